From an optimization exercise on the open Yosys and OpenROAD flow, aimed at small area, a short achievable clock period and few clock cycles; shortcuts taken in it are not production practice.
At most, simulation tests tie the RTL to the original design; equivalence was not proved.
Order is by start time. A run may have started before the one above it ended, and the first run may already hold edits.
Some runs may be left out. An edit can pass the tests and still lose a function that they never use.
Only the layout flow was run in runs 3, 4, 10 and 14; the RTL was not checked for function there.
Power is estimated from default activity; no workload was simulated.

==> design.v <==
module epdq_dither #(
    parameter MAX_W = 12
) (
    input  wire        clk,
    input  wire        rst,
    input  wire        start,
    input  wire [1:0]  cfg_op,
    input  wire [2:0]  cfg_mode,
    input  wire [5:0]  cfg_width,
    input  wire [7:0]  cfg_thr_grey,
    input  wire [15:0] cfg_thr3,
    input  wire [15:0] cfg_thr4,
    input  wire [23:0] cfg_margin,
    input  wire [23:0] cfg_color_red,
    input  wire [23:0] cfg_color_yel,
    input  wire        in_valid,
    output wire        in_ready,
    input  wire [7:0]  in_r,
    input  wire [7:0]  in_g,
    input  wire [7:0]  in_b,
    output reg         out_valid,
    input  wire        out_ready,
    output reg  [1:0]  out_sym,
    output reg  [7:0]  out_luma,
    output reg  [23:0] out_q
);
    localparam OP_DGREY  = 2'd1;
    localparam OP_DCOLOR = 2'd2;
    localparam M_BINARY = 3'd0;
    localparam M_BWR    = 3'd1;
    localparam M_BWY    = 3'd2;
    localparam M_BWYR   = 3'd3;
    localparam M_GRAY4  = 3'd4;
    localparam NSLOT = MAX_W + 2;
    wire [48*NSLOT-1:0] ecur;
    wire [48*NSLOT-1:0] enxt;
    reg [5:0] col;           
    wire fire      = in_valid && in_ready;
    wire row_end   = (col == cfg_width - 6'd1);
    wire dither    = (cfg_op == OP_DGREY) || (cfg_op == OP_DCOLOR);
    assign in_ready = !out_valid || out_ready;
    function [7:0] luma;
        input [7:0] r, g, b;
        reg [9:0] s;
        begin
            s = {1'b0, g, 1'b0} + {2'b0, r} + {2'b0, b};
            luma = s[9:2];
        end
    endfunction
    function [7:0] clamp8;
        input signed [17:0] v;
        begin
            if (v < 0)
                clamp8 = 8'd0;
            else if (v > 255)
                clamp8 = 8'd255;
            else
                clamp8 = v[7:0];
        end
    endfunction
    function signed [9:0] diff;
        input [7:0] a, b;
        begin
            diff = $signed({2'b00, a}) - $signed({2'b00, b});
        end
    endfunction
    function gt_margin;
        input [7:0] a, b, m;
        begin
            gt_margin = diff(a, b) > $signed({2'b00, m});
        end
    endfunction
    wire [5:0] x1 = col + 6'd1;
    wire [5:0] x2 = col + 6'd2;
    wire [47:0] e_in;        
    wire [47:0] cur_x2;      
    wire [47:0] nxt_x0;      
    wire [47:0] nxt_x1;      
    wire [47:0] nxt_x2;      
    genvar c, k;
    generate
        for (c = 0; c < 3; c = c + 1) begin : g_rd
            wire [16*NSLOT-1:0] cv = ecur[c*16*NSLOT +: 16*NSLOT];
            wire [16*NSLOT-1:0] nv = enxt[c*16*NSLOT +: 16*NSLOT];
            assign e_in[c*16 +: 16]   = cv[x1*16 +: 16];
            assign cur_x2[c*16 +: 16] = cv[x2*16 +: 16];
            assign nxt_x0[c*16 +: 16] = nv[col*16 +: 16];
            assign nxt_x1[c*16 +: 16] = nv[x1*16 +: 16];
            assign nxt_x2[c*16 +: 16] = nv[x2*16 +: 16];
        end
    endgenerate
    wire [7:0] in_luma = luma(in_r, in_g, in_b);
    wire [8:0] lg_num  = {in_luma, 1'b0};
    wire [8:0] lg_q    = lg_num / 9'd3;
    wire [7:0] lg      = lg_q[7:0];           
    reg [7:0] v0, v1, v2;
    always @(*) begin
        case (cfg_op)
            OP_DGREY: begin
                v0 = clamp8($signed({10'd0, lg}) + $signed(e_in[15:0]));
                v1 = 8'd0;
                v2 = 8'd0;
            end
            OP_DCOLOR: begin
                v0 = clamp8($signed({10'd0, in_r}) + $signed(e_in[15:0]));
                v1 = clamp8($signed({10'd0, in_g}) + $signed(e_in[31:16]));
                v2 = clamp8($signed({10'd0, in_b}) + $signed(e_in[47:32]));
            end
            default: begin           
                v0 = in_r;
                v1 = in_g;
                v2 = in_b;
            end
        endcase
    end
    wire [7:0] tg  = cfg_thr_grey;
    wire [7:0] l3  = cfg_thr3[7:0];
    wire [7:0] c3  = cfg_thr3[15:8];
    wire [7:0] l4  = cfg_thr4[7:0];
    wire [7:0] c4  = cfg_thr4[15:8];
    wire [7:0] my  = cfg_margin[7:0];
    wire [7:0] mrb = cfg_margin[15:8];
    wire [7:0] mrg = cfg_margin[23:16];
    wire [7:0] gr   = luma(v0, v1, v2);
    wire       grey = (gr >= tg);
    wire is_red3 = gt_margin(v0, v2, mrb) && gt_margin(v0, v1, mrg);
    wire is_yel  = gt_margin(v0, v2, my)  && gt_margin(v1, v2, my);
    reg [1:0] sym;
    always @(*) begin
        sym = 2'd0;
        case (cfg_mode)
            M_BINARY: sym = {1'b0, grey};
            M_BWR: begin
                if (v0 > v2) begin
                    if (gr < l3 && v0 < c3)
                        sym = 2'd0;
                    else if (is_red3)
                        sym = 2'd2;
                    else
                        sym = 2'd1;
                end else
                    sym = {1'b0, grey};
            end
            M_BWY: begin
                if (v0 > v2 && v1 > v2) begin
                    if (gr < l3 && v0 < c3)
                        sym = 2'd0;
                    else if (is_yel)
                        sym = 2'd2;
                    else
                        sym = 2'd1;
                end else
                    sym = {1'b0, grey};
            end
            M_BWYR: begin
                if (v0 > v2) begin
                    if (gr < l4 || (v0 < c4 && v1 < c4))
                        sym = 2'd0;
                    else if (is_red3)
                        sym = 2'd3;
                    else if (is_yel)
                        sym = 2'd2;
                    else
                        sym = 2'd1;
                end else
                    sym = {1'b0, grey};
            end
            M_GRAY4: sym = gr[7:6];
            default: sym = 2'd0;
        endcase
    end
    reg [23:0] symc;
    always @(*) begin
        case (sym)
            2'd0: symc = 24'h000000;
            2'd1: symc = 24'hFFFFFF;
            2'd2: symc = (cfg_mode == M_BWR) ? cfg_color_red : cfg_color_yel;
            default: symc = cfg_color_red;
        endcase
    end
    wire       gbit = v0[7];
    reg  [1:0]  res_sym;
    reg  [7:0]  res_luma;
    reg  [23:0] res_q;
    always @(*) begin
        if (cfg_op == OP_DGREY) begin
            res_sym  = {1'b0, gbit};
            res_luma = v0;
            res_q    = gbit ? 24'hFFFFFF : 24'h000000;
        end else begin
            res_sym  = sym;
            res_luma = gr;
            res_q    = symc;
        end
    end
    wire [23:0] vall = {v0, v1, v2};
    generate
        for (c = 0; c < 3; c = c + 1) begin : g_ch
            wire [7:0] vc = vall[(2-c)*8 +: 8];
            wire [7:0] qc = res_q[(2-c)*8 +: 8];
            wire signed [15:0] e = $signed({8'd0, vc}) - $signed({8'd0, qc});
            wire signed [15:0] h = e >>> 1;
            wire signed [15:0] t_fwd = (h * 7) >>> 3;    
            wire signed [15:0] t_db  = (h * 3) >>> 3;    
            wire signed [15:0] t_dn  = (h * 5) >>> 3;    
            wire signed [15:0] t_df  = h >>> 3;          
            wire en = (cfg_op == OP_DCOLOR) || (cfg_op == OP_DGREY && c == 0);
            wire signed [15:0] cur_x2_new = $signed(cur_x2[c*16 +: 16]) + t_fwd;
            wire signed [15:0] nxt_x0_new = $signed(nxt_x0[c*16 +: 16]) + t_db;
            wire signed [15:0] nxt_x1_new = $signed(nxt_x1[c*16 +: 16]) + t_dn;
            wire signed [15:0] nxt_x2_new = $signed(nxt_x2[c*16 +: 16]) + t_df;
            for (k = 0; k < NSLOT; k = k + 1) begin : g_slot
                reg  [15:0] cur_r;
                reg  [15:0] nxt_r;
                wire [15:0] cur_upd = (k == x2) ? cur_x2_new : cur_r;
                wire [15:0] nxt_upd = (k == col) ? nxt_x0_new :
                                      (k == x1)  ? nxt_x1_new :
                                      (k == x2)  ? nxt_x2_new : nxt_r;
                assign ecur[(c*NSLOT + k)*16 +: 16] = cur_r;
                assign enxt[(c*NSLOT + k)*16 +: 16] = nxt_r;
                always @(posedge clk) begin
                    if (start) begin
                        cur_r <= 16'd0;
                        nxt_r <= 16'd0;
                    end else if (fire && dither && en) begin
                        if (row_end) begin
                            cur_r <= nxt_upd;
                            nxt_r <= 16'd0;
                        end else begin
                            cur_r <= cur_upd;
                            nxt_r <= nxt_upd;
                        end
                    end
                end
            end
        end
    endgenerate
    always @(posedge clk) begin
        if (rst) begin
            col       <= 6'd0;
            out_valid <= 1'b0;
        end else begin
            if (start)
                col <= 6'd0;
            else if (fire)
                col <= row_end ? 6'd0 : col + 6'd1;
            if (fire)
                out_valid <= 1'b1;
            else if (out_ready)
                out_valid <= 1'b0;
        end
    end
    always @(posedge clk) begin
        if (fire) begin
            out_sym  <= res_sym;
            out_luma <= res_luma;
            out_q    <= res_q;
        end
    end
endmodule
==> run.sh <==
#!/bin/bash
# synth_recipe.tcl (not shown) runs the flow's synth.tcl, then flattens the netlist and writes it again
# the make line also repeats each setting of config.mk as NAME=value (left out here)
make -C /OpenROAD-flow-scripts/flow DESIGN_CONFIG=/design/flow/config.mk WORK_HOME=/design/flow/orfs CLKGATE_MAP_FILE= SYNTH_SCRIPT=/design/flow/synth_recipe.tcl finish
==> config.mk <==
export PLATFORM = sky130hd
export DESIGN_NAME = epdq_dither
export DESIGN_NICKNAME = epdq_dither
export VERILOG_FILES = /design/flow/design.v
export SDC_FILE = /design/flow/constraint.sdc
export NUM_CORES = 4
export LEC_CHECK = 0
export CAP_MARGIN = 20
export CORE_MARGIN = 2
export CORE_UTILIZATION = 20
export PLACE_DENSITY = 0.35
export SLEW_MARGIN = 20
==> constraint.sdc <==
create_clock -name core_clock -period 30.0 [get_ports {clk}]
set_input_delay 6.0000 -clock core_clock [delete_from_list [all_inputs] [get_ports {clk}]]
set_output_delay 6.0000 -clock core_clock [all_outputs]
set_load 0.01 [all_outputs]
==> results.toml, run 1 <==
[synth]
synthTopCellsByCount = "2,091 x nand2_1, 1,878 x nor2_1, 1,379 x clkbuf_1, 1,351 x dfxtp_1"
yosys_most_used_dff = "dfxtp_1"
synth_most_common_cell = "nand2_1"
yosys-top-cells-area = "dfxtp_1 23%, mux4_2 7.5%, nand2_1 6.7%"
syn_nets = 16330
yosysSeqAreaShare_pct = 23.96
ys_warn_count = 1
synthesis.area_mm2 = 0.1171
syn_inst = 15660
avgSynthCellArea_um2 = 7.482
yosysUniqueCellTypes = 101
synth_edf_count = 34
synthArstFlopShare_pct = 0
yosys.area.top_type_share_pct = 23.09
synth_area_leader_cell = "dfxtp_1"
synth_seq_cells = 1385

[setup_path]
path_max_fanout = 16
worstSetupPathType = "in2reg"
cp.required_ns = 30.87
reg2reg_depth = 81
timing.rr.start = "col[1]"
r2r_slack_ns = 6.58
max_stage_delay_ns = 0.71
cp-end-kind = "flip-flop"
cp_common_cell = "a21o_1"
cp.arrival_ns = 29.14
cp-start-kind = "input port"
cpMaxStageDelayCell = "xnor2_2"
r2r_end = "g_ch[1].g_slot[7].cur_r[14]"

[drt]
drtPass1Iterations = 8
drc = 0
vias_per_cell = 6.091
wirelength_mm = 917.6
vias = 140200
drt_iter0_drc = 21200
final_antenna_net_count = 0
wl_per_cell_um = 39.85

[flow_run]
drv_cap = 0

[clocking]
htreeDepth = 4
cts_tree = "built"
postCtsSetupBuffers = 0
cts_root_buf = "clkbuf_16"
clock_latency_ns = 1.02
numCtsBuffers = 194
cts-hold-fix-buffers = 0
clk_pin_slew_ns = 0.06
clock_path_buffers = 4
clock-sinks = 1385

[place]
dp_hpwl_mm = 581.4
gp_congestion = 0.9549
port_buffers = 187
pre_cts_slack_ns = 0.4080

[global_route]
grt_pass1_vias = 125800
track_usage_pct = 29.52
grt_pass1_wl_mm = 1208
grt_max_degree = 164
grt_overflow = 0
antenna_found_initial = 126

[timing]
fin_crit_sh_pct = 94.25
grt_setup_unrepaired = "false"
setup_slack_ns = 1.726
min_period_ns = 28.27
tns_ns = 0
slew_violations = 0
final.setup_skew_ns = 0.1150
hold_viol = 0
setup_viol = 0
fmax_ghz = 0.03537
tightest_slew_ns = 1.353
slew_headroom_pct = 9.832

[min_path]
holdPathEnd = "g_ch[1].g_slot[4].cur_r[0]"
hp-class = "reg2reg"
min_path_cells = 2
hp-start = "g_ch[1].g_slot[4].cur_r[0]"

[floorplan]
rows = 281
dieWidth_um = 769.3
ioPinCount = 188
die_h_um = 769.3
coreArea_mm2 = 0.5847
start_util_pct = 20.03
die_area_mm2 = 0.5918

[finish]
fin_nets = 15670
layout-drive-gt1-share_pct = 11.56
nFillCells = 65000
syn2layout_area_growth_pct = 15.80

[run_status]
outcome = "no timing/DRC/antenna violations"
==> critical path: cells and delay by family <==
| kind | cells | cell delay [ns] |
|---|---|---|
| simple gates | 17 | 3.02 |
| xor+xnor | 6 | 2.20 |
| mux | 2 | 0.45 |
| buf+inv | 12 | 2.85 |
| compound gates | 45 | 9.57 |
| fa+ha+maj | 12 | 4.94 |
==> layout by cell type (no fill, tap or decap), types with 38 or more instances in the layout <==
cell / n
nand2_1: 2044
nor2_1: 1850
dfxtp_1: 1345
o21ai_0: 1019
a21oi_1: 1007
o211ai_1: 889
a22oi_1: 737
buf_4: 611
ha_1: 452
a311oi_1: 398
inv_1: 391
mux4_2: 390
nand3_1: 358
mux2i_1: 354
nor3_1: 303
a211oi_1: 292
xnor2_1: 225
clkbuf_16: 196
clkdlybuf4s50_1: 186
a221oi_1: 150
o22ai_1: 142
mux2_2: 114
o21bai_1: 111
diode_2: 101
and3_1: 99
a21o_1: 95
a31oi_1: 76
o221ai_1: 73
xor2_1: 65
nor2b_1: 62
fa_1: 62
clkbuf_8: 46
nor4_1: 45
clkbuf_1: 44
a221o_1: 43
nand2b_1: 42
and2_1: 39
o21a_1: 38
==> metrics by stage <==
stage          hold WS, ns  util, %  instances  cell area (um2)
4_1_cts             0.4617    23.14      22920           135300
3_5_place_dp        0.4591    22.03      22580           128800
5_1_grt             0.4866    23.17      22950           135400
3_3_place_gp        0.4473    22.01      22580           128700
6_report            0.4685    23.20      23030           135600
2_1_floorplan       0.4373        -      15660           117100
==> flip-flops by register name, summed over array words and instances (netlist names) <==
signal and flops:
col 6, g_ch.g_slot.cur_r 672, g_ch.g_slot.nxt_r 672, out_luma 8, out_q 24, out_sym 2, out_valid 1
==> cell type report <==
| class | instances | area [um2] | area share (%) |
|---|---|---|---|
| Multi-Input combinational cell | 12190 | 82610 | 60.90 |
| Sequential cell | 1385 | 28090 | 20.71 |
| Tap cell | 7782 | 9737 | 7.178 |
| Timing Repair Buffer | 823 | 6958 | 5.130 |
| Clock buffer | 286 | 5703 | 4.204 |
| Inverter | 396 | 1504 | 1.109 |
| Clock inverter | 59 | 797.0 | 0.5876 |
| Antenna cell | 101 | 252.7 | 0.1863 |
==> repair_timing <==
item / 4_1_cts / 5_1_grt
endpoints found under the setup margin: 0 / 71
hold endpoints to repair: 0 / 0
gates resized for setup: 0 / 4
==> kinds of logic after synthesis <==
group                      Yosys count  share of synthesized area [%]
xor gates and xnor gates           308                          2.325
adders and majority gates          519                          5.941
buffers and inverters             2077                          6.786
DFF                               1385                          23.96
AOI/OAI and AO/OA                 5405                          31.23
muxes                              859                          11.63
and+or+nand+nor                   5103                          18.13
==> layer usage <==
metal	track usage (%)	routed length [um]	part of all wire, %
met4	18.76	67290	7.3
met3	8.870	102500	11
met2	43.07	379700	41
met5	0.2597	263	0.029
met1	37.73	367900	40
==> worst max path at each step <==
stage,startpoint,to
global route,in_b[1],g_ch[2].g_slot[3].cur_r[15]
CTS,in_b[1],g_ch[1].g_slot[7].cur_r[14]
floorplan,in_r[1],g_ch[0].g_slot[13].cur_r[15]
detailed placement,in_b[1],g_ch[2].g_slot[3].cur_r[15]
finish,in_b[1],g_ch[1].g_slot[7].cur_r[14]
global placement,in_b[1],g_ch[1].g_slot[9].cur_r[12]
Testbench counts, summed over its fixed seeds: cycles 12,934.
Power of run 1 is not shown: the default activity estimate is doubtful for this run.
==> run 2: changes to the inputs <==
==> design.v (replaced) <==
module epdq_dither #(
    parameter MAX_W = 12
) (
    input  wire        clk,
    input  wire        rst,
    input  wire        start,
    input  wire [1:0]  cfg_op,
    input  wire [2:0]  cfg_mode,
    input  wire [5:0]  cfg_width,
    input  wire [7:0]  cfg_thr_grey,
    input  wire [15:0] cfg_thr3,
    input  wire [15:0] cfg_thr4,
    input  wire [23:0] cfg_margin,
    input  wire [23:0] cfg_color_red,
    input  wire [23:0] cfg_color_yel,
    input  wire        in_valid,
    output reg         in_ready,
    input  wire [7:0]  in_r,
    input  wire [7:0]  in_g,
    input  wire [7:0]  in_b,
    output reg         out_valid,
    input  wire        out_ready,
    output reg  [1:0]  out_sym,
    output reg  [7:0]  out_luma,
    output reg  [23:0] out_q
);
    localparam OP_DGREY  = 2'd1;
    localparam OP_DCOLOR = 2'd2;
    localparam M_BINARY = 3'd0;
    localparam M_BWR    = 3'd1;
    localparam M_BWY    = 3'd2;
    localparam M_BWYR   = 3'd3;
    localparam M_GRAY4  = 3'd4;
    localparam NST = MAX_W - 2;      
    reg [1:0]  op_q;
    reg [2:0]  mode_q;
    reg [3:0]  w_q;
    reg [7:0]  tg_q, l_q, c_q, my_q, mrb_q, mrg_q;
    reg [23:0] col2_q, red_q;
    always @(posedge clk) begin
        op_q   <= cfg_op;
        mode_q <= cfg_mode;
        w_q    <= cfg_width[3:0];
        tg_q   <= cfg_thr_grey;
        l_q    <= (cfg_mode == M_BWYR) ? cfg_thr4[7:0]  : cfg_thr3[7:0];
        c_q    <= (cfg_mode == M_BWYR) ? cfg_thr4[15:8] : cfg_thr3[15:8];
        my_q   <= cfg_margin[7:0];
        mrb_q  <= cfg_margin[15:8];
        mrg_q  <= cfg_margin[23:16];
        col2_q <= (cfg_mode == M_BWR) ? cfg_color_red : cfg_color_yel;
        red_q  <= cfg_color_red;
    end
    wire dgrey = (op_q == OP_DGREY);
    wire dith  = (op_q == OP_DGREY) || (op_q == OP_DCOLOR);
    wire w1    = (w_q == 4'd1);
    wire w2    = (w_q == 4'd2);
    function [7:0] luma;
        input [7:0] r, g, b;
        reg [9:0] s;
        begin
            s = {1'b0, g, 1'b0} + {2'b0, r} + {2'b0, b};
            luma = s[9:2];
        end
    endfunction
    function [23:0] symcol;
        input [1:0]  s;
        input [23:0] c2, c3;
        begin
            case (s)
                2'd0: symcol = 24'h000000;
                2'd1: symcol = 24'hFFFFFF;
                2'd2: symcol = c2;
                default: symcol = c3;
            endcase
        end
    endfunction
    reg v1, v2, sv;
    wire full = out_valid & sv;
    wire m2   = v2 & ~full;              
    wire m1   = v1 & (~v2 | m2);         
    wire fire = in_valid & in_ready;
    wire pop  = out_valid & out_ready;
    wire v1_n = fire | (v1 & ~m1);
    wire v2_n = m1 | (v2 & ~m2);
    wire ov_n = (pop | ~out_valid) ? (sv | m2) : 1'b1;
    wire sv_n = (pop | ~out_valid) ? (sv & m2) : (sv | m2);
    always @(posedge clk) begin
        if (rst) begin
            v1        <= 1'b0;
            v2        <= 1'b0;
            out_valid <= 1'b0;
            sv        <= 1'b0;
            in_ready  <= 1'b1;
        end else begin
            v1        <= v1_n;
            v2        <= v2_n;
            out_valid <= ov_n;
            sv        <= sv_n;
            in_ready  <= ~v1_n | ~v2_n | ~(ov_n & sv_n);
        end
    end
    reg [23:0] s1_px;
    always @(posedge clk)
        if (in_ready)
            s1_px <= {in_r, in_g, in_b};
    wire [7:0]  s1_l  = luma(s1_px[23:16], s1_px[15:8], s1_px[7:0]);
    wire [15:0] s1_lm = s1_l * 8'd171;       
    reg  [7:0]  o0, o1, o2;
    always @(posedge clk)
        if (m1) begin
            o0 <= dgrey ? s1_lm[15:8] : s1_px[23:16];
            o1 <= s1_px[15:8];
            o2 <= s1_px[7:0];
        end
    reg [3:0]  x;                
    reg        row0;             
    reg signed [7:0] hq0, hq1, hq2;      
    reg signed [7:0] a00, a01, a02;      
    reg signed [4:0] a10, a11, a12;      
    wire x0     = (x == 4'd0);
    wire rowend = (x == w_q - 4'd1);
    wire xp0    = (x == 4'd1) | w1;      
    wire sel7 = dith & ~x0;
    wire sel5 = dith & x0 & w1;
    wire sel3 = dith & x0 & w2;
    wire [26:0] dl_out;
    wire use_dl = dith & ~row0 & ~w1 & ~w2;
    wire signed [8:0] rr0 = use_dl ? $signed(dl_out[8:0])   : ((dith & w2) ? {a00[7], a00} : 9'sd0);
    wire signed [8:0] rr1 = use_dl ? $signed(dl_out[17:9])  : ((dith & w2) ? {a01[7], a01} : 9'sd0);
    wire signed [8:0] rr2 = use_dl ? $signed(dl_out[26:18]) : ((dith & w2) ? {a02[7], a02} : 9'sd0);
    function [7:0] carried;          
        input [7:0] o;
        input signed [8:0] r;
        input signed [7:0] h;
        input s7, s5, s3;
        reg signed [13:0] a1, a2, s;
        begin
            a1 = s7 ? {{3{h[7]}}, h, 3'b0} :
                 s5 ? {{4{h[7]}}, h, 2'b0} :
                 s3 ? {{5{h[7]}}, h, 1'b0} : 14'sd0;
            a2 = s7 ? -{{6{h[7]}}, h} :
                 (s5 | s3) ? {{6{h[7]}}, h} : 14'sd0;
            s  = $signed({3'b0, o, 3'b0}) + $signed({{2{r[8]}}, r, 3'b0}) + a1 + a2;
            if (s[13])
                carried = 8'd0;
            else if (s[12:11] != 2'b00)
                carried = 8'd255;
            else
                carried = s[10:3];
        end
    endfunction
    wire [7:0] v0 = carried(o0, rr0, hq0, sel7, sel5, sel3);
    wire [7:0] vg = carried(o1, rr1, hq1, sel7, sel5, sel3);
    wire [7:0] vb = carried(o2, rr2, hq2, sel7, sel5, sel3);
    wire [7:0] gr   = luma(v0, vg, vb);
    wire       grey = (gr >= tg_q);
    wire       r_gt_b = v0 > vb;
    wire       g_gt_b = vg > vb;
    wire is_red3 = ({1'b0, v0} > {1'b0, vb} + {1'b0, mrb_q}) &&
                   ({1'b0, v0} > {1'b0, vg} + {1'b0, mrg_q});
    wire is_yel  = ({1'b0, v0} > {1'b0, vb} + {1'b0, my_q}) &&
                   ({1'b0, vg} > {1'b0, vb} + {1'b0, my_q});
    wire dark3   = (gr < l_q) && (v0 < c_q);
    wire dark4   = (gr < l_q) || (v0 < c_q && vg < c_q);
    reg [1:0] msym;
    always @(*) begin
        case (mode_q)
            M_BINARY: msym = {1'b0, grey};
            M_BWR:    msym = !r_gt_b ? {1'b0, grey} : dark3 ? 2'd0 : is_red3 ? 2'd2 : 2'd1;
            M_BWY:    msym = !(r_gt_b && g_gt_b) ? {1'b0, grey} : dark3 ? 2'd0 : is_yel ? 2'd2 : 2'd1;
            M_BWYR:   msym = !r_gt_b ? {1'b0, grey} : dark4 ? 2'd0 : is_red3 ? 2'd3 :
                             is_yel ? 2'd2 : 2'd1;
            M_GRAY4:  msym = gr[7:6];
            default:  msym = 2'd0;
        endcase
    end
    wire [1:0]  rsym  = dgrey ? {1'b0, v0[7]} : msym;
    wire [7:0]  rluma = dgrey ? v0 : gr;
    wire [23:0] rq    = symcol(rsym, col2_q, red_q);
    wire signed [8:0] e0 = $signed({1'b0, v0}) - $signed({1'b0, rq[23:16]});
    wire signed [8:0] e1 = $signed({1'b0, vg}) - $signed({1'b0, rq[15:8]});
    wire signed [8:0] e2 = $signed({1'b0, vb}) - $signed({1'b0, rq[7:0]});
    function [8:0] mul3;     
        input signed [7:0] h;
        reg signed [9:0] t;
        begin
            t = {{2{h[7]}}, h} + {h[7], h, 1'b0};
            mul3 = {{2{t[9]}}, t[9:3]};
        end
    endfunction
    function [8:0] mul5;     
        input signed [7:0] h;
        reg signed [10:0] t;
        begin
            t = {{3{h[7]}}, h} + {h[7], h, 2'b0};
            mul5 = {t[10], t[10:3]};
        end
    endfunction
    wire signed [8:0] db0 = mul3(hq0), db1 = mul3(hq1), db2 = mul3(hq2);
    wire signed [8:0] dn0 = mul5(hq0), dn1 = mul5(hq1), dn2 = mul5(hq2);
    wire signed [4:0] df0 = hq0[7:3], df1 = hq1[7:3], df2 = hq2[7:3];
    wire signed [8:0] push0 = xp0 ? {a00[7], a00} : {a00[7], a00} + db0;
    wire signed [8:0] push1 = xp0 ? {a01[7], a01} : {a01[7], a01} + db1;
    wire signed [8:0] push2 = xp0 ? {a02[7], a02} : {a02[7], a02} + db2;
    wire signed [8:0] na00  = (xp0 ? 9'sd0 : {{4{a10[4]}}, a10}) + dn0;
    wire signed [8:0] na01  = (xp0 ? 9'sd0 : {{4{a11[4]}}, a11}) + dn1;
    wire signed [8:0] na02  = (xp0 ? 9'sd0 : {{4{a12[4]}}, a12}) + dn2;
    wire [26:0] push = {push2, push1, push0};
    always @(posedge clk) begin
        if (start) begin
            x    <= 4'd0;
            row0 <= 1'b1;
            hq0 <= 8'sd0; hq1 <= 8'sd0; hq2 <= 8'sd0;
            a00 <= 8'sd0; a01 <= 8'sd0; a02 <= 8'sd0;
            a10 <= 5'sd0; a11 <= 5'sd0; a12 <= 5'sd0;
        end else if (m2) begin
            x    <= rowend ? 4'd0 : x + 4'd1;
            if (rowend)
                row0 <= 1'b0;
            hq0 <= e0[8:1]; hq1 <= e1[8:1]; hq2 <= e2[8:1];
            a00 <= na00[7:0]; a01 <= na01[7:0]; a02 <= na02[7:0];
            a10 <= df0; a11 <= df1; a12 <= df2;
        end
    end
    genvar k;
    generate
        for (k = 0; k < NST; k = k + 1) begin : g_dl
            reg  [26:0] st;
            wire [26:0] nxt;
            if (k == NST - 1) begin : g_top
                assign nxt = push;
            end else begin : g_mid
                assign nxt = (w_q == k + 3) ? push : g_dl[k + 1].st;
            end
            always @(posedge clk)
                if (m2)
                    st <= nxt;
        end
    endgenerate
    assign dl_out = g_dl[0].st;
    reg [1:0] sk_sym;
    reg [7:0] sk_luma;
    always @(posedge clk) begin
        if (pop | ~out_valid) begin
            if (sv) begin
                out_sym  <= sk_sym;
                out_luma <= sk_luma;
                out_q    <= symcol(sk_sym, col2_q, red_q);
            end else begin
                out_sym  <= rsym;
                out_luma <= rluma;
                out_q    <= rq;
            end
        end
        if (m2) begin
            sk_sym  <= rsym;
            sk_luma <= rluma;
        end
    end
endmodule
==> results.toml, run 2 <==
[synth]
synth_most_common_cell = "nand2_1"
synthArstFlopShare_pct = 0
synth_area_leader_cell = "edfxtp_1"
yosysSeqAreaShare_pct = 42.66
avgSynthCellArea_um2 = 9.926
synth_seq_cells = 540
synth_edf_count = 362
yosys_most_used_dff = "edfxtp_1"
ys_warn_count = 1
syn_inst = 3409
syn_nets = 3989
yosys-top-cells-area = "edfxtp_1 32%, ha_1 12%, dfxtp_1 11%"
yosys.area.top_type_share_pct = 32.13
yosysUniqueCellTypes = 94
synthesis.area_mm2 = 0.03384
synthTopCellsByCount = "449 x nand2_1, 362 x edfxtp_1, 352 x o21ai_0, 328 x ha_1, 297 x inv_1"

[timing]
slew_violations = 0
setup_viol = 0
fin_crit_sh_pct = 49.82
tns_ns = 0
holdWs_ns = 0.4464
hold_viol = 0
grt_setup_unrepaired = "false"
fmax_ghz = 0.06691
slew_headroom_pct = 32.22
min_period_ns = 14.95
tightest_slew_ns = 1.004
final.setup_skew_ns = 0.03292

[clocking]
cts-hold-fix-buffers = 0
htreeDepth = 3
clock_latency_ns = 0.69
cts_root_buf = "clkbuf_16"
cts_resized = 0
clk_pin_slew_ns = 0.07
clock-sinks = 540
postCtsSetupBuffers = 0
numCtsBuffers = 73
clock_path_buffers = 3
cts_tree = "built"

[place]
dp_hpwl_mm = 76.38
port_buffers = 185
gp_congestion = 0.8248
placed_cells = 5720
placed_area_mm2 = 0.03839

[drt]
vias = 24470
drt_iter0_drc = 1295
drc = 0
wl_per_cell_um = 17.72
wirelength_mm = 103.8
final_antenna_net_count = 0
vias_per_cell = 4.179
drtPass1Iterations = 5

[global_route]
grt_overflow = 0
grt_pass1_vias = 24480
track_usage_pct = 11.96
grt_max_degree = 77
grt_pass1_wl_mm = 157.9
antenna_found_initial = 5

[floorplan]
die_h_um = 415.3
die_area_mm2 = 0.1725
start_util_pct = 20.19
dieWidth_um = 415.3
ioPinCount = 188
rows = 150
coreArea_mm2 = 0.1676

[finish]
multi_input_area_mm2 = 0.01783
stdcell_area_mm2 = 0.04075
seq_area_mm2 = 0.01443
final_cells = 5855
final_common_cell = "nand2_1"
largest_reg_flops = 270
fin_nets = 4171
nFillCells = 17930
syn2layout_area_growth_pct = 20.43
layout-drive-gt1-share_pct = 7.454
layout_common_cells = "441 x nand2_1, 362 x edfxtp_1, 352 x o21ai_0, 328 x ha_1, 297 x inv_1"
regMostFlops = "g_dl.st"

[power_and_ir_drop]
clkPwrFrac_pct = 19.0
p_comb_share_pct = 59.6
switching_share_pct = 45.02
seqPwrFrac_pct = 21.5
pwr_density_cell_mw_per_mm2 = 112.8
power.leakage_nw = 17.15
intPower_mw = 2.528
p_sw_mw = 2.070
ir_drop_v = 0.00007509

[setup_path]
timing.rr.start = "op_q[1]"
cp.arrival_ns = 15.52
r2r_end = "hq2[6]"
cp_common_cell = "nor2_1"
r2r_slack_ns = 15.06
cp-end-kind = "flip-flop"
cp-start-kind = "flip-flop"
reg2reg_depth = 51
cpMaxStageDelayCell = "o311ai_0"
cp.required_ns = 30.58
critPathTopFamily = "compound AO/OA/AOI/OAI gates"
path_max_fanout = 31
max_stage_delay_ns = 0.86
worstSetupPathType = "reg2reg"
crit_buf_inv = 7

[min_path]
hp-class = "reg2reg"
min_path_cells = 2
holdPathEnd = "a12[4]"
hp-start = "a12[4]"

[run_status]
outcome = "no timing/DRC/antenna violations"

[flow_run]
drv_cap = 0
## run 2: cell count changes in the layout (fill, tap and decap cells not counted), moves of 328 or more
cell	delta
edfxtp_1	+328
dfxtp_1	-1167
a21oi_1	-765
buf_4	-560
o21ai_0	-667
nor2_1	-1701
nand2_1	-1603
a311oi_1	-398
mux4_2	-390
mux2i_1	-330
o211ai_1	-874
a22oi_1	-727
nand3_1	-340
## run 2: per-layer routing
layer	vias up	wire, um	GRT usage (%)
li1	12400	-	-
met1	11500	50200	16.15
met2	406	45670	18.79
met3	149	3898	2.045
met4	6	3961	5.011
met5	-	41	0
## run 2: cells by family (layout without fill, tap and decap cells)
logic type	Yosys count	in the layout	share of synthesized area, %
buffers and inverters	430	670	4.796
AO/OA/AOI/OAI	921	921	16.44
AND/OR/NAND/NOR	859	859	11.52
flip-flops	540	540	42.66
XOR/XNOR	141	141	3.650
multiplexers	87	87	2.803
adder cells (fa/ha/maj)	431	431	18.14
other	0	2	0
## run 2: per-stage QoR
stage          power (mW)  setup WS (ns)  utilization [%]
6_report            4.598          15.06            24.31
3_3_place_gp        3.765          15.02            22.90
4_1_cts             4.696          14.90            24.31
2_1_floorplan       2.868          17.66                -
5_1_grt             5.063          14.05            24.31
3_5_place_dp        3.776          14.96            22.90
## run 2: how the worst max path moves through the flow
stage                   to    start  cells after the start
floorplan           hq0[6]  op_q[1]                     56
global placement    hq2[6]  op_q[1]                     51
detailed placement  hq2[6]  op_q[1]                     51
CTS                 hq2[6]  op_q[1]                     51
global route        hq2[6]  op_q[1]                     53
finish              hq2[6]  op_q[1]                     51
## run 2: area by class of cell
| type | count | area share (%) |
|---|---|---|
| multi-input cells | 2439 | 43.75 |
| flip-flops and latches | 540 | 35.42 |
| well taps | 2204 | 6.767 |
| repair buffers | 237 | 5.499 |
| clock buffers | 94 | 4.778 |
| inverters | 300 | 2.782 |
| clock inverters | 39 | 0.9887 |
| diodes | 2 | 0.01228 |
## run 2: worst reg2reg max path, delay by kind of cell, from the launching register on
kind,cells,cell delay (ns)
AOI/OAI and AO/OA,19,5.11
and+or+nand+nor,17,4.49
adders and majority gates,8,3.51
buffers and inverters,7,1.39
DFF,1,0.32
## run 2: power groups by stage
stage	sequential [mW]	clock, mW	combinational [mW]
floorplan	0.990	0	1.88
global placement	1.01	0	2.76
detailed placement	1.01	0	2.77
CTS	0.991	0.913	2.79
global route	0.997	0.939	3.13
finish	0.987	0.871	2.74
Testbench counts for the RTL of run 2, summed over its fixed seeds: cycles 13,062.
==> run 3: changes to the inputs <==
==> design.v (replaced) <==
module epdq_dither #(
    parameter MAX_W = 12
) (
    input  wire        clk,
    input  wire        rst,
    input  wire        start,
    input  wire [1:0]  cfg_op,
    input  wire [2:0]  cfg_mode,
    input  wire [5:0]  cfg_width,
    input  wire [7:0]  cfg_thr_grey,
    input  wire [15:0] cfg_thr3,
    input  wire [15:0] cfg_thr4,
    input  wire [23:0] cfg_margin,
    input  wire [23:0] cfg_color_red,
    input  wire [23:0] cfg_color_yel,
    input  wire        in_valid,
    output reg         in_ready,
    input  wire [7:0]  in_r,
    input  wire [7:0]  in_g,
    input  wire [7:0]  in_b,
    output reg         out_valid,
    input  wire        out_ready,
    output reg  [1:0]  out_sym,
    output reg  [7:0]  out_luma,
    output reg  [23:0] out_q
);
    localparam OP_DGREY  = 2'd1;
    localparam OP_DCOLOR = 2'd2;
    localparam M_BINARY = 3'd0;
    localparam M_BWR    = 3'd1;
    localparam M_BWY    = 3'd2;
    localparam M_BWYR   = 3'd3;
    localparam M_GRAY4  = 3'd4;
    localparam NE = MAX_W - 2;       
    reg [1:0]  op_q;
    reg [2:0]  mode_q;
    reg [3:0]  w_q;
    reg [7:0]  tg_q, l_q, c_q, my_q, mrb_q, mrg_q;
    reg [23:0] col2_q, red_q;
    always @(posedge clk) begin
        op_q   <= cfg_op;
        mode_q <= cfg_mode;
        w_q    <= cfg_width[3:0];
        tg_q   <= cfg_thr_grey;
        l_q    <= (cfg_mode == M_BWYR) ? cfg_thr4[7:0]  : cfg_thr3[7:0];
        c_q    <= (cfg_mode == M_BWYR) ? cfg_thr4[15:8] : cfg_thr3[15:8];
        my_q   <= cfg_margin[7:0];
        mrb_q  <= cfg_margin[15:8];
        mrg_q  <= cfg_margin[23:16];
        col2_q <= (cfg_mode == M_BWR) ? cfg_color_red : cfg_color_yel;
        red_q  <= cfg_color_red;
    end
    wire dgrey = (op_q == OP_DGREY);
    wire dith  = (op_q == OP_DGREY) || (op_q == OP_DCOLOR);
    wire w1    = (w_q == 4'd1);
    wire smw   = (w_q[3:2] == 2'b00);    
    function [23:0] symcol;
        input [1:0]  s;
        input [23:0] c2, c3;
        begin
            case (s)
                2'd0: symcol = 24'h000000;
                2'd1: symcol = 24'hFFFFFF;
                2'd2: symcol = c2;
                default: symcol = c3;
            endcase
        end
    endfunction
    function gtm;
        input [7:0] a, b, m;
        reg [9:0] t;
        begin
            t = {2'b0, a} - {2'b0, b} - {2'b0, m} - 10'd1;
            gtm = ~t[9];
        end
    endfunction
    reg v1, v2, sv, bub;
    wire full = out_valid & sv;
    wire m2   = v2 & ~full & ~bub;       
    wire m1   = v1 & (smw ? ~v2 & ~bub : ~v2 | m2);
    wire fire = in_valid & in_ready;
    wire pop  = out_valid & out_ready;
    wire v1_n  = fire | (v1 & ~m1);
    wire v2_n  = m1 | (v2 & ~m2);
    wire ov_n  = (pop | ~out_valid) ? (sv | m2) : 1'b1;
    wire sv_n  = (pop | ~out_valid) ? (sv & m2) : (sv | m2);
    wire bub_n = m2 & smw;
    wire m2_nn = v2_n & ~(ov_n & sv_n) & ~bub_n;
    wire rdy_n = ~v1_n | (smw ? ~v2_n & ~bub_n : ~v2_n | m2_nn);
    always @(posedge clk) begin
        if (rst) begin
            v1        <= 1'b0;
            v2        <= 1'b0;
            out_valid <= 1'b0;
            sv        <= 1'b0;
            bub       <= 1'b0;
            in_ready  <= 1'b1;
        end else begin
            v1        <= v1_n;
            v2        <= v2_n;
            out_valid <= ov_n;
            sv        <= sv_n;
            bub       <= bub_n;
            in_ready  <= rdy_n;
        end
    end
    reg [23:0] s1_px;
    always @(posedge clk)
        if (in_ready)
            s1_px <= {in_r, in_g, in_b};
    reg [3:0]  x;                
    reg        row0;             
    reg signed [7:0] h0, h1, h2;         
    reg signed [7:0] g0, g1, g2;         
    reg signed [7:0] a00, a01, a02;      
    reg signed [4:0] a10, a11, a12;      
    reg [NE-1:0] ptr;            
    wire rowend = (x == w_q - 4'd1);
    wire xp0    = (x == 4'd1) | w1;      
    wire [3:0] wrap_at = smw ? w_q - 4'd2 : w_q - 4'd3;
    wire [NE-1:0] ptr_n;
    genvar k;
    generate
        for (k = 0; k < NE; k = k + 1) begin : g_ptr
            if (k == 0) begin : g_p0
                assign ptr_n[k] = |(ptr & ({{(NE-1){1'b0}}, 1'b1} << wrap_at)) | (w_q[3:1] == 3'd0);
            end else begin : g_pk
                assign ptr_n[k] = ptr[k - 1] & (wrap_at != k - 1);
            end
        end
    endgenerate
    wire          fold = smw ? bub : m2;
    wire [NE-1:0] rptr = (m2 & ~smw) ? ptr_n : ptr;
    wire          rrow0 = row0 & ~(m2 & rowend);
    wire [26:0] ls_out;
    wire [26:0] ls_sel = (dith & ~rrow0) ? ls_out : 27'd0;
    wire signed [8:0] rr0 = w1 ? (dith ? {a00[7], a00} : 9'sd0) : $signed(ls_sel[8:0]);
    wire signed [8:0] rr1 = w1 ? (dith ? {a01[7], a01} : 9'sd0) : $signed(ls_sel[17:9]);
    wire signed [8:0] rr2 = w1 ? (dith ? {a02[7], a02} : 9'sd0) : $signed(ls_sel[26:18]);
    wire [9:0]  s1_s  = {1'b0, s1_px[15:8], 1'b0} + {2'b0, s1_px[23:16]} + {2'b0, s1_px[7:0]};
    wire [7:0]  s1_l  = s1_s[9:2];
    wire [15:0] s1_lm = s1_l * 8'd171;       
    wire [7:0]  o0    = dgrey ? s1_lm[15:8] : s1_px[23:16];
    reg signed [9:0] p0, p1, p2;
    always @(posedge clk)
        if (m1) begin
            p0 <= $signed({2'b0, o0}) + rr0;
            p1 <= $signed({2'b0, s1_px[15:8]}) + rr1;
            p2 <= $signed({2'b0, s1_px[7:0]}) + rr2;
        end
    function [7:0] carried;
        input signed [9:0] p;
        input signed [7:0] hg;
        reg signed [12:0] s;
        begin
            s  = $signed({p, 3'b0}) + $signed({{2{hg[7]}}, hg, 3'b0}) - $signed({{5{hg[7]}}, hg});
            if (s[12])
                carried = 8'd0;
            else if (s[11])
                carried = 8'd255;
            else
                carried = s[10:3];
        end
    endfunction
    wire [7:0] v0 = carried(p0, g0);
    wire [7:0] vg = carried(p1, g1);
    wire [7:0] vb = carried(p2, g2);
    wire [9:0]  gs   = {1'b0, vg, 1'b0} + {2'b0, v0} + {2'b0, vb};
    wire [7:0]  gr   = gs[9:2];
    wire [10:0] tgd  = ({3'b0, v0} - {1'b0, tg_q, 2'b0}) + ({2'b0, vg, 1'b0} + {3'b0, vb});
    wire [10:0] tld  = ({3'b0, vb} - {1'b0, l_q, 2'b0}) + ({3'b0, v0} + {2'b0, vg, 1'b0});
    wire       grey  = ~tgd[10];
    wire       lowl  = tld[10];
    wire       r_gt_b = v0 > vb;
    wire       g_gt_b = vg > vb;
    wire is_red3 = gtm(v0, vb, mrb_q) && gtm(v0, vg, mrg_q);
    wire is_yel  = gtm(v0, vb, my_q)  && gtm(vg, vb, my_q);
    wire dark3   = lowl && (v0 < c_q);
    wire dark4   = lowl || (v0 < c_q && vg < c_q);
    reg [1:0] msym;
    always @(*) begin
        case (mode_q)
            M_BINARY: msym = {1'b0, grey};
            M_BWR:    msym = !r_gt_b ? {1'b0, grey} : dark3 ? 2'd0 : is_red3 ? 2'd2 : 2'd1;
            M_BWY:    msym = !(r_gt_b && g_gt_b) ? {1'b0, grey} : dark3 ? 2'd0 : is_yel ? 2'd2 : 2'd1;
            M_BWYR:   msym = !r_gt_b ? {1'b0, grey} : dark4 ? 2'd0 : is_red3 ? 2'd3 :
                             is_yel ? 2'd2 : 2'd1;
            M_GRAY4:  msym = gr[7:6];
            default:  msym = 2'd0;
        endcase
    end
    wire [1:0]  rsym  = dgrey ? {1'b0, v0[7]} : msym;
    wire [7:0]  rluma = dgrey ? v0 : gr;
    function [7:0] hsel;
        input [7:0] v;
        input [7:0] c2, c3;
        input [1:0] s;
        reg [8:0] d1, d2, d3;
        begin
            d1 = {1'b0, v} + 9'd257;
            d2 = {1'b0, v} - {1'b0, c2};
            d3 = {1'b0, v} - {1'b0, c3};
            hsel = ({8{s == 2'd0}} & {1'b0, v[7:1]}) |
                   ({8{s == 2'd1}} & d1[8:1]) |
                   ({8{s == 2'd2}} & d2[8:1]) |
                   ({8{s == 2'd3}} & d3[8:1]);
        end
    endfunction
    wire [7:0] hn0 = hsel(v0, col2_q[23:16], red_q[23:16], rsym);
    wire [7:0] hn1 = hsel(vg, col2_q[15:8],  red_q[15:8],  rsym);
    wire [7:0] hn2 = hsel(vb, col2_q[7:0],   red_q[7:0],   rsym);
    function [8:0] acc3;
        input signed [7:0] a;
        input signed [7:0] h;
        reg signed [11:0] t;
        begin
            t = {a[7], a, 3'b0} + {{4{h[7]}}, h} + {{3{h[7]}}, h, 1'b0};
            acc3 = t[11:3];
        end
    endfunction
    function [8:0] acc5;
        input signed [4:0] b;
        input signed [7:0] h;
        reg signed [11:0] t;
        begin
            t = {{4{b[4]}}, b, 3'b0} + {{4{h[7]}}, h} + {{2{h[7]}}, h, 2'b0};
            acc5 = t[11:3];
        end
    endfunction
    wire signed [7:0] hf0 = xp0 ? 8'sd0 : h0;
    wire signed [7:0] hf1 = xp0 ? 8'sd0 : h1;
    wire signed [7:0] hf2 = xp0 ? 8'sd0 : h2;
    wire signed [8:0] push0 = acc3(a00, hf0);
    wire signed [8:0] push1 = acc3(a01, hf1);
    wire signed [8:0] push2 = acc3(a02, hf2);
    wire signed [8:0] na00  = acc5(xp0 ? 5'sd0 : a10, h0);
    wire signed [8:0] na01  = acc5(xp0 ? 5'sd0 : a11, h1);
    wire signed [8:0] na02  = acc5(xp0 ? 5'sd0 : a12, h2);
    wire [26:0] push = {push2, push1, push0};
    always @(posedge clk) begin
        if (start) begin
            x    <= 4'd0;
            row0 <= 1'b1;
            h0 <= 8'sd0; h1 <= 8'sd0; h2 <= 8'sd0;
            g0 <= 8'sd0; g1 <= 8'sd0; g2 <= 8'sd0;
            a00 <= 8'sd0; a01 <= 8'sd0; a02 <= 8'sd0;
            a10 <= 5'sd0; a11 <= 5'sd0; a12 <= 5'sd0;
            ptr <= {{(NE-1){1'b0}}, 1'b1};
        end else begin
            if (m2) begin
                x    <= rowend ? 4'd0 : x + 4'd1;
                if (rowend)
                    row0 <= 1'b0;
                h0 <= hn0; h1 <= hn1; h2 <= hn2;
                g0 <= (dith & ~rowend) ? hn0 : 8'sd0;
                g1 <= (dith & ~rowend) ? hn1 : 8'sd0;
                g2 <= (dith & ~rowend) ? hn2 : 8'sd0;
            end
            if (fold) begin
                a00 <= na00[7:0]; a01 <= na01[7:0]; a02 <= na02[7:0];
                a10 <= h0[7:3]; a11 <= h1[7:3]; a12 <= h2[7:3];
                ptr <= ptr_n;
            end
        end
    end
    wire [26:0] ls_terms [0:NE-1];
    generate
        for (k = 0; k < NE; k = k + 1) begin : g_ls
            reg [26:0] st;
            always @(posedge clk)
                if (fold & ptr[k])
                    st <= push;
            if (k == 0) begin : g_first
                assign ls_terms[k] = rptr[k] ? st : 27'd0;
            end else begin : g_next
                assign ls_terms[k] = ls_terms[k - 1] | (rptr[k] ? st : 27'd0);
            end
        end
    endgenerate
    assign ls_out = ls_terms[NE - 1];
    reg [1:0] sk_sym;
    reg [7:0] sk_luma;
    wire [1:0] q_sym = sv ? sk_sym : rsym;
    always @(posedge clk) begin
        if (pop | ~out_valid) begin
            out_sym  <= q_sym;
            out_luma <= sv ? sk_luma : rluma;
            out_q    <= symcol(q_sym, col2_q, red_q);
        end
        if (m2) begin
            sk_sym  <= rsym;
            sk_luma <= rluma;
        end
    end
endmodule
--- a/config.mk
+++ b/config.mk
@@ -7,6 +7,7 @@
 export LEC_CHECK = 0
+export ABC_AREA = 1
 export CAP_MARGIN = 20
 export CORE_MARGIN = 2
-export CORE_UTILIZATION = 20
-export PLACE_DENSITY = 0.35
+export CORE_UTILIZATION = 50
+export PLACE_DENSITY = 0.6
 export SLEW_MARGIN = 20
==> results.toml, run 3 <==
[timing]
grt_setup_unrepaired = "false"
setup_viol = 0
setup_slack_ns = 21.83
tns_ns = 0
min_period_ns = 8.168
final.setup_skew_ns = 0.05315
slew_violations = 0
tightest_slew_ns = 1.094
hold_viol = 0
fmax_ghz = 0.1224
slew_headroom_pct = 26.30
fin_crit_sh_pct = 27.23

[synth]
ys_warn_count = 1
yosys_most_used_dff = "edfxtp_1"
synth_most_common_cell = "nand2_1"
synth_simple_gate_area_share_pct = 14.32
yosys-top-cells-area = "edfxtp_1 31%, dfxtp_1 12%, ha_1 11%"
yosysUniqueCellTypes = 64
yosysSeqAreaShare_pct = 43.60
synth_compound_area_share_pct = 10.72
synthesis.area_mm2 = 0.03512
syn_inst = 3747
synth.area.mux_share_pct = 1.282
yosys.area.top_type_share_pct = 31.46
synthArstFlopShare_pct = 0
synthTopCellsByCount = "652 x nand2_1, 632 x inv_1, 368 x edfxtp_1, 300 x ha_1, 261 x a21oi_1"
avgSynthCellArea_um2 = 9.374
synth_xor_area_share_pct = 4.339
synth_comb_area_leader = "adder cells"
synth-adder-area-share_pct = 17.58
syn_nets = 4320
synth_edf_count = 368
synth_seq_cells = 581
synth_area_leader_cell = "edfxtp_1"

[setup_path]
path_max_fanout = 4
cp.arrival_ns = 8.62
max_stage_delay_ns = 0.77
cp-start-kind = "flip-flop"
cp-end-kind = "flip-flop"
cp_common_cell = "nand2_1"
cp.required_ns = 30.45
worstSetupPathType = "reg2reg"
cpMaxStageDelayCell = "o21ai_0"

[power_and_ir_drop]
pwr_density_cell_mw_per_mm2 = 106.0
ir_drop_v = 0.00009455
power.leakage_nw = 18.25

[finish]
largest_reg_flops = 270
n_antenna_cell = 0
nFillCells = 6256
layout-drive-gt1-share_pct = 6.588
regMostFlops = "g_ls.st"
syn2layout_area_growth_pct = 14.74
fin_nets = 4513
layout_common_cells = "648 x nand2_1, 632 x inv_1, 368 x edfxtp_1, 300 x ha_1, 261 x a21oi_1"
final_common_cell = "nand2_1"

[global_route]
grt_overflow = 0
grt_max_degree = 71
track_usage_pct = 25.70
grt_pass1_wl_mm = 142.0
grt_pass1_vias = 25250
antenna_found_initial = 0

[run_status]
outcome = "no timing/DRC/antenna violations"

[drt]
drtPass1Iterations = 5
final_antenna_net_count = 0
vias_per_cell = 5.228
wl_per_cell_um = 18.54
drt_iter0_drc = 1652
vias = 25780
wirelength_mm = 91.45
drc = 0

[clocking]
htreeDepth = 3
clock-sinks = 581
clock_latency_ns = 0.65
numCtsBuffers = 66
postCtsSetupBuffers = 0
cts_root_buf = "clkbuf_16"
clk_pin_slew_ns = 0.06
clock_path_buffers = 3
cts_resized = 0
cts_tree = "built"
cts-hold-fix-buffers = 0

[floorplan]
die_area_mm2 = 0.07239
die_h_um = 269.0
ioPinCount = 188
rows = 97
dieWidth_um = 269.0
coreArea_mm2 = 0.06979
start_util_pct = 50.33

[min_path]
hp-class = "reg2reg"

[place]
gp_congestion = 0.8928
dp_hpwl_mm = 65.24
pre_cts_slack_ns = 21.75
port_buffers = 185

[flow_run]
drv_cap = 0
run 3: cell count changes after synthesis, moves of 55 or more:
cell / before / now
nand3_1: 18 / 166
nand2_1: 449 / 652
xor2_1: 43 / 120
clkbuf_1: 121 / 66
o21ai_0: 352 / 169
nand4_1: 10 / 83
inv_1: 297 / 632
a21o_1: 86 / 13
run 3: cells by family after synthesis:
kind of cell               count (synthesis)
buffers and inverters                    746
muxes                                     40
xor gates and xnor gates                 174
DFF                                      581
AOI/OAI and AO/OA                        637
and+or+nand+nor                         1148
adders and majority gates                421
run 3: critical path, delay by kind of cell (launching register included):
kind / cells / cell delay (ns)
compound gates: 11 / 3.20
flops: 1 / 0.53
xor+xnor: 1 / 0.09
simple gates: 9 / 0.89
fa+ha+maj: 7 / 2.91
buf+inv: 5 / 0.38
run 3: final cells by class:
type	count	area, um2	share of cell area, %
inverters	647	2434	6.038
repair buffers	224	2160	5.358
flip-flops and latches	581	15310	38.00
clock buffers	82	1733	4.300
multi-input cells	2420	17000	42.18
clock inverters	38	485.5	1.205
well taps	940	1176	2.918
run 3: metrics by stage:
stage	hold slack [ns]	area, um2	util [%]	power [mW]	instances
5_1_grt	0.4753	40300	57.75	4.681	4932
6_report	0.4411	40300	57.75	4.272	4932
3_3_place_gp	0.4284	38060	54.53	3.420	4811
2_1_floorplan	0.4144	35120	-	2.811	3747
3_5_place_dp	0.4297	38060	54.53	3.454	4811
4_1_cts	0.4443	40270	57.71	4.295	4931
run 3: power by group:
part           internal (mW)  switching, mW
registers              0.978         0.0350
logic                  0.907           1.53
clock network          0.472          0.346
run 3: path summary, 6_finish.rpt:
path                  from     to  slack (ns)  cells after the start
hold / removal        row0   row0        0.44                      2
setup reg to reg  s1_px[1]  p0[9]       21.83                     33
hold reg to reg       row0   row0        0.44                      2
setup / recovery  s1_px[1]  p0[9]       21.83                     33
run 3: routing by layer:
layer  part of all wire [%]  track usage (%)  up-vias  routed length, um
li1                       -                -    12920                  -
met5                      0                0        -                  0
met4                    3.4            9.084        0               3070
met3                    4.3            3.370      177               3909
met1                     43            32.50    12140              39250
met2                     49            45.15      549              45220
==> run 4: changes to the inputs <==
--- a/config.mk
+++ b/config.mk
@@ -10,4 +10,4 @@
 export CORE_MARGIN = 2
-export CORE_UTILIZATION = 50
-export PLACE_DENSITY = 0.6
+export CORE_UTILIZATION = 70
+export PLACE_DENSITY = 0.8
 export SLEW_MARGIN = 20
==> results.toml, run 4 <==
[power_and_ir_drop]
ir_drop_v = 0.0001391
p_total_mw = 4.327
pwr_density_cell_mw_per_mm2 = 108.9
power.leakage_nw = 18.15

[global_route]
grt_pass1_vias = 27800
grt_max_degree = 72
antenna_found_initial = 0
grt_pass1_wl_mm = 148.2
track_usage_pct = 36.31
grt_overflow = 0

[clocking]
clock_path_buffers = 3
cts-hold-fix-buffers = 0
clk_pin_slew_ns = 0.06
clock-sinks = 581
htreeDepth = 2
cts_tree = "built"
cts_resized = 0
postCtsSetupBuffers = 0
clock_latency_ns = 0.66
cts_root_buf = "clkbuf_16"
numCtsBuffers = 58

[synth]
synthTopCellsByCount = "652 x nand2_1, 632 x inv_1, 368 x edfxtp_1, 300 x ha_1, 261 x a21oi_1"
synth_edf_count = 368
synth_seq_cells = 581
yosys-top-cells-area = "edfxtp_1 31%, dfxtp_1 12%, ha_1 11%"
synth_most_common_cell = "nand2_1"
yosys.area.top_type_share_pct = 31.46
syn_nets = 4320
synthesis.area_mm2 = 0.03512
yosysUniqueCellTypes = 64
ys_warn_count = 1
syn_inst = 3747
synthArstFlopShare_pct = 0
yosysSeqAreaShare_pct = 43.60
avgSynthCellArea_um2 = 9.374
synth_area_leader_cell = "edfxtp_1"
yosys_most_used_dff = "edfxtp_1"

[drt]
vias_per_cell = 5.931
drc = 0
wirelength_mm = 94.04
wl_per_cell_um = 20.22
final_antenna_net_count = 0
drtPass1Iterations = 6
vias = 27580
drt_iter0_drc = 2534

[finish]
final_common_cell = "nand2_1"
stdcell_area_mm2 = 0.03973
regMostFlops = "g_ls.st"
largest_reg_flops = 270
seq_area_mm2 = 0.01531
n_antenna_cell = 0
fin_nets = 4502
layout-drive-gt1-share_pct = 6.385
final_cells = 4650
multi_input_area_mm2 = 0.01700
syn2layout_area_growth_pct = 13.11
layout_common_cells = "651 x nand2_1, 631 x inv_1, 368 x edfxtp_1, 300 x ha_1, 261 x a21oi_1"
nFillCells = 3170

[place]
pre_cts_slack_ns = 21.85
gp_congestion = 0.9848
placed_area_mm2 = 0.03770
port_buffers = 185
placed_cells = 4541
dp_hpwl_mm = 65.44

[setup_path]
worstSetupPathType = "reg2reg"
path_max_fanout = 4
critPathTopFamily = "compound AO/OA/AOI/OAI gates"
cp-end-kind = "flip-flop"
r2r_end = "p0[8]"
cp.arrival_ns = 8.83
cp-start-kind = "flip-flop"
crit_path_end = "p0[8]"
crit_start = "s1_px[1]"
cpMaxStageDelayCell = "o21ai_0"
r2r_slack_ns = 21.57
cp.required_ns = 30.40
reg2reg_depth = 33
crit_buf_inv = 4
cp.depth = 33
timing.rr.start = "s1_px[1]"
max_stage_delay_ns = 0.71

[min_path]
hp-class = "reg2reg"

[run_status]
outcome = "no timing/DRC/antenna violations"

[timing]
setup_viol = 0
setup_slack_ns = 21.57
tns_ns = 0
hold_viol = 0
slew_headroom_pct = 26.84
tightest_slew_ns = 1.090
final.setup_skew_ns = 0.04277
min_period_ns = 8.427
grt_setup_unrepaired = "false"
slew_violations = 0
fin_crit_sh_pct = 28.09
fmax_ghz = 0.1187

[floorplan]
die_area_mm2 = 0.05199
start_util_pct = 70.44
ioPinCount = 188
rows = 82
dieWidth_um = 228.0
die_h_um = 228.0
coreArea_mm2 = 0.04986

[flow_run]
drv_cap = 0
-- run 4: worst min-delay path by stage --
stage	startpoint	end	slack [ns]	depth (start not counted)
after detailed placement	row0	row0	0.44	2
final	a12[4]	a12[4]	0.45	2
after global routing	a12[4]	a12[4]	0.48	2
after floorplan	row0	row0	0.41	2
after global placement	row0	row0	0.43	2
after CTS	row0	row0	0.45	2
-- run 4: where the power goes --
group | leakage [nW] | switching (mW) | internal (mW) | total (mW)
combinational | 11.9 | 1.62 | 0.921 | 2.54
clock | 0.982 | 0.333 | 0.441 | 0.774
sequential | 5.27 | 0.0363 | 0.978 | 1.01
-- run 4: per-layer routing --
metal	vias up	GRT usage (%)	routed length (um)
met5	-	0	0
met4	0	22.67	6328
met3	334	5.763	7322
met2	1347	60.99	45270
met1	13010	44.10	35120
li1	12890	-	-
-- run 4: through the flow --
step | utilization (%) | hold WS (ns)
floorplan | - | 0.4144
global placement | 75.61 | 0.4255
detailed placement | 75.61 | 0.4376
CTS | 79.68 | 0.4529
global route | 79.68 | 0.4774
finish | 79.68 | 0.4510
-- run 4: area by class of cell --
| class | instances | share of cell area [%] |
|---|---|---|
| Multi-Input combinational cell | 2420 | 42.78 |
| Timing Repair Buffer | 221 | 5.329 |
| Clock buffer | 73 | 3.899 |
| Inverter | 647 | 6.125 |
| Sequential cell | 581 | 38.55 |
| Tap cell | 672 | 2.116 |
| Clock inverter | 36 | 1.200 |
-- run 4: cell families after synthesis --
family | count (synthesis) | synth area share (%)
buf+inv | 746 | 8.150
flops | 581 | 43.60
compound gates | 637 | 10.72
xor+xnor | 174 | 4.339
mux | 40 | 1.282
fa+ha+maj | 421 | 17.58
simple gates | 1148 | 14.32
-- run 4: worst register-to-register path, delay by kind of cell, from the launching register on --
kind | cells | cell delay [ns]
compound gates | 12 | 3.21
fa+ha+maj | 7 | 2.94
simple gates | 8 | 0.93
flops | 1 | 0.52
buf+inv | 4 | 0.35
xor+xnor | 2 | 0.25
==> run 5: changes to the inputs <==
--- a/design.v
+++ b/design.v
@@ -76,6 +76,9 @@
     endfunction
-    reg v1, v2, sv, bub;
+    reg v1, vl, v2, sv, bub;
     wire full = out_valid & sv;
     wire m2   = v2 & ~full & ~bub;       
-    wire m1   = v1 & (smw ? ~v2 & ~bub : ~v2 | m2);
+    wire s2f  = smw ? ~v2 & ~bub : ~v2 | m2;
+    wire ml   = vl & s2f;                
+    wire m1   = v1 & (dgrey ? ~vl | ml : s2f);   
+    wire ld2  = dgrey ? ml : m1;         
     wire fire = in_valid & in_ready;
@@ -83,3 +86,4 @@
     wire v1_n  = fire | (v1 & ~m1);
-    wire v2_n  = m1 | (v2 & ~m2);
+    wire vl_n  = dgrey & (m1 | (vl & ~ml));
+    wire v2_n  = ld2 | (v2 & ~m2);
     wire ov_n  = (pop | ~out_valid) ? (sv | m2) : 1'b1;
@@ -88,3 +92,4 @@
     wire m2_nn = v2_n & ~(ov_n & sv_n) & ~bub_n;
-    wire rdy_n = ~v1_n | (smw ? ~v2_n & ~bub_n : ~v2_n | m2_nn);
+    wire s2f_n = smw ? ~v2_n & ~bub_n : ~v2_n | m2_nn;
+    wire rdy_n = ~v1_n | (dgrey ? ~vl_n | s2f_n : s2f_n);
     always @(posedge clk) begin
@@ -92,2 +97,3 @@
             v1        <= 1'b0;
+            vl        <= 1'b0;
             v2        <= 1'b0;
@@ -99,2 +105,3 @@
             v1        <= v1_n;
+            vl        <= vl_n;
             v2        <= v2_n;
@@ -106,5 +113,6 @@
     end
+    wire s1_en = ~v1 | m1;
     reg [23:0] s1_px;
     always @(posedge clk)
-        if (in_ready)
+        if (s1_en)
             s1_px <= {in_r, in_g, in_b};
@@ -140,9 +148,11 @@
     wire [9:0]  s1_s  = {1'b0, s1_px[15:8], 1'b0} + {2'b0, s1_px[23:16]} + {2'b0, s1_px[7:0]};
-    wire [7:0]  s1_l  = s1_s[9:2];
-    wire [15:0] s1_lm = s1_l * 8'd171;       
-    wire [7:0]  o0    = dgrey ? s1_lm[15:8] : s1_px[23:16];
+    reg  [7:0]  sl_l;
+    always @(posedge clk)
+        if (m1)
+            sl_l <= s1_s[9:2];
+    wire [17:0] sl_lr = {10'd0, sl_l} * 18'd171 + {rr0[8], rr0, 8'd0};
     reg signed [9:0] p0, p1, p2;
     always @(posedge clk)
-        if (m1) begin
-            p0 <= $signed({2'b0, o0}) + rr0;
+        if (ld2) begin
+            p0 <= dgrey ? $signed(sl_lr[17:8]) : $signed({2'b0, s1_px[23:16]}) + rr0;
             p1 <= $signed({2'b0, s1_px[15:8]}) + rr1;
--- a/config.mk
+++ b/config.mk
@@ -10,4 +10,4 @@
 export CORE_MARGIN = 2
-export CORE_UTILIZATION = 70
-export PLACE_DENSITY = 0.8
+export CORE_UTILIZATION = 50
+export PLACE_DENSITY = 0.6
 export SLEW_MARGIN = 20
==> results.toml, run 5 <==
[global_route]
grt_pass1_vias = 25700
grt_max_degree = 60
antenna_found_initial = 4
met2_usage_pct = 40.00
grt_overflow = 0
grt_most_used_layer = "met2"
use_met1_pct = 35.86
met3_usage_pct = 5.210
track_usage_pct = 25.52
grt_pass1_wl_mm = 144.3

[setup_path]
reg2reg_depth = 41
r2r_end = "out_q[23]"
cp_common_cell = "nand2_1"
cp-start-kind = "flip-flop"
cp.required_ns = 30.42
cp.arrival_ns = 8.42
path_max_fanout = 47
cp-end-kind = "flip-flop"
worstSetupPathType = "reg2reg"
cpMaxStageDelayCell = "nand2_1"
r2r_slack_ns = 22.00
max_stage_delay_ns = 0.61
timing.rr.start = "g1[6]"

[flow_run]
drv_cap = 0

[synth]
synth-adder-area-share_pct = 17.39
yosysSeqAreaShare_pct = 43.86
syn_inst = 3817
ys_warn_count = 1
synth_seq_cells = 590
syn_nets = 4390
synth_compound_area_share_pct = 10.50
yosysUniqueCellTypes = 59
synth_simple_gate_area_share_pct = 14.41
synth_comb_area_leader = "adder cells"
synth_edf_count = 376
synthTopCellsByCount = "698 x nand2_1, 609 x inv_1, 376 x edfxtp_1, 300 x ha_1, 275 x a21oi_1"
yosys.area.top_type_share_pct = 31.80
synth_area_leader_cell = "edfxtp_1"
synth.area.mux_share_pct = 1.269
synth_xor_area_share_pct = 4.391
avgSynthCellArea_um2 = 9.303
synth_most_common_cell = "nand2_1"
yosys-top-cells-area = "edfxtp_1 32%, dfxtp_1 12%, ha_1 11%"
synthArstFlopShare_pct = 0
synthesis.area_mm2 = 0.03551
yosys_most_used_dff = "edfxtp_1"

[place]
dp_hpwl_mm = 66.17
port_buffers = 185
gp_congestion = 0.9300

[power_and_ir_drop]
p_sw_mw = 1.989
ir_drop_v = 0.00008144
intPower_mw = 2.387
power.leakage_nw = 18.37
p_comb_share_pct = 57.1
switching_share_pct = 45.46
seqPwrFrac_pct = 24.4
pwr_density_cell_mw_per_mm2 = 107.8
clkPwrFrac_pct = 18.5

[clocking]
cts_root_buf = "clkbuf_16"
cts_resized = 0
cts_tree = "built"
postCtsSetupBuffers = 0
clock_latency_ns = 0.65
clk_pin_slew_ns = 0.06
cts-hold-fix-buffers = 0
htreeDepth = 3
clock-sinks = 590
clock_path_buffers = 3
numCtsBuffers = 67

[timing]
fin_crit_sh_pct = 26.68
hold_viol = 0
slew_headroom_pct = 31.39
fmax_ghz = 0.1249
grt_setup_unrepaired = "false"
holdWs_ns = 0.4414
tns_ns = 0
slew_violations = 0
tightest_slew_ns = 1.029
final.setup_skew_ns = 0.04288
min_period_ns = 8.005
setup_viol = 0

[min_path]
min_path_cells = 2
hp-class = "reg2reg"
holdPathEnd = "row0"
hp-start = "row0"

[drt]
drtPass1Iterations = 6
drc = 0
wl_per_cell_um = 18.53
final_antenna_net_count = 0
drt_iter0_drc = 1786
vias_per_cell = 5.277
vias = 26380
wirelength_mm = 92.66

[floorplan]
die_area_mm2 = 0.07316
rows = 97
coreArea_mm2 = 0.07015
dieWidth_um = 270.5
die_h_um = 270.5
start_util_pct = 50.62
ioPinCount = 188

[finish]
largest_reg_flops = 270
syn2layout_area_growth_pct = 14.36
layout_common_cells = "696 x nand2_1, 609 x inv_1, 376 x edfxtp_1, 300 x ha_1, 275 x a21oi_1"
layout-drive-gt1-share_pct = 6.355
fin_nets = 4581
nFillCells = 6426
n_antenna_cell = 0
regMostFlops = "g_ls.st"
final_common_cell = "nand2_1"

[run_status]
outcome = "no timing/DRC/antenna violations"
## run 5: changes by cell type in the layout (fill, tap and decap cells not counted), sizes merged, moves of 5 or more
cell,delta
bufinv,-5
clkbuf,+13
inv,-14
a21o,+7
a21oi,+16
edfxtp,+8
a22o,-22
a211oi,-6
nand4,-7
nor2,+11
o21ai,+12
clkinv,+18
nand2,+39
## run 5: cells by family (layout without fill, tap and decap cells)
kind of cell    count (synthesis)  after routing
compound gates                646            646
xor+xnor                      178            178
fa+ha+maj                     421            421
buf+inv                       748            991
flops                         590            590
mux                            40             40
simple gates                 1194           1194
## run 5: through the flow
step | utilization, % | setup WS (ns) | cells | power [mW] | instance area, um2
final | 57.89 | 22.00 | 5000 | 4.376 | 40610
after global routing | 57.89 | 21.13 | 5000 | 4.798 | 40610
after CTS | 57.89 | 22.10 | 5000 | 4.390 | 40610
after detailed placement | 54.76 | 22.09 | 4879 | 3.558 | 38410
after global placement | 54.73 | 22.11 | 4878 | 3.522 | 38390
after floorplan | - | 22.66 | 3817 | 2.902 | 35510
## run 5: metal layers
layer  wire length [um]  vias up
met4               2061        6
met5                120        -
met3               6847      134
met2              41050      691
met1              42580    12450
li1                   -    13100
## run 5: final cells by class
class | instances | area [um2] | area share [%]
clock inverter | 35 | 405.4 | 0.9983
tap | 940 | 1176 | 2.896
sequential | 590 | 15570 | 38.35
clock buffer | 86 | 1788 | 4.403
inverter | 645 | 2426 | 5.974
multi-input combinational | 2479 | 17080 | 42.06
timing repair buffer | 225 | 2160 | 5.318
## run 5: power groups by stage
stage	clock, mW	sequential, mW	combinational (mW)
2_1_floorplan	0	1.08	1.82
3_3_place_gp	0	1.09	2.44
3_5_place_dp	0	1.09	2.47
4_1_cts	0.828	1.07	2.49
5_1_grt	0.858	1.08	2.86
6_report	0.811	1.07	2.50
## run 5: how the worst max path moves through the flow
stage / start / endpoint / slack, ns / depth (start not counted)
3_3_place_gp: out_ready / in_ready / 22.11 / 9
6_report: g1[6] / out_q[23] / 22.00 / 41
3_5_place_dp: out_ready / in_ready / 22.09 / 9
2_1_floorplan: out_ready / in_ready / 22.66 / 8
5_1_grt: g1[6] / out_q[23] / 21.13 / 41
4_1_cts: g1[6] / out_q[23] / 22.10 / 39
## run 5: critical path, delay by kind of cell, from the launching register on
kind            cells  cell delay, ns
fa+ha+maj           4            1.60
buf+inv             8            1.14
flops               1            0.38
xor+xnor            1            0.14
simple gates       20            2.52
compound gates      8            2.02
Testbench counts for the RTL of run 5, summed over its fixed seeds: cycles 13,078.
==> run 6: changes to the inputs <==
--- a/config.mk
+++ b/config.mk
@@ -11,2 +11,4 @@
 export CORE_UTILIZATION = 50
+export CTS_BUF_LIST = sky130_fd_sc_hd__clkbuf_8
+export CTS_CLUSTER_SIZE = 20
 export PLACE_DENSITY = 0.6
==> results.toml, run 6 <==
[run_status]
outcome = "no timing/DRC/antenna violations"

[synth]
avgSynthCellArea_um2 = 9.303
syn_nets = 4390
yosysUniqueCellTypes = 59
synthArstFlopShare_pct = 0
synth_area_leader_cell = "edfxtp_1"
yosys.area.top_type_share_pct = 31.80
synthTopCellsByCount = "698 x nand2_1, 609 x inv_1, 376 x edfxtp_1, 300 x ha_1, 275 x a21oi_1"
yosys-top-cells-area = "edfxtp_1 32%, dfxtp_1 12%, ha_1 11%"
synth_most_common_cell = "nand2_1"
synth_edf_count = 376
syn_inst = 3817
synthesis.area_mm2 = 0.03551
ys_warn_count = 1
yosys_most_used_dff = "edfxtp_1"
yosysSeqAreaShare_pct = 43.86
synth_seq_cells = 590

[global_route]
grt_pass1_wl_mm = 144.8
antenna_found_initial = 5
grt_overflow = 0
grt_pass1_vias = 26010
grt_max_degree = 60
track_usage_pct = 25.56

[timing]
grt_setup_unrepaired = "false"
tightest_slew_ns = 1.011
fmax_ghz = 0.1243
final.setup_skew_ns = 0.04568
slew_headroom_pct = 32.59
tns_ns = 0
holdWs_ns = 0.4433
fin_crit_sh_pct = 26.81
setup_viol = 0
hold_viol = 0
min_period_ns = 8.042
slew_violations = 0

[drt]
final_antenna_net_count = 0
wl_per_cell_um = 18.33
vias_per_cell = 5.243
wirelength_mm = 92.93
drtPass1Iterations = 6
drt_iter0_drc = 1863
vias = 26580
drc = 0

[power_and_ir_drop]
clkPwrFrac_pct = 18.0
ir_drop_v = 0.00008262
p_comb_share_pct = 57.5
pwr_density_cell_mw_per_mm2 = 107.1
p_total_mw = 4.348
power.leakage_nw = 18.51
p_sw_mw = 1.994
switching_share_pct = 45.87
intPower_mw = 2.354
seqPwrFrac_pct = 24.6

[clocking]
clock_latency_ns = 0.75
cts_tree = "built"
cts_root_buf = "clkbuf_8"
clk_pin_slew_ns = 0.07
cts-hold-fix-buffers = 0
clock_path_buffers = 3
clock-sinks = 590
postCtsSetupBuffers = 0
numCtsBuffers = 101
cts_resized = 0
htreeDepth = 3

[finish]
stdcell_area_mm2 = 0.04059
final_cells = 5070
regMostFlops = "g_ls.st"
layout_common_cells = "696 x nand2_1, 630 x inv_1, 376 x edfxtp_1, 300 x ha_1, 275 x a21oi_1"
syn2layout_area_growth_pct = 14.32
fin_nets = 4615
largest_reg_flops = 270
final_common_cell = "nand2_1"
layout-drive-gt1-share_pct = 7.607

[floorplan]
rows = 97
ioPinCount = 188
die_area_mm2 = 0.07316
die_h_um = 270.5
coreArea_mm2 = 0.07015
start_util_pct = 50.62
dieWidth_um = 270.5

[setup_path]
critPathTopFamily = "simple AND/OR/NAND/NOR gates"
cp-end-kind = "flip-flop"
worstSetupPathType = "reg2reg"
cp.required_ns = 30.52
cpMaxStageDelayCell = "nand2_1"
path_max_fanout = 47
cp_common_cell = "nand2_1"
crit_buf_inv = 7
max_stage_delay_ns = 0.61
cp-start-kind = "flip-flop"
cp.arrival_ns = 8.56

[place]
dp_hpwl_mm = 66.17
placed_cells = 4879
placed_area_mm2 = 0.03841
port_buffers = 185
gp_congestion = 0.9300

[min_path]
hp-class = "reg2reg"

[flow_run]
drv_cap = 0
[run 6: cell counts after synthesis]
No cell type changed its count.
[run 6: per-stage QoR]
step / setup slack, ns / util, %
2_1_floorplan: 22.66 / -
3_3_place_gp: 22.11 / 54.73
3_5_place_dp: 22.09 / 54.76
4_1_cts: 22.10 / 57.86
6_report: 21.96 / 57.87
5_1_grt: 21.14 / 57.87
[run 6: per-layer routing]
metal  share of wire [%]  up-vias  track usage (%)  wire length (um)
li1                    -    13210                -                 -
met1                  46    12510            35.77             42820
met2                  44      688            39.90             41010
met3                 7.0      170            5.574              6493
met4                 2.7        6            7.255              2486
met5                0.13        -           0.9211               119
[run 6: worst min-delay path: stages (launching register included)]
cell     delay (ns)
dfxtp_1        0.31
nand2_1        0.06
nand2_1        0.05
[run 6: cells by family after synthesis]
| logic type | count (synthesis) | share of synthesized area, % |
|---|---|---|
| flops | 590 | 43.86 |
| simple gates | 1194 | 14.41 |
| compound gates | 646 | 10.50 |
| fa+ha+maj | 421 | 17.39 |
| xor+xnor | 178 | 4.391 |
| mux | 40 | 1.269 |
| buf+inv | 748 | 8.175 |
[run 6: path summary, 6_finish.rpt]
kind	slack [ns]	depth (start not counted)	end	startpoint
setup / recovery	21.96	39	out_q[23]	g1[6]
hold / removal	0.44	2	row0	row0
setup reg to reg	21.96	39	out_q[23]	g1[6]
hold reg to reg	0.44	2	row0	row0
[run 6: power groups by stage]
stage	combinational [mW]	sequential (mW)	clock, mW
2_1_floorplan	1.82	1.08	0
3_3_place_gp	2.44	1.09	0
3_5_place_dp	2.47	1.09	0
4_1_cts	2.49	1.07	0.800
5_1_grt	2.86	1.08	0.831
6_report	2.50	1.07	0.782
[run 6: layout make-up]
type | count | area (um2)
Multi-Input combinational cell | 2479 | 17080
Inverter | 645 | 2426
Timing Repair Buffer | 225 | 2160
Tap cell | 940 | 1176
Sequential cell | 590 | 15570
Clock inverter | 79 | 660.6
Clock buffer | 110 | 1514
Antenna cell | 2 | 5.005
Fill cell | 6507 | 29560
==> run 7: changes to the inputs <==
--- a/config.mk
+++ b/config.mk
@@ -8,8 +8,6 @@
 export ABC_AREA = 1
-export CAP_MARGIN = 20
+export CAP_MARGIN = 40
 export CORE_MARGIN = 2
 export CORE_UTILIZATION = 50
-export CTS_BUF_LIST = sky130_fd_sc_hd__clkbuf_8
-export CTS_CLUSTER_SIZE = 20
 export PLACE_DENSITY = 0.6
-export SLEW_MARGIN = 20
+export SLEW_MARGIN = 60
==> results.toml, run 7 <==
[place]
dp_hpwl_mm = 66.07
port_buffers = 185
placed_area_mm2 = 0.03860
gp_congestion = 0.9300
placed_cells = 4878

[setup_path]
cp.depth = 1
timing.rr.start = "g1[6]"
cp-end-kind = "output port"
cp_cell_sequence = "clkdlybuf4s50_1"
r2r_slack_ns = 22.46
crit_buf_inv = 1
r2r_end = "out_q[23]"
crit_start = "out_valid"
cpMaxStageDelayCell = "clkdlybuf4s50_1"
cp.required_ns = 24.00
crit_path_end = "out_valid"
path_max_fanout = 3
cp-start-kind = "flip-flop"
max_stage_delay_ns = 0.59
critPathTopFamily = "buffers and inverters"
worstSetupPathType = "reg2out"
cp.arrival_ns = 1.66
reg2reg_depth = 40

[timing]
tns_ns = 0
slew_violations = 0
slew_headroom_pct = 54.96
fmax_ghz = 0.1305
final.setup_skew_ns = 0.03662
tightest_slew_ns = 0.6685
setup_viol = 0
min_period_ns = 7.665
hold_viol = 0
fin_crit_sh_pct = 25.55
grt_setup_unrepaired = "false"

[power_and_ir_drop]
pwr_density_cell_mw_per_mm2 = 107.9
clkPwrFrac_pct = 18.6
intPower_mw = 2.408
p_sw_mw = 2.001
p_comb_share_pct = 57.1
ir_drop_v = 0.00008460
seqPwrFrac_pct = 24.2
p_total_mw = 4.409
switching_share_pct = 45.38
power.leakage_nw = 18.40

[drt]
drc = 0
drtPass1Iterations = 6
drt_iter0_drc = 2025
vias = 26420
wl_per_cell_um = 18.52
final_antenna_net_count = 0
wirelength_mm = 92.61
vias_per_cell = 5.283

[floorplan]
die_area_mm2 = 0.07316
die_h_um = 270.5
coreArea_mm2 = 0.07015
start_util_pct = 50.62
ioPinCount = 188
rows = 97
dieWidth_um = 270.5

[finish]
layout-drive-gt1-share_pct = 7.562
stdcell_area_mm2 = 0.04086
layout_common_cells = "691 x nand2_1, 596 x inv_1, 376 x edfxtp_1, 300 x ha_1, 275 x a21oi_1"
final_common_cell = "nand2_1"
n_antenna_cell = 0
seq_area_mm2 = 0.01557
multi_input_area_mm2 = 0.01731
fin_nets = 4580
nFillCells = 6315
syn2layout_area_growth_pct = 15.09
largest_reg_flops = 270
regMostFlops = "g_ls.st"
final_cells = 5000

[clocking]
cts-hold-fix-buffers = 0
cts_tree = "built"
cts_resized = 0
postCtsSetupBuffers = 0
clock-sinks = 590
clk_pin_slew_ns = 0.06
numCtsBuffers = 67
htreeDepth = 3
cts_root_buf = "clkbuf_16"
clock_latency_ns = 0.63
clock_path_buffers = 3

[min_path]
hp-class = "reg2reg"

[synth]
avgSynthCellArea_um2 = 9.303
synth_compound_area_share_pct = 10.50
yosysSeqAreaShare_pct = 43.86
synth_xor_area_share_pct = 4.391
synth_area_leader_cell = "edfxtp_1"
synthesis.area_mm2 = 0.03551
synthArstFlopShare_pct = 0
syn_nets = 4390
synth_most_common_cell = "nand2_1"
synth.area.mux_share_pct = 1.269
yosys.area.top_type_share_pct = 31.80
synth_edf_count = 376
synth_simple_gate_area_share_pct = 14.41
ys_warn_count = 1
synthTopCellsByCount = "698 x nand2_1, 609 x inv_1, 376 x edfxtp_1, 300 x ha_1, 275 x a21oi_1"
yosys_most_used_dff = "edfxtp_1"
yosys-top-cells-area = "edfxtp_1 32%, dfxtp_1 12%, ha_1 11%"
syn_inst = 3817
yosysUniqueCellTypes = 59
synth-adder-area-share_pct = 17.39
synth_comb_area_leader = "adder cells"
synth_seq_cells = 590

[global_route]
track_usage_pct = 25.52
grt_pass1_wl_mm = 144.6
grt_pass1_vias = 25600
grt_overflow = 0
antenna_found_initial = 2
grt_max_degree = 63

[run_status]
outcome = "no timing/DRC/antenna violations"

[flow_run]
drv_cap = 0
## run 7: cell counts after synthesis
Identical to the previous run, type by type.
## run 7: metal layers
| metal | share of wire, % | track usage, % | up-vias | wire length (um) |
|---|---|---|---|---|
| met5 | 0 | 0 | - | 0 |
| met4 | 2.0 | 5.612 | 0 | 1840 |
| met3 | 6.5 | 4.260 | 121 | 6056 |
| met2 | 45 | 40.51 | 693 | 41660 |
| met1 | 46 | 36.74 | 12500 | 43050 |
| li1 | - | - | 13100 | - |
## run 7: stage by stage
stage,setup WS (ns),util [%],hold slack [ns]
after floorplan,22.66,-,0.4144
after global placement,22.11,54.73,0.4292
after detailed placement,22.48,55.03,0.4296
after CTS,22.29,58.19,0.4467
after global routing,21.70,58.25,0.4635
final,22.34,58.25,0.4429
## run 7: worst min path at each step
stage	from	endpoint	slack (ns)	cells past startpoint
final	row0	row0	0.44	2
after global routing	row0	row0	0.46	2
after CTS	row0	row0	0.45	2
after detailed placement	row0	row0	0.43	2
after global placement	row0	row0	0.43	2
after floorplan	row0	row0	0.41	2
## run 7: power by group through the flow
stage | Sequential [mW] | Combinational (mW) | Clock (mW)
6_report | 1.07 | 2.52 | 0.822
4_1_cts | 1.07 | 2.51 | 0.841
5_1_grt | 1.08 | 2.88 | 0.873
3_5_place_dp | 1.09 | 2.49 | 0
3_3_place_gp | 1.09 | 2.44 | 0
2_1_floorplan | 1.08 | 1.82 | 0
## run 7: area by class of cell
type	instances	share of cell area (%)
clock buffer	88	4.421
timing repair buffer	224	5.263
multi-input combinational	2479	42.37
sequential	590	38.11
clock inverter	34	1.007
tap	940	2.878
inverter	645	5.949
## run 7: cells by family after synthesis
logic type,count (synthesis)
simple gates,1194
buf+inv,748
compound gates,646
flops,590
fa+ha+maj,421
xor+xnor,178
mux,40
==> run 8: changes to the inputs <==
--- a/config.mk
+++ b/config.mk
@@ -8,3 +8,3 @@
 export ABC_AREA = 1
-export CAP_MARGIN = 40
+export CAP_MARGIN = 50
 export CORE_MARGIN = 2
@@ -12,2 +12,2 @@
 export PLACE_DENSITY = 0.6
-export SLEW_MARGIN = 60
+export SLEW_MARGIN = 80
==> results.toml, run 8 <==
[run_status]
outcome = "no timing/DRC/antenna violations"

[finish]
syn2layout_area_growth_pct = 21.12
final_common_cell = "nand2_1"
nFillCells = 6117
fin_nets = 4652
n_antenna_cell = 0
layout_common_cells = "673 x nand2_1, 581 x inv_1, 376 x edfxtp_1, 298 x ha_1, 271 x a21oi_1"
regMostFlops = "g_ls.st"
largest_reg_flops = 270
layout-drive-gt1-share_pct = 12.46

[clocking]
clock_latency_ns = 0.62
cts_tree = "built"
clock_path_buffers = 3
htreeDepth = 3
clock-sinks = 590
clk_pin_slew_ns = 0.06
cts_resized = 0
cts_root_buf = "clkbuf_16"
cts-hold-fix-buffers = 0
numCtsBuffers = 68
postCtsSetupBuffers = 0

[place]
dp_hpwl_mm = 68.55
gp_congestion = 0.9300
port_buffers = 185
pre_cts_slack_ns = 22.53

[drt]
drt_iter0_drc = 2023
wirelength_mm = 94.15
final_antenna_net_count = 0
wl_per_cell_um = 18.56
vias_per_cell = 5.280
vias = 26780
drtPass1Iterations = 6
drc = 0

[timing]
slew_headroom_pct = 78.39
final.setup_skew_ns = 0.02617
fin_crit_sh_pct = 25.52
fmax_ghz = 0.1306
tns_ns = 0
tightest_slew_ns = 0.3242
setup_slack_ns = 22.34
slew_violations = 0
grt_setup_unrepaired = "false"
min_period_ns = 7.657
hold_viol = 0
setup_viol = 0

[synth]
yosysUniqueCellTypes = 59
syn_inst = 3817
synth_compound_area_share_pct = 10.50
ys_warn_count = 1
yosysSeqAreaShare_pct = 43.86
synthesis.area_mm2 = 0.03551
synthArstFlopShare_pct = 0
synth.area.mux_share_pct = 1.269
synth-adder-area-share_pct = 17.39
synth_simple_gate_area_share_pct = 14.41
synth_most_common_cell = "nand2_1"
yosys_most_used_dff = "edfxtp_1"
yosys.area.top_type_share_pct = 31.80
synth_comb_area_leader = "adder cells"
synth_edf_count = 376
syn_nets = 4390
synth_area_leader_cell = "edfxtp_1"
synthTopCellsByCount = "698 x nand2_1, 609 x inv_1, 376 x edfxtp_1, 300 x ha_1, 275 x a21oi_1"
synth_xor_area_share_pct = 4.391
yosys-top-cells-area = "edfxtp_1 32%, dfxtp_1 12%, ha_1 11%"
avgSynthCellArea_um2 = 9.303
synth_seq_cells = 590

[setup_path]
critPathTopFamily = "buffers and inverters"
cp.required_ns = 24.00
cp-start-kind = "flip-flop"
r2r_slack_ns = 22.97
crit_buf_inv = 1
cp-end-kind = "output port"
path_max_fanout = 3
max_stage_delay_ns = 0.59
cp.arrival_ns = 1.66
worstSetupPathType = "reg2out"
cpMaxStageDelayCell = "clkdlybuf4s50_1"
cp_cell_sequence = "clkdlybuf4s50_1"

[global_route]
antenna_found_initial = 2
grt_overflow = 0
grt_pass1_wl_mm = 147.2
grt_pass1_vias = 26240
track_usage_pct = 25.96
grt_max_degree = 48

[floorplan]
die_h_um = 270.5
rows = 97
start_util_pct = 50.62
ioPinCount = 188
dieWidth_um = 270.5
die_area_mm2 = 0.07316
coreArea_mm2 = 0.07015

[power_and_ir_drop]
p_total_mw = 4.620
ir_drop_v = 0.00008149
pwr_density_cell_mw_per_mm2 = 107.4
power.leakage_nw = 19.15

[flow_run]
drv_cap = 0

[min_path]
hp-class = "reg2reg"
run 8: cell counts after synthesis:
No cell type changed its count.
run 8: area by class of cell:
| type | count | area [um2] | share of cell area, % |
|---|---|---|---|
| tap | 940 | 1176 | 2.735 |
| inverter | 645 | 2485 | 5.778 |
| clock buffer | 80 | 1808 | 4.204 |
| timing repair buffer | 295 | 3279 | 7.625 |
| clock inverter | 44 | 469.2 | 1.091 |
| sequential | 590 | 15580 | 36.23 |
| multi-input combinational | 2479 | 18210 | 42.33 |
run 8: metal layers:
metal | track usage, % | up-vias | share of wire, %
met5 | 0.8553 | - | 0.10
met4 | 6.862 | 4 | 2.5
met3 | 5.840 | 146 | 7.4
met2 | 40.73 | 717 | 45
met1 | 36.27 | 12670 | 45
li1 | - | 13250 | -
run 8: power by group:
group	leakage (nW)	total, mW	internal [mW]	switching, mW
sequential	5.35	1.06	1.02	0.0450
combinational	12.7	2.72	1.03	1.69
clock	1.10	0.839	0.490	0.350
run 8: logic make-up (layout without fill, tap and decap cells):
logic type | after synthesis | after routing
and+or+nand+nor | 1194 | 1194
xor gates and xnor gates | 178 | 178
DFF | 590 | 590
buffers and inverters | 748 | 1064
adders and majority gates | 421 | 421
AOI/OAI and AO/OA | 646 | 646
muxes | 40 | 40
run 8: per-stage QoR:
stage | hold WS, ns | area [um2] | util, % | instances
floorplan | 0.4144 | 35510 | - | 3817
global placement | 0.4292 | 38390 | 54.73 | 4878
detailed placement | 0.4298 | 40170 | 57.27 | 4929
CTS | 0.4466 | 42450 | 60.52 | 5053
global route | 0.4648 | 43010 | 61.31 | 5073
finish | 0.4416 | 43010 | 61.31 | 5073
run 8: final timing paths:
check             startpoint        end  depth (start not counted)
setup / recovery   out_valid  out_valid                          1
hold reg to reg         row0       row0                          2
setup reg to reg       g0[6]      g1[6]                         46
hold / removal          row0       row0                          2
run 8: worst min-delay path, cell delays in order (launching register included):
cell and delay (ns):
dfxtp_1 0.31, nand2_1 0.06, nand2_1 0.05
==> run 9: changes to the inputs <==
==> flow/run.sh (new file) <==
#!/bin/bash
# The standard layout, with every port buffered by a buf_2 cell instead of
# the default port buffer. The make output goes to standard.log, each tool's
# own log to orfs/logs/.
set -euo pipefail
export BUFFER_PORTS_ARGS="-buffer_cell sky130_fd_sc_hd__buf_2"
bash standard.sh > standard.log 2>&1
==> standard.sh (new file) <==
#!/bin/bash
# synth_recipe.tcl (not shown) runs the flow's synth.tcl, then flattens the netlist and writes it again
# the make line also repeats each setting of config.mk as NAME=value (left out here)
make -C /OpenROAD-flow-scripts/flow DESIGN_CONFIG=/design/flow/config.mk WORK_HOME=/design/flow/orfs CLKGATE_MAP_FILE= SYNTH_SCRIPT=/design/flow/synth_recipe.tcl "${@:-finish}"
--- a/config.mk
+++ b/config.mk
@@ -8,3 +8,3 @@
 export ABC_AREA = 1
-export CAP_MARGIN = 50
+export CAP_MARGIN = 20
 export CORE_MARGIN = 2
@@ -12,2 +12,2 @@
 export PLACE_DENSITY = 0.6
-export SLEW_MARGIN = 80
+export SLEW_MARGIN = 20
removed: run.sh
==> results.toml, run 9 <==
[run_status]
outcome = "no timing/DRC/antenna violations"

[clocking]
cts-hold-fix-buffers = 0
cts_tree = "built"
clk_pin_slew_ns = 0.06
clock_path_buffers = 3
cts_resized = 0
clock-sinks = 590
clock_latency_ns = 0.62
postCtsSetupBuffers = 0
numCtsBuffers = 68
htreeDepth = 3
cts_root_buf = "clkbuf_16"

[finish]
fin_nets = 4581
regMostFlops = "g_ls.st"
layout_common_cells = "695 x nand2_1, 609 x inv_1, 376 x edfxtp_1, 300 x ha_1, 275 x a21oi_1"
stdcell_area_mm2 = 0.03974
final_cells = 5006
largest_reg_flops = 270
layout-drive-gt1-share_pct = 11.00
final_common_cell = "nand2_1"
syn2layout_area_growth_pct = 11.91

[synth]
yosysSeqAreaShare_pct = 43.86
synth_edf_count = 376
synthArstFlopShare_pct = 0
yosys-top-cells-area = "edfxtp_1 32%, dfxtp_1 12%, ha_1 11%"
synth_most_common_cell = "nand2_1"
synth_seq_cells = 590
yosys.area.top_type_share_pct = 31.80
syn_nets = 4390
ys_warn_count = 1
synthesis.area_mm2 = 0.03551
syn_inst = 3817
yosys_most_used_dff = "edfxtp_1"
avgSynthCellArea_um2 = 9.303
yosysUniqueCellTypes = 59
synth_area_leader_cell = "edfxtp_1"
synthTopCellsByCount = "698 x nand2_1, 609 x inv_1, 376 x edfxtp_1, 300 x ha_1, 275 x a21oi_1"

[global_route]
grt_overflow = 0
grt_pass1_vias = 25660
track_usage_pct = 25.17
grt_pass1_wl_mm = 142.7
grt_max_degree = 71
antenna_found_initial = 2

[drt]
wl_per_cell_um = 18.18
drt_iter0_drc = 1943
vias_per_cell = 5.236
drc = 0
drtPass1Iterations = 5
wirelength_mm = 91.02
vias = 26210
final_antenna_net_count = 0

[place]
gp_congestion = 0.9287
pre_cts_slack_ns = 22.01
dp_hpwl_mm = 64.98
placed_cells = 4877
port_buffers = 185
placed_area_mm2 = 0.03746

[setup_path]
cp.arrival_ns = 8.49
path_max_fanout = 44
cp-start-kind = "flip-flop"
cp.required_ns = 30.42
max_stage_delay_ns = 0.66
cp-end-kind = "flip-flop"
cpMaxStageDelayCell = "nand2_2"
worstSetupPathType = "reg2reg"
cp_common_cell = "nand2_1"

[timing]
slew_headroom_pct = 30.62
setup_slack_ns = 21.93
fmax_ghz = 0.1239
final.setup_skew_ns = 0.02166
tns_ns = 0
grt_setup_unrepaired = "false"
hold_viol = 0
tightest_slew_ns = 1.041
fin_crit_sh_pct = 26.90
slew_violations = 0
min_period_ns = 8.070
setup_viol = 0

[floorplan]
coreArea_mm2 = 0.07015
die_h_um = 270.5
die_area_mm2 = 0.07316
start_util_pct = 50.62
rows = 97
ioPinCount = 188
dieWidth_um = 270.5

[power_and_ir_drop]
ir_drop_v = 0.00008793
pwr_density_cell_mw_per_mm2 = 109.8
power.leakage_nw = 18.45
p_total_mw = 4.365

[min_path]
hp-class = "reg2reg"

[flow_run]
drv_cap = 0
==> run 9: cell counts after synthesis <==
No cell type changed its count.
==> run 9: path summary, 6_finish.rpt <==
check / from / slack (ns) / cells past startpoint / end
max: g1[6] / 21.93 / 40 / out_q[23]
min: row0 / 0.45 / 2 / row0
max reg2reg: g1[6] / 21.93 / 40 / out_q[23]
min reg2reg: row0 / 0.45 / 2 / row0
==> run 9: critical path: cells and delay by family, from the launching register on <==
kind	cells	cell delay, ns
AOI/OAI and AO/OA	8	1.70
xor gates and xnor gates	1	0.13
adders and majority gates	4	1.60
buffers and inverters	6	0.83
DFF	1	0.38
and+or+nand+nor	21	3.18
==> run 9: metrics by stage <==
stage | util (%) | hold WS (ns)
final | 56.65 | 0.4529
after global placement | 53.40 | 0.4324
after global routing | 56.64 | 0.4814
after detailed placement | 53.40 | 0.4400
after CTS | 56.60 | 0.4550
after floorplan | - | 0.4144
==> run 9: cell type report <==
cell class	count	area, um2
Timing Repair Buffer	224	1239
Inverter	645	2426
Clock buffer	87	1876
Multi-Input combinational cell	2479	17070
Fill cell	6402	30410
Tap cell	940	1176
Clock inverter	39	369.1
Antenna cell	2	5.005
Sequential cell	590	15570
==> run 9: kinds of logic (layout without fill, tap and decap cells) <==
logic type / after synthesis / in the layout / share of synthesized area [%]
AOI/OAI and AO/OA: 646 / 646 / 10.50
xor gates and xnor gates: 178 / 178 / 4.391
adders and majority gates: 421 / 421 / 17.39
buffers and inverters: 748 / 995 / 8.175
DFF: 590 / 590 / 43.86
muxes: 40 / 40 / 1.269
other: 0 / 2 / 0
and+or+nand+nor: 1194 / 1194 / 14.41
==> run 9: layer usage <==
metal | global-route usage, % | up-vias | share of wire, %
met5 | 0 | - | 0.014
met4 | 6.339 | 2 | 2.3
met3 | 5.680 | 123 | 6.8
met2 | 39.11 | 669 | 44
met1 | 35.67 | 12310 | 47
li1 | - | 13110 | -
==> run 9: power by group <==
part           total, mW  internal (mW)  switching, mW
Sequential          1.07           1.02         0.0454
Clock              0.831          0.484          0.347
Combinational       2.47          0.878           1.59
==> run 10: changes to the inputs <==
--- a/design.v
+++ b/design.v
@@ -76,3 +76,3 @@
     endfunction
-    reg v1, vl, v2, sv, bub;
+    reg vl, v2, sv, bub;
     wire full = out_valid & sv;
@@ -81,8 +81,7 @@
     wire ml   = vl & s2f;                
-    wire m1   = v1 & (dgrey ? ~vl | ml : s2f);   
-    wire ld2  = dgrey ? ml : m1;         
     wire fire = in_valid & in_ready;
+    wire ld2  = dgrey ? ml : fire;       
+    wire en2  = dgrey ? ml : in_ready;
     wire pop  = out_valid & out_ready;
-    wire v1_n  = fire | (v1 & ~m1);
-    wire vl_n  = dgrey & (m1 | (vl & ~ml));
+    wire vl_n  = dgrey & (fire | (vl & ~ml));
     wire v2_n  = ld2 | (v2 & ~m2);
@@ -91,8 +90,7 @@
     wire bub_n = m2 & smw;
-    wire m2_nn = v2_n & ~(ov_n & sv_n) & ~bub_n;
-    wire s2f_n = smw ? ~v2_n & ~bub_n : ~v2_n | m2_nn;
-    wire rdy_n = ~v1_n | (dgrey ? ~vl_n | s2f_n : s2f_n);
+    wire full_n = (out_valid & ~out_ready) ? (sv | m2) : (sv & m2);
+    wire s2f_n  = smw ? ~v2_n & ~bub_n : ~(v2_n & full_n);
+    wire rdy_n  = dgrey ? ~vl_n | s2f_n : s2f_n;
     always @(posedge clk) begin
         if (rst) begin
-            v1        <= 1'b0;
             vl        <= 1'b0;
@@ -104,3 +102,2 @@
         end else begin
-            v1        <= v1_n;
             vl        <= vl_n;
@@ -113,7 +110,2 @@
     end
-    wire s1_en = ~v1 | m1;
-    reg [23:0] s1_px;
-    always @(posedge clk)
-        if (s1_en)
-            s1_px <= {in_r, in_g, in_b};
     reg [3:0]  x;                
@@ -147,7 +139,7 @@
     wire signed [8:0] rr2 = w1 ? (dith ? {a02[7], a02} : 9'sd0) : $signed(ls_sel[26:18]);
-    wire [9:0]  s1_s  = {1'b0, s1_px[15:8], 1'b0} + {2'b0, s1_px[23:16]} + {2'b0, s1_px[7:0]};
+    wire [9:0]  in_s  = {1'b0, in_g, 1'b0} + {2'b0, in_r} + {2'b0, in_b};
     reg  [7:0]  sl_l;
     always @(posedge clk)
-        if (m1)
-            sl_l <= s1_s[9:2];
+        if (in_ready)
+            sl_l <= in_s[9:2];
     wire [17:0] sl_lr = {10'd0, sl_l} * 18'd171 + {rr0[8], rr0, 8'd0};
@@ -155,6 +147,6 @@
     always @(posedge clk)
-        if (ld2) begin
-            p0 <= dgrey ? $signed(sl_lr[17:8]) : $signed({2'b0, s1_px[23:16]}) + rr0;
-            p1 <= $signed({2'b0, s1_px[15:8]}) + rr1;
-            p2 <= $signed({2'b0, s1_px[7:0]}) + rr2;
+        if (en2) begin
+            p0 <= dgrey ? $signed(sl_lr[17:8]) : $signed({2'b0, in_r}) + rr0;
+            p1 <= $signed({2'b0, in_g}) + rr1;
+            p2 <= $signed({2'b0, in_b}) + rr2;
         end
==> run.sh (new file) <==
#!/bin/bash
# synth_recipe.tcl (not shown) runs the flow's synth.tcl, then flattens the netlist and writes it again
# the make line also repeats each setting of config.mk as NAME=value (left out here)
make -C /OpenROAD-flow-scripts/flow DESIGN_CONFIG=/design/flow/config.mk WORK_HOME=/design/flow/orfs CLKGATE_MAP_FILE= SYNTH_SCRIPT=/design/flow/synth_recipe.tcl finish
--- a/config.mk
+++ b/config.mk
@@ -8,3 +8,3 @@
 export ABC_AREA = 1
-export CAP_MARGIN = 20
+export CAP_MARGIN = 40
 export CORE_MARGIN = 2
@@ -12,2 +12,2 @@
 export PLACE_DENSITY = 0.6
-export SLEW_MARGIN = 20
+export SLEW_MARGIN = 60
removed: flow/run.sh
removed: standard.sh
==> results.toml, run 10 <==
[global_route]
grt_overflow = 0
grt_max_degree = 68
use_met1_pct = 37.77
grt_pass1_wl_mm = 144.1
grt_pass1_vias = 25460
met2_usage_pct = 41.77
antenna_found_initial = 1
track_usage_pct = 26.31
met3_usage_pct = 4.261
grt_most_used_layer = "met2"

[floorplan]
coreArea_mm2 = 0.06883
ioPinCount = 188
start_util_pct = 50.65
dieWidth_um = 268.0
rows = 96
die_area_mm2 = 0.07185
die_h_um = 268.0

[finish]
n_antenna_cell = 0
final_common_cell = "nand2_1"
layout_common_cells = "686 x nand2_1, 604 x inv_1, 352 x edfxtp_1, 299 x ha_1, 283 x a21oi_1"
layout-drive-gt1-share_pct = 8.085
regMostFlops = "g_ls.st"
fin_nets = 4557
syn2layout_area_growth_pct = 15.30
nFillCells = 6095
largest_reg_flops = 270

[timing]
slew_violations = 0
grt_setup_unrepaired = "false"
holdWs_ns = 0.4468
tightest_slew_ns = 0.6431
tns_ns = 0
final.setup_skew_ns = 0.02451
setup_viol = 0
fmax_ghz = 0.1168
slew_headroom_pct = 57.08
fin_crit_sh_pct = 28.53
min_period_ns = 8.560
hold_viol = 0

[drt]
vias_per_cell = 5.329
wirelength_mm = 93.65
drtPass1Iterations = 5
final_antenna_net_count = 0
vias = 26450
wl_per_cell_um = 18.87
drc = 0
drt_iter0_drc = 2030

[synth]
syn_inst = 3796
yosys.area.top_type_share_pct = 30.32
synthesis.area_mm2 = 0.03486
synth_area_leader_cell = "edfxtp_1"
synth_seq_cells = 565
yosysUniqueCellTypes = 61
synthArstFlopShare_pct = 0
yosys-top-cells-area = "edfxtp_1 30%, dfxtp_1 12%, ha_1 11%"
synth_edf_count = 352
yosys_most_used_dff = "edfxtp_1"
ys_warn_count = 1
synth_most_common_cell = "nand2_1"
synthTopCellsByCount = "692 x nand2_1, 613 x inv_1, 352 x edfxtp_1, 300 x ha_1, 283 x a21oi_1"
syn_nets = 4369
yosysSeqAreaShare_pct = 42.55
avgSynthCellArea_um2 = 9.183

[clocking]
clock_latency_ns = 0.60
postCtsSetupBuffers = 0
cts_resized = 0
cts-hold-fix-buffers = 0
htreeDepth = 3
clock_path_buffers = 3
numCtsBuffers = 66
clk_pin_slew_ns = 0.06
clock-sinks = 565
cts_tree = "built"
cts_root_buf = "clkbuf_16"

[setup_path]
reg2reg_depth = 38
path_max_fanout = 4
cp.required_ns = 30.34
cp_common_cell = "a21oi_1"
cp-end-kind = "flip-flop"
cp.arrival_ns = 8.90
critPathTopFamily = "adder cells"
crit_buf_inv = 2
cp.depth = 12
cp_cell_sequence = "clkdlybuf4s50_1, fa_1, ha_1, a21oi_1, o21ai_0, a21oi_1, inv_1, a21oi_1, nor2_1, o21ai_0, nand2_1, xor2_1"
max_stage_delay_ns = 0.78
cp-start-kind = "input port"
worstSetupPathType = "in2reg"
cpMaxStageDelayCell = "clkdlybuf4s50_1"

[place]
gp_congestion = 0.9025
port_buffers = 185
dp_hpwl_mm = 67.41

[flow_run]
drv_cap = 0

[min_path]
min_path_cells = 2
hp-class = "reg2reg"

[run_status]
outcome = "no timing/DRC/antenna violations"
## run 10: cell types whose count changed after synthesis, moves of 8 or more
cell,delta
a211oi_1,-10
a21oi_1,+8
a22o_1,-9
buf_2,+8
clkbuf_1,-9
clkinv_1,-8
edfxtp_1,-24
nand2_2,+11
nand3_1,-12
nand3_2,+11
nor2_1,-11
o211ai_1,+11
o21ai_0,-8
o21ai_1,+32
## run 10: cell type report
class / instances / area (um2) / share of cell area [%]
clock buffer: 82 / 1824 / 4.539
tap: 931 / 1165 / 2.898
clock inverter: 34 / 394.1 / 0.9806
inverter: 641 / 2409 / 5.993
sequential: 565 / 14840 / 36.91
timing repair buffer: 225 / 2166 / 5.389
multi-input combinational: 2485 / 17400 / 43.29
## run 10: path summary, 6_finish.rpt
| path | from | end | slack [ns] |
|---|---|---|---|
| hold / removal | row0 | row0 | 0.45 |
| setup / recovery | in_b[3] | sl_l[6] | 21.44 |
| setup reg to reg | g1[6] | out_q[23] | 22.08 |
| hold reg to reg | row0 | row0 | 0.45 |
## run 10: cells by family (layout without fill, tap and decap cells)
logic type / after synthesis / after routing / synth area share [%]
muxes: 40 / 40 / 1.292
DFF: 565 / 565 / 42.55
and+or+nand+nor: 1197 / 1197 / 15.05
adders and majority gates: 421 / 421 / 17.72
AOI/OAI and AO/OA: 649 / 649 / 10.49
buffers and inverters: 746 / 982 / 8.428
xor gates and xnor gates: 178 / 178 / 4.472
## run 10: worst reg2reg max path, delay by kind of cell, from the launching register on
kind	cells	cell delay, ns
buf+inv	6	0.94
flops	1	0.43
fa+ha+maj	4	1.77
xor+xnor	1	0.15
simple gates	19	2.40
compound gates	8	1.96
## run 10: stage by stage
| step | cells | utilization (%) | worst slack [ns] | area, um2 |
|---|---|---|---|---|
| after floorplan | 3796 | - | 21.96 | 34860 |
| after global placement | 4842 | 54.69 | 20.97 | 37640 |
| after detailed placement | 4847 | 55.10 | 20.89 | 37920 |
| after CTS | 4963 | 58.32 | 21.51 | 40140 |
| after global routing | 4963 | 58.40 | 21.37 | 40190 |
| final | 4963 | 58.40 | 21.44 | 40190 |
## run 10: per-layer routing
metal	vias to the layer above	wire (um)
li1	13010	-
met1	12620	43520
met2	697	42310
met3	122	5895
met4	0	1921
met5	-	0
Power of run 10 is not shown: default switching activity piles up to over one toggle a cycle in this logic, so the estimate is an artifact.
==> run 11: changes to the inputs <==
--- a/design.v
+++ b/design.v
@@ -76,3 +76,3 @@
     endfunction
-    reg vl, v2, sv, bub;
+    reg v1, vl, v2, sv, bub;
     wire full = out_valid & sv;
@@ -81,7 +81,8 @@
     wire ml   = vl & s2f;                
+    wire m1   = v1 & (dgrey ? ~vl | ml : s2f);   
+    wire ld2  = dgrey ? ml : m1;         
     wire fire = in_valid & in_ready;
-    wire ld2  = dgrey ? ml : fire;       
-    wire en2  = dgrey ? ml : in_ready;
     wire pop  = out_valid & out_ready;
-    wire vl_n  = dgrey & (fire | (vl & ~ml));
+    wire v1_n  = fire | (v1 & ~m1);
+    wire vl_n  = dgrey & (m1 | (vl & ~ml));
     wire v2_n  = ld2 | (v2 & ~m2);
@@ -90,7 +91,8 @@
     wire bub_n = m2 & smw;
-    wire full_n = (out_valid & ~out_ready) ? (sv | m2) : (sv & m2);
-    wire s2f_n  = smw ? ~v2_n & ~bub_n : ~(v2_n & full_n);
-    wire rdy_n  = dgrey ? ~vl_n | s2f_n : s2f_n;
+    wire m2_nn = v2_n & ~(ov_n & sv_n) & ~bub_n;
+    wire s2f_n = smw ? ~v2_n & ~bub_n : ~v2_n | m2_nn;
+    wire rdy_n = ~v1_n | (dgrey ? ~vl_n | s2f_n : s2f_n);
     always @(posedge clk) begin
         if (rst) begin
+            v1        <= 1'b0;
             vl        <= 1'b0;
@@ -102,2 +104,3 @@
         end else begin
+            v1        <= v1_n;
             vl        <= vl_n;
@@ -110,2 +113,7 @@
     end
+    wire s1_en = ~v1 | m1;
+    reg [23:0] s1_px;
+    always @(posedge clk)
+        if (s1_en)
+            s1_px <= {in_r, in_g, in_b};
     reg [3:0]  x;                
@@ -139,7 +147,7 @@
     wire signed [8:0] rr2 = w1 ? (dith ? {a02[7], a02} : 9'sd0) : $signed(ls_sel[26:18]);
-    wire [9:0]  in_s  = {1'b0, in_g, 1'b0} + {2'b0, in_r} + {2'b0, in_b};
+    wire [9:0]  s1_s  = {1'b0, s1_px[15:8], 1'b0} + {2'b0, s1_px[23:16]} + {2'b0, s1_px[7:0]};
     reg  [7:0]  sl_l;
     always @(posedge clk)
-        if (in_ready)
-            sl_l <= in_s[9:2];
+        if (m1)
+            sl_l <= s1_s[9:2];
     wire [17:0] sl_lr = {10'd0, sl_l} * 18'd171 + {rr0[8], rr0, 8'd0};
@@ -147,6 +155,6 @@
     always @(posedge clk)
-        if (en2) begin
-            p0 <= dgrey ? $signed(sl_lr[17:8]) : $signed({2'b0, in_r}) + rr0;
-            p1 <= $signed({2'b0, in_g}) + rr1;
-            p2 <= $signed({2'b0, in_b}) + rr2;
+        if (ld2) begin
+            p0 <= dgrey ? $signed(sl_lr[17:8]) : $signed({2'b0, s1_px[23:16]}) + rr0;
+            p1 <= $signed({2'b0, s1_px[15:8]}) + rr1;
+            p2 <= $signed({2'b0, s1_px[7:0]}) + rr2;
         end
==> flow/run.sh (new file) <==
#!/bin/bash
# The standard layout, with every port buffered by a buf_2 cell instead of
# the default port buffer. The make output goes to standard.log, each tool's
# own log to orfs/logs/.
set -euo pipefail
export BUFFER_PORTS_ARGS="-buffer_cell sky130_fd_sc_hd__buf_2"
bash standard.sh > standard.log 2>&1
==> standard.sh (new file) <==
#!/bin/bash
# synth_recipe.tcl (not shown) runs the flow's synth.tcl, then flattens the netlist and writes it again
# the make line also repeats each setting of config.mk as NAME=value (left out here)
make -C /OpenROAD-flow-scripts/flow DESIGN_CONFIG=/design/flow/config.mk WORK_HOME=/design/flow/orfs CLKGATE_MAP_FILE= SYNTH_SCRIPT=/design/flow/synth_recipe.tcl "${@:-finish}"
removed: run.sh
==> results.toml, run 11 <==
[power_and_ir_drop]
power.leakage_nw = 18.44
clkPwrFrac_pct = 18.7
intPower_mw = 2.387
pwr_density_cell_mw_per_mm2 = 109.7
p_sw_mw = 1.993
p_comb_share_pct = 57.0
switching_share_pct = 45.50
ir_drop_v = 0.00008618
p_total_mw = 4.380
seqPwrFrac_pct = 24.3

[floorplan]
die_area_mm2 = 0.07316
start_util_pct = 50.62
die_h_um = 270.5
coreArea_mm2 = 0.07015
rows = 97
ioPinCount = 188
dieWidth_um = 270.5

[clocking]
clock_latency_ns = 0.63
postCtsSetupBuffers = 0
clock_path_buffers = 3
numCtsBuffers = 69
cts_root_buf = "clkbuf_16"
cts-hold-fix-buffers = 0
cts_resized = 0
clk_pin_slew_ns = 0.06
cts_tree = "built"
clock-sinks = 590
htreeDepth = 3

[synth]
synth_edf_count = 376
synthesis.area_mm2 = 0.03551
yosysSeqAreaShare_pct = 43.86
avgSynthCellArea_um2 = 9.303
synth_most_common_cell = "nand2_1"
synth-adder-area-share_pct = 17.39
synth_comb_area_leader = "adder cells"
synth_compound_area_share_pct = 10.50
synthArstFlopShare_pct = 0
synth_xor_area_share_pct = 4.391
synth_area_leader_cell = "edfxtp_1"
yosysUniqueCellTypes = 59
yosys_most_used_dff = "edfxtp_1"
syn_inst = 3817
ys_warn_count = 1
yosys-top-cells-area = "edfxtp_1 32%, dfxtp_1 12%, ha_1 11%"
syn_nets = 4390
synthTopCellsByCount = "698 x nand2_1, 609 x inv_1, 376 x edfxtp_1, 300 x ha_1, 275 x a21oi_1"
synth_seq_cells = 590
synth.area.mux_share_pct = 1.269
yosys.area.top_type_share_pct = 31.80
synth_simple_gate_area_share_pct = 14.41

[min_path]
hp-class = "reg2reg"

[place]
placed_cells = 4880
placed_area_mm2 = 0.03770
gp_congestion = 0.9287
port_buffers = 185
dp_hpwl_mm = 65.04

[timing]
slew_violations = 0
fin_crit_sh_pct = 25.11
final.setup_skew_ns = 0.03127
min_period_ns = 7.534
fmax_ghz = 0.1327
slew_headroom_pct = 53.36
tightest_slew_ns = 0.6924
hold_viol = 0
tns_ns = 0
grt_setup_unrepaired = "false"
setup_viol = 0

[finish]
n_antenna_cell = 0
multi_input_area_mm2 = 0.01730
regMostFlops = "g_ls.st"
syn2layout_area_growth_pct = 12.45
layout-drive-gt1-share_pct = 11.98
largest_reg_flops = 270
layout_common_cells = "691 x nand2_1, 597 x inv_1, 376 x edfxtp_1, 300 x ha_1, 275 x a21oi_1"
final_common_cell = "nand2_1"
seq_area_mm2 = 0.01557
nFillCells = 6422
fin_nets = 4584
final_cells = 5004
stdcell_area_mm2 = 0.03993

[flow_run]
drv_cap = 0

[setup_path]
cpMaxStageDelayCell = "fa_1"
cp.required_ns = 30.33
cp.arrival_ns = 7.86
cp_common_cell = "nand2_1"
path_max_fanout = 47
cp-end-kind = "flip-flop"
worstSetupPathType = "reg2reg"
max_stage_delay_ns = 0.53
cp-start-kind = "flip-flop"

[drt]
vias_per_cell = 5.270
drtPass1Iterations = 8
vias = 26370
wl_per_cell_um = 18.32
wirelength_mm = 91.67
final_antenna_net_count = 0
drc = 0
drt_iter0_drc = 1907

[global_route]
grt_pass1_wl_mm = 143.0
track_usage_pct = 25.23
grt_max_degree = 71
grt_pass1_vias = 25660
grt_overflow = 0
antenna_found_initial = 2

[run_status]
outcome = "no timing/DRC/antenna violations"
-- run 11: changes by cell type after synthesis, sizes merged, moves of 7 or more --
cell / previous run / this run
nor2: 178 / 190
o21ai: 231 / 208
o211ai: 21 / 10
buf: 45 / 35
edfxtp: 352 / 376
clkinv: 2 / 10
nand4: 86 / 77
a211oi: 10 / 20
clkbuf: 60 / 68
a22o: 13 / 22
nand2: 716 / 709
a21oi: 286 / 278
-- run 11: power by group through the flow --
stage | sequential, mW | combinational, mW | clock, mW
finish | 1.07 | 2.49 | 0.820
global route | 1.07 | 2.85 | 0.864
CTS | 1.07 | 2.48 | 0.836
detailed placement | 1.08 | 2.45 | 0
global placement | 1.08 | 2.41 | 0
floorplan | 1.08 | 1.82 | 0
-- run 11: kinds of logic (layout without fill, tap and decap cells) --
group	Yosys count	in the layout
flops	590	590
compound gates	646	646
fa+ha+maj	421	421
simple gates	1194	1194
mux	40	40
xor+xnor	178	178
buf+inv	748	995
-- run 11: layout make-up --
type | instances | share of cell area [%]
well taps | 940 | 2.946
inverters | 645 | 6.076
flip-flops and latches | 590 | 39.01
clock inverters | 37 | 0.8461
repair buffers | 226 | 3.146
multi-input cells | 2479 | 43.33
clock buffers | 87 | 4.650
-- run 11: path summary, 6_finish.rpt --
path | start | endpoint | slack, ns | depth (start not counted)
worst min-delay path | row0 | row0 | 0.45 | 2
worst min register to register | row0 | row0 | 0.45 | 2
worst max-delay path | g1[6] | out_q[20] | 22.47 | 41
worst max register to register | g1[6] | out_q[20] | 22.47 | 41
-- run 11: critical path, delay by kind of cell (launching register included) --
family | cells | cell delay (ns)
DFF | 1 | 0.38
buffers and inverters | 8 | 1.35
adders and majority gates | 4 | 1.68
and+or+nand+nor | 20 | 1.91
xor gates and xnor gates | 1 | 0.12
AOI/OAI and AO/OA | 8 | 1.78
-- run 11: per-layer routing --
| layer | up-vias | wire [um] | global-route usage [%] |
|---|---|---|---|
| met2 | 665 | 40690 | 39.72 |
| met5 | - | 13 | 0 |
| li1 | 13120 | - | - |
| met4 | 2 | 2355 | 6.703 |
| met1 | 12430 | 42290 | 35.31 |
| met3 | 153 | 6320 | 5.476 |
-- run 11: through the flow --
step	util (%)	hold WS (ns)	setup slack, ns
2_1_floorplan	-	0.4144	22.66
3_3_place_gp	53.40	0.4324	22.10
3_5_place_dp	53.74	0.4341	22.59
4_1_cts	56.87	0.4480	22.64
5_1_grt	56.92	0.4823	21.89
6_report	56.92	0.4458	22.47
Testbench counts for the RTL of run 11, summed over its fixed seeds: cycles 13,078.
==> run 12: changes to the inputs <==
--- a/design.v
+++ b/design.v
@@ -33,3 +33,3 @@
     localparam M_GRAY4  = 3'd4;
-    localparam NE = MAX_W - 2;       
+    localparam NE = MAX_W - 3;       
     reg [1:0]  op_q;
@@ -68,8 +68,29 @@
     endfunction
+    function neg3;
+        input [10:0] x, y, z;
+        input ci;
+        reg [10:0] s, c, t;
+        begin
+            s = x ^ y ^ z;
+            c = {(x[9:0] & y[9:0]) | (x[9:0] & z[9:0]) | (y[9:0] & z[9:0]), ci};
+            t = s + c;
+            neg3 = t[10];
+        end
+    endfunction
     function gtm;
         input [7:0] a, b, m;
-        reg [9:0] t;
         begin
-            t = {2'b0, a} - {2'b0, b} - {2'b0, m} - 10'd1;
-            gtm = ~t[9];
+            gtm = ~neg3({3'b0, a}, ~{3'b0, b}, ~{3'b0, m}, 1'b1);
+        end
+    endfunction
+    function ltl;
+        input [7:0] r, g, b, t;
+        reg [10:0] x, y, z, s, c;
+        begin
+            x = {3'b0, r};
+            y = {2'b0, g, 1'b0};
+            z = {3'b0, b};
+            s = x ^ y ^ z;
+            c = {(x[9:0] & y[9:0]) | (x[9:0] & z[9:0]) | (y[9:0] & z[9:0]), 1'b0};
+            ltl = neg3(s, c, ~{1'b0, t, 2'b0}, 1'b1);
         end
@@ -127,3 +148,3 @@
     wire xp0    = (x == 4'd1) | w1;      
-    wire [3:0] wrap_at = smw ? w_q - 4'd2 : w_q - 4'd3;
+    wire [3:0] wrap_at = smw ? w_q - 4'd2 : w_q - 4'd4;
     wire [NE-1:0] ptr_n;
@@ -140,4 +161,5 @@
     wire          fold = smw ? bub : m2;
-    wire [NE-1:0] rptr = (m2 & ~smw) ? ptr_n : ptr;
     wire          rrow0 = row0 & ~(m2 & rowend);
+    wire          prel  = m2 & ~smw & ~ld2;
+    reg           pre;
     wire [26:0] ls_out;
@@ -147,2 +169,6 @@
     wire signed [8:0] rr2 = w1 ? (dith ? {a02[7], a02} : 9'sd0) : $signed(ls_sel[26:18]);
+    reg  signed [9:0] p0, p1, p2;
+    wire signed [9:0] ra0 = pre ? p0 : {rr0[8], rr0};
+    wire signed [9:0] ra1 = pre ? p1 : {rr1[8], rr1};
+    wire signed [9:0] ra2 = pre ? p2 : {rr2[8], rr2};
     wire [9:0]  s1_s  = {1'b0, s1_px[15:8], 1'b0} + {2'b0, s1_px[23:16]} + {2'b0, s1_px[7:0]};
@@ -152,10 +178,18 @@
             sl_l <= s1_s[9:2];
-    wire [17:0] sl_lr = {10'd0, sl_l} * 18'd171 + {rr0[8], rr0, 8'd0};
-    reg signed [9:0] p0, p1, p2;
-    always @(posedge clk)
+    wire [17:0] sl_lr = {10'd0, sl_l} * 18'd171 + {ra0, 8'd0};
+    always @(posedge clk) begin
         if (ld2) begin
-            p0 <= dgrey ? $signed(sl_lr[17:8]) : $signed({2'b0, s1_px[23:16]}) + rr0;
-            p1 <= $signed({2'b0, s1_px[15:8]}) + rr1;
-            p2 <= $signed({2'b0, s1_px[7:0]}) + rr2;
+            p0 <= dgrey ? $signed(sl_lr[17:8]) : $signed({2'b0, s1_px[23:16]}) + ra0;
+            p1 <= $signed({2'b0, s1_px[15:8]}) + ra1;
+            p2 <= $signed({2'b0, s1_px[7:0]}) + ra2;
+        end else if (prel) begin
+            p0 <= rr0;
+            p1 <= rr1;
+            p2 <= rr2;
         end
+        if (start | ld2)
+            pre <= 1'b0;
+        else if (prel)
+            pre <= 1'b1;
+    end
     function [7:0] carried;
@@ -179,6 +213,4 @@
     wire [7:0]  gr   = gs[9:2];
-    wire [10:0] tgd  = ({3'b0, v0} - {1'b0, tg_q, 2'b0}) + ({2'b0, vg, 1'b0} + {3'b0, vb});
-    wire [10:0] tld  = ({3'b0, vb} - {1'b0, l_q, 2'b0}) + ({3'b0, v0} + {2'b0, vg, 1'b0});
-    wire       grey  = ~tgd[10];
-    wire       lowl  = tld[10];
+    wire       grey  = ~ltl(v0, vg, vb, tg_q);
+    wire       lowl  = ltl(v0, vg, vb, l_q);
     wire       r_gt_b = v0 > vb;
@@ -283,5 +315,5 @@
             if (k == 0) begin : g_first
-                assign ls_terms[k] = rptr[k] ? st : 27'd0;
+                assign ls_terms[k] = ptr[k] ? st : 27'd0;
             end else begin : g_next
-                assign ls_terms[k] = ls_terms[k - 1] | (rptr[k] ? st : 27'd0);
+                assign ls_terms[k] = ls_terms[k - 1] | (ptr[k] ? st : 27'd0);
             end
==> results.toml, run 12 <==
[finish]
fin_nets = 4447
regMostFlops = "g_ls.st"
nFillCells = 6122
seq_area_mm2 = 0.01477
layout_common_cells = "687 x nand2_1, 571 x inv_1, 349 x edfxtp_1, 286 x ha_1, 252 x a21oi_1"
layout-drive-gt1-share_pct = 12.25
largest_reg_flops = 243
multi_input_area_mm2 = 0.01743
syn2layout_area_growth_pct = 12.36
final_common_cell = "nand2_1"
final_core_util_pct = 56.75

[global_route]
grt_pass1_vias = 24770
grt_overflow = 0
grt_pass1_wl_mm = 140.3
track_usage_pct = 25.73
antenna_found_initial = 0
grt_max_degree = 64

[drt]
vias = 25810
wl_per_cell_um = 18.77
drt_iter0_drc = 2170
drtPass1Iterations = 6
final_antenna_net_count = 0
vias_per_cell = 5.330
wirelength_mm = 90.91
drc = 0

[synth]
yosysSeqAreaShare_pct = 42.62
synth_most_common_cell = "nand2_1"
yosys_most_used_dff = "edfxtp_1"
syn_nets = 4272
yosysUniqueCellTypes = 58
yosys.area.top_type_share_pct = 30.26
ys_warn_count = 1
yosys-top-cells-area = "edfxtp_1 30%, dfxtp_1 12%, ha_1 10%"
synth_seq_cells = 563
avgSynthCellArea_um2 = 9.402
synth_area_leader_cell = "edfxtp_1"
syn_inst = 3684
synth_edf_count = 349
synthTopCellsByCount = "694 x nand2_1, 579 x inv_1, 349 x edfxtp_1, 286 x ha_1, 252 x a21oi_1"
synthesis.area_mm2 = 0.03464
synthArstFlopShare_pct = 0

[clocking]
htreeDepth = 2
cts_resized = 0
clock_path_buffers = 3
postCtsSetupBuffers = 0
cts-hold-fix-buffers = 0
clk_pin_slew_ns = 0.07
clock-sinks = 563
cts_root_buf = "clkbuf_16"
numCtsBuffers = 61
clock_latency_ns = 0.68
cts_tree = "built"

[setup_path]
cp-start-kind = "flip-flop"
cpMaxStageDelayCell = "fa_1"
crit_path_end = "out_q[23]"
reg2reg_depth = 29
cp-end-kind = "flip-flop"
path_max_fanout = 44
max_stage_delay_ns = 0.69
cp.required_ns = 30.37
timing.rr.start = "g0[3]"
r2r_end = "out_q[23]"
cp.arrival_ns = 7.97
crit_start = "g0[3]"
worstSetupPathType = "reg2reg"
cp_common_cell = "nand2_1"
r2r_slack_ns = 22.40

[timing]
hold_viol = 0
fin_crit_sh_pct = 25.32
final.setup_skew_ns = 0.03837
tns_ns = 0
setup_slack_ns = 22.40
fmax_ghz = 0.1317
slew_headroom_pct = 54.99
min_period_ns = 7.595
setup_viol = 0
slew_violations = 0
tightest_slew_ns = 0.6681
grt_setup_unrepaired = "false"

[floorplan]
die_area_mm2 = 0.07140
ioPinCount = 188
start_util_pct = 50.50
rows = 96
dieWidth_um = 267.2
coreArea_mm2 = 0.06859
die_h_um = 267.2

[place]
gp_congestion = 0.9497
dp_hpwl_mm = 65.76
port_buffers = 185
pre_cts_slack_ns = 22.40

[run_status]
outcome = "no timing/DRC/antenna violations"

[min_path]
hp-class = "reg2reg"

[flow_run]
drv_cap = 0
## run 12: cell types whose count changed after synthesis, sizes merged, moves of 8 or more
| cell | change |
|---|---|
| a21oi | -24 |
| edfxtp | -27 |
| a221oi | +28 |
| xor2 | -27 |
| o31ai | +24 |
| clkinv | -8 |
| inv | -53 |
| a211oi | -15 |
| ha | -14 |
| nor2 | -22 |
| fa | +29 |
| clkbuf | +20 |
| o21ai | -23 |
| xnor2 | -13 |
## run 12: stage by stage
step / cell area (um2) / instances / hold slack (ns)
6_report: 38920 / 4842 / 0.4503
5_1_grt: 38920 / 4841 / 0.4711
4_1_cts: 38850 / 4840 / 0.4495
3_5_place_dp: 36750 / 4726 / 0.4317
3_3_place_gp: 36400 / 4721 / 0.4285
2_1_floorplan: 34640 / 3684 / 0.4145
## run 12: logic make-up (layout without fill, tap and decap cells)
group	Yosys count	in the layout	share of synthesized area [%]
xor+xnor	138	138	3.544
compound gates	634	634	10.85
simple gates	1170	1170	14.43
other cells	0	1	0
fa+ha+maj	436	436	19.00
mux	40	40	1.300
buf+inv	703	929	8.250
flops	563	563	42.62
## run 12: layer usage
layer	up-vias	part of all wire, %	track usage (%)
met1	12300	45	35.76
met4	0	2.1	6.165
met2	670	46	41.17
met5	-	0	0
met3	104	7.3	5.462
li1	12730	-	-
## run 12: final cells by class
class,instances,share of cell area (%)
Clock buffer,69,4.079
Timing Repair Buffer,231,3.260
Antenna cell,1,0.006429
Tap cell,931,2.993
Inverter,584,5.639
Sequential cell,563,37.94
Multi-Input combinational cell,2418,44.77
Clock inverter,45,1.308
## run 12: how the worst min path moves through the flow
stage               startpoint  endpoint  slack (ns)  cells after the start
floorplan                 row0      row0        0.41                      2
CTS                       row0      row0        0.45                      2
global placement          row0      row0        0.43                      2
global route              row0      row0        0.47                      2
detailed placement        row0      row0        0.43                      2
finish                    row0      row0        0.45                      2
## run 12: critical path, delay by kind of cell, from the launching register on
kind	cells	cell delay (ns)
buffers and inverters	4	0.26
DFF	1	0.40
AOI/OAI and AO/OA	9	2.26
and+or+nand+nor	11	2.04
adders and majority gates	5	2.32
Testbench counts for the RTL of run 12, summed over its fixed seeds: cycles 13,078.
Power of run 12 is not shown: the default activity estimate is doubtful for this run.
==> run 13: changes to the inputs <==
--- a/config.mk
+++ b/config.mk
@@ -11,2 +11,4 @@
 export CORE_UTILIZATION = 50
+export CTS_CLUSTER_DIAMETER = 80
+export CTS_CLUSTER_SIZE = 30
 export PLACE_DENSITY = 0.6
==> results.toml, run 13 <==
[clocking]
htreeDepth = 2
cts_resized = 0
cts_tree = "built"
clk_pin_slew_ns = 0.11
postCtsSetupBuffers = 0
clock-sinks = 563
clock_path_buffers = 3
cts_root_buf = "clkbuf_16"
numCtsBuffers = 35
cts-hold-fix-buffers = 0
clock_latency_ns = 0.61

[synth]
ys_warn_count = 1
synth_area_leader_cell = "edfxtp_1"
yosys-top-cells-area = "edfxtp_1 30%, dfxtp_1 12%, ha_1 10%"
synthTopCellsByCount = "694 x nand2_1, 579 x inv_1, 349 x edfxtp_1, 286 x ha_1, 252 x a21oi_1"
syn_nets = 4272
synthArstFlopShare_pct = 0
yosys.area.top_type_share_pct = 30.26
yosysSeqAreaShare_pct = 42.62
yosys_most_used_dff = "edfxtp_1"
synth-adder-area-share_pct = 19.00
synth.area.mux_share_pct = 1.300
yosysUniqueCellTypes = 58
synth_seq_cells = 563
synth_simple_gate_area_share_pct = 14.43
synthesis.area_mm2 = 0.03464
syn_inst = 3684
synth_compound_area_share_pct = 10.85
synth_edf_count = 349
synth_most_common_cell = "nand2_1"
synth_comb_area_leader = "adder cells"
avgSynthCellArea_um2 = 9.402
synth_xor_area_share_pct = 3.544

[setup_path]
r2r_end = "out_q[23]"
cp_common_cell = "nand2_1"
cpMaxStageDelayCell = "fa_1"
cp.arrival_ns = 7.92
cp-end-kind = "flip-flop"
cp.required_ns = 30.33
reg2reg_depth = 31
path_max_fanout = 44
max_stage_delay_ns = 0.55
timing.rr.start = "g2[6]"
worstSetupPathType = "reg2reg"
cp-start-kind = "flip-flop"
r2r_slack_ns = 22.41

[place]
pre_cts_slack_ns = 22.40
dp_hpwl_mm = 65.76
gp_congestion = 0.9497
port_buffers = 185

[timing]
hold_viol = 0
tightest_slew_ns = 0.6230
tns_ns = 0
setup_viol = 0
slew_violations = 0
final.setup_skew_ns = 0.03601
grt_setup_unrepaired = "false"
fmax_ghz = 0.1318
setup_slack_ns = 22.41
slew_headroom_pct = 58.03
min_period_ns = 7.588
fin_crit_sh_pct = 25.29

[drt]
wirelength_mm = 90.23
final_antenna_net_count = 0
wl_per_cell_um = 18.84
drc = 0
drtPass1Iterations = 5
vias_per_cell = 5.344
drt_iter0_drc = 2003
vias = 25590

[floorplan]
dieWidth_um = 267.2
die_area_mm2 = 0.07140
ioPinCount = 188
die_h_um = 267.2
coreArea_mm2 = 0.06859
start_util_pct = 50.50
rows = 96

[global_route]
antenna_found_initial = 0
grt_pass1_wl_mm = 138.9
grt_overflow = 0
grt_pass1_vias = 24360
grt_max_degree = 64
track_usage_pct = 25.49

[finish]
syn2layout_area_growth_pct = 10.18
n_antenna_cell = 0
final_core_util_pct = 55.64
layout-drive-gt1-share_pct = 11.38
final_common_cell = "nand2_1"
largest_reg_flops = 243
fin_nets = 4421
regMostFlops = "g_ls.st"
layout_common_cells = "687 x nand2_1, 571 x inv_1, 349 x edfxtp_1, 286 x ha_1, 252 x a21oi_1"

[run_status]
outcome = "no timing/DRC/antenna violations"

[min_path]
hp-start = "a12[4]"
holdPathEnd = "a12[4]"
hp-class = "reg2reg"
min_path_cells = 2

[flow_run]
drv_cap = 0
==> run 13: cell types whose count changed in the layout (fill, tap and decap cells not counted), moves of 6 or more <==
| cell | before | now |
|---|---|---|
| clkinv_1 | 9 | 3 |
| clkbuf_1 | 6 | 0 |
| bufinv_16 | 6 | 0 |
| clkinv_2 | 9 | 2 |
| clkbuf_16 | 62 | 37 |
| inv_6 | 7 | 1 |
==> run 13: cells by family (layout without fill, tap and decap cells) <==
group,count (synthesis),count (layout)
xor+xnor,138,138
mux,40,40
flops,563,563
compound gates,634,634
buf+inv,703,877
fa+ha+maj,436,436
simple gates,1170,1170
==> run 13: per-stage QoR <==
step	hold slack, ns	cell area, um2	instances
finish	0.4573	38160	4789
global route	0.4776	38160	4789
CTS	0.4556	38090	4788
detailed placement	0.4317	36750	4726
global placement	0.4285	36400	4721
floorplan	0.4145	34640	3684
==> run 13: worst max-delay path: cells and delay by family (launching register included) <==
| family | cells | cell delay (ns) |
|---|---|---|
| compound gates | 7 | 1.54 |
| xor+xnor | 1 | 0.43 |
| fa+ha+maj | 5 | 2.25 |
| buf+inv | 3 | 0.19 |
| flops | 1 | 0.44 |
| simple gates | 15 | 2.48 |
==> run 13: worst max path at each step <==
stage,depth (start not counted),startpoint,endpoint
2_1_floorplan,8,out_ready,in_ready
3_3_place_gp,31,g2[6],out_q[23]
3_5_place_dp,31,g2[5],out_q[23]
4_1_cts,31,g2[6],out_q[23]
5_1_grt,33,g2[5],out_q[23]
6_report,31,g2[6],out_q[23]
==> run 13: per-layer routing <==
metal / track usage (%) / up-vias / part of all wire [%]
met2: 41.07 / 618 / 46
met3: 5.020 / 91 / 6.6
li1: - / 12640 / -
met5: 1.109 / - / 0.12
met1: 35.67 / 12240 / 45
met4: 5.329 / 2 / 1.8
==> run 13: layout make-up <==
| class | instances | area [um2] |
|---|---|---|
| clock buffers | 38 | 939.7 |
| clock inverters | 24 | 402.9 |
| fillers | 6195 | 30420 |
| inverters | 584 | 2195 |
| multi-input cells | 2418 | 17430 |
| flip-flops and latches | 563 | 14770 |
| well taps | 931 | 1165 |
| repair buffers | 231 | 1269 |
Power of run 13 is not shown: the default activity estimate is doubtful for this run.
==> run 14: changes to the inputs <==
--- a/design.v
+++ b/design.v
@@ -324,8 +324,9 @@
     reg [7:0] sk_luma;
-    wire [1:0] q_sym = sv ? sk_sym : rsym;
+    wire [23:0] sk_q = symcol(sk_sym, col2_q, red_q);
+    wire [23:0] r_q  = symcol(rsym, col2_q, red_q);
     always @(posedge clk) begin
         if (pop | ~out_valid) begin
-            out_sym  <= q_sym;
+            out_sym  <= sv ? sk_sym : rsym;
             out_luma <= sv ? sk_luma : rluma;
-            out_q    <= symcol(q_sym, col2_q, red_q);
+            out_q    <= sv ? sk_q : r_q;
         end
==> results.toml, run 14 <==
[run_status]
outcome = "no timing/DRC/antenna violations"

[drt]
final_antenna_net_count = 0
drt_iter0_drc = 2118
wl_met1_mm = 41.87
wl_met3_mm = 5.542
wirelength_mm = 89.71
vias_per_cell = 5.369
vias = 26000
routed-wl-met2_mm = 40.64
routed.top_layer = "met4"
wl_per_cell_um = 18.53
drtPass1Iterations = 6
drc = 0

[place]
placed_cells = 4778
dp_hpwl_mm = 66.70
port_buffers = 185
gp_congestion = 0.9276

[min_path]
hp-start = "row0"
hp-class = "reg2reg"
holdPathEnd = "row0"
min_path_cells = 2

[clocking]
postCtsSetupBuffers = 0
clock_latency_ns = 0.60
clock_path_buffers = 3
clock-sinks = 563
cts_tree = "built"
numCtsBuffers = 36
cts_root_buf = "clkbuf_16"
cts_resized = 0
cts-hold-fix-buffers = 0
htreeDepth = 2
clk_pin_slew_ns = 0.09

[setup_path]
cp.required_ns = 30.33
r2r_end = "out_q[5]"
worstSetupPathType = "reg2reg"
cpMaxStageDelayCell = "nor3b_1"
cp-start-kind = "flip-flop"
reg2reg_depth = 32
path_max_fanout = 51
r2r_slack_ns = 22.51
timing.rr.start = "g0[3]"
cp.arrival_ns = 7.82
max_stage_delay_ns = 0.55
cp-end-kind = "flip-flop"

[synth]
yosysUniqueCellTypes = 63
synth_edf_count = 349
yosys_most_used_dff = "edfxtp_1"
syn_nets = 4335
ys_warn_count = 1
avgSynthCellArea_um2 = 9.303
synthArstFlopShare_pct = 0
synthesis.area_mm2 = 0.03486
synthTopCellsByCount = "717 x nand2_1, 552 x inv_1, 349 x edfxtp_1, 286 x ha_1, 257 x a21oi_1"
yosysSeqAreaShare_pct = 42.35
synth_most_common_cell = "nand2_1"
syn_inst = 3747
synth_area_leader_cell = "edfxtp_1"
synth_seq_cells = 563
yosys.area.top_type_share_pct = 30.06
yosys-top-cells-area = "edfxtp_1 30%, dfxtp_1 12%, ha_1 10%"

[floorplan]
dieWidth_um = 268.0
die_h_um = 268.0
coreArea_mm2 = 0.06883
die_area_mm2 = 0.07185
rows = 96
start_util_pct = 50.65
ioPinCount = 188

[finish]
layout_common_cells = "709 x nand2_1, 548 x inv_1, 349 x edfxtp_1, 286 x ha_1, 257 x a21oi_1"
final_common_cell = "nand2_1"
nFillCells = 6291
fin_nets = 4473
layout-drive-gt1-share_pct = 11.68
largest_reg_flops = 243
n_antenna_cell = 0
regMostFlops = "g_ls.st"
syn2layout_area_growth_pct = 10.22
final_cells = 4842

[timing]
min_period_ns = 7.486
tns_ns = 0
slew_headroom_pct = 55.38
tightest_slew_ns = 0.6678
setup_viol = 0
fmax_ghz = 0.1336
fin_crit_sh_pct = 24.95
slew_violations = 0
hold_viol = 0
grt_setup_unrepaired = "false"
final.setup_skew_ns = 0.04158

[global_route]
grt_pass1_wl_mm = 140.7
grt_overflow = 0
grt_pass1_vias = 24940
track_usage_pct = 25.44
antenna_found_initial = 0
grt_max_degree = 68

[flow_run]
drv_cap = 0
## run 14: area by class of cell
cell class	count	area, um2	share of cell area [%]
Clock buffer	43	958.4	2.495
Clock inverter	21	369.1	0.9607
Inverter	582	2192	5.706
Multi-Input combinational cell	2478	17730	46.15
Sequential cell	563	14770	38.45
Tap cell	931	1165	3.032
Timing Repair Buffer	224	1232	3.208
## run 14: per-layer routing
layer	track usage (%)	up-vias
li1	-	12850
met2	40.46	603
met5	0	-
met4	5.587	0
met3	3.720	93
met1	36.90	12450
## run 14: worst max path at each step
stage	cells after the start	to	slack (ns)	start
6_report	32	out_q[5]	22.51	g0[3]
3_3_place_gp	29	out_q[5]	22.00	g2[6]
2_1_floorplan	8	in_ready	22.59	out_ready
5_1_grt	35	out_q[6]	21.92	g2[6]
4_1_cts	30	out_q[13]	22.51	g2[6]
3_5_place_dp	30	out_q[8]	22.52	g2[6]
## run 14: cells by family (layout without fill, tap and decap cells)
logic type | Yosys count | count (layout) | share of synthesized area, %
and+or+nand+nor | 1172 | 1172 | 14.45
buffers and inverters | 706 | 870 | 7.911
AOI/OAI and AO/OA | 691 | 691 | 11.60
DFF | 563 | 563 | 42.35
adders and majority gates | 436 | 436 | 18.88
xor gates and xnor gates | 139 | 139 | 3.514
muxes | 40 | 40 | 1.292
## run 14: through the flow
step           hold slack, ns  utilization, %  area [um2]  setup slack [ns]
2_1_floorplan          0.4145               -       34860             22.59
3_3_place_gp           0.4248           53.31       36690             22.00
3_5_place_dp           0.4331           53.83       37050             22.52
4_1_cts                0.4544           55.76       38380             22.51
5_1_grt                0.4873           55.82       38420             21.92
6_report               0.4486           55.82       38420             22.51
## run 14: worst max-delay path, delay by kind of cell (launching register included)
family                     cells  cell delay (ns)
buffers and inverters          7             1.19
adders and majority gates      5             2.24
AOI/OAI and AO/OA              7             1.19
and+or+nand+nor               13             2.11
DFF                            1             0.41
Power of run 14 is not shown: the default activity estimate is doubtful for this run.
==> run 15: changes to the inputs <==
--- a/design.v
+++ b/design.v
@@ -324,9 +324,8 @@
     reg [7:0] sk_luma;
-    wire [23:0] sk_q = symcol(sk_sym, col2_q, red_q);
-    wire [23:0] r_q  = symcol(rsym, col2_q, red_q);
+    wire [1:0] q_sym = sv ? sk_sym : rsym;
     always @(posedge clk) begin
         if (pop | ~out_valid) begin
-            out_sym  <= sv ? sk_sym : rsym;
+            out_sym  <= q_sym;
             out_luma <= sv ? sk_luma : rluma;
-            out_q    <= sv ? sk_q : r_q;
+            out_q    <= symcol(q_sym, col2_q, red_q);
         end
--- a/config.mk
+++ b/config.mk
@@ -10,6 +10,6 @@
 export CORE_MARGIN = 2
-export CORE_UTILIZATION = 50
+export CORE_UTILIZATION = 62
 export CTS_CLUSTER_DIAMETER = 80
 export CTS_CLUSTER_SIZE = 30
-export PLACE_DENSITY = 0.6
+export PLACE_DENSITY = 0.72
 export SLEW_MARGIN = 60
==> results.toml, run 15 <==
[synth]
synth_area_leader_cell = "edfxtp_1"
yosys.area.top_type_share_pct = 30.26
yosys_most_used_dff = "edfxtp_1"
synth_comb_area_leader = "adder cells"
synth_xor_area_share_pct = 3.544
synthArstFlopShare_pct = 0
yosysUniqueCellTypes = 58
synthesis.area_mm2 = 0.03464
synth_seq_cells = 563
synth-adder-area-share_pct = 19.00
yosys-top-cells-area = "edfxtp_1 30%, dfxtp_1 12%, ha_1 10%"
synth_edf_count = 349
syn_nets = 4272
synthTopCellsByCount = "694 x nand2_1, 579 x inv_1, 349 x edfxtp_1, 286 x ha_1, 252 x a21oi_1"
synth_most_common_cell = "nand2_1"
synth_compound_area_share_pct = 10.85
yosysSeqAreaShare_pct = 42.62
synth_simple_gate_area_share_pct = 14.43
ys_warn_count = 1
synth.area.mux_share_pct = 1.300
avgSynthCellArea_um2 = 9.402
syn_inst = 3684

[floorplan]
coreArea_mm2 = 0.05520
die_area_mm2 = 0.05778
die_h_um = 240.4
dieWidth_um = 240.4
start_util_pct = 62.75
rows = 86
ioPinCount = 188

[setup_path]
cp-start-kind = "flip-flop"
cp.required_ns = 30.55
cp_common_cell = "nand2_1"
path_max_fanout = 50
cpMaxStageDelayCell = "fa_1"
cp-end-kind = "flip-flop"
cp.arrival_ns = 8.33
r2r_slack_ns = 22.22
worstSetupPathType = "reg2reg"
max_stage_delay_ns = 0.57

[clocking]
cts_resized = 0
clk_pin_slew_ns = 0.11
cts_tree = "built"
postCtsSetupBuffers = 0
cts_root_buf = "clkbuf_16"
cts-hold-fix-buffers = 0
clock_path_buffers = 3
numCtsBuffers = 31
clock_latency_ns = 0.66
clock-sinks = 563
htreeDepth = 1

[global_route]
antenna_found_initial = 0
grt_pass1_wl_mm = 141.0
met2_usage_pct = 50.87
met3_usage_pct = 5.522
grt_pass1_vias = 26190
grt_max_degree = 65
track_usage_pct = 31.54
grt_most_used_layer = "met2"
grt_overflow = 0
use_met1_pct = 44.35

[timing]
min_period_ns = 7.781
slew_headroom_pct = 55.83
slew_violations = 0
hold_viol = 0
tightest_slew_ns = 0.6586
grt_setup_unrepaired = "false"
tns_ns = 0
setup_viol = 0
fin_crit_sh_pct = 25.94
final.setup_skew_ns = 0.04680
fmax_ghz = 0.1285

[flow_run]
drv_cap = 0

[finish]
largest_reg_flops = 243
final_core_util_pct = 68.41
seq_area_mm2 = 0.01476
nFillCells = 4371
multi_input_area_mm2 = 0.01740
syn2layout_area_growth_pct = 9.013
fin_nets = 4411
regMostFlops = "g_ls.st"
layout-drive-gt1-share_pct = 11.07
final_common_cell = "nand2_1"
n_antenna_cell = 0
layout_common_cells = "688 x nand2_1, 571 x inv_1, 349 x edfxtp_1, 286 x ha_1, 252 x a21oi_1"

[run_status]
outcome = "no timing/DRC/antenna violations"

[drt]
final_antenna_net_count = 0
wirelength_mm = 90.17
drtPass1Iterations = 7
vias = 26720
wl_per_cell_um = 19.62
vias_per_cell = 5.814
drc = 0
drt_iter0_drc = 2278

[min_path]
hp-class = "reg2reg"

[place]
gp_congestion = 0.9712
dp_hpwl_mm = 67.74
port_buffers = 185
run 15: cell count changes after synthesis, moves of 9 or more:
cell / delta
nor2_1: +18
o21ai_0: -47
inv_2: -21
nand2_1: -23
inv_1: +27
clkbuf_8: +9
buf_2: -15
run 15: kinds of logic after synthesis:
| family | after synthesis |
|---|---|
| AO/OA/AOI/OAI | 634 |
| XOR/XNOR | 138 |
| adder cells (fa/ha/maj) | 436 |
| buffers and inverters | 703 |
| flip-flops | 563 |
| multiplexers | 40 |
| AND/OR/NAND/NOR | 1170 |
run 15: area by class of cell:
type	count	area share, %
Clock buffer	37	2.170
Sequential cell	563	39.10
Timing Repair Buffer	225	3.390
Clock inverter	21	0.9676
Tap cell	748	2.479
Inverter	584	5.822
Multi-Input combinational cell	2418	46.07
run 15: stage by stage:
stage | instances | setup WS (ns) | hold WS, ns | area (um2)
3_3_place_gp | 4533 | 22.03 | 0.4242 | 36140
5_1_grt | 4596 | 21.69 | 0.4766 | 37760
3_5_place_dp | 4538 | 22.48 | 0.4382 | 36460
4_1_cts | 4596 | 22.39 | 0.4590 | 37640
6_report | 4596 | 22.22 | 0.4532 | 37760
2_1_floorplan | 3684 | 22.67 | 0.4145 | 34640
run 15: final timing paths:
kind               from    end  depth (start not counted)
setup reg to reg  g2[3]  g1[7]                         35
hold reg to reg    row0   row0                          2
setup / recovery  g2[3]  g1[7]                         35
hold / removal     row0   row0                          2
run 15: metal layers:
metal,share of wire (%),vias to the layer above,wire length (um)
li1,-,12620,-
met5,0,-,0
met2,46,1036,41540
met1,43,12920,38420
met4,2.7,0,2399
met3,8.7,151,7812
run 15: worst max-delay path: cells and delay by family (launching register included):
family | cells | cell delay (ns)
fa+ha+maj | 5 | 2.31
flops | 1 | 0.46
compound gates | 6 | 1.06
simple gates | 19 | 3.08
xor+xnor | 1 | 0.43
buf+inv | 4 | 0.28
Testbench counts for the RTL of run 15, summed over its fixed seeds: cycles 13,078.
Power of run 15 is not shown: the default activity estimate is doubtful for this run.
==> run 16: changes to the inputs <==
==> flow/run.sh (replaced) <==
#!/bin/bash
# The standard layout, with every port buffered by a buf_1 cell instead of
# the default port buffer. The make output goes to standard.log, each tool's
# own log to orfs/logs/.
set -euo pipefail
export BUFFER_PORTS_ARGS="-buffer_cell sky130_fd_sc_hd__buf_1"
bash standard.sh > standard.log 2>&1
--- a/config.mk
+++ b/config.mk
@@ -10,6 +10,6 @@
 export CORE_MARGIN = 2
-export CORE_UTILIZATION = 62
+export CORE_UTILIZATION = 50
 export CTS_CLUSTER_DIAMETER = 80
 export CTS_CLUSTER_SIZE = 30
-export PLACE_DENSITY = 0.72
+export PLACE_DENSITY = 0.6
 export SLEW_MARGIN = 60
==> results.toml, run 16 <==
[run_status]
outcome = "no timing/DRC/antenna violations"

[drt]
vias_per_cell = 5.380
drc = 0
drt_iter0_drc = 1992
wl_per_cell_um = 18.64
wirelength_mm = 89.21
vias = 25740
final_antenna_net_count = 0
drtPass1Iterations = 5

[floorplan]
coreArea_mm2 = 0.06859
die_area_mm2 = 0.07140
die_h_um = 267.2
rows = 96
start_util_pct = 50.50
dieWidth_um = 267.2
ioPinCount = 188

[timing]
setup_slack_ns = 22.31
tightest_slew_ns = 0.6333
final.setup_skew_ns = 0.03407
slew_violations = 0
fmax_ghz = 0.1300
min_period_ns = 7.694
slew_headroom_pct = 57.73
tns_ns = 0
setup_viol = 0
grt_setup_unrepaired = "false"
hold_viol = 0
fin_crit_sh_pct = 25.65

[setup_path]
path_max_fanout = 44
max_stage_delay_ns = 0.56
cp-end-kind = "flip-flop"
worstSetupPathType = "reg2reg"
cp-start-kind = "flip-flop"
cp.arrival_ns = 8.03
cp_common_cell = "nand2_1"
cp.required_ns = 30.33
cpMaxStageDelayCell = "fa_1"

[finish]
n_antenna_cell = 0
regMostFlops = "g_ls.st"
layout-drive-gt1-share_pct = 6.331
largest_reg_flops = 243
final_common_cell = "nand2_1"
fin_nets = 4418
syn2layout_area_growth_pct = 9.063
final_core_util_pct = 55.08
layout_common_cells = "690 x nand2_1, 571 x inv_1, 349 x edfxtp_1, 286 x ha_1, 252 x a21oi_1"

[synth]
avgSynthCellArea_um2 = 9.402
yosys-top-cells-area = "edfxtp_1 30%, dfxtp_1 12%, ha_1 10%"
synthTopCellsByCount = "694 x nand2_1, 579 x inv_1, 349 x edfxtp_1, 286 x ha_1, 252 x a21oi_1"
synth_simple_gate_area_share_pct = 14.43
synth_comb_area_leader = "adder cells"
yosysUniqueCellTypes = 58
yosys_most_used_dff = "edfxtp_1"
synth_xor_area_share_pct = 3.544
ys_warn_count = 1
synthArstFlopShare_pct = 0
synth_area_leader_cell = "edfxtp_1"
synth_edf_count = 349
synth-adder-area-share_pct = 19.00
yosys.area.top_type_share_pct = 30.26
syn_nets = 4272
yosysSeqAreaShare_pct = 42.62
syn_inst = 3684
synthesis.area_mm2 = 0.03464
synth_seq_cells = 563
synth_compound_area_share_pct = 10.85
synth_most_common_cell = "nand2_1"
synth.area.mux_share_pct = 1.300

[clocking]
cts-hold-fix-buffers = 0
cts_root_buf = "clkbuf_16"
htreeDepth = 2
clock-sinks = 563
numCtsBuffers = 34
clock_path_buffers = 3
cts_tree = "built"
cts_resized = 0
clk_pin_slew_ns = 0.09
clock_latency_ns = 0.61
postCtsSetupBuffers = 0

[min_path]
hp-class = "reg2reg"

[global_route]
grt_overflow = 0
track_usage_pct = 25.32
grt_pass1_vias = 24450
antenna_found_initial = 0
grt_max_degree = 64
grt_pass1_wl_mm = 138.9

[place]
port_buffers = 185
pre_cts_slack_ns = 22.42
gp_congestion = 0.9423
dp_hpwl_mm = 65.56

[flow_run]
drv_cap = 0
## run 16: final timing paths
check               from         to  slack [ns]  cells past startpoint
setup / recovery   g2[6]  out_q[23]       22.31                     33
hold / removal    a12[4]     a12[4]        0.45                      2
setup reg to reg   g2[6]  out_q[23]       22.31                     33
hold reg to reg   a12[4]     a12[4]        0.45                      2
## run 16: final cells by class
class                      instances  area [um2]
tap                              931        1165
clock inverter                    25       371.6
sequential                       563       14770
multi-input combinational       2418       17400
clock buffer                      35       854.6
timing repair buffer             229        1022
fill                            6291       30810
inverter                         584        2195
## run 16: kinds of logic after synthesis
family	after synthesis
multiplexers	40
AND/OR/NAND/NOR	1170
AO/OA/AOI/OAI	634
flip-flops	563
XOR/XNOR	138
buffers and inverters	703
adder cells (fa/ha/maj)	436
## run 16: worst max-delay path: cells and delay by family, from the launching register on
kind                     cells  cell delay [ns]
AND/OR/NAND/NOR             17             2.65
buffers and inverters        4             0.26
adder cells (fa/ha/maj)      5             2.26
flip-flops                   1             0.43
AO/OA/AOI/OAI                6             1.35
XOR/XNOR                     1             0.44
## run 16: routing by layer
layer,GRT usage (%),wire length [um],up-vias
li1,-,-,12640
met1,36.27,40430,12370
met2,41.11,41280,656
met5,0,0,-
met3,3.742,6040,79
met4,4.737,1467,0
## run 16: through the flow
step,cell area [um2],cells,hold WS [ns]
detailed placement,36490,4725,0.4341
global route,37780,4785,0.4828
global placement,36160,4719,0.4262
CTS,37710,4785,0.4561
floorplan,34640,3684,0.4145
finish,37780,4785,0.4544
Power of run 16 is not shown: the default activity estimate is doubtful for this run.
==> run 17: changes to the inputs <==
--- a/design.v
+++ b/design.v
@@ -97,5 +97,4 @@
     endfunction
-    reg v1, vl, v2, sv, bub;
-    wire full = out_valid & sv;
-    wire m2   = v2 & ~full & ~bub;       
+    reg v1, vl, v2, c1, c2, bub;
+    wire m2   = v2 & ~c2 & ~bub;         
     wire s2f  = smw ? ~v2 & ~bub : ~v2 | m2;
@@ -109,6 +108,8 @@
     wire v2_n  = ld2 | (v2 & ~m2);
-    wire ov_n  = (pop | ~out_valid) ? (sv | m2) : 1'b1;
-    wire sv_n  = (pop | ~out_valid) ? (sv & m2) : (sv | m2);
+    wire deq   = c1 & (pop | ~out_valid);    
+    wire ov_n  = (pop | ~out_valid) ? c1 : 1'b1;
+    wire c1_n  = deq ? (c2 | m2) : (c1 | m2);
+    wire c2_n  = deq ? (c2 & m2) : (c2 | (c1 & m2));
     wire bub_n = m2 & smw;
-    wire m2_nn = v2_n & ~(ov_n & sv_n) & ~bub_n;
+    wire m2_nn = v2_n & ~c2_n & ~bub_n;
     wire s2f_n = smw ? ~v2_n & ~bub_n : ~v2_n | m2_nn;
@@ -121,3 +122,4 @@
             out_valid <= 1'b0;
-            sv        <= 1'b0;
+            c1        <= 1'b0;
+            c2        <= 1'b0;
             bub       <= 1'b0;
@@ -129,3 +131,4 @@
             out_valid <= ov_n;
-            sv        <= sv_n;
+            c1        <= c1_n;
+            c2        <= c2_n;
             bub       <= bub_n;
@@ -322,14 +325,17 @@
     assign ls_out = ls_terms[NE - 1];
-    reg [1:0] sk_sym;
-    reg [7:0] sk_luma;
-    wire [1:0] q_sym = sv ? sk_sym : rsym;
+    reg [1:0] k1_sym, k2_sym;
+    reg [7:0] k1_luma, k2_luma;
     always @(posedge clk) begin
         if (pop | ~out_valid) begin
-            out_sym  <= q_sym;
-            out_luma <= sv ? sk_luma : rluma;
-            out_q    <= symcol(q_sym, col2_q, red_q);
+            out_sym  <= k1_sym;
+            out_luma <= k1_luma;
+            out_q    <= symcol(k1_sym, col2_q, red_q);
+        end
+        if (deq | ~c1) begin
+            k1_sym  <= (deq & c2) ? k2_sym : rsym;
+            k1_luma <= (deq & c2) ? k2_luma : rluma;
         end
         if (m2) begin
-            sk_sym  <= rsym;
-            sk_luma <= rluma;
+            k2_sym  <= rsym;
+            k2_luma <= rluma;
         end
==> flow/run.sh (replaced) <==
#!/bin/bash
# The standard layout, with every port buffered by a buf_2 cell instead of
# the default port buffer. The make output goes to standard.log, each tool's
# own log to orfs/logs/.
set -euo pipefail
export BUFFER_PORTS_ARGS="-buffer_cell sky130_fd_sc_hd__buf_2"
bash standard.sh > standard.log 2>&1
==> results.toml, run 17 <==
[clocking]
htreeDepth = 1
cts-hold-fix-buffers = 0
clock_latency_ns = 0.65
postCtsSetupBuffers = 0
cts_resized = 0
numCtsBuffers = 31
clock_path_buffers = 3
cts_tree = "built"
cts_root_buf = "clkbuf_16"
clk_pin_slew_ns = 0.11
clock-sinks = 574

[timing]
final.setup_skew_ns = 0.02986
slew_headroom_pct = 60.13
holdWs_ns = 0.4256
tns_ns = 0
setup_viol = 0
slew_violations = 0
fin_crit_sh_pct = 24.72
tightest_slew_ns = 0.5966
hold_viol = 0
grt_setup_unrepaired = "false"
fmax_ghz = 0.1349
min_period_ns = 7.415

[floorplan]
ioPinCount = 188
start_util_pct = 50.64
coreArea_mm2 = 0.06883
die_h_um = 268.0
die_area_mm2 = 0.07183
dieWidth_um = 268.0
rows = 96

[setup_path]
crit_buf_inv = 6
crit_start = "g2[6]"
path_max_fanout = 48
timing.rr.start = "g2[6]"
cp-end-kind = "flip-flop"
cp.arrival_ns = 7.93
cpMaxStageDelayCell = "fa_1"
cp-start-kind = "flip-flop"
worstSetupPathType = "reg2reg"
cp.required_ns = 30.51
critPathTopFamily = "adder cells"
max_stage_delay_ns = 0.79

[finish]
multi_input_area_mm2 = 0.01727
syn2layout_area_growth_pct = 9.754
final_common_cell = "nand2_1"
n_antenna_cell = 0
largest_reg_flops = 243
fin_nets = 4400
nFillCells = 6309
regMostFlops = "g_ls.st"
layout_common_cells = "637 x nand2_1, 594 x inv_1, 359 x edfxtp_1, 286 x ha_1, 249 x a21oi_1"
layout-drive-gt1-share_pct = 11.21
seq_area_mm2 = 0.01509

[drt]
vias_per_cell = 5.377
drt_iter0_drc = 1899
wl_per_cell_um = 18.58
drc = 0
final_antenna_net_count = 0
wirelength_mm = 88.58
vias = 25640
drtPass1Iterations = 6

[synth]
yosys-top-cells-area = "edfxtp_1 31%, dfxtp_1 12%, ha_1 10%"
syn_inst = 3667
synthTopCellsByCount = "645 x nand2_1, 599 x inv_1, 359 x edfxtp_1, 286 x ha_1, 249 x a21oi_1"
ys_warn_count = 1
synth_edf_count = 359
avgSynthCellArea_um2 = 9.504
synth_most_common_cell = "nand2_1"
yosysSeqAreaShare_pct = 43.28
synth_seq_cells = 574
synthesis.area_mm2 = 0.03485
synth_area_leader_cell = "edfxtp_1"
yosys_most_used_dff = "edfxtp_1"
yosysUniqueCellTypes = 55
syn_nets = 4255
yosys.area.top_type_share_pct = 30.93
synthArstFlopShare_pct = 0

[global_route]
use_met1_pct = 35.25
grt_overflow = 0
grt_most_used_layer = "met2"
grt_pass1_wl_mm = 139.5
grt_pass1_vias = 24990
track_usage_pct = 25.15
met3_usage_pct = 3.775
antenna_found_initial = 1
grt_max_degree = 63
met2_usage_pct = 41.81

[run_status]
outcome = "no timing/DRC/antenna violations"

[min_path]
hp-class = "reg2reg"
hp-start = "k1_luma[7]"

[place]
port_buffers = 185
dp_hpwl_mm = 65.81
gp_congestion = 0.9167

[flow_run]
drv_cap = 0
[run 17: cell types whose count changed after synthesis, moves of 16 or more]
cell	delta
inv_1	+20
nand2_1	-49
nor2_1	+19
o21ai_0	-22
o21ai_1	-18
o221ai_1	+16
[run 17: logic make-up (layout without fill, tap and decap cells)]
logic type / Yosys count / count (layout) / synth area share [%]
AND/OR/NAND/NOR: 1130 / 1130 / 13.84
buffers and inverters: 724 / 894 / 8.078
AO/OA/AOI/OAI: 615 / 615 / 10.78
flip-flops: 574 / 574 / 43.28
adder cells (fa/ha/maj): 436 / 436 / 18.88
XOR/XNOR: 140 / 140 / 3.594
multiplexers: 48 / 48 / 1.551
[run 17: layout make-up]
type                    instances  area share (%)
clock buffers                  36           2.159
clock inverters                22          0.8995
inverters                     609           5.986
multi-input cells            2369           45.15
flip-flops and latches        574           39.45
well taps                     931           3.045
repair buffers                227           3.307
[run 17: worst register-to-register path, delay by kind of cell (launching register included)]
kind	cells	cell delay, ns
adders and majority gates	5	2.42
AOI/OAI and AO/OA	8	1.18
buffers and inverters	6	1.12
DFF	1	0.43
xor gates and xnor gates	1	0.28
and+or+nand+nor	15	1.81
[run 17: final timing paths]
kind              slack (ns)          end  cells after the start
setup reg to reg       22.59        g0[6]                     35
setup / recovery       22.59        g0[6]                     35
hold / removal          0.43  out_luma[7]                      0
hold reg to reg         0.43  out_luma[7]                      0
[run 17: layer usage]
metal / vias up / wire length, um
met2: 574 / 41030
met5: - / 9
met4: 2 / 1619
met1: 12390 / 40500
li1: 12590 / -
met3: 82 / 5418
[run 17: metrics by stage]
step           worst slack, ns  cell area, um2  utilization (%)  instances
2_1_floorplan            22.00           34850                -       3667
3_3_place_gp             22.05           36750            53.39       4706
3_5_place_dp             22.36           37020            53.78       4710
4_1_cts                  22.54           38190            55.48       4768
5_1_grt                  22.08           38250            55.58       4768
6_report                 22.59           38250            55.58       4768
Testbench counts for the RTL of run 17, summed over its fixed seeds: cycles 13,142.
Power of run 17 is not shown: the default activity estimate is doubtful for this run.
==> run 18: changes to the inputs <==
==> flow/run.sh (replaced) <==
#!/bin/bash
# The standard layout, with every port buffered by a buf_1 cell instead of
# the default port buffer. The make output goes to standard.log, each tool's
# own log to orfs/logs/.
set -euo pipefail
export BUFFER_PORTS_ARGS="-buffer_cell sky130_fd_sc_hd__buf_1"
bash standard.sh > standard.log 2>&1
==> results.toml, run 18 <==
[run_status]
outcome = "no timing/DRC/antenna violations"

[drt]
drc = 0
vias_per_cell = 5.370
vias = 25590
drt_iter0_drc = 2030
wirelength_mm = 88.96
wl_per_cell_um = 18.66
final_antenna_net_count = 0
drtPass1Iterations = 6

[timing]
tightest_slew_ns = 0.5990
slew_violations = 0
hold_viol = 0
holdWs_ns = 0.4243
slew_headroom_pct = 59.97
final.setup_skew_ns = 0.03146
setup_viol = 0
fmax_ghz = 0.1392
tns_ns = 0
min_period_ns = 7.184
grt_setup_unrepaired = "false"
fin_crit_sh_pct = 23.95

[synth]
synth_edf_count = 359
synth_comb_area_leader = "adder cells"
yosysSeqAreaShare_pct = 43.28
yosys_most_used_dff = "edfxtp_1"
avgSynthCellArea_um2 = 9.504
synth_xor_area_share_pct = 3.594
syn_nets = 4255
synthTopCellsByCount = "645 x nand2_1, 599 x inv_1, 359 x edfxtp_1, 286 x ha_1, 249 x a21oi_1"
yosysUniqueCellTypes = 55
synthesis.area_mm2 = 0.03485
syn_inst = 3667
synth_simple_gate_area_share_pct = 13.84
yosys-top-cells-area = "edfxtp_1 31%, dfxtp_1 12%, ha_1 10%"
synth-adder-area-share_pct = 18.88
synth_compound_area_share_pct = 10.78
synth_seq_cells = 574
synth_most_common_cell = "nand2_1"
synth_area_leader_cell = "edfxtp_1"
synth.area.mux_share_pct = 1.551
synthArstFlopShare_pct = 0
ys_warn_count = 1
yosys.area.top_type_share_pct = 30.93

[global_route]
grt_overflow = 0
grt_max_degree = 63
grt_pass1_vias = 24790
grt_pass1_wl_mm = 139.4
antenna_found_initial = 0
track_usage_pct = 25.22

[clocking]
clk_pin_slew_ns = 0.11
postCtsSetupBuffers = 0
cts_root_buf = "clkbuf_16"
clock_latency_ns = 0.59
clock-sinks = 574
cts_resized = 0
htreeDepth = 2
cts-hold-fix-buffers = 0
cts_tree = "built"
clock_path_buffers = 3
numCtsBuffers = 34

[finish]
nFillCells = 6246
fin_nets = 4400
final_common_cell = "nand2_1"
largest_reg_flops = 243
n_antenna_cell = 0
syn2layout_area_growth_pct = 9.183
regMostFlops = "g_ls.st"
layout_common_cells = "637 x nand2_1, 594 x inv_1, 359 x edfxtp_1, 286 x ha_1, 249 x a21oi_1"
layout-drive-gt1-share_pct = 6.441

[setup_path]
cp.arrival_ns = 7.62
cp.required_ns = 30.44
path_max_fanout = 50
max_stage_delay_ns = 0.68
worstSetupPathType = "reg2reg"
cpMaxStageDelayCell = "fa_1"
cp-end-kind = "flip-flop"
cp_common_cell = "a21oi_1"
cp-start-kind = "flip-flop"

[flow_run]
drv_cap = 0

[place]
gp_congestion = 0.9236
dp_hpwl_mm = 65.30
port_buffers = 185

[floorplan]
ioPinCount = 188
die_area_mm2 = 0.07183
dieWidth_um = 268.0
rows = 96
coreArea_mm2 = 0.06883
start_util_pct = 50.64
die_h_um = 268.0

[min_path]
hp-class = "reg2reg"
## run 18: layout make-up
type | instances | area [um2] | share of cell area (%)
Sequential cell | 574 | 15100 | 39.68
Inverter | 609 | 2290 | 6.017
Clock inverter | 22 | 345.3 | 0.9075
Multi-Input combinational cell | 2369 | 17250 | 45.32
Timing Repair Buffer | 224 | 1013 | 2.663
Tap cell | 931 | 1165 | 3.061
Clock buffer | 37 | 893.4 | 2.348
## run 18: critical path: cells and delay by family, from the launching register on
| kind | cells | cell delay, ns |
|---|---|---|
| fa+ha+maj | 5 | 2.30 |
| simple gates | 14 | 2.20 |
| compound gates | 10 | 1.44 |
| flops | 1 | 0.43 |
| buf+inv | 4 | 0.36 |
| xor+xnor | 1 | 0.28 |
## run 18: final timing paths
check	from	slack, ns	cells after the start	end
worst max-delay path	g2[6]	22.82	34	g0[3]
worst min-delay path	k1_luma[0]	0.42	0	out_luma[0]
worst max register to register	g2[6]	22.82	34	g0[3]
worst min register to register	k1_luma[0]	0.42	0	out_luma[0]
## run 18: per-stage QoR
stage / cells / cell area, um2 / setup slack [ns] / utilization (%)
after floorplan: 3667 / 34850 / 22.00 / -
after global placement: 4704 / 36510 / 22.08 / 53.04
after detailed placement: 4707 / 36740 / 22.38 / 53.38
after CTS: 4766 / 37980 / 22.59 / 55.18
after global routing: 4766 / 38050 / 22.17 / 55.29
final: 4766 / 38050 / 22.82 / 55.29
## run 18: cells by family after synthesis
kind of cell               after synthesis
DFF                                    574
and+or+nand+nor                       1130
adders and majority gates              436
muxes                                   48
AOI/OAI and AO/OA                      615
xor gates and xnor gates               140
buffers and inverters                  724
## run 18: routing by layer
layer	GRT usage (%)	part of all wire (%)	wire (um)
met2	41.32	46	41240
met5	0	0	0
met3	3.345	6.2	5481
met4	4.454	1.5	1333
met1	36.26	46	40900
Power of run 18 is not shown: the default activity estimate is doubtful for this run.
==> run 19: changes to the inputs <==
--- a/config.mk
+++ b/config.mk
@@ -8,3 +8,3 @@
 export ABC_AREA = 1
-export CAP_MARGIN = 40
+export CAP_MARGIN = 50
 export CORE_MARGIN = 2
@@ -14,2 +14,2 @@
 export PLACE_DENSITY = 0.6
-export SLEW_MARGIN = 60
+export SLEW_MARGIN = 70
==> results.toml, run 19 <==
[drt]
vias = 25630
wirelength_mm = 89.21
wl_per_cell_um = 18.69
vias_per_cell = 5.370
final_antenna_net_count = 0
drt_iter0_drc = 2114
drtPass1Iterations = 6
drc = 0

[timing]
slew_headroom_pct = 70.10
final.setup_skew_ns = 0.03484
grt_setup_unrepaired = "false"
hold_viol = 0
tightest_slew_ns = 0.4438
tns_ns = 0
min_period_ns = 7.141
fin_crit_sh_pct = 23.80
setup_viol = 0
fmax_ghz = 0.1400
slew_violations = 0

[synth]
synthTopCellsByCount = "645 x nand2_1, 599 x inv_1, 359 x edfxtp_1, 286 x ha_1, 249 x a21oi_1"
synth_seq_cells = 574
synth-adder-area-share_pct = 18.88
syn_inst = 3667
yosysUniqueCellTypes = 55
avgSynthCellArea_um2 = 9.504
synth_edf_count = 359
yosysSeqAreaShare_pct = 43.28
yosys-top-cells-area = "edfxtp_1 31%, dfxtp_1 12%, ha_1 10%"
synth_xor_area_share_pct = 3.594
synthArstFlopShare_pct = 0
synthesis.area_mm2 = 0.03485
synth_compound_area_share_pct = 10.78
synth.area.mux_share_pct = 1.551
synth_simple_gate_area_share_pct = 13.84
yosys_most_used_dff = "edfxtp_1"
synth_area_leader_cell = "edfxtp_1"
syn_nets = 4255
ys_warn_count = 1
synth_most_common_cell = "nand2_1"
synth_comb_area_leader = "adder cells"
yosys.area.top_type_share_pct = 30.93

[setup_path]
cp.depth = 1
cpMaxStageDelayCell = "edfxtp_1"
max_stage_delay_ns = 0.40
path_max_fanout = 1
cp.arrival_ns = 1.14
crit_buf_inv = 1
worstSetupPathType = "reg2out"
cp-start-kind = "flip-flop"
reg2reg_depth = 34
cp.required_ns = 24.00
critPathTopFamily = "flip-flops"
cp_cell_sequence = "buf_1"
cp-end-kind = "output port"

[finish]
largest_reg_flops = 243
fin_nets = 4406
final_common_cell = "nand2_1"
n_antenna_cell = 0
syn2layout_area_growth_pct = 10.82
regMostFlops = "g_ls.st"
layout_common_cells = "628 x nand2_1, 582 x inv_1, 359 x edfxtp_1, 286 x ha_1, 248 x a21oi_1"
layout-drive-gt1-share_pct = 7.732

[clocking]
clock_path_buffers = 3
cts_resized = 0
cts_root_buf = "clkbuf_16"
htreeDepth = 2
numCtsBuffers = 34
clk_pin_slew_ns = 0.11
clock_latency_ns = 0.60
cts_tree = "built"
clock-sinks = 574
postCtsSetupBuffers = 0
cts-hold-fix-buffers = 0

[run_status]
outcome = "no timing/DRC/antenna violations"

[global_route]
track_usage_pct = 25.20
grt_pass1_wl_mm = 139.3
grt_max_degree = 63
grt_overflow = 0
antenna_found_initial = 0
grt_pass1_vias = 24790

[floorplan]
start_util_pct = 50.64
coreArea_mm2 = 0.06883
die_area_mm2 = 0.07183
ioPinCount = 188
die_h_um = 268.0
dieWidth_um = 268.0
rows = 96

[min_path]
hp-class = "reg2reg"
min_path_cells = 0

[flow_run]
drv_cap = 0

[place]
dp_hpwl_mm = 65.94
gp_congestion = 0.9236
port_buffers = 185
[run 19: cell count changes in the layout (fill, tap and decap cells not counted), sizes merged]
| cell | change |
|---|---|
| clkbuf | +2 |
| clkinv | +4 |
| inv | -2 |
| clkinvlp | -1 |
| buf | +3 |
[run 19: worst paths after layout]
check | start | end | slack [ns]
min reg2reg | k1_luma[0] | out_luma[0] | 0.43
max | out_q[13] | out_q[13] | 22.86
max reg2reg | g2[5] | g0[6] | 23.08
min | k1_luma[0] | out_luma[0] | 0.43
[run 19: metal layers]
| layer | share of wire [%] | track usage (%) |
|---|---|---|
| met5 | 0 | 0 |
| met2 | 46 | 41.18 |
| met3 | 5.8 | 3.235 |
| met1 | 46 | 36.28 |
| met4 | 1.5 | 4.696 |
[run 19: logic make-up after synthesis]
family | Yosys count
multiplexers | 48
buffers and inverters | 724
AO/OA/AOI/OAI | 615
AND/OR/NAND/NOR | 1130
XOR/XNOR | 140
flip-flops | 574
adder cells (fa/ha/maj) | 436
[run 19: through the flow]
step                      util, %  cell area (um2)  std cells  hold slack (ns)  setup slack (ns)
final                       56.12            38620       4772           0.4250             22.86
after global routing        56.12            38620       4772           0.4337             22.57
after CTS                   55.80            38400       4770           0.4227             22.82
after detailed placement    53.97            37140       4711           0.4054             22.36
after global placement      53.04            36510       4704           0.4004             22.08
after floorplan                 -            34850       3667           0.4003             22.00
[run 19: area by class of cell]
type | instances | area, um2
multi-input combinational | 2369 | 17590
sequential | 574 | 15100
clock inverter | 23 | 380.4
inverter | 609 | 2300
timing repair buffer | 230 | 1212
fill | 6205 | 30200
clock buffer | 36 | 879.6
tap | 931 | 1165
[run 19: worst register-to-register path, delay by kind of cell (launching register included)]
| kind | cells | cell delay [ns] |
|---|---|---|
| buffers and inverters | 5 | 0.40 |
| adders and majority gates | 5 | 2.33 |
| DFF | 1 | 0.36 |
| and+or+nand+nor | 17 | 2.55 |
| xor gates and xnor gates | 1 | 0.31 |
| AOI/OAI and AO/OA | 6 | 0.81 |
Power of run 19 is not shown: the default activity estimate is doubtful for this run.
==> run 20: changes to the inputs <==
--- a/config.mk
+++ b/config.mk
@@ -8,3 +8,3 @@
 export ABC_AREA = 1
-export CAP_MARGIN = 50
+export CAP_MARGIN = 60
 export CORE_MARGIN = 2
@@ -14,2 +14,2 @@
 export PLACE_DENSITY = 0.6
-export SLEW_MARGIN = 70
+export SLEW_MARGIN = 80
==> results.toml, run 20 <==
[drt]
vias = 26230
wl_per_cell_um = 18.82
wirelength_mm = 91.27
drt_iter0_drc = 2084
drc = 0
drtPass1Iterations = 7
final_antenna_net_count = 0
vias_per_cell = 5.408

[timing]
hold_viol = 0
slew_violations = 0
final.setup_skew_ns = 0.03246
fmax_ghz = 0.1402
grt_setup_unrepaired = "false"
setup_viol = 0
fin_crit_sh_pct = 23.78
min_period_ns = 7.134
slew_headroom_pct = 78.40
tightest_slew_ns = 0.3219
tns_ns = 0

[global_route]
track_usage_pct = 25.79
grt_pass1_vias = 25420
grt_max_degree = 47
antenna_found_initial = 1
grt_overflow = 0
grt_pass1_wl_mm = 143.0

[synth]
synth_most_common_cell = "nand2_1"
synth_seq_cells = 574
yosys.area.top_type_share_pct = 30.93
yosysSeqAreaShare_pct = 43.28
synth_area_leader_cell = "edfxtp_1"
synth_edf_count = 359
ys_warn_count = 1
synthesis.area_mm2 = 0.03485
avgSynthCellArea_um2 = 9.504
synthArstFlopShare_pct = 0
yosys_most_used_dff = "edfxtp_1"
syn_inst = 3667
yosysUniqueCellTypes = 55
synthTopCellsByCount = "645 x nand2_1, 599 x inv_1, 359 x edfxtp_1, 286 x ha_1, 249 x a21oi_1"
syn_nets = 4255
yosys-top-cells-area = "edfxtp_1 31%, dfxtp_1 12%, ha_1 10%"

[clocking]
htreeDepth = 2
numCtsBuffers = 35
cts_resized = 0
clock-sinks = 574
cts-hold-fix-buffers = 0
clock_latency_ns = 0.60
cts_root_buf = "clkbuf_16"
cts_tree = "built"
clk_pin_slew_ns = 0.10
postCtsSetupBuffers = 0
clock_path_buffers = 3

[floorplan]
coreArea_mm2 = 0.06883
dieWidth_um = 268.0
die_h_um = 268.0
ioPinCount = 188
die_area_mm2 = 0.07183
start_util_pct = 50.64
rows = 96

[setup_path]
crit_buf_inv = 1
cp-end-kind = "output port"
cp-start-kind = "flip-flop"
path_max_fanout = 1
cpMaxStageDelayCell = "edfxtp_1"
max_stage_delay_ns = 0.40
worstSetupPathType = "reg2out"
cp_cell_sequence = "buf_1"
cp.arrival_ns = 1.13
critPathTopFamily = "flip-flops"
cp.required_ns = 24.00

[finish]
layout_common_cells = "619 x nand2_1, 572 x inv_1, 359 x edfxtp_1, 285 x ha_1, 246 x a21oi_1"
n_antenna_cell = 0
largest_reg_flops = 243
syn2layout_area_growth_pct = 17.07
regMostFlops = "g_ls.st"
final_common_cell = "nand2_1"
fin_nets = 4483
layout-drive-gt1-share_pct = 12.35

[min_path]
hp-class = "reg2reg"

[place]
gp_congestion = 0.9236
port_buffers = 185
dp_hpwl_mm = 69.61

[run_status]
outcome = "no timing/DRC/antenna violations"

[flow_run]
drv_cap = 0
run 20: metrics by stage:
step | hold WS (ns) | util, % | setup slack (ns) | area, um2 | std cells
after detailed placement | 0.4045 | 56.67 | 22.68 | 39010 | 4766
after global placement | 0.4004 | 53.04 | 22.08 | 36510 | 4704
after floorplan | 0.4003 | - | 22.00 | 34850 | 3667
final | 0.4224 | 59.28 | 22.87 | 40800 | 4850
after CTS | 0.4244 | 58.56 | 22.83 | 40310 | 4827
after global routing | 0.4376 | 59.28 | 22.63 | 40800 | 4850
run 20: metal layers:
| metal | GRT usage, % | part of all wire (%) | vias to the layer above |
|---|---|---|---|
| met5 | 0 | 0.0088 | - |
| met4 | 5.028 | 1.8 | 2 |
| met3 | 3.207 | 6.0 | 104 |
| met2 | 41.97 | 46 | 684 |
| met1 | 37.26 | 46 | 12630 |
| li1 | - | - | 12810 |
run 20: worst paths after layout:
path	slack, ns	endpoint	depth (start not counted)	start
worst max-delay path	22.87	out_q[21]	1	out_q[21]
worst min-delay path	0.42	out_luma[2]	0	k1_luma[2]
worst max register to register	23.21	g0[3]	38	g2[5]
worst min register to register	0.42	out_luma[2]	0	k1_luma[2]
run 20: cells by family (layout without fill, tap and decap cells):
group / Yosys count / after routing / synth area share [%]
adder cells (fa/ha/maj): 436 / 436 / 18.88
AND/OR/NAND/NOR: 1130 / 1130 / 13.84
AO/OA/AOI/OAI: 615 / 615 / 10.78
flip-flops: 574 / 574 / 43.28
XOR/XNOR: 140 / 140 / 3.594
multiplexers: 48 / 48 / 1.551
buffers and inverters: 724 / 976 / 8.078
run 20: layout make-up:
class	instances	area [um2]
multi-input cells	2369	18540
well taps	931	1165
flip-flops and latches	574	15120
repair buffers	306	2354
inverters	609	2325
fillers	5958	28020
clock inverters	25	399.1
clock buffers	36	900.9
Power of run 20 is not shown: the default activity estimate is doubtful for this run.
==> run 21: changes to the inputs <==
--- a/config.mk
+++ b/config.mk
@@ -8,3 +8,3 @@
 export ABC_AREA = 1
-export CAP_MARGIN = 60
+export CAP_MARGIN = 45
 export CORE_MARGIN = 2
@@ -14,2 +14,2 @@
 export PLACE_DENSITY = 0.6
-export SLEW_MARGIN = 80
+export SLEW_MARGIN = 65
==> results.toml, run 21 <==
[run_status]
outcome = "no timing/DRC/antenna violations"

[finish]
syn2layout_area_growth_pct = 9.679
layout-drive-gt1-share_pct = 6.877
regMostFlops = "g_ls.st"
n_antenna_cell = 0
layout_common_cells = "632 x nand2_1, 589 x inv_1, 359 x edfxtp_1, 286 x ha_1, 249 x a21oi_1"
largest_reg_flops = 243
final_common_cell = "nand2_1"
fin_nets = 4404
stdcell_area_mm2 = 0.03823

[timing]
setup_viol = 0
tightest_slew_ns = 0.5666
final.setup_skew_ns = 0.04593
slew_headroom_pct = 61.82
min_period_ns = 7.137
fin_crit_sh_pct = 23.79
hold_viol = 0
slew_violations = 0
fmax_ghz = 0.1401
tns_ns = 0
grt_setup_unrepaired = "false"
holdWs_ns = 0.4178

[floorplan]
ioPinCount = 188
rows = 96
dieWidth_um = 268.0
start_util_pct = 50.64
die_area_mm2 = 0.07183
die_h_um = 268.0
coreArea_mm2 = 0.06883

[synth]
syn_nets = 4255
synthArstFlopShare_pct = 0
synth_area_leader_cell = "edfxtp_1"
yosys-top-cells-area = "edfxtp_1 31%, dfxtp_1 12%, ha_1 10%"
synthesis.area_mm2 = 0.03485
ys_warn_count = 1
syn_inst = 3667
synthTopCellsByCount = "645 x nand2_1, 599 x inv_1, 359 x edfxtp_1, 286 x ha_1, 249 x a21oi_1"
yosys.area.top_type_share_pct = 30.93
synth_seq_cells = 574
yosysUniqueCellTypes = 55
synth_most_common_cell = "nand2_1"
avgSynthCellArea_um2 = 9.504
yosysSeqAreaShare_pct = 43.28
synth_edf_count = 359
yosys_most_used_dff = "edfxtp_1"

[clocking]
cts_root_buf = "clkbuf_16"
numCtsBuffers = 34
clock-sinks = 574
clock_path_buffers = 3
cts_tree = "built"
clk_pin_slew_ns = 0.11
cts_resized = 0
postCtsSetupBuffers = 0
htreeDepth = 2
cts-hold-fix-buffers = 0
clock_latency_ns = 0.60

[drt]
routed.top_layer = "met4"
vias = 25690
final_antenna_net_count = 0
wl_per_cell_um = 18.66
vias_per_cell = 5.385
wl_met3_mm = 5.016
drc = 0
wl_met1_mm = 41.37
drtPass1Iterations = 6
drt_iter0_drc = 1948
routed-wl-met2_mm = 41.32
wirelength_mm = 89.02

[setup_path]
reg2reg_depth = 34
max_stage_delay_ns = 0.40
cp-start-kind = "flip-flop"
cp-end-kind = "output port"
cp_cell_sequence = "buf_1"
cp.arrival_ns = 1.14
crit_buf_inv = 1
path_max_fanout = 1
cpMaxStageDelayCell = "edfxtp_1"
worstSetupPathType = "reg2out"
critPathTopFamily = "flip-flops"
cp.depth = 1
cp.required_ns = 24.00

[place]
port_buffers = 185
placed_area_mm2 = 0.03688
gp_congestion = 0.9236
dp_hpwl_mm = 65.45

[global_route]
grt_pass1_vias = 24850
track_usage_pct = 25.23
antenna_found_initial = 0
grt_overflow = 0
grt_pass1_wl_mm = 139.8
grt_max_degree = 63

[flow_run]
drv_cap = 0

[min_path]
hp-class = "reg2reg"
min_path_cells = 0
==> run 21: cell type report <==
type                            count  area [um2]
Clock inverter                     22       336.6
Multi-Input combinational cell   2369       17330
Clock buffer                       37       893.4
Sequential cell                   574       15100
Timing Repair Buffer              228        1111
Tap cell                          931        1165
Fill cell                        6273       30600
Inverter                          609        2293
==> run 21: kinds of logic after synthesis <==
| group | synth area share [%] |
|---|---|
| adders and majority gates | 18.88 |
| muxes | 1.551 |
| AOI/OAI and AO/OA | 10.78 |
| xor gates and xnor gates | 3.594 |
| buffers and inverters | 8.078 |
| and+or+nand+nor | 13.84 |
| DFF | 43.28 |
==> run 21: worst paths after layout <==
kind	from	endpoint	slack [ns]
max	out_q[21]	out_q[21]	22.86
min	k1_luma[2]	out_luma[2]	0.42
max reg2reg	g2[5]	g0[3]	22.95
min reg2reg	k1_luma[2]	out_luma[2]	0.42
==> run 21: through the flow <==
step / utilization, % / instances / worst slack, ns
after CTS: 55.37 / 4767 / 22.82
final: 55.54 / 4770 / 22.86
after floorplan: - / 3667 / 22.00
after global routing: 55.54 / 4770 / 22.43
after global placement: 53.04 / 4704 / 22.08
after detailed placement: 53.58 / 4708 / 22.36
==> run 21: metal layers <==
layer  vias up  track usage, %
li1      12590               -
met1     12440           36.02
met2       576           41.65
met3        76           3.308
met4         0           4.469
met5         -               0
Power of run 21 is not shown: the default activity estimate is doubtful for this run.
==> run 22: changes to the inputs <==
--- a/config.mk
+++ b/config.mk
@@ -8,8 +8,8 @@
 export ABC_AREA = 1
-export CAP_MARGIN = 45
+export CAP_MARGIN = 50
 export CORE_MARGIN = 2
-export CORE_UTILIZATION = 50
+export CORE_UTILIZATION = 65
 export CTS_CLUSTER_DIAMETER = 80
 export CTS_CLUSTER_SIZE = 30
-export PLACE_DENSITY = 0.6
-export SLEW_MARGIN = 65
+export PLACE_DENSITY = 0.75
+export SLEW_MARGIN = 70
==> results.toml, run 22 <==
[clocking]
clock_path_buffers = 3
numCtsBuffers = 34
cts-hold-fix-buffers = 0
htreeDepth = 2
clock_latency_ns = 0.60
cts_tree = "built"
postCtsSetupBuffers = 0
cts_root_buf = "clkbuf_16"
clk_pin_slew_ns = 0.11
cts_resized = 0
clock-sinks = 574

[synth]
synth_edf_count = 359
ys_warn_count = 1
synthesis.area_mm2 = 0.03485
avgSynthCellArea_um2 = 9.504
syn_inst = 3667
yosysSeqAreaShare_pct = 43.28
synth_most_common_cell = "nand2_1"
syn_nets = 4255
yosys_most_used_dff = "edfxtp_1"
synth_seq_cells = 574
yosys.area.top_type_share_pct = 30.93
synthArstFlopShare_pct = 0
synth_area_leader_cell = "edfxtp_1"
synthTopCellsByCount = "645 x nand2_1, 599 x inv_1, 359 x edfxtp_1, 286 x ha_1, 249 x a21oi_1"
yosysUniqueCellTypes = 55
yosys-top-cells-area = "edfxtp_1 31%, dfxtp_1 12%, ha_1 10%"

[floorplan]
die_h_um = 235.6
ioPinCount = 188
rows = 84
dieWidth_um = 235.6
coreArea_mm2 = 0.05276
start_util_pct = 66.06
die_area_mm2 = 0.05549

[setup_path]
timing.rr.start = "g2[5]"
r2r_slack_ns = 22.86
cp-end-kind = "output port"
cp.required_ns = 24.00
reg2reg_depth = 35
critPathTopFamily = "flip-flops"
crit_buf_inv = 1
worstSetupPathType = "reg2out"
max_stage_delay_ns = 0.41
cp.arrival_ns = 1.15
cp-start-kind = "flip-flop"
r2r_end = "g0[6]"
cp_cell_sequence = "buf_1"
cpMaxStageDelayCell = "edfxtp_1"
path_max_fanout = 1

[min_path]
hp-start = "k1_luma[4]"
min_path_cells = 0
holdPathEnd = "out_luma[4]"
hp-class = "reg2reg"

[finish]
largest_reg_flops = 243
n_antenna_cell = 0
final_common_cell = "nand2_1"
layout-drive-gt1-share_pct = 8.131
regMostFlops = "g_ls.st"
fin_nets = 4429
layout_common_cells = "628 x nand2_1, 579 x inv_1, 359 x edfxtp_1, 286 x ha_1, 248 x a21oi_1"
syn2layout_area_growth_pct = 10.25
nFillCells = 3854

[global_route]
antenna_found_initial = 0
grt_pass1_wl_mm = 146.7
grt_overflow = 0
grt_pass1_vias = 27050
grt_max_degree = 59
track_usage_pct = 33.75

[timing]
fmax_ghz = 0.1399
setup_slack_ns = 22.85
fin_crit_sh_pct = 23.83
setup_viol = 0
slew_headroom_pct = 69.96
tightest_slew_ns = 0.4459
grt_setup_unrepaired = "false"
min_period_ns = 7.149
final.setup_skew_ns = 0.03174
hold_viol = 0
tns_ns = 0
slew_violations = 0

[drt]
drc = 0
vias = 27160
drt_iter0_drc = 2675
final_antenna_net_count = 0
vias_per_cell = 5.969
wirelength_mm = 93.49
drtPass1Iterations = 6
wl_per_cell_um = 20.55

[place]
pre_cts_slack_ns = 22.36
port_buffers = 185
gp_congestion = 0.9497
dp_hpwl_mm = 70.15

[run_status]
outcome = "no timing/DRC/antenna violations"

[flow_run]
drv_cap = 0
run 22: per-stage QoR:
step | utilization [%] | area (um2) | hold slack [ns] | instances
floorplan | - | 34850 | 0.4003 | 3667
finish | 72.83 | 38420 | 0.4256 | 4550
detailed placement | 70.23 | 37050 | 0.4084 | 4488
CTS | 72.44 | 38220 | 0.4264 | 4545
global route | 72.83 | 38420 | 0.4401 | 4550
global placement | 68.57 | 36180 | 0.4073 | 4454
run 22: cells by family (layout without fill, tap and decap cells):
kind of cell,after synthesis,count (layout),synth area share [%]
adder cells (fa/ha/maj),436,436,18.88
multiplexers,48,48,1.551
AND/OR/NAND/NOR,1130,1130,13.84
XOR/XNOR,140,140,3.594
flip-flops,574,574,43.28
AO/OA/AOI/OAI,615,615,10.78
buffers and inverters,724,919,8.078
run 22: worst max path at each step:
stage                   start          to  slack [ns]  cells after the start
floorplan           out_ready  k1_luma[2]       22.00                      7
global placement    out_ready  k1_luma[5]       22.08                      8
detailed placement  out_ready  k1_luma[2]       22.36                      8
CTS                     g2[5]       g0[7]       22.81                     33
global route            g2[5]       g0[6]       22.36                     35
finish               out_q[2]    out_q[2]       22.85                      1
run 22: cell type report:
class | count | area (um2) | share of cell area, %
clock buffer | 38 | 918.4 | 2.390
clock inverter | 19 | 247.7 | 0.6448
inverter | 609 | 2301 | 5.988
multi-input combinational | 2369 | 17730 | 46.14
sequential | 574 | 15090 | 39.26
tap | 688 | 860.8 | 2.240
timing repair buffer | 253 | 1282 | 3.338
run 22: routing by layer:
layer | GRT usage (%) | vias to the layer above | wire, um
met5 | 0 | - | 0
met2 | 54.74 | 1162 | 43450
li1 | - | 12650 | -
met3 | 4.866 | 171 | 8355
met1 | 47.82 | 13180 | 39230
met4 | 9.226 | 0 | 2457
run 22: worst reg2reg max path, delay by kind of cell, from the launching register on:
| family | cells | cell delay, ns |
|---|---|---|
| adder cells (fa/ha/maj) | 5 | 2.34 |
| flip-flops | 1 | 0.35 |
| AND/OR/NAND/NOR | 16 | 2.18 |
| buffers and inverters | 7 | 1.00 |
| XOR/XNOR | 1 | 0.34 |
| AO/OA/AOI/OAI | 6 | 0.78 |
Power of run 22 is not shown: the default activity estimate is doubtful for this run.
==> run 23: changes to the inputs <==
--- a/config.mk
+++ b/config.mk
@@ -8,8 +8,8 @@
 export ABC_AREA = 1
-export CAP_MARGIN = 50
+export CAP_MARGIN = 25
 export CORE_MARGIN = 2
-export CORE_UTILIZATION = 65
+export CORE_UTILIZATION = 50
 export CTS_CLUSTER_DIAMETER = 80
 export CTS_CLUSTER_SIZE = 30
-export PLACE_DENSITY = 0.75
+export PLACE_DENSITY = 0.6
 export SLEW_MARGIN = 70
==> results.toml, run 23 <==
[flow_run]
drv_cap = 0

[setup_path]
max_stage_delay_ns = 0.40
cpMaxStageDelayCell = "edfxtp_1"
critPathTopFamily = "flip-flops"
cp.required_ns = 24.00
cp-start-kind = "flip-flop"
cp.arrival_ns = 1.14
worstSetupPathType = "reg2out"
cp_cell_sequence = "buf_1"
path_max_fanout = 1
cp-end-kind = "output port"
crit_buf_inv = 1

[floorplan]
die_h_um = 268.0
start_util_pct = 50.64
coreArea_mm2 = 0.06883
rows = 96
die_area_mm2 = 0.07183
dieWidth_um = 268.0
ioPinCount = 188

[synth]
synth_area_leader_cell = "edfxtp_1"
ys_warn_count = 1
yosys-top-cells-area = "edfxtp_1 31%, dfxtp_1 12%, ha_1 10%"
syn_inst = 3667
yosysUniqueCellTypes = 55
synthTopCellsByCount = "645 x nand2_1, 599 x inv_1, 359 x edfxtp_1, 286 x ha_1, 249 x a21oi_1"
synth_compound_area_share_pct = 10.78
synth_edf_count = 359
yosys.area.top_type_share_pct = 30.93
synthesis.area_mm2 = 0.03485
synthArstFlopShare_pct = 0
yosys_most_used_dff = "edfxtp_1"
synth-adder-area-share_pct = 18.88
avgSynthCellArea_um2 = 9.504
synth_seq_cells = 574
yosysSeqAreaShare_pct = 43.28
synth_most_common_cell = "nand2_1"
synth_simple_gate_area_share_pct = 13.84
syn_nets = 4255
synth_comb_area_leader = "adder cells"
synth_xor_area_share_pct = 3.594
synth.area.mux_share_pct = 1.551

[clocking]
cts_tree = "built"
postCtsSetupBuffers = 0
numCtsBuffers = 34
cts_resized = 0
clk_pin_slew_ns = 0.11
cts_root_buf = "clkbuf_16"
cts-hold-fix-buffers = 0
htreeDepth = 2
clock-sinks = 574
clock_latency_ns = 0.60
clock_path_buffers = 3

[drt]
wirelength_mm = 89.21
drt_iter0_drc = 2114
final_antenna_net_count = 0
wl_per_cell_um = 18.69
vias = 25630
drtPass1Iterations = 6
vias_per_cell = 5.370
drc = 0

[timing]
min_period_ns = 7.141
slew_headroom_pct = 70.10
setup_viol = 0
grt_setup_unrepaired = "false"
holdWs_ns = 0.4250
hold_viol = 0
slew_violations = 0
setup_slack_ns = 22.86
final.setup_skew_ns = 0.03484
tightest_slew_ns = 0.4438
fin_crit_sh_pct = 23.80
tns_ns = 0
fmax_ghz = 0.1400

[min_path]
hp-class = "reg2reg"

[place]
gp_congestion = 0.9236
dp_hpwl_mm = 65.94
port_buffers = 185
pre_cts_slack_ns = 22.36

[global_route]
grt_overflow = 0
antenna_found_initial = 0
track_usage_pct = 25.20
grt_max_degree = 63
grt_pass1_wl_mm = 139.3
grt_pass1_vias = 24790

[finish]
final_common_cell = "nand2_1"
regMostFlops = "g_ls.st"
final_core_util_pct = 56.12
largest_reg_flops = 243
layout-drive-gt1-share_pct = 7.732
nFillCells = 6205
syn2layout_area_growth_pct = 10.82
n_antenna_cell = 0
fin_nets = 4406
layout_common_cells = "628 x nand2_1, 582 x inv_1, 359 x edfxtp_1, 286 x ha_1, 248 x a21oi_1"

[run_status]
outcome = "no timing/DRC/antenna violations"
[run 23: cell counts after synthesis]
No cell type changed its count.
[run 23: logic make-up after synthesis]
| family | Yosys count |
|---|---|
| flip-flops | 574 |
| adder cells (fa/ha/maj) | 436 |
| AO/OA/AOI/OAI | 615 |
| multiplexers | 48 |
| buffers and inverters | 724 |
| XOR/XNOR | 140 |
| AND/OR/NAND/NOR | 1130 |
[run 23: per-stage QoR]
stage,std cells,instance area (um2)
final,4772,38620
after global routing,4772,38620
after CTS,4770,38400
after detailed placement,4711,37140
after global placement,4704,36510
after floorplan,3667,34850
[run 23: metal layers]
metal	up-vias	global-route usage, %	routed length [um]
li1	12610	-	-
met1	12340	36.28	41290
met2	604	41.18	41420
met3	78	3.235	5177
met4	0	4.696	1318
met5	-	0	0
[run 23: cell type report]
class	count	area, um2	share of cell area [%]
clock buffers	36	879.6	2.277
clock inverters	23	380.4	0.9848
inverters	609	2300	5.954
multi-input cells	2369	17590	45.54
flip-flops and latches	574	15100	39.09
well taps	931	1165	3.016
repair buffers	230	1212	3.139
[run 23: final timing paths]
check                           slack, ns           to  depth (start not counted)  startpoint
worst min register to register       0.43  out_luma[0]                          0  k1_luma[0]
worst max-delay path                22.86    out_q[13]                          1   out_q[13]
worst min-delay path                 0.43  out_luma[0]                          0  k1_luma[0]
worst max register to register      23.08        g0[6]                         34       g2[5]
Power of run 23 is not shown: the default activity estimate is doubtful for this run.
==> run 24: changes to the inputs <==
--- a/config.mk
+++ b/config.mk
@@ -8,3 +8,3 @@
 export ABC_AREA = 1
-export CAP_MARGIN = 25
+export CAP_MARGIN = 50
 export CORE_MARGIN = 2
@@ -14,2 +14,2 @@
 export PLACE_DENSITY = 0.6
-export SLEW_MARGIN = 70
+export SLEW_MARGIN = 75
==> results.toml, run 24 <==
[clocking]
cts-hold-fix-buffers = 0
cts_tree = "built"
postCtsSetupBuffers = 0
cts_resized = 0
clk_pin_slew_ns = 0.11
clock_path_buffers = 3
htreeDepth = 2
clock_latency_ns = 0.60
clock-sinks = 574
numCtsBuffers = 35
cts_root_buf = "clkbuf_16"

[synth]
avgSynthCellArea_um2 = 9.504
synth_area_leader_cell = "edfxtp_1"
synthesis.area_mm2 = 0.03485
syn_nets = 4255
synthTopCellsByCount = "645 x nand2_1, 599 x inv_1, 359 x edfxtp_1, 286 x ha_1, 249 x a21oi_1"
synth_edf_count = 359
yosysSeqAreaShare_pct = 43.28
synthArstFlopShare_pct = 0
yosys_most_used_dff = "edfxtp_1"
yosys-top-cells-area = "edfxtp_1 31%, dfxtp_1 12%, ha_1 10%"
synth_seq_cells = 574
yosysUniqueCellTypes = 55
synth_most_common_cell = "nand2_1"
ys_warn_count = 1
syn_inst = 3667
yosys.area.top_type_share_pct = 30.93

[timing]
tns_ns = 0
hold_viol = 0
min_period_ns = 7.132
fin_crit_sh_pct = 23.77
holdWs_ns = 0.4244
tightest_slew_ns = 0.4069
fmax_ghz = 0.1402
slew_headroom_pct = 72.69
slew_violations = 0
grt_setup_unrepaired = "false"
final.setup_skew_ns = 0.03578
setup_viol = 0

[finish]
regMostFlops = "g_ls.st"
seq_area_mm2 = 0.01510
syn2layout_area_growth_pct = 13.20
fin_nets = 4429
stdcell_area_mm2 = 0.03945
nFillCells = 6106
layout_common_cells = "622 x nand2_1, 577 x inv_1, 359 x edfxtp_1, 286 x ha_1, 247 x a21oi_1"
final_common_cell = "nand2_1"
largest_reg_flops = 243
multi_input_area_mm2 = 0.01800
layout-drive-gt1-share_pct = 9.288

[drt]
drc = 0
vias = 25930
final_antenna_net_count = 0
vias_per_cell = 5.404
drtPass1Iterations = 5
wl_per_cell_um = 18.73
wirelength_mm = 89.86
drt_iter0_drc = 1855

[global_route]
grt_pass1_wl_mm = 141.0
grt_max_degree = 53
antenna_found_initial = 0
grt_pass1_vias = 25060
track_usage_pct = 25.51
grt_overflow = 0

[place]
gp_congestion = 0.9236
placed_area_mm2 = 0.03781
dp_hpwl_mm = 66.53
port_buffers = 185

[run_status]
outcome = "no timing/DRC/antenna violations"

[flow_run]
drv_cap = 0

[setup_path]
r2r_slack_ns = 23.19
critPathTopFamily = "flip-flops"
worstSetupPathType = "reg2out"
cpMaxStageDelayCell = "edfxtp_1"
crit_buf_inv = 1
cp-start-kind = "flip-flop"
cp.required_ns = 24.00
max_stage_delay_ns = 0.40
cp.arrival_ns = 1.13
cp-end-kind = "output port"
cp_cell_sequence = "buf_1"
path_max_fanout = 1

[floorplan]
start_util_pct = 50.64
dieWidth_um = 268.0
coreArea_mm2 = 0.06883
ioPinCount = 188
die_h_um = 268.0
die_area_mm2 = 0.07183
rows = 96

[min_path]
hp-class = "reg2reg"
-- run 24: changes by cell type in the layout (fill, tap and decap cells not counted), sizes merged, moves of 2 or more --
cell,delta
dlymetal6s2s,+2
diode,+2
buf,+13
clkbuf,+2
clkdlybuf4s50,+4
-- run 24: kinds of logic after synthesis --
| kind of cell | share of synthesized area [%] |
|---|---|
| mux | 1.551 |
| buf+inv | 8.078 |
| compound gates | 10.78 |
| fa+ha+maj | 18.88 |
| xor+xnor | 3.594 |
| simple gates | 13.84 |
| flops | 43.28 |
-- run 24: layout make-up --
class	instances	share of cell area (%)
clock inverters	25	1.069
flip-flops and latches	574	38.28
inverters	609	5.839
well taps	931	2.953
multi-input cells	2369	45.63
repair buffers	252	3.939
clock buffers	36	2.283
diodes	2	0.01269
-- run 24: per-stage QoR --
stage	cells	util [%]	setup WS, ns
after floorplan	3667	-	22.00
after global placement	4704	53.04	22.08
after detailed placement	4724	54.93	22.42
after CTS	4785	56.85	22.84
after global routing	4796	57.32	22.66
final	4798	57.32	22.87
-- run 24: final timing paths --
kind	cells past startpoint	end	startpoint
hold / removal	0	out_luma[0]	k1_luma[0]
hold reg to reg	0	out_luma[0]	k1_luma[0]
setup / recovery	1	out_q[13]	out_q[13]
setup reg to reg	34	g0[7]	g2[5]
-- run 24: worst reg2reg max path: cells and delay by family (launching register included) --
family / cells / cell delay, ns
buf+inv: 5 / 0.54
flops: 1 / 0.35
fa+ha+maj: 5 / 2.27
compound gates: 8 / 1.01
xor+xnor: 1 / 0.19
simple gates: 15 / 2.39
-- run 24: per-layer routing --
layer  up-vias  global-route usage (%)  wire (um)
li1      12680                       -          -
met1     12530                   36.08      40690
met2       657                   42.02      42400
met3        64                   3.849       5524
met4         0                   4.726       1244
met5         -                       0          0
Power of run 24 is not shown: the default activity estimate is doubtful for this run.

static timing again, ports no longer ideal:
The results above use ideal ports. As a check the final layouts listed here were re-extracted and re-timed, cells and wires unchanged. Step 1 assumes that a clkbuf_16 drives the clock port and a buf_2 every other input. Step 2 times the ports against the registers' clock, not the clock port: input delays grow and output delays shrink by t, the midpoint of the rising clock arrivals with the driver on. Three values: no drivers, after step 1, after step 2; two values: the first two.
| run | t (ns) | slack for setup (ns) | worst hold slack (ns) | worst setup path after step 2 | slew at the worst register clock pin (ns) |
|---|---|---|---|---|---|
| run 1 | 1.098 | 1.726 / 1.834 / 0.737 | 0.468 / 0.468 / 0.468 | input to register | 0.07 / 0.07 |
| run 2 | 0.740 | 15.055 / 15.055 / 15.055 | 0.446 / 0.446 / 0.446 | register to register | 0.07 / 0.07 |
| run 3 | 0.684 | 21.832 / 21.832 / 21.832 | 0.441 / 0.441 / 0.441 | register to register | 0.06 / 0.06 |
| run 4 | 0.701 | 21.573 / 21.573 / 21.573 | 0.451 / 0.451 / 0.451 | register to register | 0.07 / 0.07 |
| run 5 | 0.696 | 21.995 / 21.995 / 21.995 | 0.441 / 0.441 / 0.441 | register to register | 0.06 / 0.06 |
| run 6 | 0.784 | 21.958 / 21.958 / 21.958 | 0.443 / 0.443 / 0.443 | register to register | 0.07 / 0.07 |
| run 7 | 0.667 | 22.335 / 22.277 / 22.443 | 0.443 / 0.443 / 0.443 | input to register | 0.07 / 0.07 |
| run 8 | 0.673 | 22.343 / 22.276 / 22.487 | 0.442 / 0.442 / 0.442 | input to register | 0.07 / 0.07 |
| run 9 | 0.676 | 21.930 / 21.930 / 21.930 | 0.453 / 0.453 / 0.453 | register to register | 0.07 / 0.07 |
| run 10 | 0.659 | 21.441 / 21.483 / 20.824 | 0.447 / 0.447 / 0.447 | input to register | 0.06 / 0.06 |
| run 11 | 0.679 | 22.466 / 22.466 / 22.466 | 0.446 / 0.446 / 0.446 | register to register | 0.06 / 0.06 |
| run 12 | 0.724 | 22.405 / 22.405 / 22.405 | 0.450 / 0.450 / 0.450 | register to register | 0.07 / 0.07 |
| run 13 | 0.662 | 22.412 / 22.412 / 22.412 | 0.457 / 0.457 / 0.457 | register to register | 0.11 / 0.11 |
| run 14 | 0.643 | 22.514 / 22.514 / 22.514 | 0.449 / 0.449 / 0.449 | register to register | 0.11 / 0.11 |
| run 15 | 0.698 | 22.219 / 22.219 / 22.219 | 0.453 / 0.453 / 0.453 | register to register | 0.11 / 0.11 |
| run 16 | 0.662 | 22.306 / 22.306 / 22.306 | 0.454 / 0.454 / 0.454 | register to register | 0.11 / 0.11 |
| run 17 | 0.704 | 22.585 / 22.585 / 22.350 | 0.426 / 0.426 / 0.426 | input to register | 0.11 / 0.11 |
| run 18 | 0.640 | 22.816 / 22.791 / 22.372 | 0.424 / 0.424 / 0.424 | input to register | 0.11 / 0.11 |
| run 19 | 0.649 | 22.859 / 22.794 / 22.368 | 0.425 / 0.425 / 0.425 | input to register | 0.12 / 0.12 |
| run 20 | 0.653 | 22.866 / 22.800 / 22.664 | 0.422 / 0.422 / 0.422 | input to register | 0.11 / 0.11 |
| run 21 | 0.639 | 22.863 / 22.798 / 22.356 | 0.418 / 0.418 / 0.418 | input to register | 0.12 / 0.12 |
| run 22 | 0.649 | 22.851 / 22.790 / 22.355 | 0.426 / 0.426 / 0.426 | input to register | 0.11 / 0.11 |
| run 23 | 0.649 | 22.859 / 22.794 / 22.368 | 0.425 / 0.425 / 0.425 | input to register | 0.12 / 0.12 |
| run 24 | 0.647 | 22.868 / 22.803 / 22.669 | 0.424 / 0.424 / 0.424 | input to register | 0.11 / 0.11 |
After both steps setup and hold are still met in every run listed. The setup slack of run 1, which loses most, moves by +0.108 ns with the drivers and by -0.989 ns with both steps.
